Context: an optimization exercise on an open-source flow, tuned for small area. The choices shown serve that exercise and are no tape-out recipe. RTL that was checked went through simulation tests only; none was proved equivalent to the original. Order is by start time. A run may have started before the one above it ended, and the first run may already hold edits. Some runs may be left out. An edit can pass the tests and still lose a function that they never use. The RTL of run 6 was laid out without a check of its function. Power is estimated from default activity; no workload was simulated.

$ cat design/flow/config.mk
export PLATFORM = sky130hd
export DESIGN_NAME = blatesbox_core
export DESIGN_NICKNAME = blatesbox_core
export VERILOG_FILES = /design/flow/design.v
export SDC_FILE = /design/flow/constraint.sdc
export NUM_CORES = 4
export LEC_CHECK = 0
export CAP_MARGIN = 20
export CORE_MARGIN = 2
export CORE_UTILIZATION = 40
export SLEW_MARGIN = 20
$ cat design/flow/constraint.sdc
create_clock -name core_clock -period 10.0 [get_ports {clk}]
set_input_delay 2.0000 -clock core_clock [delete_from_list [all_inputs] [get_ports {clk}]]
set_output_delay 2.0000 -clock core_clock [all_outputs]
set_load 0.01 [all_outputs]
$ cat design/flow/design.v
module bb_prng (
    input  wire       clk,
    input  wire       op_init,
    input  wire       op_inject,
    input  wire       op_byte,
    input  wire       op_bits,
    input  wire [7:0] seed_a,
    input  wire [7:0] seed_b,
    input  wire [7:0] seed_c,
    input  wire [7:0] inj,
    input  wire [1:0] bits_n,
    output wire [7:0] byte_next,
    output reg  [1:0] bits_val
);
    reg [7:0] a, b, c;
    reg [7:0] bq;
    reg [3:0] bqn;
    wire [7:0] mix_in_a = op_inject ? (a ^ inj) : a;
    wire [7:0] a1 = mix_in_a + 8'h9D;
    wire [7:0] bs = b + a1;
    wire [7:0] b1 = {bs[6:0], bs[7]};
    wire [7:0] c1 = c + (b1 ^ {a1[2:0], a1[7:3]});
    wire [7:0] o1 = c1 ^ b1;
    assign byte_next = o1;
    reg [7:0] q;
    reg [3:0] qn;
    reg       refill;
    integer   i;
    always @* begin
        q        = bq;
        qn       = bqn;
        refill   = 1'b0;
        bits_val = 2'b00;
        for (i = 0; i < 2; i = i + 1) begin
            if (i < bits_n) begin
                if (qn == 4'd0) begin
                    q      = o1;
                    qn     = 4'd8;
                    refill = 1'b1;
                end
                bits_val[i] = q[0];
                q  = q >> 1;
                qn = qn - 4'd1;
            end
        end
    end
    always @(posedge clk) begin
        if (op_init) begin
            a   <= seed_a;
            b   <= seed_b;
            c   <= seed_c;
            bq  <= 8'h00;
            bqn <= 4'd0;
        end else if (op_inject || op_byte || (op_bits && refill)) begin
            a   <= a1;
            b   <= b1;
            c   <= c1;
        end
        if (op_bits) begin
            bq  <= q;
            bqn <= qn;
        end
    end
endmodule
module bb_line_evt (
    input  wire       blank,
    input  wire [7:0] v,
    input  wire [4:0] k,
    output reg        we_data,
    output reg        we_clk,
    output reg        we_lat,
    output reg        level
);
    wire [4:0] bit_idx = k / 3;
    wire [4:0] phase   = k % 3;
    always @* begin
        we_data = 1'b0;
        we_clk  = 1'b0;
        we_lat  = 1'b0;
        level   = 1'b0;
        if (blank) begin
            if (k < 5'd16) begin
                we_clk = 1'b1;
                level  = ~k[0];
            end else if (k == 5'd16) begin
                we_lat = 1'b1;
                level  = 1'b1;
            end else if (k == 5'd17) begin
                we_lat = 1'b1;
                level  = 1'b0;
            end
        end else begin
            if (k < 5'd24) begin
                if (phase == 5'd0) begin
                    we_data = 1'b1;
                    level   = v[bit_idx[2:0]];
                end else begin
                    we_clk = 1'b1;
                    level  = (phase == 5'd1);
                end
            end else if (k == 5'd24) begin
                we_lat = 1'b1;
                level  = 1'b1;
            end else if (k == 5'd25) begin
                we_lat = 1'b1;
                level  = 1'b0;
            end else if (k == 5'd26) begin
                we_data = 1'b1;
                level   = 1'b0;
            end
        end
    end
endmodule
module bb_fg_rom #(
    parameter [7:0] SEED1 = 8'h10,
    parameter [7:0] SEED2 = 8'h20,
    parameter [7:0] SEED3 = 8'h30
) (
    input  wire [5:0]  addr,
    output reg  [31:0] word
);
    always @* begin
        if (addr == 6'd0)
            word = {8'h10, SEED1, SEED2, SEED3};         
        else if (addr == 6'd1)
            word = 32'h40000000;                         
        else if (addr == 6'd2)
            word = 32'h3A000000;                         
        else if (addr == 6'd3)
            word = 32'h41000000;                         
        else if (addr == 6'd4)
            word = 32'h42000000;                         
        else if (addr == 6'd5)
            word = 32'h42000001;                         
        else if (addr == 6'd6)
            word = 32'h43000000;                         
        else if (addr <= 6'd33)
            word = 32'h44000000 + {26'd0, addr - 6'd7};  
        else if (addr == 6'd34)
            word = 32'h45000000;                         
        else if (addr == 6'd35)
            word = 32'h46000000;                         
        else
            word = 32'h00000000;                         
    end
endmodule
module blatesbox_core (
    input  wire       clk,
    input  wire       rst,       
    input  wire       tick,      
    input  wire       btn,       
    input  wire [7:0] sample,    
    output reg        disp_data,
    output reg        disp_clk,
    output reg        disp_latch,
    output reg        beep
);
    localparam [7:0]  MAXVELOCITY  = 8'd16;
    localparam [7:0]  INITVELOCITY = 8'd3;
    localparam [7:0]  PRESS_BUMP   = 8'd3;
    localparam [15:0] MINROLLDELAY = 16'd350;
    localparam [15:0] MAXROLLDELAY = 16'd1200;
    localparam [15:0] DELAY_SCALE  = 16'd100;
    localparam [7:0]  FLASH_MAX    = 8'd255;
    localparam [7:0]  HOLD_TICKS   = 8'd200;
    localparam [7:0]  UNIFORM_LIMIT = 8'd251;
    localparam [7:0]  P_BEEP       = 8'd50;
    localparam [7:0] OP_INIT    = 8'h10;
    localparam [7:0] OP_ARM     = 8'h3A;
    localparam [7:0] OP_WAITREL = 8'h40;
    localparam [7:0] OP_POLL    = 8'h41;
    localparam [7:0] OP_DIE     = 8'h42;
    localparam [7:0] OP_MAP     = 8'h43;
    localparam [7:0] OP_RLINE   = 8'h44;
    localparam [7:0] OP_BEEP    = 8'h45;
    localparam [7:0] OP_CLEAR   = 8'h46;
    localparam [1:0] PH_BLINK_BLANK  = 2'd0;
    localparam [1:0] PH_BLINK_RENDER = 2'd1;
    localparam [1:0] PH_HOLD_BLANK   = 2'd2;
    reg [7:0]  vel;
    reg [15:0] rd;
    reg [7:0]  fc;
    reg [7:0]  hc;
    reg [7:0]  bc;
    reg        rp;
    reg [2:0]  d0, d1;
    reg [7:0]  pat;
    reg        btn_q;
    reg        epend, een, tpend, ten;
    reg [5:0]  fpc;
    reg        svc_active;      
    reg [1:0]  svc_phase;
    reg [4:0]  svc_idx;
    reg        svc_blank_after;  
    reg        fg_busy;         
    wire boundary  = !svc_active && !fg_busy;
    wire take_tick = boundary && tpend && ten;
    wire take_edge = boundary && !take_tick && epend && een;
    wire fg_step   = fg_busy || (boundary && !take_tick && !take_edge);
    wire [31:0] word;
    bb_fg_rom u_rom (.addr(fpc), .word(word));
    wire [7:0] opcode = word[31:24];
    wire fg_init    = fg_step && opcode == OP_INIT;
    wire fg_arm     = fg_step && opcode == OP_ARM;
    wire fg_waitrel = fg_step && opcode == OP_WAITREL;
    wire fg_poll    = fg_step && opcode == OP_POLL;
    wire fg_die     = fg_step && opcode == OP_DIE;
    wire fg_map     = fg_step && opcode == OP_MAP;
    wire fg_rline   = fg_step && opcode == OP_RLINE;
    wire fg_beep    = fg_step && opcode == OP_BEEP;
    wire fg_clear   = fg_step && opcode == OP_CLEAR;
    wire [2:0] die_f      = word[0] ? d1 : d0;
    wire       die_face   = (die_f >= 3'd1) && (die_f <= 3'd6);
    wire       die_nbr    = fg_die && die_face;
    wire       die_uni    = fg_die && !die_face;
    wire d0_23 = (d0 == 3'd2) || (d0 == 3'd3);
    wire d1_23 = (d1 == 3'd2) || (d1 == 3'd3);
    wire [7:0] byte_next;
    wire [1:0] bits_val;
    reg  [1:0] bits_n;
    always @* begin
        if (die_nbr)
            bits_n = 2'd2;
        else if (fg_map)
            bits_n = {1'b0, d0_23} + {1'b0, d1_23};
        else
            bits_n = 2'd0;
    end
    bb_prng u_prng (
        .clk      (clk),
        .op_init  (fg_init),
        .op_inject(take_edge),
        .op_byte  (die_uni),
        .op_bits  (die_nbr || fg_map),
        .seed_a   (word[23:16]),
        .seed_b   (word[15:8]),
        .seed_c   (word[7:0]),
        .inj      (btn_q ? ~sample : sample),
        .bits_n   (bits_n),
        .byte_next(byte_next),
        .bits_val (bits_val)
    );
    wire       uni_ok   = byte_next <= UNIFORM_LIMIT;
    wire [7:0] uni_face = (byte_next % 8'd6) + 8'd1;
    reg [2:0] nbr_face;
    always @* begin
        case ({die_f, bits_val})
            {3'd1, 2'd0}: nbr_face = 3'd2;
            {3'd1, 2'd1}: nbr_face = 3'd3;
            {3'd1, 2'd2}: nbr_face = 3'd4;
            {3'd1, 2'd3}: nbr_face = 3'd5;
            {3'd2, 2'd0}: nbr_face = 3'd1;
            {3'd2, 2'd1}: nbr_face = 3'd3;
            {3'd2, 2'd2}: nbr_face = 3'd4;
            {3'd2, 2'd3}: nbr_face = 3'd6;
            {3'd3, 2'd0}: nbr_face = 3'd1;
            {3'd3, 2'd1}: nbr_face = 3'd2;
            {3'd3, 2'd2}: nbr_face = 3'd5;
            {3'd3, 2'd3}: nbr_face = 3'd6;
            {3'd4, 2'd0}: nbr_face = 3'd1;
            {3'd4, 2'd1}: nbr_face = 3'd2;
            {3'd4, 2'd2}: nbr_face = 3'd5;
            {3'd4, 2'd3}: nbr_face = 3'd6;
            {3'd5, 2'd0}: nbr_face = 3'd1;
            {3'd5, 2'd1}: nbr_face = 3'd3;
            {3'd5, 2'd2}: nbr_face = 3'd4;
            {3'd5, 2'd3}: nbr_face = 3'd6;
            {3'd6, 2'd0}: nbr_face = 3'd2;
            {3'd6, 2'd1}: nbr_face = 3'd3;
            {3'd6, 2'd2}: nbr_face = 3'd4;
            {3'd6, 2'd3}: nbr_face = 3'd5;
            default:      nbr_face = 3'd0;
        endcase
    end
    reg [3:0] dots0, dots1;
    always @* begin
        case (d0)
            3'd1:    dots0 = 4'b0001;
            3'd3:    dots0 = 4'b0001;
            3'd4:    dots0 = 4'b1010;
            3'd5:    dots0 = 4'b1011;
            3'd6:    dots0 = 4'b1110;
            default: dots0 = 4'b0000;
        endcase
        case (d1)
            3'd1:    dots1 = 4'b0001;
            3'd3:    dots1 = 4'b0001;
            3'd4:    dots1 = 4'b1010;
            3'd5:    dots1 = 4'b1011;
            3'd6:    dots1 = 4'b1110;
            default: dots1 = 4'b0000;
        endcase
    end
    wire       r0 = bits_val[0];
    wire       r1 = d0_23 ? bits_val[1] : bits_val[0];
    wire [3:0] p0 = dots0 | (d0_23 ? (r0 ? 4'b1000 : 4'b0010) : 4'b0000);
    wire [3:0] p1 = dots1 | (d1_23 ? (r1 ? 4'b1000 : 4'b0010) : 4'b0000);
    wire [7:0]  fc_dec   = (fc != 8'd0) ? fc - 8'd1 : fc;
    wire        fc_zero  = (fc_dec == 8'd0);
    wire        do_blink = fc_zero && (vel == 8'd0) && (d0 != d1);
    wire [7:0]  hc_dec   = (hc != 8'd0) ? hc - 8'd1 : hc;
    wire        do_blank = (hc != 8'd0) && (hc_dec == 8'd0);
    wire [15:0] rd_dec   = (rd != 16'd0) ? rd - 16'd1 : rd;
    wire        roll_due = (vel != 8'd0) && (rd_dec == 16'd0);
    wire [7:0]  vel_up   = (vel + 8'd1 > MAXVELOCITY) ? MAXVELOCITY : vel + 8'd1;
    wire [7:0]  vel_roll = btn_q ? vel - 8'd1 : vel_up;
    wire [15:0] rd_prod  = ({8'd0, MAXVELOCITY} + 16'd1 - {8'd0, vel_roll}) * DELAY_SCALE;
    wire [15:0] rd_new   = (rd_prod < MINROLLDELAY) ? MINROLLDELAY :
                           (rd_prod > MAXROLLDELAY) ? MAXROLLDELAY : rd_prod;
    wire [7:0]  vel_bump = (vel + PRESS_BUMP > MAXVELOCITY) ? MAXVELOCITY : vel + PRESS_BUMP;
    wire [7:0]  vel_press = (vel == 8'd0) ? INITVELOCITY : vel_bump;
    wire       evt_blank = svc_active ? (svc_phase != PH_BLINK_RENDER) : 1'b0;
    wire [4:0] evt_k     = svc_active ? svc_idx : word[4:0];
    wire       evt_go    = svc_active || fg_rline;
    wire       we_data, we_clk, we_lat, evt_level;
    bb_line_evt u_evt (
        .blank  (evt_blank),
        .v      (pat),
        .k      (evt_k),
        .we_data(we_data),
        .we_clk (we_clk),
        .we_lat (we_lat),
        .level  (evt_level)
    );
    wire svc_last = (svc_phase == PH_BLINK_RENDER) ? (svc_idx == 5'd26) : (svc_idx == 5'd17);
    always @(posedge clk) begin
        if (rst) begin
            vel        <= 8'd0;
            rd         <= 16'd0;
            fc         <= 8'd0;
            hc         <= 8'd0;
            bc         <= 8'd0;
            rp         <= 1'b0;
            d0         <= 3'd0;
            d1         <= 3'd0;
            pat        <= 8'h00;
            btn_q      <= btn;
            epend      <= 1'b0;
            een        <= 1'b0;
            tpend      <= 1'b0;
            ten        <= 1'b0;
            fpc        <= 6'd0;
            svc_active <= 1'b0;
            svc_phase  <= PH_BLINK_BLANK;
            svc_idx    <= 5'd0;
            svc_blank_after <= 1'b0;
            fg_busy    <= 1'b0;
            disp_data  <= 1'b0;
            disp_clk   <= 1'b0;
            disp_latch <= 1'b0;
            beep       <= 1'b0;
        end else begin
            if (take_tick) begin
                fc <= fc_zero ? FLASH_MAX : fc_dec;
                hc <= hc_dec;
                if (bc != 8'd0) begin
                    bc <= bc - 8'd1;
                    if (bc == 8'd1)
                        beep <= 1'b0;
                end
                if (vel != 8'd0) begin
                    if (roll_due) begin
                        vel <= vel_roll;
                        rp  <= 1'b1;
                        if (vel_roll != 8'd0)
                            rd <= rd_new;
                        else begin
                            rd <= rd_dec;
                            hc <= HOLD_TICKS;
                        end
                    end else begin
                        rd <= rd_dec;
                    end
                end
                svc_active      <= do_blink || do_blank;
                svc_phase       <= do_blink ? PH_BLINK_BLANK : PH_HOLD_BLANK;
                svc_idx         <= 5'd0;
                svc_blank_after <= do_blink && do_blank;
            end
            if (svc_active) begin
                if (svc_last) begin
                    svc_idx <= 5'd0;
                    if (svc_phase == PH_BLINK_BLANK)
                        svc_phase <= PH_BLINK_RENDER;
                    else if (svc_phase == PH_BLINK_RENDER && svc_blank_after)
                        svc_phase <= PH_HOLD_BLANK;
                    else
                        svc_active <= 1'b0;
                end else begin
                    svc_idx <= svc_idx + 5'd1;
                end
            end
            if (take_edge && !btn_q)
                vel <= vel_press;
            if (fg_init)
                fpc <= fpc + 6'd1;
            if (fg_waitrel && btn_q)
                fpc <= fpc + 6'd1;
            if (fg_arm) begin
                een <= 1'b1;
                ten <= 1'b1;
                fpc <= fpc + 6'd1;
            end
            if (fg_poll && rp)
                fpc <= fpc + 6'd1;
            if (die_nbr) begin
                if (word[0]) d1 <= nbr_face;
                else         d0 <= nbr_face;
                fpc <= fpc + 6'd1;
            end
            if (die_uni) begin
                if (uni_ok) begin
                    if (word[0]) d1 <= uni_face[2:0];
                    else         d0 <= uni_face[2:0];
                    fpc     <= fpc + 6'd1;
                    fg_busy <= 1'b0;
                end else begin
                    fg_busy <= 1'b1;
                end
            end
            if (fg_map) begin
                pat <= {p1, p0};
                fpc <= fpc + 6'd1;
            end
            if (fg_rline)
                fpc <= fpc + 6'd1;
            if (fg_beep) begin
                bc   <= P_BEEP;
                beep <= 1'b1;
                fpc  <= fpc + 6'd1;
            end
            if (fg_clear) begin
                rp  <= 1'b0;
                fpc <= 6'd3;
            end
            if (evt_go) begin
                if (we_data) disp_data  <= evt_level;
                if (we_clk)  disp_clk   <= evt_level;
                if (we_lat)  disp_latch <= evt_level;
            end
            btn_q <= btn;
            epend <= ((take_edge || fg_arm) ? 1'b0 : epend) || ((btn != btn_q) && een);
            tpend <= ((take_tick || fg_arm) ? 1'b0 : tpend) || (tick && ten);
        end
    end
endmodule
$ cat design/flow/run.sh
#!/bin/bash
# synth_recipe.tcl (not shown) runs the flow's synth.tcl, then flattens the netlist and writes it again
# the make line also repeats each setting of config.mk as NAME=value (left out here)
make -C /OpenROAD-flow-scripts/flow DESIGN_CONFIG=/design/flow/config.mk WORK_HOME=/design/flow/orfs CLKGATE_MAP_FILE= SYNTH_SCRIPT=/design/flow/synth_recipe.tcl finish
==> flow_summary.ini, run 1 <==
[outcome]
outcome = timing/DRC/antenna clean

[global_route]
antenna_found_initial = 0
grt_pass1_wl_mm = 44.6
grt_max_degree = 70
grt_pass1_vias = 9168
grt_use_total_pct = 18.6
overflow = 0

[worst_setup_path]
slowest_stage = clkdlybuf4s50_1
crit_required_ns = 10.29
worstSetupEndpointType = flop
worstSetupPathType = in2reg
r2r_cells = 31
crit_path_start = sample[0]
path_max_fanout = 14
r2r_end = d0[2]$_SDFF_PP0_
critPathLaunchType = input port
cpPeakStageDelay_ns = 0.47
r2r_start = svc_active$_SDFF_PP0_
cp-endpoint = d0[2]$_SDFF_PP0_
r2r_slack_ns = 2.25
arrival_ns = 8.90

[cts]
htree_levels = 4
clk_path_buf_depth = 2
hold_buffers = 0
cts_tree = done
cts_buffers = 17
clock-sinks = 123
clkLatencyLatePin_ns = 0.42
cts.clk_slew.worst_paths_ns = 0.06
cts_setup_buffers = 0
ctsRootBufferMaster = clkbuf_16
ctsResizeCount = 0

[route]
routed_wl_mm = 26.3
vias_per_cell = 5.60
vias = 9681
wl_per_cell_um = 15.2
route.detailed.drc = 0
drt_first_pass_iters = 6
ant_nets = 0
drtIter0Drc = 503

[synthesis]
synth.top_cell.area_share_pct = 16.0
yosys.area.top_type = dfxtp_1
ys_ff_latch = 123
yosysUniqueCellTypes = 85
syn_nets = 1500
syn_area_um2 = 10900
synthTopCellsByArea = dfxtp_1 16%, edfxtp_1 9.9%, ha_1 8.1%, a21oi_1 5.4%, nor2_1 5.3%
synth_cells = 1407
yosysWarningCount = 4
ys.flop_type = dfxtp_1
ys_seq_area_share_pct = 25.9
synth_edf_count = 36
syn_area_per_cell_um2 = 7.76
async_flop_share_pct = 0

[floorplan]
io_pins = 16
dieArea_um2 = 28600
core_area_um2 = 26900
die-height_um = 169
dieWidth_um = 169
start_util_pct = 40.6
fp-row-count = 60

[timing]
finalCritPeriodShare_pct = 86.1
maxSlewViolCount = 0
timing.slew.headroom_pct = 36.1
fin_crit_ns = 8.61
setup_tns_ns = 0
max_freq_mhz = 116
clock_skew_ns = 0.00907
setup_viol = 0
rsz0062_at_grt = no
setup_ws_ns = 1.39
hold_viol = 0
worstMarginPinSlew_ns = 0.950

[layout]
fillers = 2732
layout_common_cells = 155 x nor2_1, 117 x a21oi_1, 109 x nand2_1, 87 x dfxtp_1, 85 x inv_1
drive_gt1_share_pct = 5.98
nets = 1467
fin_util_pct = 44.2
areaGrowthSynthToFinish_pct = 8.75
final_common_cell = nor2_1

[run]
max_cap_viol_count = 0

[placed_design]
port_buffers = 15
place_hpwl_mm = 19.3
pre_cts_slack_ns = 1.07
place.gp.congestion = 0.874

[min_path]
min_path_type = reg2reg
## metal layers
layer / GRT usage, % / vias to the layer above / wire [um]
met1: 25.0 / 4550 / 12900
met4: 3.90 / 0 / 238
met2: 31.7 / 118 / 12400
met3: 2.87 / 18 / 733
met5: 0 / - / 0
li1: - / 4995 / -
## flip-flops by register name, indices dropped and copies added (netlist names), 2 cells and up
signal      flops
vel             8
svc_idx         5
u_prng.a        8
u_prng.bq       8
pat             8
bc              8
d0              3
rd             16
svc_phase       2
d1              3
fc              8
u_prng.c        8
u_prng.bqn      4
u_prng.b        8
hc              8
fpc             6
## worst min-delay path by stage
stage	end	slack [ns]	depth (start not counted)	from
floorplan	rp$_SDFFE_PP0P_	0.43	2	rp$_SDFFE_PP0P_
global placement	rp$_SDFFE_PP0P_	0.45	2	rp$_SDFFE_PP0P_
detailed placement	rp$_SDFFE_PP0P_	0.45	2	rp$_SDFFE_PP0P_
CTS	rp$_SDFFE_PP0P_	0.46	2	rp$_SDFFE_PP0P_
global route	bc[2]$_SDFFE_PP0P_	0.49	2	bc[2]$_SDFFE_PP0P_
finish	rp$_SDFFE_PP0P_	0.46	2	rp$_SDFFE_PP0P_
## synth_stat cells, drive strengths merged, types with 7 or more instances
library cell,n
nor2,155
a21oi,118
nand2,109
dfxtp,87
inv,85
ha,71
o21ai,70
xnor2,66
clkbuf,64
nor3,54
xor2,47
edfxtp,36
nand3,34
a211oi,30
mux2i,28
nor2b,23
and2,22
a31oi,20
nor4,20
or3,20
and3,16
nand2b,16
a21o,14
or2,13
a22oi,12
buf,11
nor3b,11
fa,10
o31ai,10
nand4,9
o21a,9
nor4b,8
mux2,7
nand3b,7
## cells by family (layout without fill, tap and decap cells)
group	count (synthesis)	after routing	synth area share [%]
adder cells (fa/ha/maj)	81	81	9.97
other	0	1	0
XOR/XNOR	113	113	9.06
buffers and inverters	162	142	5.66
AO/OA/AOI/OAI	364	364	22.1
AND/OR/NAND/NOR	529	529	24.0
flip-flops	123	123	25.9
multiplexers	35	35	3.29
## layout make-up
| cell class | instances | area, um^2 | share of cell area (%) |
|---|---|---|---|
| diodes | 1 | 2.50 | 0.0211 |
| well taps | 341 | 427 | 3.59 |
| repair buffers | 23 | 213 | 1.79 |
| inverters | 87 | 327 | 2.75 |
| flip-flops and latches | 123 | 2820 | 23.8 |
| clock buffers | 19 | 475 | 4.00 |
| multi-input cells | 1122 | 7490 | 63.1 |
| clock inverters | 13 | 114 | 0.959 |
## worst max-delay path, delay by kind of cell
family                   cells  cell delay (ns)
XOR/XNOR                     8             1.44
AND/OR/NAND/NOR              6             0.73
adder cells (fa/ha/maj)      5             1.37
buffers and inverters        3             0.80
multiplexers                 2             0.51
AO/OA/AOI/OAI                8             2.07
## through the flow
step | hold slack, ns | cell area, um^2 | std cells
after floorplan | 0.425 | 10900 | 1407
after global placement | 0.447 | 11300 | 1695
after detailed placement | 0.451 | 11300 | 1695
after CTS | 0.460 | 11900 | 1727
after global routing | 0.492 | 11900 | 1728
final | 0.457 | 11900 | 1729
Power of run 1 is left out: the tool's default activity adds up to more than one toggle a clock period on the data nets, which glitch-free logic cannot reach.
==> run 2, diff against run 1 <==
==> design/flow/design.v (replaced) <==
module blatesbox_core (
    input  wire       clk,
    input  wire       rst,
    input  wire       tick,
    input  wire       btn,
    input  wire [7:0] sample,
    output reg        disp_data,
    output reg        disp_clk,
    output reg        disp_latch,
    output wire       beep
);
    reg [4:0]  vel;
    reg [10:0] rd;
    reg [7:0]  fc, hc;
    reg [5:0]  bc;
    reg        rp;
    reg [2:0]  d0, d1;
    reg [7:0]  pat;
    reg        btn_q, epend, tpend, en;
    reg [3:0]  fs;
    reg [4:0]  fk;
    reg        sa;        
    reg [1:0]  sph;       
    reg [4:0]  sk;
    reg        sba;       
    reg [7:0]  a, b, c;
    reg [8:0]  q;         
    localparam F_INIT=4'd0, F_WREL=4'd1, F_ARM=4'd2, F_POLL=4'd3, F_DIE0=4'd4, F_DIE1=4'd5,
               F_MAP=4'd6, F_RL=4'd7, F_BEEP=4'd8, F_CLR=4'd9, F_DIE0B=4'd12, F_DIE1B=4'd13;
    wire busy     = (fs == F_DIE0B) || (fs == F_DIE1B);
    wire boundary = !sa && !busy;
    wire take_tick = boundary && tpend && en;
    wire take_edge = boundary && !take_tick && epend && en;
    wire fg_step  = busy || (boundary && !take_tick && !take_edge);
    wire fg_init = fg_step && fs == F_INIT;
    wire fg_wrel = fg_step && fs == F_WREL;
    wire fg_arm  = fg_step && fs == F_ARM;
    wire fg_poll = fg_step && fs == F_POLL;
    wire fg_die  = fg_step && (fs[3:1] == 3'b010 || fs[3:1] == 3'b110);
    wire fg_map  = fg_step && fs == F_MAP;
    wire fg_rl   = fg_step && fs == F_RL;
    wire fg_beep = fg_step && fs == F_BEEP;
    wire fg_clr  = fg_step && fs == F_CLR;
    wire die_face = (d0 != 3'd0);
    wire die_nbr  = fg_die && die_face;
    wire die_uni  = fg_die && !die_face;
    wire d0_23 = (d0 == 3'd2) || (d0 == 3'd3);
    wire d1_23 = (d1 == 3'd2) || (d1 == 3'd3);
    wire       inject = take_edge;
    wire [7:0] mix_a = inject ? (a ^ sample ^ {8{btn_q}}) : a;
    wire [7:0] a1 = mix_a + 8'h9D;
    wire [7:0] bs = b + a1;
    wire [7:0] b1 = {bs[6:0], bs[7]};
    wire [7:0] c1 = c + (b1 ^ {a1[2:0], a1[7:3]});
    wire [7:0] o1 = c1 ^ b1;
    wire       op_bits = die_nbr || fg_map;
    wire [1:0] bits_n = die_nbr ? 2'd2 : (fg_map ? ({1'b0, d0_23} + {1'b0, d1_23}) : 2'd0);
    reg  [8:0] qq;
    reg        refill;
    reg  [1:0] bv;
    integer i;
    always @* begin
        qq = q; refill = 1'b0; bv = 2'b00;
        for (i = 0; i < 2; i = i + 1) begin
            if (i < bits_n) begin
                if (qq[8:1] == 8'd0) begin
                    qq = {1'b1, o1};
                    refill = 1'b1;
                end
                bv[i] = qq[0];
                qq = {1'b0, qq[8:1]};
            end
        end
    end
    wire adv = inject || die_uni || (op_bits && refill);
    always @(posedge clk) begin
        if (fg_init) begin
            a <= 8'h10; b <= 8'h20; c <= 8'h30;
        end else if (adv) begin
            a <= a1; b <= b1; c <= c1;
        end
        if (fg_init)
            q <= 9'd1;
        else if (op_bits)
            q <= qq;
    end
    wire       uni_ok = (o1[7:2] != 6'b111111);
    wire [2:0] uni_face = (o1 % 8'd6) + 3'd1;
    reg [2:0] nbr;
    always @* begin
        case ({d0, bv})
            {3'd1, 2'd0}: nbr = 3'd2; {3'd1, 2'd1}: nbr = 3'd3; {3'd1, 2'd2}: nbr = 3'd4; {3'd1, 2'd3}: nbr = 3'd5;
            {3'd2, 2'd0}: nbr = 3'd1; {3'd2, 2'd1}: nbr = 3'd3; {3'd2, 2'd2}: nbr = 3'd4; {3'd2, 2'd3}: nbr = 3'd6;
            {3'd3, 2'd0}: nbr = 3'd1; {3'd3, 2'd1}: nbr = 3'd2; {3'd3, 2'd2}: nbr = 3'd5; {3'd3, 2'd3}: nbr = 3'd6;
            {3'd4, 2'd0}: nbr = 3'd1; {3'd4, 2'd1}: nbr = 3'd2; {3'd4, 2'd2}: nbr = 3'd5; {3'd4, 2'd3}: nbr = 3'd6;
            {3'd5, 2'd0}: nbr = 3'd1; {3'd5, 2'd1}: nbr = 3'd3; {3'd5, 2'd2}: nbr = 3'd4; {3'd5, 2'd3}: nbr = 3'd6;
            {3'd6, 2'd0}: nbr = 3'd2; {3'd6, 2'd1}: nbr = 3'd3; {3'd6, 2'd2}: nbr = 3'd4; {3'd6, 2'd3}: nbr = 3'd5;
            default: nbr = 3'bxxx;
        endcase
    end
    function [3:0] dots(input [2:0] f, input r);
        case (f)
            3'd1: dots = 4'b0001;
            3'd2: dots = r ? 4'b1000 : 4'b0010;
            3'd3: dots = r ? 4'b1001 : 4'b0011;
            3'd4: dots = 4'b1010;
            3'd5: dots = 4'b1011;
            3'd6: dots = 4'b1110;
            default: dots = 4'bxxxx;
        endcase
    endfunction
    wire r0 = bv[0];
    wire r1 = d0_23 ? bv[1] : bv[0];
    function [7:0] lf8(input [7:0] x);
        lf8 = {x[6:0], ^(x & 8'd184)};
    endfunction
    function [5:0] lf6(input [5:0] x);
        lf6 = {x[4:0], x[5] ^ x[4]};
    endfunction
    function [10:0] lf11(input [10:0] x);
        lf11 = {x[9:0], x[10] ^ x[8]};
    endfunction
    wire fc_zero  = (fc == 8'd1);
    wire do_blink = fc_zero && (vel == 5'd0) && (d0 != d1);
    wire do_blank = (hc == 8'd128);
    wire [7:0] hc_dec = do_blank ? 8'd0 : lf8(hc);
    wire bc_end = (bc == 6'd32);
    wire vel_nz   = (vel != 5'd0);
    wire roll_due = vel_nz && (rd[10:1] == 10'd0);
    wire [4:0] vel_roll = btn_q ? vel - 5'd1 : ((vel == 5'd16) ? 5'd16 : vel + 5'd1);
    reg  [10:0] rd_new;
    always @* begin
        case (vel_roll)
            5'd1, 5'd2, 5'd3, 5'd4, 5'd5: rd_new = 11'd1343;
            5'd6:  rd_new = 11'd168;
            5'd7:  rd_new = 11'd1798;
            5'd8:  rd_new = 11'd1576;
            5'd9:  rd_new = 11'd1126;
            5'd10: rd_new = 11'd169;
            5'd11: rd_new = 11'd846;
            5'd12: rd_new = 11'd1122;
            5'd13: rd_new = 11'd395;
            5'd14, 5'd15, 5'd16: rd_new = 11'd2012;
            5'd0: rd_new = 11'd0;
            default: rd_new = 11'bxxxxxxxxxxx;
        endcase
    end
    wire [4:0] vel_press = (vel == 5'd0) ? 5'd3 : ((vel >= 5'd13) ? 5'd16 : vel + 5'd3);
    wire       ev_blank = sa && (sph != 2'd1);
    wire [4:0] ev_k = sa ? sk : fk;
    wire       ev_go = sa || fg_rl;
    reg we_d, we_c, we_l, lvl;
    always @* begin
        we_d = 1'b0; we_c = 1'b0; we_l = 1'b0; lvl = 1'b0;
        if (ev_blank) begin
            if (ev_k < 5'd16) begin we_c = 1'b1; lvl = ~ev_k[0]; end
            else begin we_l = 1'b1; lvl = ~ev_k[0]; end
        end else begin
            if (ev_k < 5'd24) begin
                if (ev_k % 3 == 0) begin we_d = 1'b1; lvl = pat[ev_k / 3]; end
                else begin we_c = 1'b1; lvl = (ev_k % 3 == 1); end
            end else if (ev_k == 5'd26) begin we_d = 1'b1; lvl = 1'b0; end
            else begin we_l = 1'b1; lvl = ~ev_k[0]; end
        end
    end
    wire s_last = (sph == 2'd1) ? (sk == 5'd26) : (sk == 5'd17);
    assign beep = (bc != 6'd0);
    always @(posedge clk) begin
        btn_q <= btn;
        if (rst) begin
            vel <= 5'd0; rd <= 11'd0; fc <= 8'd1; hc <= 8'd0; bc <= 6'd0; rp <= 1'b0;
            d0 <= 3'd0; d1 <= 3'd0; pat <= 8'd0;
            epend <= 1'b0; tpend <= 1'b0; en <= 1'b0;
            fs <= F_INIT;
            sa <= 1'b0;
            disp_data <= 1'b0; disp_clk <= 1'b0; disp_latch <= 1'b0;
        end else begin
            if (take_tick) begin
                fc <= lf8(fc);
                hc <= hc_dec;
                bc <= bc_end ? 6'd0 : lf6(bc);
                rd <= roll_due ? rd_new : lf11(rd);
                if (roll_due) begin
                    vel <= vel_roll;
                    rp  <= 1'b1;
                    if (vel_roll == 5'd0) hc <= 8'd173;
                end
                sa  <= do_blink || do_blank;
                sph <= do_blink ? 2'd0 : 2'd2;
                sk  <= 5'd0;
                sba <= do_blink && do_blank;
            end
            if (sa) begin
                if (s_last) begin
                    sk <= 5'd0;
                    if (sph == 2'd0) sph <= 2'd1;
                    else if (sph == 2'd1 && sba) sph <= 2'd2;
                    else sa <= 1'b0;
                end else
                    sk <= sk + 5'd1;
            end
            if (take_edge && !btn_q) vel <= vel_press;
            if (fg_init) fs <= F_WREL;
            if (fg_wrel && btn_q) fs <= F_ARM;
            if (fg_arm) begin en <= 1'b1; fs <= F_POLL; end
            if (fg_poll && rp) fs <= F_DIE0;
            if (die_nbr) begin
                d0 <= d1; d1 <= nbr;
                fs <= fs[0] ? F_MAP : F_DIE1;
            end
            if (die_uni) begin
                if (uni_ok) begin
                    d0 <= d1; d1 <= uni_face;
                    fs <= fs[0] ? F_MAP : F_DIE1;
                end else
                    fs <= {2'b11, fs[1:0]};
            end
            if (fg_map) begin
                pat <= {dots(d1, r1), dots(d0, r0)};
                fs <= F_RL; fk <= 5'd0;
            end
            if (fg_rl) begin
                if (fk == 5'd26) fs <= F_BEEP;
                fk <= fk + 5'd1;
            end
            if (fg_beep) begin bc <= 6'd10; fs <= F_CLR; end
            if (fg_clr) begin rp <= 1'b0; fs <= F_POLL; end
            if (ev_go) begin
                if (we_d) disp_data  <= lvl;
                if (we_c) disp_clk   <= lvl;
                if (we_l) disp_latch <= lvl;
            end
            epend <= ((take_edge || fg_arm) ? 1'b0 : epend) || ((btn != btn_q) && en);
            tpend <= ((take_tick || fg_arm) ? 1'b0 : tpend) || (tick && en);
        end
    end
endmodule
--- a/design/flow/config.mk
+++ b/design/flow/config.mk
@@ -5,6 +5,7 @@
 export SDC_FILE = /design/flow/constraint.sdc
 export NUM_CORES = 4
 export LEC_CHECK = 0
+export ABC_AREA = 1
 export CAP_MARGIN = 20
 export CORE_MARGIN = 2
 export CORE_UTILIZATION = 40
==> run 2 against run 1 <==
  * Register-to-register slack improved by 0.55 ns
  * Worst setup slack improved by 0.26 ns
  * Area after synthesis decreased by 28%
  * Global-route usage decreased by 0.54 points
  * Count of clock-buffer cells in the layout decreased by 10
  * Final area decreased by 28%
  * Critical path type unchanged
  * Highest routed layer unchanged
==> flow_summary.ini, run 2 <==
[outcome]
outcome = timing/DRC/antenna clean

[timing]
worstMarginPinSlew_ns = 1.03
clock_skew_ns = 0.0109
finalCritPeriodShare_pct = 83.5
timing.slew.headroom_pct = 31.1
hold_ws_ns = 0.469
max_freq_mhz = 120
setup_tns_ns = 0
fin_crit_ns = 8.35
setup_viol = 0
maxSlewViolCount = 0
rsz0062_at_grt = no
hold_viol = 0

[worst_setup_path]
crit_path_frequent_cell = nand2_1
r2r_cells = 48
r2r_end = d1[2]$_SDFF_PP0_
worstSetupPathType = in2reg
slowest_stage = clkdlybuf4s50_1
cpPeakStageDelay_ns = 0.41
r2r_start = btn_q$_DFF_P_
path_max_fanout = 5
critPathTopFamily = simple AND/OR/NAND/NOR gates
critPathLaunchType = input port
r2r_slack_ns = 2.80
worstSetupEndpointType = flop
crit_required_ns = 10.26
arrival_ns = 8.61
crit_buf_inv = 5

[synthesis]
syn_area_per_cell_um2 = 6.91
syn_nets = 1192
ys_ff_latch = 111
yosysUniqueCellTypes = 63
synth_common_cells = 220 x nand2_1, 149 x inv_1, 109 x nor2_1, 100 x o21ai_0, 98 x dfxtp_1
synth_most_common_cell = nand2_1
synth.top_cell.area_share_pct = 24.8
ys.flop_type = dfxtp_1
synth_edf_count = 13
synth_cells = 1143
yosysWarningCount = 1
async_flop_share_pct = 0
ys_seq_area_share_pct = 29.8
syn_area_um2 = 7900
yosys.area.top_type = dfxtp_1
synthTopCellsByArea = dfxtp_1 25%, nand2_1 10%, inv_1 7.1%, o21ai_0 6.3%, a21oi_1 5.8%

[route]
wl_per_cell_um = 12.7
vias = 7167
routed_wl_mm = 17.9
route.detailed.drc = 0
drt_first_pass_iters = 5
vias_per_cell = 5.08
drtIter0Drc = 352
ant_nets = 0

[global_route]
grt_use_total_pct = 18.1
antenna_found_initial = 0
grt_pass1_wl_mm = 30.8
overflow = 0
grt_pass1_vias = 6528
grt_max_degree = 38

[layout]
largestRegisters = rd (11), q (9)
diodes = 0
regMostFlops = rd
nets = 1190
areaGrowthSynthToFinish_pct = 7.86
multiInputGateArea_um2 = 4780
final_common_cell = nand2_1
drive_gt1_share_pct = 7.50
regArea_um2 = 2350
layout_common_cells = 220 x nand2_1, 149 x inv_1, 108 x nor2_1, 100 x o21ai_0, 98 x dfxtp_1
largest_reg_flops = 11
fillers = 2067

[cts]
ctsRootBufferMaster = clkbuf_16
cts_tree = done
clock-sinks = 111
cts_setup_buffers = 0
cts_buffers = 9
cts.clk_slew.worst_paths_ns = 0.08
hold_buffers = 0
htree_levels = 3
clkLatencyLatePin_ns = 0.37
clk_path_buf_depth = 2
ctsResizeCount = 0

[power_and_ir_drop]
pwr-share-seq_pct = 47.7
p_leak_nw = 3.65
p_int_mw = 0.677
combPwrFrac_pct = 14.9
ir_drop_v = 0.0000745
p_per_area_nw_per_um2 = 113
p_sw_mw = 0.288
swShare_pct = 29.9
power_frac_clock_pct = 37.5

[placed_design]
place.gp.congestion = 0.846
place_hpwl_mm = 13.5
port_buffers = 15

[min_path]
min_path_type = reg2reg
hold_end = hc[1]$_SDFFE_PP0P_
hold_path_depth = 2
hp-start = hc[1]$_SDFFE_PP0P_

[floorplan]
dieWidth_um = 145
fp-row-count = 51
io_pins = 16
die-height_um = 145
start_util_pct = 40.7
dieArea_um2 = 20900
core_area_um2 = 19400

[run]
max_cap_viol_count = 0
[run 2: cell count changes in the layout (fill, tap and decap cells not counted), sizes merged, moves of 38 or more]
cell / before / now
nand3: 34 / 72
nor3: 54 / 10
o21ai: 70 / 120
xnor2: 66 / 15
nand2: 109 / 232
inv: 87 / 159
[run 2: layout make-up]
class                      count  share of cell area [%]
tap                          265                    3.89
clock buffer                   9                    2.64
clock inverter                 7                   0.734
multi-input combinational    842                    56.1
timing repair buffer          17                    1.94
inverter                     160                    7.08
sequential                   111                    27.6
[run 2: worst max path at each step]
| stage | from | end | slack [ns] | cells past startpoint |
|---|---|---|---|---|
| 6_report | sample[0] | d1[2]$_SDFF_PP0_ | 1.65 | 50 |
| 3_5_place_dp | sample[0] | d1[2]$_SDFF_PP0_ | 1.32 | 50 |
| 2_1_floorplan | sample[0] | d1[2]$_SDFF_PP0_ | 2.51 | 49 |
| 4_1_cts | sample[0] | d1[2]$_SDFF_PP0_ | 1.70 | 50 |
| 5_1_grt | sample[0] | d1[2]$_SDFF_PP0_ | 0.81 | 50 |
| 3_3_place_gp | sample[0] | d1[2]$_SDFF_PP0_ | 1.58 | 50 |
[run 2: power groups by stage]
stage | combinational [mW] | sequential, mW | clock, mW
after floorplan | 0.115 | 0.467 | 0
after global placement | 0.143 | 0.471 | 0
after detailed placement | 0.144 | 0.471 | 0
after CTS | 0.145 | 0.460 | 0.372
after global routing | 0.166 | 0.461 | 0.390
final | 0.144 | 0.460 | 0.362
[run 2: cells by family after synthesis]
kind of cell / share of synthesized area, %
xor gates and xnor gates: 7.29
adders and majority gates: 6.05
DFF: 29.8
AOI/OAI and AO/OA: 20.3
buffers and inverters: 9.74
and+or+nand+nor: 26.8
[run 2: layer usage]
metal,share of wire [%],vias up,GRT usage (%)
met5,0,-,0
met4,1.1,0,4.19
met3,2.5,16,2.85
met2,45,88,28.7
met1,52,3267,25.8
li1,-,3796,-
[run 2: worst reg2reg max path, delay by kind of cell (launching register included)]
| family | cells | cell delay [ns] |
|---|---|---|
| AND/OR/NAND/NOR | 29 | 2.57 |
| adder cells (fa/ha/maj) | 4 | 1.14 |
| buffers and inverters | 5 | 0.64 |
| XOR/XNOR | 5 | 1.11 |
| flip-flops | 1 | 0.76 |
| AO/OA/AOI/OAI | 5 | 0.91 |
[run 2: per-stage QoR]
stage          total power, mW  instances  setup WS, ns  area [um^2]  utilization [%]
6_report                 0.966       1411          1.65         8520             43.9
4_1_cts                  0.977       1411          1.70         8520             43.9
3_5_place_dp             0.615       1395          1.32         8230             42.4
5_1_grt                   1.02       1411         0.808         8520             43.9
2_1_floorplan            0.582       1143          2.51         7900                -
3_3_place_gp             0.613       1395          1.58         8230             42.4
==> run 3, diff against run 2 <==
==> design/flow/design.v (replaced) <==
module blatesbox_core (
    input  wire       clk,
    input  wire       rst,
    input  wire       tick,
    input  wire       btn,
    input  wire [7:0] sample,
    output reg        disp_data,
    output reg        disp_clk,
    output reg        disp_latch,
    output wire       beep
);
    reg        btn_q, epend, tpend, en;
    reg  [3:0] fs;
    localparam F_INIT=4'd0, F_WREL=4'd1, F_ARM=4'd2, F_POLL=4'd3, F_DIE0=4'd4, F_DIE1=4'd5,
               F_MAP=4'd6, F_RL=4'd7, F_BEEP=4'd8, F_CLR=4'd9, F_DIE0B=4'd12, F_DIE1B=4'd13;
    wire sa;
    wire busy      = fs[3] & fs[2];
    wire boundary  = !sa && !busy;
    wire take_tick = boundary && tpend && en;
    wire take_edge = boundary && !take_tick && epend && en;
    wire fg_step   = busy || (boundary && !take_tick && !take_edge);
    wire fg_init = fg_step && fs == F_INIT;
    wire fg_wrel = fg_step && fs == F_WREL;
    wire fg_arm  = fg_step && fs == F_ARM;
    wire fg_poll = fg_step && fs == F_POLL;
    wire fg_die  = fg_step && fs[2:1] == 2'b10;
    wire fg_map  = fg_step && fs == F_MAP;
    wire fg_rl   = fg_step && fs == F_RL;
    wire fg_beep = fg_step && fs == F_BEEP;
    wire fg_clr  = fg_step && fs == F_CLR;
    reg  [2:0] d0, d1;
    reg  [7:0] pat;
    wire die_face = (d0 != 3'd3);
    wire die_nbr  = fg_die && die_face;
    wire die_uni  = fg_die && !die_face;
    wire d0_23 = (d0 == 3'd5) || (d0 == 3'd2);
    wire d1_23 = (d1 == 3'd5) || (d1 == 3'd2);
    reg  [7:0] a, b, c;
    reg  [8:0] q;
    wire [7:0] mix_a = a ^ ({8{take_edge}} & (sample ^ {8{btn_q}}));
    wire [7:0] a1, bs, c1, sum_c;
    wire [7:0] b1 = {bs[6:0], bs[7]};
    bb_add8 u_add_a (.x(mix_a), .y(8'h9D), .s(a1));
    bb_add8 u_add_b (.x(b), .y(a1), .s(bs));
    bb_add8 u_add_c (.x(c), .y(b1 ^ {a1[2:0], a1[7:3]}), .s(c1));
    wire [7:0] o1 = c1 ^ b1;
    wire take2 = die_nbr || (fg_map && d0_23 && d1_23);
    wire take1 = die_nbr || (fg_map && (d0_23 || d1_23));
    wire hi0 = (q[8:2] == 7'd0);
    wire r1  = hi0 && !q[1];            
    wire one = hi0 && q[1];             
    wire [1:0] bv = {r1 ? o1[1] : (one ? o1[0] : q[1]), r1 ? o1[0] : q[0]};
    wire refill = take1 && (r1 || (take2 && one));
    wire [8:0] w = refill ? {1'b1, o1} : q;
    wire shift2 = take2 && !one;
    wire adv = take_edge || die_uni || refill;
    always @(posedge clk) begin
        if (fg_init) begin
            a <= 8'h10; b <= 8'h20; c <= 8'h30;
        end else if (adv) begin
            a <= a1; b <= b1; c <= c1;
        end
        if (fg_init)
            q <= 9'd1;
        else if (take1)
            q <= shift2 ? {2'b00, w[8:2]} : {1'b0, w[8:1]};
    end
    wire       uni_ok = (o1[7:2] != 6'b111111);
    wire [1:0] o1m3 = o1 % 8'd3;
    reg  [2:0] uni_code;
    always @* begin
        case ({o1[0], o1m3})
            3'd0: uni_code = 3'd0;
            3'd5: uni_code = 3'd5;
            3'd2: uni_code = 3'd2;
            3'd4: uni_code = 3'd4;
            3'd1: uni_code = 3'd1;
            3'd6: uni_code = 3'd6;
            default: uni_code = 3'bxxx;
        endcase
    end
    reg [2:0] nbr;
    always @* begin
        case ({d0, bv})
            {3'd0, 2'd0}: nbr = 3'd5;
            {3'd0, 2'd1}: nbr = 3'd2;
            {3'd0, 2'd2}: nbr = 3'd4;
            {3'd0, 2'd3}: nbr = 3'd1;
            {3'd5, 2'd0}: nbr = 3'd0;
            {3'd5, 2'd1}: nbr = 3'd2;
            {3'd5, 2'd2}: nbr = 3'd4;
            {3'd5, 2'd3}: nbr = 3'd6;
            {3'd2, 2'd0}: nbr = 3'd0;
            {3'd2, 2'd1}: nbr = 3'd5;
            {3'd2, 2'd2}: nbr = 3'd1;
            {3'd2, 2'd3}: nbr = 3'd6;
            {3'd4, 2'd0}: nbr = 3'd0;
            {3'd4, 2'd1}: nbr = 3'd5;
            {3'd4, 2'd2}: nbr = 3'd1;
            {3'd4, 2'd3}: nbr = 3'd6;
            {3'd1, 2'd0}: nbr = 3'd0;
            {3'd1, 2'd1}: nbr = 3'd2;
            {3'd1, 2'd2}: nbr = 3'd4;
            {3'd1, 2'd3}: nbr = 3'd6;
            {3'd6, 2'd0}: nbr = 3'd5;
            {3'd6, 2'd1}: nbr = 3'd2;
            {3'd6, 2'd2}: nbr = 3'd4;
            {3'd6, 2'd3}: nbr = 3'd1;
            default: nbr = 3'bxxx;
        endcase
    end
    function [3:0] dots(input [2:0] f, input r);
        case ({f, r})
            {3'd0, 1'b0}: dots = 4'b0001;
            {3'd0, 1'b1}: dots = 4'b0001;
            {3'd5, 1'b0}: dots = 4'b0010;
            {3'd5, 1'b1}: dots = 4'b1000;
            {3'd2, 1'b0}: dots = 4'b0011;
            {3'd2, 1'b1}: dots = 4'b1001;
            {3'd4, 1'b0}: dots = 4'b1010;
            {3'd4, 1'b1}: dots = 4'b1010;
            {3'd1, 1'b0}: dots = 4'b1011;
            {3'd1, 1'b1}: dots = 4'b1011;
            {3'd6, 1'b0}: dots = 4'b1110;
            {3'd6, 1'b1}: dots = 4'b1110;
            default: dots = 4'b0000;
        endcase
    endfunction
    wire rr0 = bv[0];
    wire rr1 = d0_23 ? bv[1] : bv[0];
    reg  [4:0]  vel;
    reg  [10:0] rd;
    reg  [7:0]  fc, hc;
    reg  [5:0]  bc;
    reg         rp;
    wire vel_nz   = (vel != 5'd0);
    wire fc_zero  = (fc == 8'd1);
    wire do_blink = fc_zero && !vel_nz && (d0 != d1);
    wire do_blank = (hc == 8'd128);
    wire bc_end   = (bc == 6'd32);
    wire roll_due = vel_nz && (rd[10:1] == 10'd0);
    reg  [4:0] vel_roll, vel_press;
    always @* begin
        case ({vel, btn_q})
            6'd2:  vel_roll = 5'd2;  6'd3:  vel_roll = 5'd0;
            6'd4:  vel_roll = 5'd3;  6'd5:  vel_roll = 5'd1;
            6'd6:  vel_roll = 5'd4;  6'd7:  vel_roll = 5'd2;
            6'd8:  vel_roll = 5'd5;  6'd9:  vel_roll = 5'd3;
            6'd10: vel_roll = 5'd6;  6'd11: vel_roll = 5'd4;
            6'd12: vel_roll = 5'd7;  6'd13: vel_roll = 5'd5;
            6'd14: vel_roll = 5'd8;  6'd15: vel_roll = 5'd6;
            6'd16: vel_roll = 5'd9;  6'd17: vel_roll = 5'd7;
            6'd18: vel_roll = 5'd10; 6'd19: vel_roll = 5'd8;
            6'd20: vel_roll = 5'd11; 6'd21: vel_roll = 5'd9;
            6'd22: vel_roll = 5'd12; 6'd23: vel_roll = 5'd10;
            6'd24: vel_roll = 5'd13; 6'd25: vel_roll = 5'd11;
            6'd26: vel_roll = 5'd14; 6'd27: vel_roll = 5'd12;
            6'd28: vel_roll = 5'd15; 6'd29: vel_roll = 5'd13;
            6'd30: vel_roll = 5'd16; 6'd31: vel_roll = 5'd14;
            6'd32: vel_roll = 5'd16; 6'd33: vel_roll = 5'd15;
            default: vel_roll = 5'bxxxxx;
        endcase
        case (vel)
            5'd0:  vel_press = 5'd3;
            5'd1:  vel_press = 5'd4;  5'd2:  vel_press = 5'd5;
            5'd3:  vel_press = 5'd6;  5'd4:  vel_press = 5'd7;
            5'd5:  vel_press = 5'd8;  5'd6:  vel_press = 5'd9;
            5'd7:  vel_press = 5'd10; 5'd8:  vel_press = 5'd11;
            5'd9:  vel_press = 5'd12; 5'd10: vel_press = 5'd13;
            5'd11: vel_press = 5'd14; 5'd12: vel_press = 5'd15;
            5'd13, 5'd14, 5'd15, 5'd16: vel_press = 5'd16;
            default: vel_press = 5'bxxxxx;
        endcase
    end
    reg [10:0] rd_new;
    always @* begin
        case ({vel, btn_q})
            6'd2: rd_new = 11'd1343;
            6'd3: rd_new = 11'd0;
            6'd4: rd_new = 11'd1343;
            6'd5: rd_new = 11'd1343;
            6'd6: rd_new = 11'd1343;
            6'd7: rd_new = 11'd1343;
            6'd8: rd_new = 11'd1343;
            6'd9: rd_new = 11'd1343;
            6'd10: rd_new = 11'd168;
            6'd11: rd_new = 11'd1343;
            6'd12: rd_new = 11'd1798;
            6'd13: rd_new = 11'd1343;
            6'd14: rd_new = 11'd1576;
            6'd15: rd_new = 11'd168;
            6'd16: rd_new = 11'd1126;
            6'd17: rd_new = 11'd1798;
            6'd18: rd_new = 11'd169;
            6'd19: rd_new = 11'd1576;
            6'd20: rd_new = 11'd846;
            6'd21: rd_new = 11'd1126;
            6'd22: rd_new = 11'd1122;
            6'd23: rd_new = 11'd169;
            6'd24: rd_new = 11'd395;
            6'd25: rd_new = 11'd846;
            6'd26: rd_new = 11'd2012;
            6'd27: rd_new = 11'd1122;
            6'd28: rd_new = 11'd2012;
            6'd29: rd_new = 11'd395;
            6'd30: rd_new = 11'd2012;
            6'd31: rd_new = 11'd2012;
            6'd32: rd_new = 11'd2012;
            6'd33: rd_new = 11'd2012;
            default: rd_new = 11'bxxxxxxxxxxx;
        endcase
    end
    assign beep = (bc != 6'd0);
    reg        sblank, smore, sba;   
    reg        sact;
    reg  [4:0] sk, fk;
    assign sa = sact;
    wire [4:0] ek = sact ? sk : fk;
    wire [2:0] ei = ek[4:2];
    wire [1:0] ep = ek[1:0];
    wire       eblank = sact && sblank;
    wire [4:0] ek_next = {ei + {2'b00, ep[1]},
                          ep == 2'd0 ? 2'd1 :
                          ep == 2'd1 ? 2'd2 :
                          ep == 2'd2 ? ((ei == 3'd7) ? 2'd3 : {1'b0, eblank}) : 2'd3};
    wire       e_end = (ep == 2'd3) && (eblank ? ei[0] : ei[1]);
    wire       ev_go = sact || fg_rl;
    always @(posedge clk) begin
        btn_q <= btn;
        if (rst) begin
            vel <= 5'd0; rd <= 11'd0; fc <= 8'd1; hc <= 8'd0; bc <= 6'd0; rp <= 1'b0;
            d0 <= 3'd3; d1 <= 3'd3; pat <= 8'd0;
            epend <= 1'b0; tpend <= 1'b0; en <= 1'b0;
            fs <= F_INIT;
            sact <= 1'b0;
            disp_data <= 1'b0; disp_clk <= 1'b0; disp_latch <= 1'b0;
        end else begin
            if (take_tick) begin
                fc <= {fc[6:0], fc[7] ^ fc[5] ^ fc[4] ^ fc[3]};
                hc <= {hc[6:0], (hc[7] ^ hc[5] ^ hc[4] ^ hc[3]) & !do_blank};
                bc <= {bc[4:0], (bc[5] ^ bc[4]) & !bc_end};
                rd <= roll_due ? rd_new : {rd[9:0], rd[10] ^ rd[8]};
                if (roll_due) begin
                    vel <= vel_roll;
                    rp  <= 1'b1;
                    if (vel_roll == 5'd0) hc <= 8'd173;
                end
                sact   <= do_blink || do_blank;
                sblank <= 1'b1;
                smore  <= do_blink;
                sba    <= do_blank;
                sk     <= 5'b00001;
            end
            if (sact) begin
                if (e_end) begin
                    if (smore) begin
                        smore  <= 1'b0;
                        sblank <= 1'b0;
                        sk     <= 5'b00000;
                    end else if (!sblank && sba) begin
                        sblank <= 1'b1;
                        sk     <= 5'b00001;
                    end else
                        sact <= 1'b0;
                end else
                    sk <= ek_next;
            end
            if (take_edge && !btn_q) vel <= vel_press;
            if (fg_init) fs <= F_WREL;
            if (fg_wrel && btn_q) fs <= F_ARM;
            if (fg_arm) begin en <= 1'b1; fs <= F_POLL; end
            if (fg_poll && rp) fs <= F_DIE0;
            if (die_nbr || (die_uni && uni_ok)) begin
                d0 <= d1; d1 <= die_nbr ? nbr : uni_code;
                fs <= fs[0] ? F_MAP : F_DIE1;
            end
            if (die_uni && !uni_ok) fs <= {2'b11, fs[1:0]};
            if (fg_map) begin
                pat <= {dots(d1, rr1), dots(d0, rr0)};
                fs <= F_RL; fk <= 5'd0;
            end
            if (fg_rl) begin
                if (e_end) fs <= F_BEEP;
                fk <= ek_next;
            end
            if (fg_beep) begin bc <= 6'd10; fs <= F_CLR; end
            if (fg_clr) begin rp <= 1'b0; fs <= F_POLL; end
            if (ev_go) begin
                if (ep == 2'd0 || (ep == 2'd3 && ei == 3'd2)) disp_data <= (ep == 2'd0) & pat[ei];
                if (ep == 2'd1 || ep == 2'd2) disp_clk <= !ep[1];
                if (ep == 2'd3 && !ei[1]) disp_latch <= !ei[0];
            end
            epend <= ((take_edge || fg_arm) ? 1'b0 : epend) || ((btn != btn_q) && en);
            tpend <= ((take_tick || fg_arm) ? 1'b0 : tpend) || (tick && en);
        end
    end
endmodule
module bb_add8 (
    input  wire [7:0] x,
    input  wire [7:0] y,
    output wire [7:0] s
);
    wire [8:0] cy;
    assign cy[0] = 1'b0;
    genvar k;
    generate
        for (k = 0; k < 8; k = k + 1) begin : g
            assign s[k]    = x[k] ^ y[k] ^ cy[k];
            assign cy[k+1] = (x[k] & y[k]) | (cy[k] & (x[k] ^ y[k]));
        end
    endgenerate
endmodule
==> run 3 against run 2 <==
  * The layout now fails its checks (setup timing)
  * Register-to-register slack worse by 2.2 ns
  * Maximum frequency shrank 18%
  * Wire length down 5.2%
  * Critical path depth increased by 4
  * Critical endpoint is now d1[0]$_SDFFE_PP1P_
  * Largest cell class unchanged
  * Highest routed layer unchanged
==> flow_summary.ini, run 3 <==
[worst_setup_path]
slowest_stage = fa_2
crit_required_ns = 10.31
crit_path_frequent_cell = fa_2
path_max_fanout = 4
crit_path_start = sample[0]
worstSetupEndpointType = flop
cpPeakStageDelay_ns = 0.44
critPathLaunchType = input port
worstSetupPathType = in2reg
r2r_start = fs[3]$_SDFF_PP0_
arrival_ns = 10.45

[synthesis]
syn_nets = 1031
ys.flop_type = dfxtp_1
synth_most_common_cell = nand2_1
synth_edf_count = 13
synth_cells = 985
ys_ff_latch = 115
async_flop_share_pct = 0
syn_area_um2 = 7160
ys_seq_area_share_pct = 34.0
yosys.area.top_type = dfxtp_1
synth.top_cell.area_share_pct = 28.5
syn_area_per_cell_um2 = 7.27
synth_common_cells = 151 x nand2_1, 122 x inv_1, 106 x nor2_1, 102 x dfxtp_1, 86 x a21oi_1
synthTopCellsByArea = dfxtp_1 29%, nand2_1 7.9%, inv_1 6.4%, a21oi_1 6.0%, o21ai_0 5.7%
yosysUniqueCellTypes = 52
yosysWarningCount = 1

[cts]
clkLatencyLatePin_ns = 0.42
cts_tree = done
ctsRootBufferMaster = clkbuf_16
cts_buffers = 17
clock-sinks = 115
cts.clk_slew.worst_paths_ns = 0.06
clk_path_buf_depth = 2
htree_levels = 4

[placed_design]
dpl_cell_area_um2 = 7800
port_buffers = 15
post-place-cells = 1222
place.gp.congestion = 0.892
place_hpwl_mm = 11.8

[route]
route.detailed.drc = 0
drtIter0Drc = 368
vias = 6471
wl_per_cell_um = 13.3
vias_per_cell = 5.08
drt_first_pass_iters = 5
routed_wl_mm = 16.9
ant_nets = 0

[power_and_ir_drop]
p_leak_nw = 3.83
p_per_area_nw_per_um2 = 161
ir_drop_v = 0.000117

[timing]
hold_ws_ns = 0.463
fin_crit_ns = 10.13
timing.slew.headroom_pct = 38.8
setup_viol = 3
max_freq_mhz = 98.7
maxSlewViolCount = 0
finalCritPeriodShare_pct = 101
worstMarginPinSlew_ns = 0.917
hold_viol = 0
rsz0062_at_grt = yes
clock_skew_ns = 0.0109
setup_ws_ns = -0.134

[floorplan]
start_util_pct = 41.1
core_area_um2 = 17400
dieArea_um2 = 19000
dieWidth_um = 138
fp-row-count = 48
io_pins = 16
die-height_um = 138

[min_path]
min_path_type = reg2reg
hp-start = en$_SDFFE_PP0P_

[global_route]
grt_max_degree = 40
grt_pass1_wl_mm = 28.7
overflow = 0
antenna_found_initial = 0
grt_pass1_vias = 6022
grt_use_total_pct = 18.9

[run]
max_cap_viol_count = 0

[layout]
nets = 1083
drive_gt1_share_pct = 18.2
final_common_cell = nand2_1
largest_reg_flops = 11
final_cells = 1275
diodes = 0
areaGrowthSynthToFinish_pct = 21.9
post-route-cell-area_um2 = 8730
layout_common_cells = 144 x nand2_1, 117 x inv_1, 105 x nor2_1, 102 x dfxtp_1, 86 x a21oi_1
regMostFlops = rd

[outcome]
violations = setup timing
outcome = complete, but fails checks
-- run 3: kinds of logic after synthesis --
group                      count (synthesis)  synth area share [%]
and+or+nand+nor                          378                  24.5
AOI/OAI and AO/OA                        244                  19.4
buffers and inverters                    170                  9.28
DFF                                      115                  34.0
xor gates and xnor gates                  44                  5.64
adders and majority gates                 34                  7.20
-- run 3: repair_timing --
action / 4_1_cts / 5_1_grt
hold buffers: 0 / 0
setup buffers: 15 / 6
pin swaps: 11 / 11
endpoints found under the setup margin: 3 / 3
gates resized for setup: 23 / 14
cloned: 0 / 0
-- run 3: metal layers --
layer / up-vias / wire length (um) / part of all wire [%] / GRT usage [%]
li1: 3378 / - / - / -
met1: 2966 / 8580 / 51 / 26.6
met2: 107 / 7500 / 44 / 28.8
met3: 20 / 606 / 3.6 / 4.38
met4: 0 / 255 / 1.5 / 6.07
met5: - / 0 / 0 / 0
-- run 3: final cells by class --
type	instances	area (um^2)
clock buffers	20	478
clock inverters	12	148
fillers	1733	8690
inverters	136	510
multi-input cells	700	4350
well taps	225	282
flip-flops and latches	115	2430
repair buffers	67	536
-- run 3: worst paths after layout --
| check | endpoint | slack (ns) | cells after the start |
|---|---|---|---|
| min | tpend$_SDFF_PP0_ | 0.46 | 2 |
| min reg2reg | tpend$_SDFF_PP0_ | 0.46 | 2 |
| max reg2reg | d1[0]$_SDFFE_PP1P_ | 0.56 | 59 |
| max | d1[0]$_SDFFE_PP1P_ | -0.13 | 54 |
-- run 3: stage by stage --
stage	setup slack (ns)	TNS (ns)	utilization (%)	power, mW
after floorplan	-0.155	-0.297	-	0.644
after global placement	-0.855	-2.38	44.8	0.706
after detailed placement	-1.03	-2.93	44.8	0.712
after CTS	-0.130	-0.249	49.4	1.39
after global routing	-0.579	-1.60	50.1	1.46
final	-0.134	-0.324	50.1	1.41
-- run 3: report_power, final --
| part | switching, mW | internal (mW) |
|---|---|---|
| Sequential | 0.00402 | 0.471 |
| Combinational | 0.150 | 0.132 |
| Clock | 0.228 | 0.420 |
| Total | 0.382 | 1.02 |
-- run 3: worst max-delay path: cells and delay by family --
family,cells,cell delay (ns)
adders and majority gates,16,4.83
and+or+nand+nor,24,1.79
xor gates and xnor gates,6,1.07
buffers and inverters,6,0.38
AOI/OAI and AO/OA,2,0.33
==> run 4, diff against run 3 <==
==> design/flow/design.v (replaced) <==
module blatesbox_core (
    input  wire       clk,
    input  wire       rst,
    input  wire       tick,
    input  wire       btn,
    input  wire [7:0] sample,
    output reg        disp_data,
    output reg        disp_clk,
    output reg        disp_latch,
    output wire       beep
);
    reg        btn_q, epend, tpend, en;
    reg  [3:0] fs;
    localparam F_INIT=4'd0, F_WREL=4'd1, F_ARM=4'd2, F_POLL=4'd3, F_DIE0=4'd4, F_DIE1=4'd5,
               F_MAP=4'd6, F_RL=4'd7, F_BEEP=4'd8, F_CLR=4'd9, F_DIE0B=4'd12, F_DIE1B=4'd13;
    wire sa;
    wire busy      = fs[3] & fs[2];
    wire boundary  = !sa && !busy;
    wire take_tick = boundary && tpend && en;
    wire take_edge = boundary && !take_tick && epend && en;
    wire fg_step   = busy || (boundary && !take_tick && !take_edge);
    wire fg_init = fg_step && fs == F_INIT;
    wire fg_wrel = fg_step && fs == F_WREL;
    wire fg_arm  = fg_step && fs == F_ARM;
    wire fg_poll = fg_step && fs == F_POLL;
    wire fg_die  = fg_step && fs[2:1] == 2'b10;
    wire fg_map  = fg_step && fs == F_MAP;
    wire fg_rl   = fg_step && fs == F_RL;
    wire fg_beep = fg_step && fs == F_BEEP;
    wire fg_clr  = fg_step && fs == F_CLR;
    reg  [2:0] d0, d1;
    reg  [7:0] pat;
    wire die_face = (!d0[1]) | (!d0[0]);
    wire die_nbr  = fg_die && die_face;
    wire die_uni  = fg_die && !die_face;
    wire d0_23 = (d0[0] & d0[2]) | (!d0[0] & d0[1] & !d0[2]);
    wire d1_23 = (d1[0] & d1[2]) | (!d1[0] & d1[1] & !d1[2]);
    reg  [7:0] a, b, c;
    reg  [8:0] q;
    wire [7:0] mix_a = a ^ ({8{take_edge}} & (sample ^ {8{btn_q}}));
    function [7:0] add8(input [7:0] x, input [7:0] y);
        integer k;
        reg cy;
        begin
            cy = 1'b0;
            for (k = 0; k < 8; k = k + 1) begin
                add8[k] = x[k] ^ y[k] ^ cy;
                cy = (x[k] & y[k]) | (cy & (x[k] ^ y[k]));
            end
        end
    endfunction
    wire [7:0] a1, bs, c1;
    wire [7:0] b1 = {bs[6:0], bs[7]};
    assign a1 = add8(mix_a, 8'h9D);
    assign bs = b + a1;
    assign c1 = add8(c, b1 ^ {a1[2:0], a1[7:3]});
    wire [7:0] o1 = c1 ^ b1;
    wire take2 = die_nbr || (fg_map && d0_23 && d1_23);
    wire take1 = die_nbr || (fg_map && (d0_23 || d1_23));
    wire hi0 = (q[8:2] == 7'd0);
    wire r1  = hi0 && !q[1];            
    wire one = hi0 && q[1];             
    wire [1:0] bv = {r1 ? o1[1] : (one ? o1[0] : q[1]), r1 ? o1[0] : q[0]};
    wire refill = take1 && (r1 || (take2 && one));
    wire [8:0] w = refill ? {1'b1, o1} : q;
    wire shift2 = take2 && !one;
    wire adv = take_edge || die_uni || refill;
    always @(posedge clk) begin
        if (fg_init) begin
            a <= 8'h10; b <= 8'h20; c <= 8'h30;
        end else if (adv) begin
            a <= a1; b <= b1; c <= c1;
        end
        if (fg_init)
            q <= 9'd1;
        else if (take1)
            q <= shift2 ? {2'b00, w[8:2]} : {1'b0, w[8:1]};
    end
    wire       uni_ok = (o1[7:2] != 6'b111111);
    wire [1:0] m3a, m3b;    
    assign m3a[0] = (!o1[0] & !o1[1] & o1[2] & !o1[3]) | (!o1[0] & o1[1] & !o1[2] & o1[3]) | (o1[0] & !o1[1] & !o1[2] & !o1[3]) | (o1[0] & o1[1] & o1[2] & !o1[3]) | (o1[0] & !o1[1] & o1[2] & o1[3]);
    assign m3a[1] = (o1[0] & !o1[1] & o1[2] & !o1[3]) | (o1[0] & o1[1] & !o1[2] & o1[3]) | (!o1[0] & o1[1] & !o1[2] & !o1[3]) | (!o1[0] & !o1[1] & !o1[2] & o1[3]) | (!o1[0] & o1[1] & o1[2] & o1[3]);
    assign m3b[0] = (!o1[4] & !o1[5] & o1[6] & !o1[7]) | (!o1[4] & o1[5] & !o1[6] & o1[7]) | (o1[4] & !o1[5] & !o1[6] & !o1[7]) | (o1[4] & o1[5] & o1[6] & !o1[7]) | (o1[4] & !o1[5] & o1[6] & o1[7]);
    assign m3b[1] = (o1[4] & !o1[5] & o1[6] & !o1[7]) | (o1[4] & o1[5] & !o1[6] & o1[7]) | (!o1[4] & o1[5] & !o1[6] & !o1[7]) | (!o1[4] & !o1[5] & !o1[6] & o1[7]) | (!o1[4] & o1[5] & o1[6] & o1[7]);
    wire [2:0] uni_code, nbr;
    assign uni_code[0] = (m3a[0] & !m3b[0] & o1[0]) | (!m3a[0] & m3b[0] & o1[0]) | (m3a[1] & m3b[1] & o1[0]) | (!m3a[0] & !m3a[1] & !m3b[1] & o1[0]);
    assign uni_code[1] = (m3a[0] & m3b[0]) | (m3a[1] & !m3b[0] & !m3b[1]) | (!m3a[0] & !m3a[1] & m3b[1]);
    assign uni_code[2] = (m3a[1] & m3b[1]) | (m3a[0] & !m3b[0] & !m3b[1]) | (!m3a[0] & !m3a[1] & m3b[0]) | (m3a[0] & m3b[0] & o1[0]) | (!m3a[0] & m3b[1] & o1[0]) | (m3a[1] & !m3b[0] & o1[0]);
    assign nbr[0] = (!bv[0] & bv[1] & d0[2]) | (!bv[0] & !d0[0] & !d0[1] & !d0[2]) | (!bv[0] & d0[1] & d0[2]) | (bv[0] & !bv[1] & d0[0] & !d0[2]) | (bv[0] & !bv[1] & d0[1] & !d0[2]);
    assign nbr[1] = (bv[0] & !d0[1] & d0[2]) | (bv[0] & bv[1] & d0[0]) | (bv[0] & !bv[1] & d0[2]) | (bv[0] & !bv[1] & !d0[0] & !d0[1]) | (bv[0] & bv[1] & d0[1] & !d0[2]);
    assign nbr[2] = (bv[0] & bv[1]) | (bv[1] & d0[1] & !d0[2]) | (bv[0] & d0[0] & !d0[2]) | (bv[0] & d0[1] & !d0[2]) | (bv[1] & d0[0] & !d0[2]) | (!bv[0] & !bv[1] & d0[1] & d0[2]) | (!bv[0] & !bv[1] & !d0[0] & !d0[1] & !d0[2]);
    function [3:0] dots(input [2:0] f, input r);
        dots = {(!f[0] & f[2]) | (r & f[0]) | (r & f[1]) | (f[0] & !f[2]), (f[1] & f[2]), (!f[0] & f[2]) | (!r & f[0]) | (!r & f[1]) | (f[0] & !f[2]), (!f[0] & !f[1]) | (!f[0] & !f[2])};
    endfunction
    wire rr0 = bv[0];
    wire rr1 = d0_23 ? bv[1] : bv[0];
    reg  [4:0]  vel;
    reg  [10:0] rd;
    reg  [7:0]  fc, hc;
    reg  [5:0]  bc;
    reg         rp;
    wire vel_nz   = (vel != 5'd0);
    wire fc_zero  = (fc == 8'd1);
    wire do_blink = fc_zero && !vel_nz && (d0 != d1);
    wire do_blank = (hc == 8'd128);
    wire bc_end   = (bc == 6'd32);
    wire roll_due = vel_nz && !(rd[1] | rd[2] | rd[3] | rd[4] | rd[5] | rd[6] | rd[7] | rd[8] | rd[9] | rd[10]);
    wire [4:0] vel_roll, vel_press;
    assign vel_roll[0] = (!vel[0] & !vel[4]) | (btn_q & !vel[0]);
    assign vel_roll[1] = (btn_q & !vel[0] & !vel[1]) | (!btn_q & !vel[0] & vel[1]) | (btn_q & vel[0] & vel[1]) | (!btn_q & vel[0] & !vel[1]);
    assign vel_roll[2] = (!vel[0] & vel[1] & vel[2]) | (btn_q & vel[0] & vel[2]) | (!btn_q & !vel[1] & vel[2]) | (!btn_q & vel[0] & vel[1] & !vel[2]) | (btn_q & !vel[0] & !vel[1] & !vel[2]);
    assign vel_roll[3] = (btn_q & vel[1] & vel[3]) | (!btn_q & !vel[2] & vel[3]) | (!vel[1] & vel[2] & vel[3]) | (btn_q & vel[4]) | (!btn_q & !vel[0] & vel[3]) | (vel[0] & !vel[1] & vel[3]) | (!btn_q & vel[0] & vel[1] & vel[2] & !vel[3]);
    assign vel_roll[4] = (!btn_q & vel[4]) | (!btn_q & vel[0] & vel[1] & vel[2] & vel[3]);
    assign vel_press[0] = (!vel[0] & !vel[2] & !vel[4]) | (!vel[0] & !vel[3] & !vel[4]) | (!vel[0] & !vel[1] & vel[3]);
    assign vel_press[1] = (!vel[0] & !vel[1] & !vel[4]) | (vel[0] & vel[1] & !vel[2]) | (vel[0] & vel[1] & !vel[3]);
    assign vel_press[2] = (vel[0] & !vel[2]) | (vel[1] & !vel[2]) | (!vel[0] & !vel[1] & vel[2]);
    assign vel_press[3] = (!vel[2] & vel[3]) | (vel[1] & vel[2] & !vel[3]) | (!vel[0] & !vel[1] & vel[3]) | (vel[0] & vel[2] & !vel[3]);
    assign vel_press[4] = (vel[0] & vel[2] & vel[3]) | (vel[4]) | (vel[1] & vel[2] & vel[3]);
    wire [10:0] rd_new;
    assign rd_new[0] = (vel[1] & !vel[2] & !vel[3]) | (btn_q & !vel[0] & !vel[3] & !vel[4]) | (!btn_q & vel[0] & !vel[1] & !vel[2]) | (!btn_q & !vel[0] & !vel[1] & vel[2]) | (btn_q & vel[0] & vel[1] & !vel[2]) | (btn_q & !vel[0] & vel[1] & vel[2]) | (btn_q & !vel[1] & vel[2] & !vel[3]);
    assign rd_new[1] = (btn_q & !vel[0] & !vel[4]) | (!btn_q & vel[1] & !vel[2]) | (!vel[0] & !vel[1] & !vel[4]) | (btn_q & !vel[1] & vel[2]) | (vel[1] & !vel[2] & !vel[3]) | (!vel[0] & !vel[3] & !vel[4]) | (!btn_q & vel[0] & !vel[2] & !vel[3]);
    assign rd_new[2] = (!vel[0] & !vel[3]) | (!vel[0] & !vel[2]) | (vel[1] & !vel[2] & !vel[3]) | (vel[0] & vel[1] & vel[2] & vel[3]) | (btn_q & !vel[0] & !vel[1]) | (!btn_q & !vel[2] & !vel[3]) | (!btn_q & !vel[0] & vel[1]) | (!btn_q & vel[0] & vel[2] & vel[3]) | (btn_q & !vel[1] & vel[2] & !vel[3]);
    assign rd_new[3] = (vel[0] & vel[2] & !vel[3]) | (!vel[0] & !vel[1] & vel[2]) | (vel[1] & !vel[2] & !vel[3]) | (vel[1] & vel[2] & vel[3]) | (!btn_q & vel[0] & !vel[1]) | (vel[4]) | (btn_q & vel[0] & !vel[2] & vel[3]) | (btn_q & vel[1] & !vel[3]) | (!btn_q & !vel[0] & vel[1] & vel[3]);
    assign rd_new[4] = (vel[1] & !vel[2] & !vel[3]) | (!vel[0] & !vel[1] & !vel[3]) | (vel[0] & vel[1] & vel[2] & vel[3]) | (!btn_q & !vel[2] & !vel[3]) | (btn_q & !vel[0] & !vel[3]) | (!btn_q & vel[0] & vel[2] & vel[3]) | (btn_q & !vel[1] & vel[2] & !vel[3]) | (!btn_q & vel[1] & vel[2] & vel[3]);
    assign rd_new[5] = (vel[0] & vel[2] & !vel[3]) | (btn_q & vel[1] & !vel[2]) | (!btn_q & vel[0] & !vel[2]) | (!vel[1] & vel[2] & !vel[3]) | (btn_q & vel[0] & !vel[1] & vel[3]) | (vel[1] & !vel[2] & !vel[3]) | (btn_q & vel[1] & !vel[3]) | (!btn_q & !vel[1] & !vel[2] & vel[3]);
    assign rd_new[6] = (!btn_q & vel[1] & vel[3]) | (vel[0] & vel[2] & vel[3]) | (vel[4]) | (!btn_q & !vel[0] & !vel[2] & vel[3]) | (btn_q & !vel[1] & vel[2] & vel[3]) | (!vel[0] & vel[1] & !vel[2] & vel[3]);
    assign rd_new[7] = (!btn_q & vel[2] & vel[3]) | (vel[4]) | (vel[1] & vel[2] & vel[3]) | (btn_q & vel[0] & vel[1] & vel[2]) | (!btn_q & vel[0] & !vel[1] & vel[2]) | (btn_q & vel[0] & vel[1] & vel[3]) | (!btn_q & vel[0] & !vel[1] & vel[3]);
    assign rd_new[8] = (!vel[0] & vel[2]) | (!vel[0] & !vel[3]) | (vel[1] & !vel[2] & !vel[3]) | (vel[1] & vel[2] & vel[3]) | (btn_q & !vel[0] & !vel[1]) | (!btn_q & !vel[2] & !vel[3]) | (!btn_q & vel[2] & vel[3]) | (!btn_q & !vel[0] & vel[1]) | (btn_q & !vel[1] & vel[2] & !vel[3]);
    assign rd_new[9] = (!btn_q & vel[1] & vel[2]) | (vel[4]) | (btn_q & !vel[1] & !vel[2] & vel[3]) | (!btn_q & !vel[0] & vel[1] & vel[3]) | (vel[0] & vel[1] & vel[2] & vel[3]) | (!btn_q & vel[0] & vel[2] & vel[3]) | (btn_q & !vel[0] & !vel[1] & vel[3]);
    assign rd_new[10] = (!vel[0] & !vel[3]) | (!btn_q & vel[0] & vel[1]) | (vel[0] & vel[2] & vel[3]) | (!vel[0] & !vel[1] & !vel[2]) | (vel[1] & !vel[2] & !vel[3]) | (!btn_q & !vel[2] & !vel[3]) | (!btn_q & vel[1] & vel[2]) | (btn_q & !vel[0] & !vel[2]) | (btn_q & vel[0] & !vel[1] & vel[2]) | (btn_q & !vel[1] & !vel[2] & vel[3]);
    assign beep = (bc != 6'd0);
    reg        sblank, smore, sba;   
    reg        sact;
    reg  [4:0] sk, fk;
    assign sa = sact;
    wire [4:0] ek = sact ? sk : fk;
    wire [2:0] ei = ek[4:2];
    wire [1:0] ep = ek[1:0];
    wire       eblank = sact && sblank;
    wire [4:0] ek_next = {ei + {2'b00, ep[1]},
                          ep == 2'd0 ? 2'd1 :
                          ep == 2'd1 ? 2'd2 :
                          ep == 2'd2 ? ((ei == 3'd7) ? 2'd3 : {1'b0, eblank}) : 2'd3};
    wire       e_end = (ep == 2'd3) && (eblank ? ei[0] : ei[1]);
    wire       ev_go = sact || fg_rl;
    always @(posedge clk) begin
        btn_q <= btn;
        if (rst) begin
            vel <= 5'd0; rd <= 11'd0; fc <= 8'd1; hc <= 8'd0; bc <= 6'd0; rp <= 1'b0;
            d0 <= 3'd3; d1 <= 3'd3; pat <= 8'd0;
            epend <= 1'b0; tpend <= 1'b0; en <= 1'b0;
            fs <= F_INIT;
            sact <= 1'b0;
            disp_data <= 1'b0; disp_clk <= 1'b0; disp_latch <= 1'b0;
        end else begin
            if (take_tick) begin
                fc <= {fc[6:0], fc[7] ^ fc[5] ^ fc[4] ^ fc[3]};
                hc <= {hc[6:0], (hc[7] ^ hc[5] ^ hc[4] ^ hc[3]) & !do_blank};
                bc <= {bc[4:0], (bc[5] ^ bc[4]) & !bc_end};
                rd <= roll_due ? rd_new : {rd[9:0], rd[8] ^ rd[10]};
                if (roll_due) begin
                    vel <= vel_roll;
                    rp  <= 1'b1;
                    if (vel_roll == 5'd0) hc <= 8'd173;
                end
                sact   <= do_blink || do_blank;
                sblank <= 1'b1;
                smore  <= do_blink;
                sba    <= do_blank;
                sk     <= 5'b00001;
            end
            if (sact) begin
                if (e_end) begin
                    if (smore) begin
                        smore  <= 1'b0;
                        sblank <= 1'b0;
                        sk     <= 5'b00000;
                    end else if (!sblank && sba) begin
                        sblank <= 1'b1;
                        sk     <= 5'b00001;
                    end else
                        sact <= 1'b0;
                end else
                    sk <= ek_next;
            end
            if (take_edge && !btn_q) vel <= vel_press;
            if (fg_init) fs <= F_WREL;
            if (fg_wrel && btn_q) fs <= F_ARM;
            if (fg_arm) begin en <= 1'b1; fs <= F_POLL; end
            if (fg_poll && rp) fs <= F_DIE0;
            if (die_nbr || (die_uni && uni_ok)) begin
                d0 <= d1; d1 <= die_nbr ? nbr : uni_code;
                fs <= fs[0] ? F_MAP : F_DIE1;
            end
            if (die_uni && !uni_ok) fs <= {2'b11, fs[1:0]};
            if (fg_map) begin
                pat <= {dots(d1, rr1), dots(d0, rr0)};
                fs <= F_RL; fk <= 5'd0;
            end
            if (fg_rl) begin
                if (e_end) fs <= F_BEEP;
                fk <= ek_next;
            end
            if (fg_beep) begin bc <= 6'd10; fs <= F_CLR; end
            if (fg_clr) begin rp <= 1'b0; fs <= F_POLL; end
            if (ev_go) begin
                if (ep == 2'd0 || (ep == 2'd3 && ei == 3'd2)) disp_data <= (ep == 2'd0) & pat[ei];
                if (ep == 2'd1 || ep == 2'd2) disp_clk <= !ep[1];
                if (ep == 2'd3 && !ei[1]) disp_latch <= !ei[0];
            end
            epend <= ((take_edge || fg_arm) ? 1'b0 : epend) || ((btn != btn_q) && en);
            tpend <= ((take_tick || fg_arm) ? 1'b0 : tpend) || (tick && en);
        end
    end
endmodule
==> run 4 against run 3 <==
  * The run now finishes clean
  * Worst hold slack got worse by 0.0023 ns
  * Combinational power fell by 56%
  * Sequential power fell by 4.4%
  * Area after synthesis fell by 3.0%
  * Sequential cell count fell by 5
  * Sequential share of layout area rose by 2.7 points
  * Wire length fell by 4.5%
  * Global-route usage fell by 0.33 points
  * Clock power fell by 36%
  * First-iteration DRC count rose by 14%
  * Cell count fell by 3.8%
  * Critical path type unchanged
==> flow_summary.ini, run 4 <==
[power_and_ir_drop]
ir_drop_v = 0.0000831
p_leak_nw = 3.33
p_per_area_nw_per_um2 = 130

[floorplan]
start_util_pct = 40.6
fp-row-count = 48
core_area_um2 = 17100
dieArea_um2 = 18400
dieWidth_um = 136
io_pins = 16
die-height_um = 136

[synthesis]
ys.flop_type = dfxtp_1
syn_area_um2 = 6950
synth_common_cells = 205 x nand2_1, 131 x inv_1, 97 x dfxtp_1, 94 x nor2_1, 85 x a21oi_1
synth_cells = 995
ys_seq_area_share_pct = 33.6
yosysUniqueCellTypes = 53
yosys.area.top_type = dfxtp_1
synthTopCellsByArea = dfxtp_1 28%, nand2_1 11%, inv_1 7.1%, a21oi_1 6.1%, edfxtp_1 5.6%
syn_nets = 1033
ys_ff_latch = 110
async_flop_share_pct = 0
synth_edf_count = 13
synth_most_common_cell = nand2_1
syn_area_per_cell_um2 = 6.98
yosysWarningCount = 1
synth.top_cell.area_share_pct = 28.0

[worst_setup_path]
cpPeakStageDelay_ns = 0.47
critPathLaunchType = input port
worstSetupEndpointType = flop
arrival_ns = 9.08
crit_path_frequent_cell = nand2_1
crit_required_ns = 10.25
path_max_fanout = 5
worstSetupPathType = in2reg
r2r_cells = 43
slowest_stage = clkdlybuf4s50_1

[cts]
cts_setup_buffers = 0
ctsRootBufferMaster = clkbuf_16
hold_buffers = 0
cts_tree = done
clk_path_buf_depth = 2
clock-sinks = 110
cts_buffers = 9
cts.clk_slew.worst_paths_ns = 0.08
htree_levels = 3
ctsResizeCount = 0
clkLatencyLatePin_ns = 0.36

[run]
max_cap_viol_count = 0

[timing]
max_freq_mhz = 113
fin_crit_ns = 8.83
timing.slew.headroom_pct = 36.4
worstMarginPinSlew_ns = 0.953
hold_viol = 0
hold_ws_ns = 0.461
maxSlewViolCount = 0
rsz0062_at_grt = no
finalCritPeriodShare_pct = 88.3
setup_viol = 0
clock_skew_ns = 0.00924
setup_tns_ns = 0

[global_route]
grt_pass1_wl_mm = 28.2
overflow = 0
grt_pass1_vias = 5975
grt_use_total_pct = 18.6
antenna_found_initial = 0
grt_max_degree = 43

[layout]
largest_reg_flops = 11
fin_util_pct = 44.6
final_common_cell = nand2_1
post-route-cell-area_um2 = 7630
fillers = 1790
layout_common_cells = 205 x nand2_1, 131 x inv_1, 97 x dfxtp_1, 94 x nor2_1, 85 x a21oi_1
nets = 1034
diodes = 0
areaGrowthSynthToFinish_pct = 9.78
regMostFlops = rd
final_cells = 1226
drive_gt1_share_pct = 5.59

[outcome]
outcome = timing/DRC/antenna clean

[route]
ant_nets = 0
routed_wl_mm = 16.2
vias = 6338
vias_per_cell = 5.17
wl_per_cell_um = 13.2
drtIter0Drc = 421
drt_first_pass_iters = 5
route.detailed.drc = 0

[placed_design]
place.gp.congestion = 0.881
dpl_cell_area_um2 = 7290
port_buffers = 15
post-place-cells = 1210
place_hpwl_mm = 11.9

[min_path]
hold_path_depth = 2
min_path_type = reg2reg
## run 4: changes by cell type in the layout (fill, tap and decap cells not counted), sizes merged, moves of 4 or more
cell	change
buf	-47
a31oi	-4
fa	-5
nand2	+38
nor4	-4
o21ai	-5
nor2	-13
dfxtp	-5
clkbuf	-11
nand3	+4
## run 4: worst paths after layout
check	start	slack [ns]	endpoint
worst min-delay path	pat[6]$_SDFFE_PP0P_	0.46	pat[6]$_SDFFE_PP0P_
worst max-delay path	sample[0]	1.17	d1[0]$_SDFFE_PP1P_
worst min register to register	pat[6]$_SDFFE_PP0P_	0.46	pat[6]$_SDFFE_PP0P_
worst max register to register	sact$_SDFF_PP0_	2.21	d1[0]$_SDFFE_PP1P_
## run 4: per-layer routing
metal | vias to the layer above | routed length, um | GRT usage, %
met1 | 2891 | 8170 | 25.6
met4 | 0 | 280 | 5.21
met3 | 24 | 564 | 3.48
met2 | 116 | 7160 | 29.8
met5 | - | 0 | 0
li1 | 3307 | - | -
## run 4: area by class of cell
type	count	area, um^2	share of cell area [%]
multi-input combinational	714	3940	51.7
sequential	110	2330	30.6
inverter	139	527	6.91
tap	225	282	3.69
clock buffer	9	225	2.95
timing repair buffer	22	203	2.66
clock inverter	7	115	1.51
## run 4: through the flow
step                total power [mW]  worst slack [ns]
finish                         0.988              1.17
global route                    1.04             0.514
CTS                            0.996              1.20
detailed placement             0.586             0.824
global placement               0.586              1.07
floorplan                      0.558              1.89
## run 4: where the power goes
| part | switching, mW | internal [mW] |
|---|---|---|
| registers | 0.00326 | 0.450 |
| logic | 0.0791 | 0.0435 |
| clock network | 0.185 | 0.227 |
| total | 0.268 | 0.721 |
## run 4: kinds of logic (layout without fill, tap and decap cells)
family,count (synthesis),in the layout,share of synthesized area (%)
and+or+nand+nor,400,400,25.2
AOI/OAI and AO/OA,241,241,20.2
buffers and inverters,171,177,9.67
DFF,110,110,33.6
xor gates and xnor gates,47,47,5.93
adders and majority gates,26,26,5.44
## run 4: worst max-delay path: cells and delay by family
family / cells / cell delay, ns
xor gates and xnor gates: 5 / 1.10
adders and majority gates: 12 / 3.50
and+or+nand+nor: 15 / 1.22
AOI/OAI and AO/OA: 2 / 0.35
buffers and inverters: 8 / 0.91
==> run 5, diff against run 4 <==
==> design/flow/flow/run.sh (new file) <==
#!/bin/bash
# Own layout flow: the standard synthesis, then the combinational logic of
# the synthesised netlist is re-mapped with an area-oriented ABC script
# (flow/reabc.sh; every flip-flop instance keeps its name, cell type and
# connections), then the standard layout from floorplan to finish.
# Each tool's output goes to its own log file in the work folder.
set -euo pipefail
W=$(pwd)
R=$W/orfs/results/${FLOW_PLATFORM}/blatesbox_core/base
bash standard.sh synth > synth.log 2>&1
cp "$R/1_2_yosys.v" 1_2_yosys.standard.v
bash flow/reabc.sh 1_2_yosys.standard.v 1_2_yosys.reabc.v reabc.log
cp 1_2_yosys.reabc.v "$R/1_2_yosys.v"
rm -f "$R/1_synth.odb" "$R/1_synth.sdc"
bash standard.sh finish > layout.log 2>&1
==> design/flow/flow/reabc.sh (new file) <==
#!/bin/bash
# reabc.sh IN.v OUT.v LOG : re-map the combinational logic of a synthesised
# sky130hd netlist with an area-oriented ABC script; flip-flop instances
# (names, cell types and connections) are kept as they are.
set -euo pipefail
IN=$1; OUT=$2; LOG=$3
LIB=${FLOW_HOME:-/OpenROAD-flow-scripts/flow}/platforms/sky130hd/lib/sky130_fd_sc_hd__tt_025C_1v80.lib
DU=""
for c in $(grep -o 'sky130_fd_sc_hd__\(probe\|lpflow\)[a-z0-9_]*' $LIB | sort -u); do DU="$DU -dont_use $c"; done
SCRIPT=${ABC_SCRIPT:-"+strash;dch;map,-a;topo;dnsize"}
FF=$(grep -o 'sky130_fd_sc_hd__[a-z0-9_]*df[a-z0-9_]*' $IN | sort -u | tr '\n' ' ')
cat > reabc.ys <<EOY
read_liberty -ignore_miss_func $LIB
read_verilog $IN
hierarchy -top blatesbox_core
setattr -mod -set blackbox 1 $FF
flatten
opt_clean -purge
abc -liberty $LIB $DU -script $SCRIPT
setundef -zero
opt_clean -purge
hilomap -singleton -hicell sky130_fd_sc_hd__conb_1 HI -locell sky130_fd_sc_hd__conb_1 LO
insbuf -buf sky130_fd_sc_hd__buf_4 A X
splitnets
opt_clean -purge
blackbox sky130_fd_sc_hd__*
read_liberty -lib $LIB
stat -liberty $LIB
write_verilog -noattr -nohex -nodec $OUT
EOY
yosys -s reabc.ys > $LOG 2>&1
==> design/flow/standard.sh (new file) <==
#!/bin/bash
# synth_recipe.tcl (not shown) runs the flow's synth.tcl, then flattens the netlist and writes it again
# the make line also repeats each setting of config.mk as NAME=value (left out here)
make -C /OpenROAD-flow-scripts/flow DESIGN_CONFIG=/design/flow/config.mk WORK_HOME=/design/flow/orfs CLKGATE_MAP_FILE= SYNTH_SCRIPT=/design/flow/synth_recipe.tcl "${@:-finish}"
removed: design/flow/run.sh
==> run 5 against run 4 <==
  * Final area down 6.5%
  * Power down 6.5%
  * Critical path type unchanged
  * Highest routed layer unchanged
  * Wire length down 0.31%
  * Sequential cell count unchanged
  * Count of clock-buffer cells in the layout unchanged
==> flow_summary.ini, run 5 <==
[outcome]
outcome = timing/DRC/antenna clean

[placed_design]
place.gp.congestion = 0.944
place_hpwl_mm = 11.9
dpl_cell_area_um2 = 6840
port_buffers = 15

[cts]
htree_levels = 3
cts_setup_buffers = 0
ctsResizeCount = 0
cts.clk_slew.worst_paths_ns = 0.08
cts_tree = done
cts_buffers = 9
clock-sinks = 110
clkLatencyLatePin_ns = 0.37
ctsRootBufferMaster = clkbuf_16
hold_buffers = 0
clk_path_buf_depth = 2

[route]
vias = 6173
drtIter0Drc = 402
ant_nets = 0
routed_wl_mm = 16.1
route.detailed.drc = 0
vias_per_cell = 5.17
drt_first_pass_iters = 5
wl_per_cell_um = 13.5

[power_and_ir_drop]
p_per_area_nw_per_um2 = 130
p_leak_nw = 2.57
ir_drop_v = 0.0000806

[timing]
fin_crit_ns = 8.27
setup_viol = 0
worstMarginPinSlew_ns = 0.856
rsz0062_at_grt = no
hold_ws_ns = 0.454
setup_tns_ns = 0
hold_viol = 0
clock_skew_ns = 0.00777
timing.slew.headroom_pct = 42.5
maxSlewViolCount = 0
finalCritPeriodShare_pct = 82.7
max_freq_mhz = 121

[global_route]
grt_pass1_wl_mm = 27.2
antenna_found_initial = 0
overflow = 0
grt_pass1_vias = 5580
grt_use_total_pct = 20.0
grt_max_degree = 43

[layout]
drive_gt1_share_pct = 3.38
final_common_cell = nand2_1
areaGrowthSynthToFinish_pct = 12.1
regMostFlops = rd
largest_reg_flops = 11
diodes = 0
post-route-cell-area_um2 = 7130
nets = 984
fin_util_pct = 45.4
fillers = 1648
layout_common_cells = 156 x nand2_1, 150 x clkinv_1, 138 x nor2_1, 111 x a21oi_1, 97 x dfxtp_1

[min_path]
min_path_type = reg2reg
hold_path_depth = 2

[synthesis]
yosysWarningCount = 1
syn_area_um2 = 6360
syn_nets = 951
syn_area_per_cell_um2 = 6.78
synth_cells = 939

[run]
max_cap_viol_count = 0

[floorplan]
core_area_um2 = 15700
fp-row-count = 46
dieArea_um2 = 16900
dieWidth_um = 130
die-height_um = 130
io_pins = 16
start_util_pct = 40.5

[worst_setup_path]
cpPeakStageDelay_ns = 0.47
r2r_cells = 46
arrival_ns = 8.50
path_max_fanout = 5
critPathLaunchType = input port
crit_required_ns = 10.23
slowest_stage = clkdlybuf4s50_1
worstSetupEndpointType = flop
worstSetupPathType = in2reg
-- run 5: cell type report --
class | instances | area [um^2] | area share [%]
well taps | 216 | 270 | 3.79
flip-flops and latches | 110 | 2330 | 32.7
clock buffers | 9 | 225 | 3.16
multi-input cells | 679 | 3470 | 48.6
repair buffers | 22 | 203 | 2.84
inverters | 150 | 563 | 7.90
clock inverters | 7 | 68.8 | 0.965
-- run 5: critical path: cells and delay by family --
family / cells / cell delay [ns]
XOR/XNOR: 4 / 0.77
AO/OA/AOI/OAI: 11 / 1.68
AND/OR/NAND/NOR: 22 / 2.89
buffers and inverters: 8 / 1.16
-- run 5: metal layers --
metal	global-route usage (%)	wire length, um	share of wire, %	vias up
met2	33.4	7560	47	134
met5	0	0	0	-
met3	3.98	522	3.2	19
met4	6.26	259	1.6	0
li1	-	-	-	3258
met1	26.1	7790	48	2762
-- run 5: path summary, 6_finish.rpt --
path | startpoint | slack (ns) | to
worst min-delay path | pat[2]$_SDFFE_PP0P_ | 0.45 | pat[2]$_SDFFE_PP0P_
worst max register to register | sact$_SDFF_PP0_ | 2.46 | d1[0]$_SDFFE_PP1P_
worst max-delay path | sample[0] | 1.73 | d1[0]$_SDFFE_PP1P_
worst min register to register | pat[2]$_SDFFE_PP0P_ | 0.45 | pat[2]$_SDFFE_PP0P_
-- run 5: power by group --
| group | internal [mW] | switching, mW |
|---|---|---|
| registers | 0.450 | 0.00323 |
| logic | 0.0382 | 0.0664 |
| clock network | 0.179 | 0.188 |
-- run 5: per-stage QoR --
step	power, mW	cells	setup slack [ns]
global placement	0.567	1177	1.61
CTS	0.938	1193	1.75
detailed placement	0.568	1177	1.38
finish	0.925	1193	1.73
floorplan	0.540	939	2.53
global route	0.968	1193	0.552
==> run 6, diff against run 5 <==
==> design/flow/design.v (replaced) <==
module blatesbox_core (
    input  wire       clk,
    input  wire       rst,
    input  wire       tick,
    input  wire       btn,
    input  wire [7:0] sample,
    output reg        disp_data,
    output reg        disp_clk,
    output reg        disp_latch,
    output wire       beep
);
    reg        btn_q, epend, tpend;
    reg  [5:0] fp;
    wire [3:0] fs = fp[3:0];
    wire       frl = fp[5];
    localparam F_INIT=4'd0, F_WREL=4'd1, F_ARM=4'd2, F_POLL=4'd10, F_DIE0=4'd4, F_DIE1=4'd5,
               F_MAP=4'd6, F_BEEP=4'd8, F_CLR=4'd9, F_DIE0B=4'd12, F_DIE1B=4'd13;
    wire sa;
    wire busy      = !frl & fs[3] & fs[2];
    wire en        = frl | fs[3] | fs[2];    
    wire boundary  = !sa && !busy;
    wire take_tick = boundary && tpend;
    wire take_edge = boundary && !take_tick && epend;
    wire fg_step   = busy || (boundary && !take_tick && !take_edge);
    wire fg_init = fg_step && !frl && fs == F_INIT;
    wire fg_wrel = fg_step && !frl && fs == F_WREL;
    wire fg_arm  = fg_step && !frl && fs == F_ARM;
    wire fg_poll = fg_step && !frl && fs == F_POLL;
    wire fg_die  = fg_step && !frl && fs[2:1] == 2'b10;
    wire fg_map  = fg_step && !frl && fs == F_MAP;
    wire fg_rl   = fg_step && frl;
    wire fg_beep = fg_step && !frl && fs == F_BEEP;
    wire fg_clr  = fg_step && !frl && fs == F_CLR;
    reg  [2:0] d0, d1;
    reg  [7:0] pat;
    wire die_face = (d0[1]) | (d0[0]) | (d0[2]);
    wire die_nbr  = fg_die && die_face;
    wire die_uni  = fg_die && !die_face;
    wire d0_23 = (d0[1] & !d0[2]);
    wire d1_23 = (d1[1] & !d1[2]);
    reg  [7:0] a, b, c;
    reg  [8:0] q;
    wire [7:0] mix_a = a ^ ({8{take_edge}} & (sample ^ {8{btn_q}}));
    function [7:0] add8(input [7:0] x, input [7:0] y);
        integer k;
        reg cy;
        begin
            cy = 1'b0;
            for (k = 0; k < 8; k = k + 1) begin
                add8[k] = x[k] ^ y[k] ^ cy;
                cy = (x[k] & y[k]) | (cy & (x[k] ^ y[k]));
            end
        end
    endfunction
    wire [7:0] a1, bs, c1;
    wire [7:0] b1 = {bs[6:0], bs[7]};
    assign a1 = add8(mix_a, 8'h9D);
    assign bs = b + a1;
    assign c1 = add8(c, b1 ^ {a1[2:0], a1[7:3]});
    wire [7:0] o1 = c1 ^ b1;
    wire take2 = die_nbr || (fg_map && d0_23 && d1_23);
    wire take1 = die_nbr || (fg_map && (d0_23 || d1_23));
    wire hi0 = (q[8:2] == 7'd0);
    wire r1  = hi0 && !q[1];            
    wire one = hi0 && q[1];             
    wire [1:0] bv = {r1 ? o1[1] : (one ? o1[0] : q[1]), r1 ? o1[0] : q[0]};
    wire refill = take1 && (r1 || (take2 && one));
    wire [8:0] w = refill ? {1'b1, o1} : q;
    wire shift2 = take2 && !one;
    wire adv = take_edge || die_uni || refill;
    always @(posedge clk) begin
        if (fg_init) begin
            a <= 8'h10; b <= 8'h20; c <= 8'h30;
        end else if (adv) begin
            a <= a1; b <= b1; c <= c1;
        end
        if (fg_init)
            q <= 9'd1;
        else if (take1)
            q <= shift2 ? {2'b00, w[8:2]} : {1'b0, w[8:1]};
    end
    wire       uni_ok = (o1[7:2] != 6'b111111);
    wire [1:0] m3a, m3b;    
    assign m3a[0] = (!o1[0] & !o1[1] & o1[2] & !o1[3]) | (!o1[0] & o1[1] & !o1[2] & o1[3]) | (o1[0] & !o1[1] & !o1[2] & !o1[3]) | (o1[0] & o1[1] & o1[2] & !o1[3]) | (o1[0] & !o1[1] & o1[2] & o1[3]);
    assign m3a[1] = (o1[0] & !o1[1] & o1[2] & !o1[3]) | (o1[0] & o1[1] & !o1[2] & o1[3]) | (!o1[0] & o1[1] & !o1[2] & !o1[3]) | (!o1[0] & !o1[1] & !o1[2] & o1[3]) | (!o1[0] & o1[1] & o1[2] & o1[3]);
    assign m3b[0] = (!o1[4] & !o1[5] & o1[6] & !o1[7]) | (!o1[4] & o1[5] & !o1[6] & o1[7]) | (o1[4] & !o1[5] & !o1[6] & !o1[7]) | (o1[4] & o1[5] & o1[6] & !o1[7]) | (o1[4] & !o1[5] & o1[6] & o1[7]);
    assign m3b[1] = (o1[4] & !o1[5] & o1[6] & !o1[7]) | (o1[4] & o1[5] & !o1[6] & o1[7]) | (!o1[4] & o1[5] & !o1[6] & !o1[7]) | (!o1[4] & !o1[5] & !o1[6] & o1[7]) | (!o1[4] & o1[5] & o1[6] & o1[7]);
    wire [2:0] uni_code, nbr;
    assign uni_code[0] = (!o1[0]);
    assign uni_code[1] = (!m3a[1] & m3b[0]) | (!m3a[0] & m3b[1]) | (m3a[1] & !m3b[0]) | (m3a[0] & !m3b[1]);
    assign uni_code[2] = (m3a[1] & !m3b[1] & o1[0]) | (!m3a[1] & m3b[1] & o1[0]) | (m3a[1] & m3b[1] & !o1[0]) | (m3a[0] & m3b[0] & o1[0]) | (m3a[0] & !m3b[0] & !m3b[1] & !o1[0]) | (!m3a[0] & !m3b[0] & !m3b[1] & o1[0]) | (!m3a[0] & !m3a[1] & m3b[0] & !o1[0]);
    assign nbr[0] = (!bv[1] & !d0[0] & !d0[2]) | (!bv[0] & !d0[1] & d0[2]) | (bv[0] & d0[0] & !d0[1]) | (!bv[1] & d0[0] & d0[2]) | (bv[0] & !d0[0] & d0[1] & d0[2]) | (!bv[0] & d0[0] & d0[1] & !d0[2]);
    assign nbr[1] = (bv[0]) | (bv[1] & !d0[0] & !d0[1]) | (!bv[1] & !d0[1] & !d0[2]) | (!bv[1] & !d0[0] & d0[1] & d0[2]) | (bv[1] & d0[0] & d0[1] & !d0[2]);
    assign nbr[2] = (bv[1]);
    function [3:0] dots(input [2:0] f, input r);
        dots = {(f[2]) | (r & f[1]), (!f[0] & f[1] & f[2]), (f[2]) | (!r & f[1]), (f[0])};
    endfunction
    wire rr0 = bv[0];
    wire rr1 = d0_23 ? bv[1] : bv[0];
    reg  [4:0]  vel;
    reg  [10:0] rd;
    reg  [7:0]  fc, hc;
    reg  [5:0]  bc;
    reg         rp;
    wire vel_nz   = (vel != 5'd0);
    wire fc_zero  = (fc == 8'd1);
    wire do_blink = fc_zero && !vel_nz && (d0 != d1);
    wire do_blank = (hc == 8'd128);
    wire bc_end   = (bc == 6'd32);
    wire roll_due = vel_nz && !(rd[0] | rd[1] | rd[2] | rd[3] | rd[4] | rd[5] | rd[6] | rd[7] | rd[8] | rd[10]);
    wire [4:0] vel_roll, vel_press;
    assign vel_roll[0] = (vel[0] & vel[3]) | (!btn_q & !vel[2] & !vel[3] & vel[4]);
    assign vel_roll[1] = (btn_q & !vel[2] & vel[3]) | (!btn_q & !vel[0] & !vel[3]) | (!btn_q & vel[2] & vel[4]) | (btn_q & !vel[2] & vel[4]) | (!btn_q & vel[1] & vel[2]) | (vel[1] & vel[2] & !vel[3] & !vel[4]);
    assign vel_roll[2] = (!btn_q & !vel[1] & vel[3]) | (btn_q & !vel[0] & !vel[3]) | (vel[0] & vel[1] & vel[3]) | (!btn_q & vel[2] & vel[3]) | (btn_q & vel[1] & !vel[2] & !vel[4]);
    assign vel_roll[3] = (!btn_q & !vel[2] & vel[3]) | (btn_q & !vel[0] & !vel[1]) | (vel[0] & vel[2]) | (btn_q & vel[2] & !vel[3]) | (!btn_q & vel[1] & !vel[3] & !vel[4]) | (!btn_q & vel[0]);
    assign vel_roll[4] = (!btn_q & vel[4]) | (vel[0]) | (!vel[3] & vel[4]) | (!vel[1] & vel[4]) | (!btn_q & !vel[2] & !vel[3]);
    assign vel_press[0] = (vel[0]) | (!vel[3] & vel[4]) | (vel[2] & vel[4]);
    assign vel_press[1] = (vel[3] & vel[4]) | (!vel[1] & !vel[2]) | (vel[0]) | (!vel[1] & vel[3]);
    assign vel_press[2] = (vel[1] & !vel[2]) | (vel[0]) | (vel[1] & !vel[3] & !vel[4]);
    assign vel_press[3] = (!vel[3]) | (vel[0]) | (vel[2] & !vel[4]);
    assign vel_press[4] = (vel[4]) | (!vel[1] & vel[2]) | (vel[1] & !vel[2] & !vel[3]);
    wire [10:0] rd_new;
    assign rd_new[0] = (vel[0] & vel[2]) | (!btn_q & vel[0]);
    assign rd_new[1] = (btn_q & !vel[3]) | (!vel[2] & !vel[4]) | (!btn_q & !vel[0] & vel[2] & vel[3]) | (!vel[0] & !vel[1] & !vel[2]) | (vel[1] & vel[2] & !vel[3]) | (btn_q & !vel[1] & !vel[4]);
    assign rd_new[2] = (!btn_q & !vel[0] & vel[4]) | (btn_q & !vel[3] & vel[4]) | (btn_q & vel[0] & !vel[2]) | (!vel[0] & vel[2] & vel[4]);
    assign rd_new[3] = (btn_q & !vel[0] & vel[3] & vel[4]) | (!btn_q & !vel[0] & vel[2] & vel[4]) | (btn_q & vel[1] & !vel[2] & vel[4]) | (!btn_q & !vel[1] & !vel[3]) | (vel[1] & !vel[2] & vel[3] & vel[4]) | (!btn_q & !vel[2] & !vel[3] & !vel[4]);
    assign rd_new[4] = (!btn_q & vel[2]) | (btn_q & !vel[3]) | (!vel[2] & !vel[4]) | (!btn_q & vel[0]) | (vel[0] & vel[2]) | (btn_q & !vel[0] & !vel[2]) | (!btn_q & !vel[1]) | (!vel[1] & !vel[4]);
    assign rd_new[5] = (!vel[2] & !vel[3] & !vel[4]) | (btn_q & vel[0] & !vel[3]) | (!btn_q & vel[2] & !vel[3] & vel[4]) | (btn_q & !vel[0] & !vel[1] & !vel[2] & vel[4]) | (!btn_q & !vel[1] & vel[2] & vel[3] & !vel[4]);
    assign rd_new[6] = (vel[0]) | (!btn_q & !vel[3] & vel[4]) | (!btn_q & !vel[2] & !vel[3]) | (btn_q & !vel[1] & !vel[2] & vel[4]);
    assign rd_new[7] = (vel[0]) | (!vel[2] & !vel[3]) | (btn_q & vel[3] & vel[4]) | (!btn_q & !vel[1] & vel[2]) | (!btn_q & vel[1] & vel[4]);
    assign rd_new[8] = (vel[0]) | (!btn_q & !vel[3] & vel[4]) | (!btn_q & !vel[1] & !vel[3]) | (btn_q & vel[1] & vel[3] & vel[4]);
    assign rd_new[9] = (vel[0] & vel[1]) | (!btn_q & vel[2] & vel[4]) | (vel[0] & vel[2]) | (!btn_q & vel[0]) | (btn_q & !vel[2] & !vel[3] & vel[4]);
    assign rd_new[10] = (vel[2] & !vel[3] & vel[4]) | (btn_q & vel[0] & !vel[2]) | (!btn_q & !vel[0] & !vel[2] & !vel[3]) | (!vel[0] & !vel[1] & !vel[2] & vel[4]);
    assign beep = (bc != 6'd0);
    reg        sblank, smore, sba;   
    reg        sact;
    reg  [4:0] sk;
    assign sa = sact;
    wire [4:0] ek = sact ? sk : fp[4:0];
    wire [2:0] ei = ek[4:2];
    wire [1:0] ep = ek[1:0];
    wire       eblank = sact && sblank;
    wire [4:0] ek_next = {ei + {2'b00, ep[1]},
                          ep == 2'd0 ? 2'd1 :
                          ep == 2'd1 ? 2'd2 :
                          ep == 2'd2 ? ((ei == 3'd7) ? 2'd3 : {1'b0, eblank}) : 2'd3};
    wire       e_end = (ep == 2'd3) && (eblank ? ei[0] : ei[1]);
    wire       ev_go = sact || fg_rl;
    always @(posedge clk) begin
        if (take_tick)
            sk <= 5'b00001;
        else if (e_end)
            sk <= {4'b0000, !smore};
        else
            sk <= ek_next;
    end
    always @(posedge clk) begin
        btn_q <= btn;
        if (rst) begin
            vel <= 5'd0; rd <= 11'd0; fc <= 8'd1; hc <= 8'd0; bc <= 6'd0; rp <= 1'b0;
            d0 <= 3'd0; d1 <= 3'd0; pat <= 8'd0;
            epend <= 1'b0; tpend <= 1'b0;
            fp <= {2'b00, F_INIT};
            sact <= 1'b0;
            disp_data <= 1'b0; disp_clk <= 1'b0; disp_latch <= 1'b0;
        end else begin
            if (take_tick) begin
                fc <= {fc[6:0], fc[7] ^ fc[5] ^ fc[4] ^ fc[3]};
                hc <= {hc[6:0], (hc[7] ^ hc[5] ^ hc[4] ^ hc[3]) & !do_blank};
                bc <= {bc[4:0], (bc[5] ^ bc[4]) & !bc_end};
                rd <= roll_due ? rd_new : {rd[9:0], rd[1] ^ rd[6] ^ rd[9] ^ rd[10]};
                if (roll_due) begin
                    vel <= vel_roll;
                    rp  <= 1'b1;
                    if (vel_roll == 5'd0) hc <= 8'd173;
                end
                sact   <= do_blink || do_blank;
                sblank <= 1'b1;
                smore  <= do_blink;
                sba    <= do_blank;
            end
            if (sact) begin
                if (e_end) begin
                    if (smore) begin
                        smore  <= 1'b0;
                        sblank <= 1'b0;
                    end else if (!sblank && sba) begin
                        sblank <= 1'b1;
                    end else
                        sact <= 1'b0;
                end
            end
            if (take_edge && !btn_q) vel <= vel_press;
            if (fg_init) fp <= {2'b00, F_WREL};
            if (fg_wrel && btn_q) fp <= {2'b00, F_ARM};
            if (fg_arm) fp <= {2'b00, F_POLL};
            if (fg_poll && rp) fp <= {2'b00, F_DIE0};
            if (die_nbr || (die_uni && uni_ok)) begin
                d0 <= d1; d1 <= die_nbr ? nbr : uni_code;
                fp <= {2'b00, fs[0] ? F_MAP : F_DIE1};
            end
            if (die_uni && !uni_ok) fp <= {4'b0011, fs[1:0]};
            if (fg_map) begin
                pat <= {dots(d1, rr1), dots(d0, rr0)};
                fp <= 6'b100000;
            end
            if (fg_rl) begin
                fp <= e_end ? {2'b00, F_BEEP} : {1'b1, ek_next};
            end
            if (fg_beep) begin bc <= 6'd10; fp <= {2'b00, F_CLR}; end
            if (fg_clr) begin rp <= 1'b0; fp <= {2'b00, F_POLL}; end
            if (ev_go) begin
                if (ep == 2'd0 || (ep == 2'd3 && ei == 3'd2)) disp_data <= (ep == 2'd0) & pat[ei];
                if (ep == 2'd1 || ep == 2'd2) disp_clk <= !ep[1];
                if (ep == 2'd3 && !ei[1]) disp_latch <= !ei[0];
            end
            epend <= (!take_edge && epend) || ((btn != btn_q) && en);
            tpend <= (!take_tick && tpend) || (tick && en);
        end
    end
endmodule
--- a/design/flow/flow/reabc.sh
+++ b/design/flow/flow/reabc.sh
@@ -7,7 +7,7 @@
 LIB=${FLOW_HOME:-/OpenROAD-flow-scripts/flow}/platforms/sky130hd/lib/sky130_fd_sc_hd__tt_025C_1v80.lib
 DU=""
 for c in $(grep -o 'sky130_fd_sc_hd__\(probe\|lpflow\)[a-z0-9_]*' $LIB | sort -u); do DU="$DU -dont_use $c"; done
-SCRIPT=${ABC_SCRIPT:-"+strash;dch;map,-a;topo;dnsize"}
+SCRIPT=${ABC_SCRIPT:-"+strash;dch;map,-a;strash;dch;map,-a;topo;dnsize"}
 FF=$(grep -o 'sky130_fd_sc_hd__[a-z0-9_]*df[a-z0-9_]*' $IN | sort -u | tr '\n' ' ')
 cat > reabc.ys <<EOY
 read_liberty -ignore_miss_func $LIB
@@ -28,4 +28,4 @@
 stat -liberty $LIB
 write_verilog -noattr -nohex -nodec $OUT
 EOY
-yosys -s reabc.ys > $LOG 2>&1
+${YOSYS_EXE:-$(command -v yosys || echo ${FLOW_HOME}/../tools/install/yosys/bin/yosys)} -s reabc.ys > $LOG 2>&1
--- a/design/flow/config.mk
+++ b/design/flow/config.mk
@@ -8,5 +8,7 @@
 export ABC_AREA = 1
 export CAP_MARGIN = 20
 export CORE_MARGIN = 2
-export CORE_UTILIZATION = 40
+export CORE_UTILIZATION = 70
+export CTS_BUF_LIST = sky130_fd_sc_hd__clkbuf_8
+export PLACE_DENSITY = 0.8
 export SLEW_MARGIN = 20
==> run 6 against run 5 <==
  * Global-route usage is 13 points higher
  * Non-clock buffer count is 4 lower
  * First-iteration DRC count up 6.0%
  * Die area is 45% lower
  * Area after synthesis shrank 5.3%
  * Wire length shrank 4.2%
  * Final area shrank 8.5%
  * Via count up 1.9%
  * Worst setup slack worse by 0.26 ns
  * Cell count fell by 13%
  * Utilization increased by 33 points
  * Critical path type unchanged
  * Highest routed layer unchanged
==> flow_summary.ini, run 6 <==
[timing]
setup_tns_ns = 0
setup_viol = 0
timing.slew.headroom_pct = 34.7
fin_crit_ns = 8.52
hold_ws_ns = 0.460
maxSlewViolCount = 0
worstMarginPinSlew_ns = 0.976
rsz0062_at_grt = no
hold_viol = 0
clock_skew_ns = 0.0106
max_freq_mhz = 117
setup_ws_ns = 1.48
finalCritPeriodShare_pct = 85.2

[global_route]
grt_use_total_pct = 33.2
grt_pass1_vias = 5991
overflow = 0
antenna_found_initial = 0
grt_max_degree = 33
grt_pass1_wl_mm = 26.3

[cts]
cts_buffers = 9
clock-sinks = 106
ctsRootBufferMaster = clkbuf_8
cts.clk_slew.worst_paths_ns = 0.11
clk_path_buf_depth = 2
hold_buffers = 0
htree_levels = 3
ctsResizeCount = 0
clkLatencyLatePin_ns = 0.38
cts_tree = done
cts_setup_buffers = 0

[route]
drtIter0Drc = 426
met2WireLength_mm = 7.23
drt_first_pass_iters = 8
wl_per_cell_um = 14.9
route.detailed.drc = 0
ant_nets = 0
vias = 6293
vias_per_cell = 6.08
routed_wl_mm = 15.5
top_layer = met4
wl_met1_mm = 6.54
met3_length_mm = 1.35

[worst_setup_path]
critPathLaunchType = input port
crit_path_frequent_cell = nand2_1
slowest_stage = clkdlybuf4s50_1
worstSetupEndpointType = flop
arrival_ns = 8.85
cpPeakStageDelay_ns = 0.47
path_max_fanout = 4
worstSetupPathType = in2reg
crit_required_ns = 10.32

[floorplan]
io_pins = 16
dieArea_um2 = 9360
core_area_um2 = 8300
start_util_pct = 72.6
die-height_um = 96.8
dieWidth_um = 96.8
fp-row-count = 33

[layout]
regMostFlops = rd
drive_gt1_share_pct = 3.66
fin_util_pct = 78.6
diodes = 0
layout_common_cells = 145 x nand2_1, 133 x clkinv_1, 133 x nor2_1, 103 x dfxtp_1, 89 x a21oi_1
final_common_cell = nand2_1
areaGrowthSynthToFinish_pct = 8.27
largest_reg_flops = 11
nets = 937

[placed_design]
place.gp.congestion = 0.972
pre_cts_slack_ns = 1.30
place_hpwl_mm = 11.4
port_buffers = 15

[run]
max_cap_viol_count = 0

[synthesis]
syn_area_um2 = 6020
syn_nets = 908
syn_area_per_cell_um2 = 6.72
yosysWarningCount = 1
synth_cells = 896

[outcome]
outcome = timing/DRC/antenna clean

[min_path]
min_path_type = reg2reg
[run 6: per-layer routing]
| metal | global-route usage [%] | up-vias |
|---|---|---|
| met5 | 0 | - |
| met4 | 12.8 | 0 |
| met3 | 7.15 | 38 |
| met2 | 54.5 | 300 |
| met1 | 42.8 | 2859 |
| li1 | - | 3096 |
[run 6: worst max-delay path: cells and delay by family]
family                 cells  cell delay (ns)
buffers and inverters      7             1.10
AO/OA/AOI/OAI              9             1.82
AND/OR/NAND/NOR           20             2.48
XOR/XNOR                   6             1.42
[run 6: worst paths after layout]
kind	depth (start not counted)	startpoint	end	slack, ns
worst min register to register	2	rp$_SDFFE_PP0P_	rp$_SDFFE_PP0P_	0.46
worst min-delay path	2	rp$_SDFFE_PP0P_	rp$_SDFFE_PP0P_	0.46
worst max register to register	47	fp[2]$_SDFFE_PP0P_	d1[2]$_SDFFE_PP0P_	2.09
worst max-delay path	42	sample[0]	d1[2]$_SDFFE_PP0P_	1.48
[run 6: area by class of cell]
| type | instances | area (um^2) |
|---|---|---|
| multi-input combinational | 657 | 3370 |
| sequential | 106 | 2150 |
| fill | 638 | 1780 |
| inverter | 133 | 499 |
| timing repair buffer | 18 | 173 |
| tap | 105 | 131 |
| clock buffer | 9 | 124 |
| clock inverter | 7 | 70.1 |
[run 6: metrics by stage]
step / area [um^2] / std cells
after floorplan: 6020 / 896
after global placement: 6330 / 1019
after detailed placement: 6330 / 1019
after CTS: 6520 / 1035
after global routing: 6520 / 1035
final: 6520 / 1035
Power of run 6 is not shown: the default activity estimate is doubtful for this run.
==> run 7, diff against run 6 <==
--- a/design/flow/design.v
+++ b/design/flow/design.v
@@ -32,7 +32,7 @@
     wire fg_beep = fg_step && !frl && fs == F_BEEP;
     wire fg_clr  = fg_step && !frl && fs == F_CLR;
     reg  [2:0] d0, d1;
-    reg  [7:0] pat;
+    reg  [7:0] pat;    
     wire die_face = (d0[1]) | (d0[0]) | (d0[2]);
     wire die_nbr  = fg_die && die_face;
     wire die_uni  = fg_die && !die_face;
@@ -92,13 +92,11 @@
     assign nbr[0] = (!bv[1] & !d0[0] & !d0[2]) | (!bv[0] & !d0[1] & d0[2]) | (bv[0] & d0[0] & !d0[1]) | (!bv[1] & d0[0] & d0[2]) | (bv[0] & !d0[0] & d0[1] & d0[2]) | (!bv[0] & d0[0] & d0[1] & !d0[2]);
     assign nbr[1] = (bv[0]) | (bv[1] & !d0[0] & !d0[1]) | (!bv[1] & !d0[1] & !d0[2]) | (!bv[1] & !d0[0] & d0[1] & d0[2]) | (bv[1] & d0[0] & d0[1] & !d0[2]);
     assign nbr[2] = (bv[1]);
-    function [3:0] dots(input [2:0] f, input r);
-        dots = {(f[2]) | (r & f[1]), (!f[0] & f[1] & f[2]), (f[2]) | (!r & f[1]), (f[0])};
-    endfunction
     wire rr0 = bv[0];
     wire rr1 = d0_23 ? bv[1] : bv[0];
     reg  [4:0]  vel;
-    reg  [10:0] rd;
+    reg  [4:0]  ru;
+    reg  [5:0]  rr;
     reg  [7:0]  fc, hc;
     reg  [5:0]  bc;
     reg         rp;
@@ -107,7 +105,9 @@
     wire do_blink = fc_zero && !vel_nz && (d0 != d1);
     wire do_blank = (hc == 8'd128);
     wire bc_end   = (bc == 6'd32);
-    wire roll_due = vel_nz && !(rd[0] | rd[1] | rd[2] | rd[3] | rd[4] | rd[5] | rd[6] | rd[7] | rd[8] | rd[10]);
+    wire rr_end = !(rr[0] | rr[1] | rr[2] | rr[3] | rr[4]);
+    wire rr_wrap = rr_end && rr[5];
+    wire roll_due = vel_nz && rr_end && !(ru[0] | ru[2] | ru[3] | ru[4]);
     wire [4:0] vel_roll, vel_press;
     assign vel_roll[0] = (vel[0] & vel[3]) | (!btn_q & !vel[2] & !vel[3] & vel[4]);
     assign vel_roll[1] = (btn_q & !vel[2] & vel[3]) | (!btn_q & !vel[0] & !vel[3]) | (!btn_q & vel[2] & vel[4]) | (btn_q & !vel[2] & vel[4]) | (!btn_q & vel[1] & vel[2]) | (vel[1] & vel[2] & !vel[3] & !vel[4]);
@@ -119,33 +119,30 @@
     assign vel_press[2] = (vel[1] & !vel[2]) | (vel[0]) | (vel[1] & !vel[3] & !vel[4]);
     assign vel_press[3] = (!vel[3]) | (vel[0]) | (vel[2] & !vel[4]);
     assign vel_press[4] = (vel[4]) | (!vel[1] & vel[2]) | (vel[1] & !vel[2] & !vel[3]);
-    wire [10:0] rd_new;
-    assign rd_new[0] = (vel[0] & vel[2]) | (!btn_q & vel[0]);
-    assign rd_new[1] = (btn_q & !vel[3]) | (!vel[2] & !vel[4]) | (!btn_q & !vel[0] & vel[2] & vel[3]) | (!vel[0] & !vel[1] & !vel[2]) | (vel[1] & vel[2] & !vel[3]) | (btn_q & !vel[1] & !vel[4]);
-    assign rd_new[2] = (!btn_q & !vel[0] & vel[4]) | (btn_q & !vel[3] & vel[4]) | (btn_q & vel[0] & !vel[2]) | (!vel[0] & vel[2] & vel[4]);
-    assign rd_new[3] = (btn_q & !vel[0] & vel[3] & vel[4]) | (!btn_q & !vel[0] & vel[2] & vel[4]) | (btn_q & vel[1] & !vel[2] & vel[4]) | (!btn_q & !vel[1] & !vel[3]) | (vel[1] & !vel[2] & vel[3] & vel[4]) | (!btn_q & !vel[2] & !vel[3] & !vel[4]);
-    assign rd_new[4] = (!btn_q & vel[2]) | (btn_q & !vel[3]) | (!vel[2] & !vel[4]) | (!btn_q & vel[0]) | (vel[0] & vel[2]) | (btn_q & !vel[0] & !vel[2]) | (!btn_q & !vel[1]) | (!vel[1] & !vel[4]);
-    assign rd_new[5] = (!vel[2] & !vel[3] & !vel[4]) | (btn_q & vel[0] & !vel[3]) | (!btn_q & vel[2] & !vel[3] & vel[4]) | (btn_q & !vel[0] & !vel[1] & !vel[2] & vel[4]) | (!btn_q & !vel[1] & vel[2] & vel[3] & !vel[4]);
-    assign rd_new[6] = (vel[0]) | (!btn_q & !vel[3] & vel[4]) | (!btn_q & !vel[2] & !vel[3]) | (btn_q & !vel[1] & !vel[2] & vel[4]);
-    assign rd_new[7] = (vel[0]) | (!vel[2] & !vel[3]) | (btn_q & vel[3] & vel[4]) | (!btn_q & !vel[1] & vel[2]) | (!btn_q & vel[1] & vel[4]);
-    assign rd_new[8] = (vel[0]) | (!btn_q & !vel[3] & vel[4]) | (!btn_q & !vel[1] & !vel[3]) | (btn_q & vel[1] & vel[3] & vel[4]);
-    assign rd_new[9] = (vel[0] & vel[1]) | (!btn_q & vel[2] & vel[4]) | (vel[0] & vel[2]) | (!btn_q & vel[0]) | (btn_q & !vel[2] & !vel[3] & vel[4]);
-    assign rd_new[10] = (vel[2] & !vel[3] & vel[4]) | (btn_q & vel[0] & !vel[2]) | (!btn_q & !vel[0] & !vel[2] & !vel[3]) | (!vel[0] & !vel[1] & !vel[2] & vel[4]);
+    wire [4:0] ru_new;
+    assign ru_new[0] = (vel[0]) | (!vel[3] & vel[4]) | (!btn_q & !vel[1] & vel[4]) | (btn_q & vel[1] & vel[4]) | (!btn_q & !vel[1] & !vel[3]);
+    assign ru_new[1] = (vel[2] & vel[3] & vel[4]) | (btn_q & vel[1] & !vel[2] & vel[4]) | (!btn_q & vel[0]) | (!btn_q & !vel[1] & !vel[3]) | (!btn_q & vel[2] & vel[4]) | (vel[1] & vel[3] & vel[4]);
+    assign ru_new[2] = (!btn_q & vel[1] & !vel[4]) | (btn_q & !vel[1] & !vel[4]) | (!vel[2] & vel[3] & !vel[4]) | (btn_q & !vel[1] & !vel[2]) | (!vel[0] & !vel[2] & !vel[3] & vel[4]) | (!btn_q & !vel[0] & vel[2] & vel[4]) | (btn_q & vel[0] & !vel[2]) | (btn_q & vel[2] & !vel[3] & !vel[4]);
+    assign ru_new[3] = (vel[0]) | (vel[2] & !vel[3] & vel[4]) | (!vel[1] & !vel[2] & vel[4]) | (!btn_q & !vel[2] & !vel[3]);
+    assign ru_new[4] = (vel[0]) | (!vel[2] & vel[3] & !vel[4]) | (btn_q & !vel[3] & !vel[4]) | (!btn_q & vel[1] & vel[4]) | (btn_q & !vel[1] & vel[2]) | (!btn_q & vel[1] & vel[2]) | (!btn_q & vel[3] & !vel[4]);
     assign beep = (bc != 6'd0);
-    reg        sblank, smore, sba;   
-    reg        sact;
+    reg        sblank, smore, sba;
+    wire       sact = sblank || !smore;
     reg  [4:0] sk;
     assign sa = sact;
     wire [4:0] ek = sact ? sk : fp[4:0];
     wire [2:0] ei = ek[4:2];
     wire [1:0] ep = ek[1:0];
-    wire       eblank = sact && sblank;
+    wire       eblank = sblank;
     wire [4:0] ek_next = {ei + {2'b00, ep[1]},
                           ep == 2'd0 ? 2'd1 :
                           ep == 2'd1 ? 2'd2 :
                           ep == 2'd2 ? ((ei == 3'd7) ? 2'd3 : {1'b0, eblank}) : 2'd3};
     wire       e_end = (ep == 2'd3) && (eblank ? ei[0] : ei[1]);
     wire       ev_go = sact || fg_rl;
+    wire [3:0] pd = ei[2] ? pat[7:4] : pat[3:0];
+    wire       dot_bit;
+    assign dot_bit = (pd[3] & ei[0]) | (pd[1] & !ei[0] & !ei[1]) | (!pd[1] & pd[2] & pd[3] & ei[1]) | (pd[0] & pd[2] & ei[0] & ei[1]) | (!pd[0] & pd[2] & ei[0] & !ei[1]);
     always @(posedge clk) begin
         if (take_tick)
             sk <= 5'b00001;
@@ -157,37 +154,46 @@
     always @(posedge clk) begin
         btn_q <= btn;
         if (rst) begin
-            vel <= 5'd0; rd <= 11'd0; fc <= 8'd1; hc <= 8'd0; bc <= 6'd0; rp <= 1'b0;
+            vel <= 5'd0; ru <= 5'd0; rr <= 6'd0; fc <= 8'd1; hc <= 8'd0; bc <= 6'd0; rp <= 1'b0;
             d0 <= 3'd0; d1 <= 3'd0; pat <= 8'd0;
             epend <= 1'b0; tpend <= 1'b0;
             fp <= {2'b00, F_INIT};
-            sact <= 1'b0;
+            sblank <= 1'b0; smore <= 1'b1; sba <= 1'b0;
             disp_data <= 1'b0; disp_clk <= 1'b0; disp_latch <= 1'b0;
         end else begin
             if (take_tick) begin
                 fc <= {fc[6:0], fc[7] ^ fc[5] ^ fc[4] ^ fc[3]};
                 hc <= {hc[6:0], (hc[7] ^ hc[5] ^ hc[4] ^ hc[3]) & !do_blank};
                 bc <= {bc[4:0], (bc[5] ^ bc[4]) & !bc_end};
-                rd <= roll_due ? rd_new : {rd[9:0], rd[1] ^ rd[6] ^ rd[9] ^ rd[10]};
+                if (roll_due) begin
+                    ru <= ru_new;
+                    rr <= (vel_roll == 5'd0) ? 6'd0 : 6'd10;
+                end else begin
+                    rr <= rr_wrap ? 6'd10 : {rr[4:0], rr[5] ^ rr[4]};
+                    if (rr_wrap) ru <= {ru[3:0], ru[0] ^ ru[1] ^ ru[2] ^ ru[4]};
+                end
                 if (roll_due) begin
                     vel <= vel_roll;
                     rp  <= 1'b1;
                     if (vel_roll == 5'd0) hc <= 8'd173;
                 end
-                sact   <= do_blink || do_blank;
-                sblank <= 1'b1;
-                smore  <= do_blink;
-                sba    <= do_blank;
+                sblank <= do_blink || do_blank;
+                smore  <= do_blink || !do_blank;
+                sba    <= do_blink && do_blank;
             end
             if (sact) begin
                 if (e_end) begin
-                    if (smore) begin
+                    if (sblank && smore) begin
                         smore  <= 1'b0;
                         sblank <= 1'b0;
                     end else if (!sblank && sba) begin
                         sblank <= 1'b1;
-                    end else
-                        sact <= 1'b0;
+                        sba    <= 1'b0;
+                    end else begin
+                        sblank <= 1'b0;
+                        smore  <= 1'b1;
+                        sba    <= 1'b0;
+                    end
                 end
             end
             if (take_edge && !btn_q) vel <= vel_press;
@@ -201,7 +207,7 @@
             end
             if (die_uni && !uni_ok) fp <= {4'b0011, fs[1:0]};
             if (fg_map) begin
-                pat <= {dots(d1, rr1), dots(d0, rr0)};
+                pat <= {d1, rr1, d0, rr0};
                 fp <= 6'b100000;
             end
             if (fg_rl) begin
@@ -210,7 +216,7 @@
             if (fg_beep) begin bc <= 6'd10; fp <= {2'b00, F_CLR}; end
             if (fg_clr) begin rp <= 1'b0; fp <= {2'b00, F_POLL}; end
             if (ev_go) begin
-                if (ep == 2'd0 || (ep == 2'd3 && ei == 3'd2)) disp_data <= (ep == 2'd0) & pat[ei];
+                if (ep == 2'd0 || (ep == 2'd3 && ei == 3'd2)) disp_data <= (ep == 2'd0) & dot_bit;
                 if (ep == 2'd1 || ep == 2'd2) disp_clk <= !ep[1];
                 if (ep == 2'd3 && !ei[1]) disp_latch <= !ei[0];
             end
==> run 7 against run 6 <==
  * Still clean on timing, DRC and antenna
  * Count of clock-buffer cells in the layout rose by 2
  * Die area fell by 2.2%
  * Synthesized cell count fell by 2.3%
  * Maximum frequency rose by 6.9%
  * Via count fell by 4.8%
  * Non-clock buffer count fell by 1
  * Sequential share of layout area fell by 0.098 points
  * Area after synthesis fell by 2.3%
  * Worst hold slack got worse by 0.0064 ns
  * Final area fell by 2.0%
==> flow_summary.ini, run 7 <==
[cts]
ctsRootBufferMaster = clkbuf_8
cts_tree = done
cts_setup_buffers = 0
clk_path_buf_depth = 2
hold_buffers = 0
ctsResizeCount = 0
clkLatencyLatePin_ns = 0.38
cts_buffers = 9
clock-sinks = 105
htree_levels = 3
cts.clk_slew.worst_paths_ns = 0.10

[timing]
rsz0062_at_grt = no
fin_crit_ns = 7.98
maxSlewViolCount = 0
finalCritPeriodShare_pct = 79.8
worstMarginPinSlew_ns = 0.969
setup_tns_ns = 0
timing.slew.headroom_pct = 34.7
hold_viol = 0
setup_ws_ns = 2.02
clock_skew_ns = 0.0152
hold_ws_ns = 0.454
max_freq_mhz = 125
setup_viol = 0

[placed_design]
post-place-cells = 997
port_buffers = 15
place_hpwl_mm = 10.8
place.gp.congestion = 0.930
pre_cts_slack_ns = 1.78

[global_route]
antenna_found_initial = 0
grt_pass1_vias = 5550
grt_use_total_pct = 33.0
grt_max_degree = 28
overflow = 0
grt_pass1_wl_mm = 24.0

[synthesis]
syn_area_per_cell_um2 = 6.73
yosysWarningCount = 1
synth_cells = 875
syn_area_um2 = 5890
syn_nets = 887

[floorplan]
fp-row-count = 33
core_area_um2 = 8180
io_pins = 16
dieWidth_um = 95.7
dieArea_um2 = 9160
die-height_um = 95.7
start_util_pct = 72.0

[worst_setup_path]
worstSetupEndpointType = flop
slowest_stage = clkdlybuf4s50_1
crit_path_frequent_cell = nand2_1
critPathLaunchType = input port
path_max_fanout = 6
arrival_ns = 8.22
critPathTopFamily = simple AND/OR/NAND/NOR gates
crit_buf_inv = 4
worstSetupPathType = in2reg
crit_required_ns = 10.25
cpPeakStageDelay_ns = 0.41

[layout]
regArea_um2 = 2100
final_cells = 1013
layout_common_cells = 146 x clkinv_1, 140 x nor2_1, 138 x nand2_1, 105 x dfxtp_1, 75 x o21ai_0
diodes = 0
multiInputGateArea_um2 = 3240
drive_gt1_share_pct = 2.97
final_common_cell = clkinv_1
nets = 915
areaGrowthSynthToFinish_pct = 8.54
fillers = 614

[route]
vias_per_cell = 5.91
wl_per_cell_um = 14.4
drtIter0Drc = 439
routed_wl_mm = 14.6
route.detailed.drc = 0
drt_first_pass_iters = 6
ant_nets = 0
vias = 5990

[min_path]
min_path_type = reg2reg

[run]
max_cap_viol_count = 0

[outcome]
outcome = timing/DRC/antenna clean
run 7: area by class of cell:
| class | instances | area share (%) |
|---|---|---|
| repair buffers | 17 | 2.58 |
| flip-flops and latches | 105 | 32.9 |
| clock buffers | 11 | 2.37 |
| clock inverters | 5 | 0.862 |
| inverters | 146 | 8.58 |
| well taps | 105 | 2.06 |
| multi-input cells | 624 | 50.7 |
run 7: through the flow:
step / util (%) / area, um^2
after floorplan: - / 5890
after global placement: 75.6 / 6180
after detailed placement: 75.6 / 6180
after CTS: 78.2 / 6390
after global routing: 78.2 / 6390
final: 78.2 / 6390
run 7: path summary, 6_finish.rpt:
check | startpoint | end | slack [ns] | cells after the start
min reg2reg | pat[2]$_SDFFE_PP0P_ | pat[2]$_SDFFE_PP0P_ | 0.45 | 2
max reg2reg | smore$_SDFF_PP1_ | d1[2]$_SDFFE_PP0P_ | 2.25 | 49
max | sample[0] | d1[2]$_SDFFE_PP0P_ | 2.02 | 44
min | pat[2]$_SDFFE_PP0P_ | pat[2]$_SDFFE_PP0P_ | 0.45 | 2
run 7: layer usage:
| metal | GRT usage [%] | wire [um] | part of all wire [%] |
|---|---|---|---|
| met1 | 39.8 | 6170 | 42 |
| met2 | 55.9 | 7030 | 48 |
| met3 | 7.36 | 936 | 6.4 |
| met4 | 15.2 | 448 | 3.1 |
| met5 | 0 | 0 | 0 |
run 7: worst register-to-register path: cells and delay by family, from the launching register on:
| kind | cells | cell delay, ns |
|---|---|---|
| flip-flops | 1 | 0.37 |
| AO/OA/AOI/OAI | 12 | 1.99 |
| buffers and inverters | 6 | 0.66 |
| XOR/XNOR | 2 | 0.41 |
| AND/OR/NAND/NOR | 29 | 4.20 |
Power of run 7 is not shown: the default activity estimate is doubtful for this run.
==> run 8, diff against run 7 <==
--- a/design/flow/flow/run.sh
+++ b/design/flow/flow/run.sh
@@ -12,4 +12,4 @@
 bash flow/reabc.sh 1_2_yosys.standard.v 1_2_yosys.reabc.v reabc.log
 cp 1_2_yosys.reabc.v "$R/1_2_yosys.v"
 rm -f "$R/1_synth.odb" "$R/1_synth.sdc"
-bash standard.sh finish > layout.log 2>&1
+bash standard.sh finish "BUFFER_PORTS_ARGS=-buffer_cell sky130_fd_sc_hd__buf_1" > layout.log 2>&1
==> run 8 against run 7 <==
  * Clock skew shrank 0.0025 ns
  * Still clean
  * Critical endpoint unchanged
  * Synthesized cell count is the same
  * Highest routed layer unchanged
  * Global-route usage shrank 1.0 points
  * Critical path type is now reg2reg
  * Die area is the same
  * Count of clock-buffer cells in the layout shrank 2
  * First-iteration DRC count shrank 28%
==> flow_summary.ini, run 8 <==
[outcome]
outcome = timing/DRC/antenna clean

[timing]
timing.slew.headroom_pct = 30.0
setup_viol = 0
setup_tns_ns = 0
worstMarginPinSlew_ns = 1.04
max_freq_mhz = 128
rsz0062_at_grt = no
finalCritPeriodShare_pct = 78.0
hold_viol = 0
clock_skew_ns = 0.0127
fin_crit_ns = 7.80
maxSlewViolCount = 0

[global_route]
met3_usage_pct = 6.34
grt_pass1_vias = 5455
grt_max_degree = 28
grt_use_total_pct = 32.0
overflow = 0
use_met1_pct = 39.1
grtUsageMet2_pct = 55.4
gr-max-usage-layer = met2
antenna_found_initial = 0
grt_pass1_wl_mm = 23.6

[placed_design]
place.gp.congestion = 0.992
port_buffers = 15
place_hpwl_mm = 10.6

[layout]
nets = 915
fin_util_pct = 77.0
areaGrowthSynthToFinish_pct = 6.89
final_common_cell = clkinv_1
layout_common_cells = 146 x clkinv_1, 140 x nor2_1, 138 x nand2_1, 105 x dfxtp_1, 75 x o21ai_0
diodes = 0
drive_gt1_share_pct = 3.08

[worst_setup_path]
crit_required_ns = 10.24
critPathTopFamily = simple AND/OR/NAND/NOR gates
critPathLaunchType = flop
crit_buf_inv = 7
arrival_ns = 8.04
worstSetupPathType = reg2reg
path_max_fanout = 11
cpPeakStageDelay_ns = 0.47
crit_path_frequent_cell = nand2_1
worstSetupEndpointType = flop
slowest_stage = nor2_1

[cts]
ctsResizeCount = 0
cts_setup_buffers = 0
hold_buffers = 0
clk_path_buf_depth = 2
clock-sinks = 105
cts_buffers = 9
clkLatencyLatePin_ns = 0.37
cts.clk_slew.worst_paths_ns = 0.11
ctsRootBufferMaster = clkbuf_8
htree_levels = 3
cts_tree = done

[synthesis]
syn_area_um2 = 5890
yosysWarningCount = 1
syn_nets = 887
synth_cells = 875
syn_area_per_cell_um2 = 6.73

[route]
vias_per_cell = 5.83
ant_nets = 0
drtIter0Drc = 317
routed_wl_mm = 14.2
drt_first_pass_iters = 5
wl_per_cell_um = 14.1
route.detailed.drc = 0
vias = 5902

[floorplan]
dieWidth_um = 95.7
core_area_um2 = 8180
die-height_um = 95.7
dieArea_um2 = 9160
io_pins = 16
fp-row-count = 33
start_util_pct = 72.0

[run]
max_cap_viol_count = 0

[min_path]
min_path_type = reg2reg
-- run 8: area by class of cell --
type                    count  area [um^2]
inverters                 146          548
repair buffers             17         71.3
flip-flops and latches    105         2100
clock inverters             7         78.8
well taps                 105          131
fillers                   637         1880
multi-input cells         624         3240
clock buffers               9          124
-- run 8: worst min-delay path, stage by stage (launching register included) --
cell and delay, ns:
dfxtp_1 0.31, clkinv_1 0.05, a21oi_1 0.05
-- run 8: through the flow --
stage,setup slack [ns],instances,area [um^2],hold slack (ns)
after floorplan,3.04,875,5890,0.421
after global placement,2.54,997,6090,0.429
after detailed placement,2.09,997,6090,0.438
after CTS,2.35,1013,6290,0.451
after global routing,1.11,1013,6290,0.459
final,2.20,1013,6290,0.451
-- run 8: routing by layer --
metal / share of wire (%) / vias to the layer above
li1: - / 2988
met1: 43 / 2694
met2: 49 / 179
met3: 5.3 / 41
met4: 2.9 / 0
met5: 0 / -
-- run 8: final timing paths --
check | to | slack, ns | from | depth (start not counted)
worst max register to register | d1[2]$_SDFFE_PP0P_ | 2.20 | smore$_SDFF_PP1_ | 48
worst min-delay path | pat[2]$_SDFFE_PP0P_ | 0.45 | pat[2]$_SDFFE_PP0P_ | 2
worst min register to register | pat[2]$_SDFFE_PP0P_ | 0.45 | pat[2]$_SDFFE_PP0P_ | 2
worst max-delay path | d1[2]$_SDFFE_PP0P_ | 2.20 | smore$_SDFF_PP1_ | 48
Power of run 8 is not shown: the default activity estimate is doubtful for this run.
==> run 9, diff against run 8 <==
--- a/design/flow/flow/run.sh
+++ b/design/flow/flow/run.sh
@@ -2,7 +2,8 @@
 # Own layout flow: the standard synthesis, then the combinational logic of
 # the synthesised netlist is re-mapped with an area-oriented ABC script
 # (flow/reabc.sh; every flip-flop instance keeps its name, cell type and
-# connections), then the standard layout from floorplan to finish.
+# connections), then the standard layout from floorplan to finish, with
+# the port buffers made of the smallest buffer cell (buf_1).
 # Each tool's output goes to its own log file in the work folder.
 set -euo pipefail
 W=$(pwd)
--- a/design/flow/flow/reabc.sh
+++ b/design/flow/flow/reabc.sh
@@ -7,7 +7,7 @@
 LIB=${FLOW_HOME:-/OpenROAD-flow-scripts/flow}/platforms/sky130hd/lib/sky130_fd_sc_hd__tt_025C_1v80.lib
 DU=""
 for c in $(grep -o 'sky130_fd_sc_hd__\(probe\|lpflow\)[a-z0-9_]*' $LIB | sort -u); do DU="$DU -dont_use $c"; done
-SCRIPT=${ABC_SCRIPT:-"+strash;dch;map,-a;strash;dch;map,-a;topo;dnsize"}
+SCRIPT=${ABC_SCRIPT:-"+strash;&get,-n;&deepsyn,-T,60;&put;strash;dch;map,-a;strash;dch;map,-a;topo;dnsize"}
 FF=$(grep -o 'sky130_fd_sc_hd__[a-z0-9_]*df[a-z0-9_]*' $IN | sort -u | tr '\n' ' ')
 cat > reabc.ys <<EOY
 read_liberty -ignore_miss_func $LIB
==> run 9 against run 8 <==
  * Still clean
  * Critical path depth rose by 11
  * Worst hold slack better by 0.023 ns
  * Sequential cell count unchanged
  * Area after synthesis down 2.7%
  * Die area down 2.6%
  * Register-to-register slack got worse by 1.3 ns
  * Cell count is 1.5% lower
  * Clock skew is 0.0028 ns higher
  * Global-route usage increased by 1.4 points
  * Final area fell by 1.6%
  * Worst setup slack got worse by 1.5 ns
  * Highest routed layer unchanged
==> flow_summary.ini, run 9 <==
[route]
route.detailed.drc = 0
drtIter0Drc = 430
ant_nets = 0
drt_first_pass_iters = 5
wl_per_cell_um = 14.5
vias = 5935
routed_wl_mm = 14.5
vias_per_cell = 5.95

[timing]
max_freq_mhz = 107
fin_crit_ns = 9.32
rsz0062_at_grt = yes
maxSlewViolCount = 0
setup_viol = 0
timing.slew.headroom_pct = 36.9
setup_tns_ns = 0
finalCritPeriodShare_pct = 93.2
clock_skew_ns = 0.0155
worstMarginPinSlew_ns = 0.944
hold_viol = 0

[worst_setup_path]
cpPeakStageDelay_ns = 0.33
arrival_ns = 9.60
path_max_fanout = 5
slowest_stage = or2_2
r2r_slack_ns = 0.90
critPathTopFamily = simple AND/OR/NAND/NOR gates
crit_required_ns = 10.28
crit_buf_inv = 12
critPathLaunchType = input port
r2r_start = smore$_SDFF_PP1_
r2r_cells = 67
crit_path_frequent_cell = nand2_1
r2r_end = d1[2]$_SDFFE_PP0P_
worstSetupPathType = in2reg
worstSetupEndpointType = flop

[outcome]
outcome = timing/DRC/antenna clean

[cts]
ctsRootBufferMaster = clkbuf_8
cts_buffers = 9
cts_tree = done
clk_path_buf_depth = 2
clock-sinks = 105
htree_levels = 3
cts.clk_slew.worst_paths_ns = 0.12
clkLatencyLatePin_ns = 0.39
hold_buffers = 0

[synthesis]
syn_area_per_cell_um2 = 6.65
synth_cells = 862
yosysWarningCount = 1
syn_nets = 874
syn_area_um2 = 5730

[floorplan]
io_pins = 16
dieArea_um2 = 8920
core_area_um2 = 7850
fp-row-count = 32
start_util_pct = 73.0
die-height_um = 94.5
dieWidth_um = 94.5

[placed_design]
place.gp.congestion = 0.937
post-place-cells = 981
place_hpwl_mm = 10.6
dpl_cell_area_um2 = 5930
port_buffers = 15

[global_route]
overflow = 0
grt_max_degree = 29
antenna_found_initial = 0
grt_pass1_vias = 5540
grt_pass1_wl_mm = 24.1
grt_use_total_pct = 33.3

[layout]
layout_common_cells = 154 x clkinv_1, 125 x nor2_1, 120 x nand2_1, 105 x dfxtp_1, 81 x o21ai_0
post-route-cell-area_um2 = 6190
areaGrowthSynthToFinish_pct = 8.06
nets = 903
diodes = 0
fillers = 599
fin_util_pct = 78.9
drive_gt1_share_pct = 4.80
final_common_cell = clkinv_1
final_cells = 998

[min_path]
hold_path_depth = 2
hold_end = rp$_SDFFE_PP0P_
min_path_type = reg2reg
hp-start = rp$_SDFFE_PP0P_

[run]
max_cap_viol_count = 0
[run 9: cell types whose count changed in the layout (fill, tap and decap cells not counted), moves of 8 or more]
cell,previous run,this run
nand2_1,138,120
nand3_1,19,37
nor2_1,140,125
xnor2_1,26,13
nor3_1,21,32
xor2_1,31,21
clkinv_1,146,154
[run 9: routing by layer]
layer  vias to the layer above  track usage [%]  wire length [um]  share of wire (%)
met5                         -                0                 0                  0
met3                        28             4.63               855                5.9
met2                       205             59.0              7130                 49
met4                         0             11.2               253                1.7
met1                      2743             41.7              6250                 43
li1                       2959                -                 -                  -
[run 9: timing repair]
action	CTS	global route
endpoints found under the setup margin	0	11
setup buffers	0	1
resized for setup	0	16
[run 9: worst register-to-register path, delay by kind of cell (launching register included)]
kind                      cells  cell delay [ns]
xor gates and xnor gates      3             0.62
AOI/OAI and AO/OA            12             1.56
DFF                           1             0.35
and+or+nand+nor              38             4.94
buffers and inverters        14             1.52
[run 9: final cells by class]
type | count | area [um^2] | area share [%]
Multi-Input combinational cell | 601 | 3090 | 49.9
Inverter | 156 | 586 | 9.46
Sequential cell | 105 | 2100 | 34.0
Tap cell | 102 | 128 | 2.06
Clock buffer | 9 | 124 | 2.00
Timing Repair Buffer | 18 | 78.8 | 1.27
Clock inverter | 7 | 81.3 | 1.31
[run 9: stage by stage]
step	hold slack, ns	worst slack, ns
6_report	0.475	0.684
5_1_grt	0.487	-0.163
4_1_cts	0.475	0.274
3_5_place_dp	0.453	0.245
3_3_place_gp	0.440	0.828
2_1_floorplan	0.421	1.35
[run 9: how the worst max path moves through the flow]
stage | startpoint | end | slack, ns | depth (start not counted)
after CTS | smore$_SDFF_PP1_ | d1[2]$_SDFFE_PP0P_ | 0.27 | 63
after global routing | smore$_SDFF_PP1_ | d1[1]$_SDFFE_PP0P_ | -0.16 | 62
after floorplan | sample[0] | d1[2]$_SDFFE_PP0P_ | 1.35 | 57
after global placement | sample[0] | d1[2]$_SDFFE_PP0P_ | 0.83 | 57
final | sample[0] | d1[2]$_SDFFE_PP0P_ | 0.68 | 59
after detailed placement | sample[0] | d1[2]$_SDFFE_PP0P_ | 0.24 | 57
Power of run 9 is not shown: the default activity estimate is doubtful for this run.
==> run 10, diff against run 9 <==
--- a/design/flow/flow/reabc.sh
+++ b/design/flow/flow/reabc.sh
@@ -7,7 +7,7 @@
 LIB=${FLOW_HOME:-/OpenROAD-flow-scripts/flow}/platforms/sky130hd/lib/sky130_fd_sc_hd__tt_025C_1v80.lib
 DU=""
 for c in $(grep -o 'sky130_fd_sc_hd__\(probe\|lpflow\)[a-z0-9_]*' $LIB | sort -u); do DU="$DU -dont_use $c"; done
-SCRIPT=${ABC_SCRIPT:-"+strash;&get,-n;&deepsyn,-T,60;&put;strash;dch;map,-a;strash;dch;map,-a;topo;dnsize"}
+SCRIPT=${ABC_SCRIPT:-"+strash;&get,-n;&deepsyn,-T,30;&put;dch;amap;topo;dnsize"}
 FF=$(grep -o 'sky130_fd_sc_hd__[a-z0-9_]*df[a-z0-9_]*' $IN | sort -u | tr '\n' ' ')
 cat > reabc.ys <<EOY
 read_liberty -ignore_miss_func $LIB
==> run 10 against run 9 <==
  * Still clean
  * Worst setup slack improved by 0.27 ns
  * Synthesized cell count fell by 8.6%
  * Global-route usage increased by 0.21 points
==> flow_summary.ini, run 10 <==
[outcome]
outcome = timing/DRC/antenna clean

[worst_setup_path]
crit_required_ns = 10.27
worstSetupPathType = in2reg
slowest_stage = a21boi_1
critPathLaunchType = input port
path_max_fanout = 5
arrival_ns = 9.32
worstSetupEndpointType = flop
cpPeakStageDelay_ns = 0.28

[synthesis]
yosysWarningCount = 1
synth_cells = 788
syn_area_um2 = 5480
syn_nets = 800
syn_area_per_cell_um2 = 6.95

[layout]
post-route-cell-area_um2 = 6000
fillers = 593
nets = 837
diodes = 0
areaGrowthSynthToFinish_pct = 9.55
drive_gt1_share_pct = 4.82
layout_common_cells = 137 x nor2_1, 132 x clkinv_1, 105 x dfxtp_1, 76 x o21ai_0, 66 x o22ai_1
final_cells = 932
final_common_cell = nor2_1

[route]
drtIter0Drc = 479
ant_nets = 0
routed_wl_mm = 14.1
vias = 5801
route.detailed.drc = 0
drt_first_pass_iters = 5
vias_per_cell = 6.22
wl_per_cell_um = 15.1

[run]
max_cap_viol_count = 0

[cts]
htree_levels = 3
clk_path_buf_depth = 2
cts.clk_slew.worst_paths_ns = 0.12
clock-sinks = 105
ctsRootBufferMaster = clkbuf_8
hold_buffers = 0
cts_tree = done
cts_buffers = 9
clkLatencyLatePin_ns = 0.39

[global_route]
grt_use_total_pct = 33.5
antenna_found_initial = 0
overflow = 0
grt_max_degree = 22
grt_pass1_wl_mm = 23.5
grt_pass1_vias = 5474
use_met1_pct = 40.8
gr-max-usage-layer = met2
grtUsageMet2_pct = 58.6
met3_usage_pct = 4.72

[floorplan]
dieArea_um2 = 8550
core_area_um2 = 7650
dieWidth_um = 92.5
die-height_um = 92.5
io_pins = 16
fp-row-count = 32
start_util_pct = 71.6

[timing]
finalCritPeriodShare_pct = 90.5
timing.slew.headroom_pct = 44.6
maxSlewViolCount = 0
setup_tns_ns = 0
clock_skew_ns = 0.0216
max_freq_mhz = 111
rsz0062_at_grt = no
setup_viol = 0
fin_crit_ns = 9.05
worstMarginPinSlew_ns = 0.830
hold_viol = 0

[placed_design]
place_hpwl_mm = 10.3
port_buffers = 15
place.gp.congestion = 0.927
dpl_cell_area_um2 = 5740
post-place-cells = 915

[min_path]
min_path_type = reg2reg
-- run 10: critical path, delay by kind of cell --
kind | cells | cell delay (ns)
AND/OR/NAND/NOR | 22 | 2.37
AO/OA/AOI/OAI | 28 | 4.08
buffers and inverters | 7 | 0.85
-- run 10: layout make-up --
| cell class | instances | area, um^2 | share of cell area [%] |
|---|---|---|---|
| Clock buffer | 9 | 124 | 2.06 |
| Clock inverter | 7 | 85.1 | 1.42 |
| Inverter | 134 | 503 | 8.38 |
| Multi-Input combinational cell | 549 | 2920 | 48.7 |
| Sequential cell | 105 | 2100 | 35.0 |
| Tap cell | 102 | 128 | 2.13 |
| Timing Repair Buffer | 26 | 139 | 2.31 |
-- run 10: metrics by stage --
step           setup slack, ns  hold WS, ns  utilization (%)
2_1_floorplan            0.892        0.432                -
3_3_place_gp             0.323        0.442             75.0
4_1_cts                 0.0621        0.471             77.8
3_5_place_dp            -0.147        0.452             75.0
5_1_grt                 0.0185        0.483             78.5
6_report                 0.952        0.470             78.5
-- run 10: what timing repair did --
action                                  CTS  global route
endpoints found under the setup margin    1            12
pin swaps                                 0             3
gates resized for setup                   2            21
setup buffers                             0             1
-- run 10: worst paths after layout --
path,cells past startpoint,from,slack (ns),to
max,57,sample[0],0.95,d1[2]$_SDFFE_PP0P_
min,2,fc[0]$_SDFFE_PP1P_,0.47,fc[0]$_SDFFE_PP1P_
max reg2reg,62,smore$_SDFF_PP1_,1.07,d1[2]$_SDFFE_PP0P_
min reg2reg,2,fc[0]$_SDFFE_PP1P_,0.47,fc[0]$_SDFFE_PP1P_
-- run 10: per-layer routing --
metal	wire, um	vias to the layer above	part of all wire (%)
met3	785	46	5.6
met5	0	-	0
met1	5990	2633	43
li1	-	2880	-
met2	6900	242	49
met4	389	0	2.8
Power of run 10 is not shown: the default activity estimate is doubtful for this run.
==> run 11, diff against run 10 <==
--- a/design/flow/config.mk
+++ b/design/flow/config.mk
@@ -9,6 +9,8 @@
 export CAP_MARGIN = 20
 export CORE_MARGIN = 2
 export CORE_UTILIZATION = 70
-export CTS_BUF_LIST = sky130_fd_sc_hd__clkbuf_8
+export CTS_BUF_LIST = sky130_fd_sc_hd__clkbuf_16
+export CTS_CLUSTER_DIAMETER = 100
+export CTS_CLUSTER_SIZE = 40
 export PLACE_DENSITY = 0.8
 export SLEW_MARGIN = 20
==> run 11 against run 10 <==
  * Register-to-register slack worse by 0.04 ns
  * Utilization rose by 1.3 points
  * Maximum frequency barely moved
  * Area after synthesis unchanged
  * Critical endpoint unchanged
  * Synthesized cell count unchanged
  * Non-clock buffer count stayed put
  * Clock skew decreased by 0.013 ns
  * Critical path depth unchanged
==> flow_summary.ini, run 11 <==
[outcome]
outcome = timing/DRC/antenna clean

[worst_setup_path]
cpPeakStageDelay_ns = 0.25
worstSetupPathType = in2reg
slowest_stage = a21boi_1
critPathTopFamily = compound AO/OA/AOI/OAI gates
worstSetupEndpointType = flop
crit_buf_inv = 7
crit_required_ns = 10.23
arrival_ns = 9.28
critPathLaunchType = input port
path_max_fanout = 5

[global_route]
grt_use_total_pct = 33.6
grt_max_degree = 22
antenna_found_initial = 0
grt_pass1_vias = 5430
grt_pass1_wl_mm = 23.7
overflow = 0

[layout]
fillers = 568
final_common_cell = nor2_1
areaGrowthSynthToFinish_pct = 11.4
drive_gt1_share_pct = 4.82
layout_common_cells = 138 x nor2_1, 131 x clkinv_1, 105 x dfxtp_1, 76 x o21ai_0, 66 x o22ai_1
diodes = 0
nets = 837

[timing]
timing.slew.headroom_pct = 45.2
fin_crit_ns = 9.05
clock_skew_ns = 0.00855
setup_viol = 0
max_freq_mhz = 110
setup_tns_ns = 0
maxSlewViolCount = 0
finalCritPeriodShare_pct = 90.5
worstMarginPinSlew_ns = 0.813
hold_viol = 0
setup_ws_ns = 0.947

[cts]
htree_levels = 3
clock-sinks = 105
cts.clk_slew.worst_paths_ns = 0.08
hold_buffers = 0
clk_path_buf_depth = 2
clkLatencyLatePin_ns = 0.35
ctsRootBufferMaster = clkbuf_16
cts_buffers = 9
cts_tree = done

[route]
vias_per_cell = 6.23
vias = 5805
route.detailed.drc = 0
wl_per_cell_um = 15.3
ant_nets = 0
routed_wl_mm = 14.3
drtIter0Drc = 423
drt_first_pass_iters = 7

[placed_design]
pre_cts_slack_ns = -0.147
place_hpwl_mm = 10.3
port_buffers = 15
place.gp.congestion = 0.927

[floorplan]
dieWidth_um = 92.5
core_area_um2 = 7650
io_pins = 16
die-height_um = 92.5
start_util_pct = 71.6
dieArea_um2 = 8550
fp-row-count = 32

[synthesis]
synth_cells = 788
syn_nets = 800
syn_area_per_cell_um2 = 6.95
syn_area_um2 = 5480
yosysWarningCount = 1

[run]
max_cap_viol_count = 0

[min_path]
min_path_type = reg2reg
run 11: timing repair:
action,CTS,global route
pin swaps,0,3
gates resized for setup,1,22
cloned,0,0
endpoints found under the hold margin,0,0
endpoints found under the setup margin,1,12
setup buffers,0,1
run 11: path summary, 6_finish.rpt:
kind,startpoint,endpoint,slack (ns),depth (start not counted)
worst max-delay path,sample[0],d1[2]$_SDFFE_PP0P_,0.95,57
worst min-delay path,fc[0]$_SDFFE_PP1P_,fc[0]$_SDFFE_PP1P_,0.46,2
worst max register to register,sblank$_SDFF_PP0_,d1[2]$_SDFFE_PP0P_,1.03,62
worst min register to register,fc[0]$_SDFFE_PP1P_,fc[0]$_SDFFE_PP1P_,0.46,2
run 11: per-stage QoR:
| stage | cell area (um^2) | hold WS (ns) | cells | util (%) |
|---|---|---|---|---|
| 6_report | 6100 | 0.462 | 932 | 79.8 |
| 5_1_grt | 6100 | 0.478 | 932 | 79.8 |
| 4_1_cts | 6050 | 0.466 | 931 | 79.1 |
| 3_5_place_dp | 5740 | 0.452 | 915 | 75.0 |
| 3_3_place_gp | 5740 | 0.442 | 915 | 75.0 |
| 2_1_floorplan | 5480 | 0.432 | 788 | - |
run 11: layer usage:
| metal | vias up | global-route usage [%] | part of all wire, % |
|---|---|---|---|
| met5 | - | 0 | 0 |
| met3 | 41 | 5.04 | 6.1 |
| met1 | 2650 | 41.2 | 43 |
| li1 | 2881 | - | - |
| met2 | 233 | 59.4 | 49 |
| met4 | 0 | 13.2 | 2.4 |
run 11: worst register-to-register path, delay by kind of cell (launching register included):
family,cells,cell delay (ns)
compound gates,28,4.11
buf+inv,8,1.00
flops,1,0.40
simple gates,26,3.35
run 11: cell type report:
type                            instances  area (um^2)  share of cell area, %
Clock buffer                            9          225                   3.69
Clock inverter                          7         85.1                   1.39
Inverter                              134          503                   8.25
Multi-Input combinational cell        549         2920                   47.8
Sequential cell                       105         2100                   34.5
Tap cell                              102          128                   2.09
Timing Repair Buffer                   26          139                   2.28
Power of run 11 is not shown: the default activity estimate is doubtful for this run.
==> run 12, diff against run 11 <==
==> design/flow/config.mk (replaced) <==
export PLATFORM = sky130hd
export DESIGN_NAME = blatesbox_core
export DESIGN_NICKNAME = blatesbox_core
export VERILOG_FILES = /design/flow/design.v
export SDC_FILE = /design/flow/constraint.sdc
export NUM_CORES = 4
export LEC_CHECK = 0
export ABC_AREA = 1
export CAP_MARGIN = 0
export CORE_MARGIN = 2
export CORE_UTILIZATION = 70
export CTS_BUF_LIST = sky130_fd_sc_hd__clkbuf_8
export PLACE_DENSITY = 0.8
export SLEW_MARGIN = 0
==> run 12 against run 11 <==
  * Still clean on timing, DRC and antenna
  * Synthesized cell count unchanged
  * Wire length down 1.5%
  * Final area fell by 1.6%
  * Maximum frequency hardly changed
  * Die area did not move
  * Non-clock buffer count is the same
  * Clock skew increased by 0.013 ns
  * Cell count did not move
  * Global-route usage down 0.11 points
  * Critical endpoint unchanged
  * Largest cell class unchanged
  * Highest routed layer unchanged
==> flow_summary.ini, run 12 <==
[worst_setup_path]
arrival_ns = 9.32
worstSetupEndpointType = flop
critPathLaunchType = input port
cpPeakStageDelay_ns = 0.28
slowest_stage = a21boi_1
path_max_fanout = 5
crit_required_ns = 10.27
worstSetupPathType = in2reg

[route]
routed_wl_mm = 14.1
drt_first_pass_iters = 5
vias_per_cell = 6.22
wl_per_cell_um = 15.1
vias = 5801
route.detailed.drc = 0
ant_nets = 0
drtIter0Drc = 479

[global_route]
grt_use_total_pct = 33.5
grt_max_degree = 22
grt_pass1_wl_mm = 23.5
overflow = 0
antenna_found_initial = 0
grt_pass1_vias = 5474

[layout]
areaGrowthSynthToFinish_pct = 9.55
final_common_cell = nor2_1
nets = 837
drive_gt1_share_pct = 4.82
diodes = 0
layout_common_cells = 137 x nor2_1, 132 x clkinv_1, 105 x dfxtp_1, 76 x o21ai_0, 66 x o22ai_1

[floorplan]
die-height_um = 92.5
io_pins = 16
core_area_um2 = 7650
dieWidth_um = 92.5
start_util_pct = 71.6
fp-row-count = 32
dieArea_um2 = 8550

[cts]
cts.clk_slew.worst_paths_ns = 0.12
ctsRootBufferMaster = clkbuf_8
cts_buffers = 9
cts_tree = done
hold_buffers = 0
clk_path_buf_depth = 2
clock-sinks = 105
clkLatencyLatePin_ns = 0.39
htree_levels = 3

[synthesis]
syn_nets = 800
syn_area_per_cell_um2 = 6.95
yosysWarningCount = 1
synth_cells = 788
syn_area_um2 = 5480

[min_path]
min_path_type = reg2reg

[timing]
rsz0062_at_grt = no
setup_viol = 0
hold_viol = 0
fin_crit_ns = 9.05
setup_tns_ns = 0
setup_ws_ns = 0.952
timing.slew.headroom_pct = 44.6
max_freq_mhz = 111
worstMarginPinSlew_ns = 0.830
clock_skew_ns = 0.0216
finalCritPeriodShare_pct = 90.5
maxSlewViolCount = 0

[placed_design]
place_hpwl_mm = 10.3
port_buffers = 15
pre_cts_slack_ns = -0.147
place.gp.congestion = 0.927

[run]
max_cap_viol_count = 0

[outcome]
outcome = timing/DRC/antenna clean
==> run 12: changes by cell type in the layout (fill, tap and decap cells not counted) <==
cell       delta
clkbuf_8      +9
nor2_1        -1
clkinv_1      +1
clkbuf_16     -9
nor2_2        +1
inv_2         -1
==> run 12: per-layer routing <==
layer,wire length (um),vias to the layer above,track usage (%)
li1,-,2880,-
met1,5990,2633,40.8
met2,6900,242,58.6
met3,785,46,4.72
met4,389,0,15.4
met5,0,-,0
==> run 12: per-stage QoR <==
| stage | std cells | area (um^2) | utilization, % | hold WS, ns |
|---|---|---|---|---|
| CTS | 931 | 5950 | 77.8 | 0.471 |
| floorplan | 788 | 5480 | - | 0.432 |
| finish | 932 | 6000 | 78.5 | 0.470 |
| global route | 932 | 6000 | 78.5 | 0.483 |
| global placement | 915 | 5740 | 75.0 | 0.442 |
| detailed placement | 915 | 5740 | 75.0 | 0.452 |
==> run 12: cell type report <==
cell class	count	area [um^2]
clock buffers	9	124
clock inverters	7	85.1
fillers	593	1650
inverters	134	503
multi-input cells	549	2920
flip-flops and latches	105	2100
well taps	102	128
repair buffers	26	139
==> run 12: worst paths after layout <==
kind              cells after the start  slack (ns)                 end          startpoint
setup / recovery                     57        0.95  d1[2]$_SDFFE_PP0P_           sample[0]
hold / removal                        2        0.47  fc[0]$_SDFFE_PP1P_  fc[0]$_SDFFE_PP1P_
setup reg to reg                     62        1.07  d1[2]$_SDFFE_PP0P_    smore$_SDFF_PP1_
hold reg to reg                       2        0.47  fc[0]$_SDFFE_PP1P_  fc[0]$_SDFFE_PP1P_
==> run 12: critical path: cells and delay by family <==
| family | cells | cell delay (ns) |
|---|---|---|
| AND/OR/NAND/NOR | 22 | 2.37 |
| buffers and inverters | 7 | 0.85 |
| AO/OA/AOI/OAI | 28 | 4.08 |
==> run 12: what timing repair did <==
action	CTS	global route
setup endpoints to repair	1	12
pin swaps	0	3
setup buffers	0	1
resized for setup	2	21
Power of run 12 is not shown: the default activity estimate is doubtful for this run.
==> run 13, diff against run 12 <==
--- a/design/flow/config.mk
+++ b/design/flow/config.mk
@@ -6,9 +6,10 @@
 export NUM_CORES = 4
 export LEC_CHECK = 0
 export ABC_AREA = 1
-export CAP_MARGIN = 0
+export CAP_MARGIN = 20
 export CORE_MARGIN = 2
 export CORE_UTILIZATION = 70
 export CTS_BUF_LIST = sky130_fd_sc_hd__clkbuf_8
+export GPL_TIMING_DRIVEN = 0
 export PLACE_DENSITY = 0.8
-export SLEW_MARGIN = 0
+export SLEW_MARGIN = 20
==> run 13 against run 12 <==
  * Still clean
  * Sequential cell count unchanged
  * Worst setup slack worse by 0.33 ns
  * Synthesized cell count stayed put
  * Maximum frequency decreased by 3.5%
  * Clock skew fell by 0.0066 ns
  * Sequential share of layout area barely moved
  * Worst hold slack worse by 0.0030 ns
  * Via count up 1.0%
  * Count of clock-buffer cells in the layout is the same
  * Non-clock buffer count down 9
  * Highest routed layer unchanged
==> flow_summary.ini, run 13 <==
[floorplan]
die-height_um = 92.5
dieArea_um2 = 8550
fp-row-count = 32
start_util_pct = 71.6
dieWidth_um = 92.5
io_pins = 16
core_area_um2 = 7650

[timing]
hold_viol = 0
timing.slew.headroom_pct = 37.6
fin_crit_ns = 9.38
finalCritPeriodShare_pct = 93.8
max_freq_mhz = 107
clock_skew_ns = 0.0150
maxSlewViolCount = 0
setup_tns_ns = 0
worstMarginPinSlew_ns = 0.929
setup_viol = 0

[worst_setup_path]
r2r_start = sblank$_SDFF_PP0_
arrival_ns = 9.65
crit_path_frequent_cell = nor2_1
r2r_slack_ns = 0.79
critPathLaunchType = input port
path_max_fanout = 6
cpPeakStageDelay_ns = 0.39
worstSetupPathType = in2reg
crit_required_ns = 10.27
r2r_cells = 57
slowest_stage = o21ai_1
r2r_end = d1[2]$_SDFFE_PP0P_
worstSetupEndpointType = flop

[route]
drtIter0Drc = 398
met2WireLength_mm = 6.90
top_layer = met4
routed_wl_mm = 14.1
drt_first_pass_iters = 6
ant_nets = 0
vias = 5861
wl_per_cell_um = 15.3
route.detailed.drc = 0
vias_per_cell = 6.35
met3_length_um = 898
wl_met1_mm = 6.01

[synthesis]
synth_cells = 788
syn_area_per_cell_um2 = 6.95
syn_nets = 800
yosysWarningCount = 1
syn_area_um2 = 5480

[global_route]
antenna_found_initial = 0
grt_pass1_wl_mm = 23.3
grt_pass1_vias = 5322
grt_use_total_pct = 33.1
grt_max_degree = 22
overflow = 0

[cts]
cts_tree = done
clkLatencyLatePin_ns = 0.38
cts.clk_slew.worst_paths_ns = 0.11
htree_levels = 3
cts_buffers = 9
clock-sinks = 105
clk_path_buf_depth = 2
ctsRootBufferMaster = clkbuf_8

[min_path]
min_path_type = reg2reg
hold_path_depth = 2
hold_end = fc[0]$_SDFFE_PP1P_
hp-start = fc[0]$_SDFFE_PP1P_

[layout]
drive_gt1_share_pct = 5.36
nets = 828
fin_util_pct = 78.4
diodes = 0
areaGrowthSynthToFinish_pct = 9.43
final_common_cell = nor2_1
layout_common_cells = 133 x nor2_1, 131 x clkinv_1, 105 x dfxtp_1, 74 x o21ai_0, 66 x o22ai_1
post-route-cell-area_um2 = 5990

[placed_design]
dpl_cell_area_um2 = 5660
place_hpwl_mm = 10.0
port_buffers = 15
place.gp.congestion = 0.921

[outcome]
outcome = timing/DRC/antenna clean

[run]
max_cap_viol_count = 0
-- run 13: changes by cell type in the layout (fill, tap and decap cells not counted), sizes merged --
cell / change
inv: +1
buf: -9
clkinv: -1
-- run 13: per-layer routing --
metal	global-route usage, %	up-vias
li1	-	2861
met4	11.8	0
met2	57.1	279
met3	5.21	35
met1	42.1	2686
met5	0	-
-- run 13: worst max path at each step --
stage / from / end / slack, ns / cells past startpoint
3_5_place_dp: smore$_SDFF_PP1_ / d1[2]$_SDFFE_PP0P_ / -1.10 / 58
3_3_place_gp: smore$_SDFF_PP1_ / d1[2]$_SDFFE_PP0P_ / -0.77 / 58
6_report: sample[0] / d1[2]$_SDFFE_PP0P_ / 0.62 / 52
2_1_floorplan: sample[0] / d1[2]$_SDFFE_PP0P_ / 0.89 / 53
4_1_cts: sblank$_SDFF_PP0_ / d1[2]$_SDFFE_PP0P_ / 0.04 / 61
5_1_grt: sample[0] / d1[2]$_SDFFE_PP0P_ / -0.14 / 56
-- run 13: area by class of cell --
type | count | area [um^2]
Sequential cell | 105 | 2100
Multi-Input combinational cell | 549 | 2980
Fill cell | 552 | 1650
Clock inverter | 7 | 82.6
Tap cell | 102 | 128
Inverter | 134 | 507
Clock buffer | 9 | 124
Timing Repair Buffer | 17 | 71.3
-- run 13: what timing repair did --
| action | in CTS | in global routing |
|---|---|---|
| hold buffers | 0 | 0 |
| pin swaps | 1 | 1 |
| setup endpoints to repair | 12 | 13 |
| resized for setup | 15 | 27 |
| setup buffers | 2 | 0 |
-- run 13: per-stage QoR --
stage	hold slack, ns	setup WS (ns)	std cells
after CTS	0.471	0.0410	923
final	0.467	0.620	923
after detailed placement	0.454	-1.10	905
after global placement	0.442	-0.770	905
after global routing	0.493	-0.144	923
after floorplan	0.432	0.892	788
-- run 13: critical path: cells and delay by family --
family / cells / cell delay (ns)
AOI/OAI and AO/OA: 24 / 3.98
buffers and inverters: 6 / 0.84
and+or+nand+nor: 22 / 2.82
Power of run 13 is not shown: the default activity estimate is doubtful for this run.
==> run 14, diff against run 13 <==
--- a/design/flow/config.mk
+++ b/design/flow/config.mk
@@ -9,7 +9,7 @@
 export CAP_MARGIN = 20
 export CORE_MARGIN = 2
 export CORE_UTILIZATION = 70
-export CTS_BUF_LIST = sky130_fd_sc_hd__clkbuf_8
+export CTS_BUF_LIST = sky130_fd_sc_hd__clkbuf_8 sky130_fd_sc_hd__clkbuf_16
 export GPL_TIMING_DRIVEN = 0
 export PLACE_DENSITY = 0.8
 export SLEW_MARGIN = 20
==> run 14 against run 13 <==
  * Worst hold slack unchanged
  * Via count unchanged
  * Still clean on timing, DRC and antenna
  * Wire length unchanged
  * Critical path depth unchanged
  * Area after synthesis unchanged
  * First-iteration DRC count unchanged
  * Register-to-register slack about the same
  * Sequential cell count unchanged
  * Highest routed layer unchanged
==> flow_summary.ini, run 14 <==
[outcome]
outcome = timing/DRC/antenna clean

[placed_design]
pre_cts_slack_ns = -1.10
port_buffers = 15
place.gp.congestion = 0.921
place_hpwl_mm = 10.0

[route]
vias_per_cell = 6.35
drtIter0Drc = 398
ant_nets = 0
vias = 5861
route.detailed.drc = 0
wl_per_cell_um = 15.3
drt_first_pass_iters = 6
routed_wl_mm = 14.1

[synthesis]
syn_area_um2 = 5480
syn_nets = 800
synth_cells = 788
syn_area_per_cell_um2 = 6.95
yosysWarningCount = 1

[timing]
finalCritPeriodShare_pct = 93.8
clock_skew_ns = 0.0150
max_freq_mhz = 107
worstMarginPinSlew_ns = 0.929
maxSlewViolCount = 0
timing.slew.headroom_pct = 37.6
hold_viol = 0
setup_ws_ns = 0.620
setup_viol = 0
fin_crit_ns = 9.38

[layout]
diodes = 0
areaGrowthSynthToFinish_pct = 9.43
final_common_cell = nor2_1
drive_gt1_share_pct = 5.36
layout_common_cells = 133 x nor2_1, 131 x clkinv_1, 105 x dfxtp_1, 74 x o21ai_0, 66 x o22ai_1
nets = 828
fillers = 552

[global_route]
grt_pass1_vias = 5322
grt_pass1_wl_mm = 23.3
grt_use_total_pct = 33.1
antenna_found_initial = 0
grt_max_degree = 22
overflow = 0

[worst_setup_path]
cpPeakStageDelay_ns = 0.39
critPathLaunchType = input port
crit_required_ns = 10.27
crit_path_frequent_cell = nor2_1
worstSetupEndpointType = flop
slowest_stage = o21ai_1
arrival_ns = 9.65
path_max_fanout = 6
worstSetupPathType = in2reg

[floorplan]
core_area_um2 = 7650
start_util_pct = 71.6
die-height_um = 92.5
io_pins = 16
dieWidth_um = 92.5
dieArea_um2 = 8550
fp-row-count = 32

[cts]
cts.clk_slew.worst_paths_ns = 0.11
hold_buffers = 0
clk_path_buf_depth = 2
cts_buffers = 9
clock-sinks = 105
htree_levels = 3
ctsRootBufferMaster = clkbuf_8
clkLatencyLatePin_ns = 0.38
cts_tree = done

[run]
max_cap_viol_count = 0

[min_path]
min_path_type = reg2reg
-- run 14: cell counts in the layout (fill, tap and decap cells not counted) --
Identical to the previous run, type by type.
-- run 14: layout make-up --
type / instances / area [um^2] / area share, %
Sequential cell: 105 / 2100 / 35.1
Tap cell: 102 / 128 / 2.13
Multi-Input combinational cell: 549 / 2980 / 49.7
Inverter: 134 / 507 / 8.45
Timing Repair Buffer: 17 / 71.3 / 1.19
Clock buffer: 9 / 124 / 2.07
Clock inverter: 7 / 82.6 / 1.38
-- run 14: critical path: cells and delay by family --
| kind | cells | cell delay [ns] |
|---|---|---|
| AOI/OAI and AO/OA | 24 | 3.98 |
| buffers and inverters | 6 | 0.84 |
| and+or+nand+nor | 22 | 2.82 |
-- run 14: worst paths after layout --
path	endpoint	slack, ns	depth (start not counted)	startpoint
hold reg to reg	fc[0]$_SDFFE_PP1P_	0.47	2	fc[0]$_SDFFE_PP1P_
setup / recovery	d1[2]$_SDFFE_PP0P_	0.62	52	sample[0]
setup reg to reg	d1[2]$_SDFFE_PP0P_	0.79	57	sblank$_SDFF_PP0_
hold / removal	fc[0]$_SDFFE_PP1P_	0.47	2	fc[0]$_SDFFE_PP1P_
-- run 14: metrics by stage --
stage               setup TNS (ns)  hold WS, ns  cells  area (um^2)  util, %
floorplan                        0        0.432    788         5480        -
global placement             -2.62        0.442    905         5660     74.0
detailed placement           -5.23        0.454    905         5660     74.0
CTS                              0        0.471    923         5900     77.2
global route                -0.231        0.493    923         5990     78.4
finish                           0        0.467    923         5990     78.4
-- run 14: what timing repair did --
action / in CTS / in global routing
resized for setup: 15 / 27
pin swaps: 1 / 1
cloned: 0 / 0
setup buffers: 2 / 0
endpoints found under the setup margin: 12 / 13
hold endpoints to repair: 0 / 0
-- run 14: routing by layer --
metal  part of all wire, %  vias up  track usage (%)
met5                     0        -                0
met4                   2.0        0             11.8
met3                   6.4       35             5.21
met2                    49      279             57.1
met1                    43     2686             42.1
li1                      -     2861                -
Power of run 14 is not shown: the default activity estimate is doubtful for this run.
==> run 15, diff against run 14 <==
--- a/design/flow/flow/run.sh
+++ b/design/flow/flow/run.sh
@@ -1,6 +1,7 @@
 #!/bin/bash
 # Own layout flow: the standard synthesis, then the combinational logic of
 # the synthesised netlist is re-mapped with an area-oriented ABC script
+# (deepsyn, then choice computation and area mapping with amap)
 # (flow/reabc.sh; every flip-flop instance keeps its name, cell type and
 # connections), then the standard layout from floorplan to finish, with
 # the port buffers made of the smallest buffer cell (buf_1).
--- a/design/flow/config.mk
+++ b/design/flow/config.mk
@@ -9,7 +9,7 @@
 export CAP_MARGIN = 20
 export CORE_MARGIN = 2
 export CORE_UTILIZATION = 70
-export CTS_BUF_LIST = sky130_fd_sc_hd__clkbuf_8 sky130_fd_sc_hd__clkbuf_16
+export CTS_BUF_LIST = sky130_fd_sc_hd__clkbuf_8
 export GPL_TIMING_DRIVEN = 0
 export PLACE_DENSITY = 0.8
 export SLEW_MARGIN = 20
==> run 15 against run 14 <==
  * Clock skew unchanged
  * Area after synthesis unchanged
  * Wire length unchanged
  * Critical endpoint unchanged
  * Highest routed layer unchanged
  * Worst setup slack unchanged
  * Die area unchanged
  * Largest cell class unchanged
  * Worst hold slack unchanged
  * Maximum frequency unchanged
  * Sequential cell count unchanged
  * Critical path depth unchanged
==> flow_summary.ini, run 15 <==
[global_route]
grt_pass1_wl_mm = 23.3
grt_pass1_vias = 5322
grt_max_degree = 22
grt_use_total_pct = 33.1
antenna_found_initial = 0
overflow = 0

[layout]
drive_gt1_share_pct = 5.36
areaGrowthSynthToFinish_pct = 9.43
nets = 828
diodes = 0
layout_common_cells = 133 x nor2_1, 131 x clkinv_1, 105 x dfxtp_1, 74 x o21ai_0, 66 x o22ai_1
fin_util_pct = 78.4
final_cells = 923
final_common_cell = nor2_1

[timing]
worstMarginPinSlew_ns = 0.929
setup_viol = 0
maxSlewViolCount = 0
finalCritPeriodShare_pct = 93.8
hold_ws_ns = 0.467
timing.slew.headroom_pct = 37.6
hold_viol = 0
fin_crit_ns = 9.38
clock_skew_ns = 0.0150
setup_tns_ns = 0
max_freq_mhz = 107

[cts]
clkLatencyLatePin_ns = 0.38
clk_path_buf_depth = 2
cts.clk_slew.worst_paths_ns = 0.11
clock-sinks = 105
htree_levels = 3
ctsRootBufferMaster = clkbuf_8
cts_buffers = 9
cts_tree = done

[synthesis]
syn_area_per_cell_um2 = 6.95
syn_area_um2 = 5480
syn_nets = 800
yosysWarningCount = 1
synth_cells = 788

[min_path]
min_path_type = reg2reg
hold_path_depth = 2
hp-start = fc[0]$_SDFFE_PP1P_
hold_end = fc[0]$_SDFFE_PP1P_

[worst_setup_path]
r2r_slack_ns = 0.79
worstSetupPathType = in2reg
crit_path_frequent_cell = nor2_1
critPathLaunchType = input port
arrival_ns = 9.65
r2r_start = sblank$_SDFF_PP0_
r2r_end = d1[2]$_SDFFE_PP0P_
crit_required_ns = 10.27
r2r_cells = 57
slowest_stage = o21ai_1
path_max_fanout = 6
cpPeakStageDelay_ns = 0.39
worstSetupEndpointType = flop

[floorplan]
io_pins = 16
dieWidth_um = 92.5
core_area_um2 = 7650
fp-row-count = 32
start_util_pct = 71.6
dieArea_um2 = 8550
die-height_um = 92.5

[route]
vias_per_cell = 6.35
drtIter0Drc = 398
ant_nets = 0
wl_per_cell_um = 15.3
route.detailed.drc = 0
drt_first_pass_iters = 6
vias = 5861
routed_wl_mm = 14.1

[placed_design]
post-place-cells = 905
port_buffers = 15
place.gp.congestion = 0.921
place_hpwl_mm = 10.0

[outcome]
outcome = timing/DRC/antenna clean

[run]
max_cap_viol_count = 0
run 15: cell counts in the layout (fill, tap and decap cells not counted):
No cell type changed its count.
run 15: layout make-up:
cell class                 count  area, um^2
sequential                   105        2100
timing repair buffer          17        71.3
clock buffer                   9         124
multi-input combinational    549        2980
tap                          102         128
inverter                     134         507
clock inverter                 7        82.6
fill                         552        1650
run 15: per-stage QoR:
stage	instance area, um^2	setup slack [ns]
2_1_floorplan	5480	0.892
3_3_place_gp	5660	-0.770
3_5_place_dp	5660	-1.10
4_1_cts	5900	0.0410
5_1_grt	5990	-0.144
6_report	5990	0.620
run 15: worst max-delay path by stage:
stage / from / to / slack, ns / depth (start not counted)
after floorplan: sample[0] / d1[2]$_SDFFE_PP0P_ / 0.89 / 53
after global placement: smore$_SDFF_PP1_ / d1[2]$_SDFFE_PP0P_ / -0.77 / 58
after detailed placement: smore$_SDFF_PP1_ / d1[2]$_SDFFE_PP0P_ / -1.10 / 58
after CTS: sblank$_SDFF_PP0_ / d1[2]$_SDFFE_PP0P_ / 0.04 / 61
after global routing: sample[0] / d1[2]$_SDFFE_PP0P_ / -0.14 / 56
final: sample[0] / d1[2]$_SDFFE_PP0P_ / 0.62 / 52
run 15: what timing repair did:
action,CTS,global route
pin swaps,1,1
setup buffers,2,0
setup endpoints to repair,12,13
gates resized for setup,15,27
hold buffers,0,0
run 15: critical path, delay by kind of cell:
family          cells  cell delay, ns
compound gates     24            3.98
buf+inv             6            0.84
simple gates       22            2.82
run 15: metal layers:
metal	vias up	wire length, um	global-route usage (%)
li1	2861	-	-
met1	2686	6010	42.1
met2	279	6900	57.1
met3	35	898	5.21
met4	0	286	11.8
met5	-	0	0
Power of run 15 is not shown: the default activity estimate is doubtful for this run.
==> run 16, diff against run 15 <==
--- a/design/flow/config.mk
+++ b/design/flow/config.mk
@@ -9,7 +9,7 @@
 export CAP_MARGIN = 20
 export CORE_MARGIN = 2
 export CORE_UTILIZATION = 70
-export CTS_BUF_LIST = sky130_fd_sc_hd__clkbuf_8
+export CTS_BUF_LIST = sky130_fd_sc_hd__clkbuf_4 sky130_fd_sc_hd__clkbuf_8
 export GPL_TIMING_DRIVEN = 0
 export PLACE_DENSITY = 0.8
 export SLEW_MARGIN = 20
==> run 16 against run 15 <==
  * Still clean on timing, DRC and antenna
  * Global-route usage is the same
  * Worst hold slack stayed put
  * Critical path depth unchanged
  * Worst setup slack unchanged
  * Sequential share of layout area did not move
  * Final area unchanged
  * Via count unchanged
  * Area after synthesis is the same
  * Utilization stayed put
  * Non-clock buffer count unchanged
  * Maximum frequency unchanged
  * Count of clock-buffer cells in the layout did not move
  * Critical endpoint unchanged
==> flow_summary.ini, run 16 <==
[floorplan]
core_area_um2 = 7650
dieWidth_um = 92.5
fp-row-count = 32
die-height_um = 92.5
start_util_pct = 71.6
dieArea_um2 = 8550
io_pins = 16

[cts]
clk_path_buf_depth = 2
cts.clk_slew.worst_paths_ns = 0.11
cts_tree = done
clkLatencyLatePin_ns = 0.38
clock-sinks = 105
hold_buffers = 0
htree_levels = 3
cts_buffers = 9
ctsRootBufferMaster = clkbuf_8

[timing]
finalCritPeriodShare_pct = 93.8
clock_skew_ns = 0.0150
maxSlewViolCount = 0
fin_crit_ns = 9.38
max_freq_mhz = 107
worstMarginPinSlew_ns = 0.929
timing.slew.headroom_pct = 37.6
setup_viol = 0
hold_viol = 0
setup_ws_ns = 0.620

[layout]
layout_common_cells = 133 x nor2_1, 131 x clkinv_1, 105 x dfxtp_1, 74 x o21ai_0, 66 x o22ai_1
drive_gt1_share_pct = 5.36
diodes = 0
final_common_cell = nor2_1
fillers = 552
areaGrowthSynthToFinish_pct = 9.43
nets = 828

[worst_setup_path]
critPathTopFamily = compound AO/OA/AOI/OAI gates
path_max_fanout = 6
worstSetupEndpointType = flop
cpPeakStageDelay_ns = 0.39
crit_buf_inv = 6
crit_path_frequent_cell = nor2_1
crit_required_ns = 10.27
r2r_cells = 57
arrival_ns = 9.65
slowest_stage = o21ai_1
path_depth = 52
worstSetupPathType = in2reg
critPathLaunchType = input port

[route]
route.detailed.drc = 0
drt_first_pass_iters = 6
vias = 5861
vias_per_cell = 6.35
ant_nets = 0
wl_per_cell_um = 15.3
routed_wl_mm = 14.1
drtIter0Drc = 398

[placed_design]
place.gp.congestion = 0.921
pre_cts_slack_ns = -1.10
port_buffers = 15
place_hpwl_mm = 10.0

[min_path]
hold_path_depth = 2
min_path_type = reg2reg

[global_route]
antenna_found_initial = 0
overflow = 0
grt_pass1_vias = 5322
grt_use_total_pct = 33.1
grt_max_degree = 22
grt_pass1_wl_mm = 23.3

[outcome]
outcome = timing/DRC/antenna clean

[synthesis]
synth_cells = 788
syn_area_per_cell_um2 = 6.95
syn_area_um2 = 5480
yosysWarningCount = 1
syn_nets = 800

[run]
max_cap_viol_count = 0
-- run 16: repair_timing --
action,in CTS,in global routing
setup buffers,2,0
cloned,0,0
resized for setup,15,27
setup endpoints to repair,12,13
pin swaps,1,1
-- run 16: cell type report --
| cell class | count | area, um^2 | share of cell area [%] |
|---|---|---|---|
| multi-input combinational | 549 | 2980 | 49.7 |
| sequential | 105 | 2100 | 35.1 |
| inverter | 134 | 507 | 8.45 |
| tap | 102 | 128 | 2.13 |
| clock buffer | 9 | 124 | 2.07 |
| clock inverter | 7 | 82.6 | 1.38 |
| timing repair buffer | 17 | 71.3 | 1.19 |
-- run 16: path summary, 6_finish.rpt --
| check | startpoint | endpoint | slack, ns |
|---|---|---|---|
| worst max-delay path | sample[0] | d1[2]$_SDFFE_PP0P_ | 0.62 |
| worst min-delay path | fc[0]$_SDFFE_PP1P_ | fc[0]$_SDFFE_PP1P_ | 0.47 |
| worst max register to register | sblank$_SDFF_PP0_ | d1[2]$_SDFFE_PP0P_ | 0.79 |
| worst min register to register | fc[0]$_SDFFE_PP1P_ | fc[0]$_SDFFE_PP1P_ | 0.47 |
-- run 16: worst reg2reg max path: cells and delay by family, from the launching register on --
| kind | cells | cell delay (ns) |
|---|---|---|
| AOI/OAI and AO/OA | 24 | 4.02 |
| buffers and inverters | 7 | 0.92 |
| DFF | 1 | 0.40 |
| and+or+nand+nor | 26 | 3.75 |
-- run 16: routing by layer --
layer / GRT usage [%] / part of all wire, % / vias to the layer above
li1: - / - / 2861
met1: 42.1 / 43 / 2686
met2: 57.1 / 49 / 279
met3: 5.21 / 6.4 / 35
met4: 11.8 / 2.0 / 0
met5: 0 / 0 / -
-- run 16: through the flow --
stage                     TNS (ns)  hold WS, ns  cells  area (um^2)  utilization [%]
final                            0        0.467    923         5990             78.4
after global routing        -0.231        0.493    923         5990             78.4
after CTS                        0        0.471    923         5900             77.2
after detailed placement     -5.23        0.454    905         5660             74.0
after global placement       -2.62        0.442    905         5660             74.0
after floorplan                  0        0.432    788         5480                -
Power of run 16 is not shown: the default activity estimate is doubtful for this run.
==> run 17, diff against run 16 <==
--- a/design/flow/config.mk
+++ b/design/flow/config.mk
@@ -8,8 +8,8 @@
 export ABC_AREA = 1
 export CAP_MARGIN = 20
 export CORE_MARGIN = 2
-export CORE_UTILIZATION = 70
-export CTS_BUF_LIST = sky130_fd_sc_hd__clkbuf_4 sky130_fd_sc_hd__clkbuf_8
+export CORE_UTILIZATION = 60
+export CTS_BUF_LIST = sky130_fd_sc_hd__clkbuf_8
 export GPL_TIMING_DRIVEN = 0
-export PLACE_DENSITY = 0.8
+export PLACE_DENSITY = 0.7
 export SLEW_MARGIN = 20
==> run 17 against run 16 <==
  * Still clean
  * Critical path depth grew 1
  * Die area grew 16%
  * Non-clock buffer count grew 1
  * Count of clock-buffer cells in the layout is the same
  * Maximum frequency grew 2.4%
  * Utilization shrank 10 points
  * Final area grew 0.21%
  * Critical endpoint unchanged
  * Largest cell class unchanged
  * Highest routed layer unchanged
==> flow_summary.ini, run 17 <==
[outcome]
outcome = timing/DRC/antenna clean

[run]
max_cap_viol_count = 0

[timing]
max_freq_mhz = 109
clock_skew_ns = 0.0139
setup_viol = 0
maxSlewViolCount = 0
hold_ws_ns = 0.469
hold_viol = 0
fin_crit_ns = 9.16
worstMarginPinSlew_ns = 0.871
setup_ws_ns = 0.843
finalCritPeriodShare_pct = 91.6
timing.slew.headroom_pct = 41.0

[worst_setup_path]
r2r_slack_ns = 0.99
r2r_cells = 57
slowest_stage = or2_1
cp-endpoint = d1[2]$_SDFFE_PP0P_
worstSetupPathType = in2reg
r2r_end = d1[2]$_SDFFE_PP0P_
crit_path_start = sample[0]
path_max_fanout = 6
arrival_ns = 9.42
worstSetupEndpointType = flop
crit_required_ns = 10.26
r2r_start = smore$_SDFF_PP1_
critPathLaunchType = input port
crit_path_frequent_cell = nor2_1
cpPeakStageDelay_ns = 0.28

[cts]
clock-sinks = 105
clkLatencyLatePin_ns = 0.38
cts_buffers = 9
clk_path_buf_depth = 2
ctsRootBufferMaster = clkbuf_8
cts.clk_slew.worst_paths_ns = 0.10
cts_tree = done
htree_levels = 3

[route]
drt_first_pass_iters = 5
routed_wl_mm = 13.3
vias_per_cell = 6.07
drtIter0Drc = 302
vias = 5647
wl_per_cell_um = 14.3
ant_nets = 0
route.detailed.drc = 0

[placed_design]
place.gp.congestion = 1.03
port_buffers = 15
post-place-cells = 911
pre_cts_slack_ns = -1.22
place_hpwl_mm = 9.87
dpl_cell_area_um2 = 5670

[synthesis]
synth_cells = 788
syn_area_per_cell_um2 = 6.95
syn_area_um2 = 5480
syn_nets = 800
yosysWarningCount = 1

[layout]
nets = 829
fillers = 776
diodes = 0
layout_common_cells = 132 x nor2_1, 129 x clkinv_1, 105 x dfxtp_1, 74 x o21ai_0, 66 x o22ai_1
post-route-cell-area_um2 = 6010
final_cells = 930
drive_gt1_share_pct = 6.08
final_common_cell = nor2_1
areaGrowthSynthToFinish_pct = 9.66

[floorplan]
io_pins = 16
core_area_um2 = 8810
start_util_pct = 62.2
dieWidth_um = 99.6
dieArea_um2 = 9910
fp-row-count = 34
die-height_um = 99.6

[global_route]
grt_pass1_vias = 5330
grt_max_degree = 21
grt_pass1_wl_mm = 22.7
grt_use_total_pct = 27.5
antenna_found_initial = 0
overflow = 0

[min_path]
min_path_type = reg2reg
hold_path_depth = 2
-- run 17: per-layer routing --
layer  global-route usage, %  vias to the layer above  wire, um
met5                       0                        -         0
met4                    10.1                        0       206
met3                    4.85                       23       616
met2                    47.8                      155      6580
met1                    34.2                     2592      5910
li1                        -                     2877         -
-- run 17: area by class of cell --
cell class	instances	area, um^2	share of cell area [%]
Clock buffer	9	124	2.06
Clock inverter	7	67.6	1.12
Inverter	134	507	8.44
Multi-Input combinational cell	549	2990	49.8
Sequential cell	105	2100	35.0
Tap cell	108	135	2.25
Timing Repair Buffer	18	78.8	1.31
-- run 17: how the worst min path moves through the flow --
stage | startpoint | end
floorplan | rp$_SDFFE_PP0P_ | rp$_SDFFE_PP0P_
global placement | fc[0]$_SDFFE_PP1P_ | fc[0]$_SDFFE_PP1P_
detailed placement | fc[0]$_SDFFE_PP1P_ | fc[0]$_SDFFE_PP1P_
CTS | fc[0]$_SDFFE_PP1P_ | fc[0]$_SDFFE_PP1P_
global route | pat[0]$_SDFFE_PP0P_ | pat[0]$_SDFFE_PP0P_
finish | pat[7]$_SDFFE_PP0P_ | pat[7]$_SDFFE_PP0P_
-- run 17: timing repair --
item,CTS,global route
hold buffers,0,0
pin swaps,1,3
gates resized for setup,18,30
setup buffers,1,2
endpoints found under the setup margin,12,13
-- run 17: critical path: cells and delay by family --
family,cells,cell delay [ns]
compound gates,24,3.52
simple gates,23,3.08
buf+inv,6,0.79
-- run 17: through the flow --
step	setup TNS [ns]	utilization [%]
floorplan	0	-
global placement	-4.09	64.4
detailed placement	-6.38	64.4
CTS	0	67.0
global route	-0.000486	68.2
finish	0	68.2
Power of run 17 is not shown: the default activity estimate is doubtful for this run.
==> run 18, diff against run 17 <==
--- a/design/flow/config.mk
+++ b/design/flow/config.mk
@@ -8,8 +8,10 @@
 export ABC_AREA = 1
 export CAP_MARGIN = 20
 export CORE_MARGIN = 2
-export CORE_UTILIZATION = 60
-export CTS_BUF_LIST = sky130_fd_sc_hd__clkbuf_8
+export CORE_UTILIZATION = 70
+export CTS_BUF_LIST = sky130_fd_sc_hd__clkbuf_4 sky130_fd_sc_hd__clkbuf_8
+export CTS_CLUSTER_DIAMETER = 30
+export CTS_CLUSTER_SIZE = 10
 export GPL_TIMING_DRIVEN = 0
-export PLACE_DENSITY = 0.7
+export PLACE_DENSITY = 0.8
 export SLEW_MARGIN = 20
==> run 18 against run 17 <==
  * Final area is 0.21% lower
  * Synthesized cell count stayed put
  * Maximum frequency is 2.4% lower
  * Die area is 14% lower
  * Sequential share of layout area is 0.073 points higher
  * Wire length is 5.8% higher
  * Via count is 3.8% higher
==> flow_summary.ini, run 18 <==
[synthesis]
syn_area_per_cell_um2 = 6.95
yosysWarningCount = 1
syn_area_um2 = 5480
syn_nets = 800
synth_cells = 788

[layout]
nets = 828
areaGrowthSynthToFinish_pct = 9.43
fin_util_pct = 78.4
drive_gt1_share_pct = 5.36
diodes = 0
post-route-cell-area_um2 = 5990
layout_common_cells = 133 x nor2_1, 131 x clkinv_1, 105 x dfxtp_1, 74 x o21ai_0, 66 x o22ai_1
final_common_cell = nor2_1

[outcome]
outcome = timing/DRC/antenna clean

[placed_design]
place.gp.congestion = 0.921
port_buffers = 15
place_hpwl_mm = 10.0
dpl_cell_area_um2 = 5660
pre_cts_slack_ns = -1.10

[cts]
clk_path_buf_depth = 2
ctsRootBufferMaster = clkbuf_8
clock-sinks = 105
cts.clk_slew.worst_paths_ns = 0.11
clkLatencyLatePin_ns = 0.38
htree_levels = 3
cts_tree = done
hold_buffers = 0
cts_buffers = 9

[timing]
timing.slew.headroom_pct = 37.6
maxSlewViolCount = 0
hold_viol = 0
finalCritPeriodShare_pct = 93.8
setup_viol = 0
max_freq_mhz = 107
fin_crit_ns = 9.38
setup_ws_ns = 0.620
worstMarginPinSlew_ns = 0.929
clock_skew_ns = 0.0150

[run]
max_cap_viol_count = 0

[worst_setup_path]
slowest_stage = o21ai_1
cpPeakStageDelay_ns = 0.39
worstSetupPathType = in2reg
crit_path_frequent_cell = nor2_1
worstSetupEndpointType = flop
arrival_ns = 9.65
critPathLaunchType = input port
crit_required_ns = 10.27
path_max_fanout = 6

[global_route]
grt_pass1_vias = 5322
grt_use_total_pct = 33.1
antenna_found_initial = 0
overflow = 0
grt_max_degree = 22
grt_pass1_wl_mm = 23.3

[route]
vias = 5861
routed_wl_mm = 14.1
vias_per_cell = 6.35
drtIter0Drc = 398
ant_nets = 0
route.detailed.drc = 0
wl_per_cell_um = 15.3
drt_first_pass_iters = 6

[floorplan]
start_util_pct = 71.6
core_area_um2 = 7650
die-height_um = 92.5
dieArea_um2 = 8550
fp-row-count = 32
io_pins = 16
dieWidth_um = 92.5

[min_path]
min_path_type = reg2reg
-- run 18: cell count changes in the layout (fill, tap and decap cells not counted), moves of 2 or more --
cell | before | now
clkinv_1 | 129 | 131
clkinv_8 | 0 | 2
inv_2 | 3 | 1
inv_6 | 2 | 0
nor2_2 | 5 | 3
-- run 18: metrics by stage --
step,cells,hold WS [ns],setup TNS (ns)
after global routing,923,0.493,-0.231
after CTS,923,0.471,0
after global placement,905,0.442,-2.62
final,923,0.467,0
after detailed placement,905,0.454,-5.23
after floorplan,788,0.432,0
-- run 18: path summary, 6_finish.rpt --
kind | from | end | slack [ns] | depth (start not counted)
setup / recovery | sample[0] | d1[2]$_SDFFE_PP0P_ | 0.62 | 52
hold / removal | fc[0]$_SDFFE_PP1P_ | fc[0]$_SDFFE_PP1P_ | 0.47 | 2
setup reg to reg | sblank$_SDFF_PP0_ | d1[2]$_SDFFE_PP0P_ | 0.79 | 57
hold reg to reg | fc[0]$_SDFFE_PP1P_ | fc[0]$_SDFFE_PP1P_ | 0.47 | 2
-- run 18: layout make-up --
type                            count  area, um^2
Fill cell                         552        1650
Sequential cell                   105        2100
Clock buffer                        9         124
Tap cell                          102         128
Clock inverter                      7        82.6
Multi-Input combinational cell    549        2980
Timing Repair Buffer               17        71.3
Inverter                          134         507
-- run 18: worst max-delay path: cells and delay by family --
kind                   cells  cell delay (ns)
AOI/OAI and AO/OA         24             3.98
buffers and inverters      6             0.84
and+or+nand+nor           22             2.82
-- run 18: per-layer routing --
layer  share of wire (%)  GRT usage, %
met5                   0             0
met4                 2.0          11.8
met3                 6.4          5.21
met2                  49          57.1
met1                  43          42.1
-- run 18: what timing repair did --
item,CTS,global route
pin swaps,1,1
setup buffers,2,0
resized for setup,15,27
cloned,0,0
endpoints found under the setup margin,12,13
Power of run 18 is not shown: the default activity estimate is doubtful for this run.
==> run 19, diff against run 18 <==
--- a/design/flow/config.mk
+++ b/design/flow/config.mk
@@ -9,9 +9,9 @@
 export CAP_MARGIN = 20
 export CORE_MARGIN = 2
 export CORE_UTILIZATION = 70
-export CTS_BUF_LIST = sky130_fd_sc_hd__clkbuf_4 sky130_fd_sc_hd__clkbuf_8
-export CTS_CLUSTER_DIAMETER = 30
-export CTS_CLUSTER_SIZE = 10
+export CTS_BUF_LIST = sky130_fd_sc_hd__clkbuf_8
+export CTS_CLUSTER_DIAMETER = 60
+export CTS_CLUSTER_SIZE = 30
 export GPL_TIMING_DRIVEN = 0
 export PLACE_DENSITY = 0.8
 export SLEW_MARGIN = 20
==> run 19 against run 18 <==
  * First-iteration DRC count is the same
  * Worst hold slack is the same
  * Utilization is the same
  * Die area is the same
  * Sequential cell count is the same
  * Wire length is the same
  * Via count is the same
  * Count of clock-buffer cells in the layout is the same
  * Non-clock buffer count is the same
  * Worst setup slack is the same
  * Cell count is the same
==> flow_summary.ini, run 19 <==
[route]
wl_per_cell_um = 15.3
routed_wl_mm = 14.1
drtIter0Drc = 398
route.detailed.drc = 0
drt_first_pass_iters = 6
ant_nets = 0
vias = 5861
vias_per_cell = 6.35

[run]
max_cap_viol_count = 0

[global_route]
grt_use_total_pct = 33.1
grt_pass1_vias = 5322
grt_pass1_wl_mm = 23.3
overflow = 0
grt_max_degree = 22
antenna_found_initial = 0

[timing]
fin_crit_ns = 9.38
finalCritPeriodShare_pct = 93.8
worstMarginPinSlew_ns = 0.929
max_freq_mhz = 107
setup_viol = 0
setup_ws_ns = 0.620
hold_viol = 0
timing.slew.headroom_pct = 37.6
clock_skew_ns = 0.0150
maxSlewViolCount = 0

[worst_setup_path]
crit_buf_inv = 6
crit_path_frequent_cell = nor2_1
arrival_ns = 9.65
cpPeakStageDelay_ns = 0.39
slowest_stage = o21ai_1
worstSetupPathType = in2reg
critPathLaunchType = input port
worstSetupEndpointType = flop
critPathTopFamily = compound AO/OA/AOI/OAI gates
path_max_fanout = 6
crit_required_ns = 10.27

[cts]
clkLatencyLatePin_ns = 0.38
cts.clk_slew.worst_paths_ns = 0.11
cts_tree = done
hold_buffers = 0
htree_levels = 3
ctsRootBufferMaster = clkbuf_8
clock-sinks = 105
clk_path_buf_depth = 2
cts_buffers = 9

[synthesis]
syn_nets = 800
yosysWarningCount = 1
synth_cells = 788
syn_area_per_cell_um2 = 6.95
syn_area_um2 = 5480

[floorplan]
dieArea_um2 = 8550
core_area_um2 = 7650
dieWidth_um = 92.5
start_util_pct = 71.6
die-height_um = 92.5
io_pins = 16
fp-row-count = 32

[placed_design]
place.gp.congestion = 0.921
port_buffers = 15
pre_cts_slack_ns = -1.10
post-place-cells = 905
place_hpwl_mm = 10.0
dpl_cell_area_um2 = 5660

[layout]
layout_common_cells = 133 x nor2_1, 131 x clkinv_1, 105 x dfxtp_1, 74 x o21ai_0, 66 x o22ai_1
post-route-cell-area_um2 = 5990
final_common_cell = nor2_1
diodes = 0
final_cells = 923
areaGrowthSynthToFinish_pct = 9.43
nets = 828
drive_gt1_share_pct = 5.36

[outcome]
outcome = timing/DRC/antenna clean

[min_path]
min_path_type = reg2reg
[run 19: cell counts in the layout (fill, tap and decap cells not counted)]
Identical to the previous run, type by type.
[run 19: stage by stage]
| step | utilization [%] | hold slack [ns] | TNS (ns) |
|---|---|---|---|
| floorplan | - | 0.432 | 0 |
| global placement | 74.0 | 0.442 | -2.62 |
| detailed placement | 74.0 | 0.454 | -5.23 |
| CTS | 77.2 | 0.471 | 0 |
| global route | 78.4 | 0.493 | -0.231 |
| finish | 78.4 | 0.467 | 0 |
[run 19: per-layer routing]
metal	share of wire [%]	global-route usage, %	up-vias
met5	0	0	-
met1	43	42.1	2686
met4	2.0	11.8	0
met2	49	57.1	279
met3	6.4	5.21	35
li1	-	-	2861
[run 19: layout make-up]
| cell class | instances | area (um^2) |
|---|---|---|
| flip-flops and latches | 105 | 2100 |
| repair buffers | 17 | 71.3 |
| clock inverters | 7 | 82.6 |
| inverters | 134 | 507 |
| well taps | 102 | 128 |
| clock buffers | 9 | 124 |
| fillers | 552 | 1650 |
| multi-input cells | 549 | 2980 |
[run 19: final timing paths]
check                      from                 end  slack [ns]  depth (start not counted)
max                   sample[0]  d1[2]$_SDFFE_PP0P_        0.62                         52
min          fc[0]$_SDFFE_PP1P_  fc[0]$_SDFFE_PP1P_        0.47                          2
max reg2reg   sblank$_SDFF_PP0_  d1[2]$_SDFFE_PP0P_        0.79                         57
min reg2reg  fc[0]$_SDFFE_PP1P_  fc[0]$_SDFFE_PP1P_        0.47                          2
[run 19: worst reg2reg max path, delay by kind of cell (launching register included)]
kind | cells | cell delay [ns]
AND/OR/NAND/NOR | 26 | 3.75
flip-flops | 1 | 0.40
buffers and inverters | 7 | 0.92
AO/OA/AOI/OAI | 24 | 4.02
[run 19: repair_timing]
action	in CTS	in global routing
hold endpoints to repair	0	0
setup endpoints to repair	12	13
resized for setup	15	27
pin swaps	1	1
setup buffers	2	0
Power of run 19 is not shown: the default activity estimate is doubtful for this run.

afterwards: timing with drivers on the ports:
The results above use ideal ports. As a check the final layouts listed here were re-extracted and re-timed, cells and wires unchanged.
Step 1 (the two cells are an assumption about what drives the block):
set clk [get_ports {clk}]
set_driving_cell -lib_cell sky130_fd_sc_hd__clkbuf_16 $clk
set_driving_cell -lib_cell sky130_fd_sc_hd__buf_2 [delete_from_list [all_inputs] $clk]
Step 2 adds t to the input delays and takes it off the output delays; t is the mean of the earliest and latest rising clock arrival at the registers after step 1. Input paths then give back, and output paths get back, about the clock's delay inside the block.
Slacks: ideal ports / drivers / drivers and shift; pairs: ideal ports / drivers.
| run | shift t [ns] | slack for setup (ns) | hold WS [ns] | clock arrival spread, ns | cell pins on the clock port's net |
|---|---|---|---|---|---|
| run 1 | 0.465 | 1.390 / 1.411 / 0.947 | 0.457 / 0.457 / 0.457 | 0.009 / 0.009 | 1 |
| run 2 | 0.401 | 1.654 / 1.675 / 1.273 | 0.469 / 0.469 / 0.469 | 0.012 / 0.011 | 1 |
| run 3 | 0.462 | -0.134 / -0.122 / -0.583 | 0.463 / 0.463 / 0.463 | 0.011 / 0.011 | 1 |
| run 4 | 0.397 | 1.174 / 1.194 / 0.797 | 0.461 / 0.461 / 0.461 | 0.009 / 0.010 | 1 |
| run 5 | 0.405 | 1.733 / 1.754 / 1.349 | 0.454 / 0.454 / 0.454 | 0.007 / 0.008 | 1 |
| run 6 | 0.410 | 1.475 / 1.488 / 1.078 | 0.460 / 0.460 / 0.460 | 0.011 / 0.012 | 1 |
| run 7 | 0.406 | 2.024 / 2.036 / 1.630 | 0.454 / 0.454 / 0.454 | 0.015 / 0.015 | 1 |
| run 8 | 0.399 | 2.201 / 2.201 / 1.924 | 0.451 / 0.451 / 0.451 | 0.014 / 0.014 | 1 |
| run 9 | 0.420 | 0.684 / 0.690 / 0.270 | 0.475 / 0.475 / 0.475 | 0.015 / 0.016 | 1 |
| run 10 | 0.412 | 0.952 / 0.962 / 0.550 | 0.470 / 0.470 / 0.470 | 0.021 / 0.022 | 1 |
| run 11 | 0.385 | 0.947 / 0.960 / 0.575 | 0.462 / 0.462 / 0.462 | 0.009 / 0.009 | 1 |
| run 12 | 0.412 | 0.952 / 0.962 / 0.550 | 0.470 / 0.470 / 0.470 | 0.021 / 0.022 | 1 |
| run 13 | 0.400 | 0.620 / 0.613 / 0.213 | 0.467 / 0.467 / 0.467 | 0.015 / 0.015 | 1 |
| run 14 | 0.400 | 0.620 / 0.613 / 0.213 | 0.467 / 0.467 / 0.467 | 0.015 / 0.015 | 1 |
| run 15 | 0.400 | 0.620 / 0.613 / 0.213 | 0.467 / 0.467 / 0.467 | 0.015 / 0.015 | 1 |
| run 16 | 0.400 | 0.620 / 0.613 / 0.213 | 0.467 / 0.467 / 0.467 | 0.015 / 0.015 | 1 |
| run 17 | 0.404 | 0.843 / 0.856 / 0.452 | 0.469 / 0.469 / 0.469 | 0.014 / 0.014 | 1 |
| run 18 | 0.400 | 0.620 / 0.613 / 0.213 | 0.467 / 0.467 / 0.467 | 0.015 / 0.015 | 1 |
| run 19 | 0.400 | 0.620 / 0.613 / 0.213 | 0.467 / 0.467 / 0.467 | 0.015 / 0.015 | 1 |
For run 3, which loses most, drivers alone change the setup slack by +0.012 ns; drivers and shift together by -0.449 ns.
